Source: an optimization exercise on an open RTL-to-GDS flow (aim: small area). Production flows keep margins and buffers that such runs may drop.
RTL that was checked went through simulation tests only; none was proved equivalent to the original.
The runs stand in the order in which they began. Some may have run side by side, so a run need not build on the results above it, and the first need not be the original design.
Not every run is shown, and edits may drop behaviour that the tests do not exercise.
No functional check of the RTL was part of runs 1, 4 and 5.
No activity file was given, so power comes from the tool's default toggle rates.

==> flow/design.v <==
module tm_core (
    input  wire        clk,
    input  wire        rst,           
    input  wire [15:0] img_len,       
    output wire        mem_req,
    output wire        mem_we,
    output wire [15:0] mem_addr,
    output wire [15:0] mem_wdata,
    input  wire        mem_gnt,
    input  wire        mem_rvalid,
    input  wire [15:0] mem_rdata,
    output wire [1:0]  status,        
    output wire [2:0]  fault_kind,
    output wire        fault_write,
    output wire [15:0] fault_addr,
    output wire [15:0] ip_o,
    output wire [15:0] len_o
);
    localparam [5:0] S_CHK_IP = 6'd0,    
                     S_RD_OP  = 6'd1,
                     S_W_OP   = 6'd2,
                     S_DEC    = 6'd3,    
                     S_DEC2   = 6'd4,    
                     S_F1A    = 6'd5,    
                     S_F1R    = 6'd6,
                     S_W_F1   = 6'd7,
                     S_JMP    = 6'd8,    
                     S_CHK_F1 = 6'd9,
                     S_IND_R  = 6'd10,
                     S_W_IND  = 6'd11,
                     S_ALLOC  = 6'd12,
                     S_NEXT   = 6'd13,   
                     S_RA_A   = 6'd14,
                     S_RA_R   = 6'd15,
                     S_W_RA   = 6'd16,
                     S_CHK_A  = 6'd17,
                     S_VA_R   = 6'd18,
                     S_W_VA   = 6'd19,
                     S_RB_A   = 6'd20,
                     S_RB_R   = 6'd21,
                     S_W_RB   = 6'd22,
                     S_CHK_B  = 6'd23,
                     S_VB_R   = 6'd24,
                     S_W_VB   = 6'd25,
                     S_EX     = 6'd26,
                     S_DZ     = 6'd27,
                     S_MUL    = 6'd28,
                     S_DIV    = 6'd29,
                     S_ROT    = 6'd30,
                     S_RI_A   = 6'd31,
                     S_RI_R   = 6'd32,
                     S_W_RI   = 6'd33,
                     S_CHK_RI = 6'd34,
                     S_WR     = 6'd35,
                     S_TG_A   = 6'd36,
                     S_TG_R   = 6'd37,
                     S_W_TG   = 6'd38,
                     S_HALT   = 6'd39;
    localparam [2:0] F_TRUNC  = 3'd1,
                     F_INVOP  = 3'd2,
                     F_ACCESS = 3'd3,
                     F_DIVZ   = 3'd4,
                     F_MEMEX  = 3'd5,
                     F_ABNORM = 3'd6;
    reg [5:0]  state;
    reg [15:0] ip, len, A, B, C;
    reg [3:0]  op;
    reg [1:0]  fl;
    reg [3:0]  cnt;
    reg [2:0]  fk;
    reg        fw;
    wire o_arith = (op >= 4'd1) && (op <= 4'd5);
    wire o_add   = (op == 4'd1);
    wire o_mul   = (op == 4'd3);
    wire o_div   = (op == 4'd4);
    wire o_dm    = (op == 4'd4) || (op == 4'd5);
    wire o_w1    = (op == 4'd0) || (op == 4'd15);
    wire o_w2    = (op >= 4'd12) && (op <= 4'd14);
    wire st_chk = (state == S_CHK_IP) || (state == S_DEC2) || (state == S_CHK_F1) ||
                  (state == S_CHK_A) || (state == S_CHK_B) || (state == S_CHK_RI);
    wire st_ipk = (state == S_DEC) || (state == S_F1A) || (state == S_NEXT) ||
                  (state == S_RA_A) || (state == S_RB_A) || (state == S_RI_A) ||
                  (state == S_TG_A);
    wire st_mul = (state == S_MUL);
    wire st_div = (state == S_DIV);
    wire st_ex  = (state == S_EX);
    reg [2:0] k;
    always @(*) begin
        case (state)
            S_DEC:   k = o_w1 ? 3'd0 : o_w2 ? 3'd1 : 3'd4;
            S_F1A:   k = 3'd1;
            S_RA_A:  k = o_arith ? 3'd3 : 3'd2;
            S_RB_A:  k = o_arith ? 3'd4 : 3'd3;
            S_RI_A:  k = 3'd2;
            S_TG_A:  k = 3'd4;
            S_NEXT:  k = (op == 4'd0) ? 3'd1 : (op == 4'd14) ? 3'd2 : 3'd5;
            default: k = 3'd0;
        endcase
    end
    wire sbit  = st_div || (state == S_ROT);
    wire [15:0] xs = {C[14:0], A[15] & sbit};
    wire x_a   = st_ex && !o_dm;
    wire x_l   = st_chk || (state == S_ALLOC);
    wire x_s   = st_mul || st_div;
    wire x_i   = st_ipk;
    wire [15:0] X = ({16{x_a}} & A) | ({16{x_l}} & len) | ({16{x_s}} & xs) |
                    ({16{x_i}} & ip);
    wire inv   = st_chk || st_div || (st_ex && !o_add);
    wire y_b   = st_chk || st_div || (state == S_ALLOC) || (state == S_DZ) ||
                 (st_ex && !o_dm) || (st_mul && A[15]);
    wire cin   = st_div || (st_ex && !o_add && !o_dm);
    wire [15:0] Y = ((B ^ {16{inv}}) & {16{y_b}}) | {13'd0, k & {3{x_i}}};
    wire [16:0] cy;
    wire [16:0] S;
    assign cy[0] = cin;
    genvar gi;
    generate
        for (gi = 0; gi < 16; gi = gi + 1) begin : g_add
            assign S[gi]      = X[gi] ^ Y[gi] ^ cy[gi];
            assign cy[gi + 1] = (X[gi] & Y[gi]) | (cy[gi] & (X[gi] ^ Y[gi]));
        end
    endgenerate
    assign S[16] = cy[16];
    wire s_zero = (S[15:0] == 16'd0);
    wire lt_len = S[16];                
    wire dok    = C[15] | S[16];        
    reg taken;
    always @(*) begin
        case (op)
            4'd6:    taken = !S[16];
            4'd7:    taken = !S[16] || s_zero;
            4'd8:    taken = s_zero;
            4'd9:    taken = !s_zero;
            4'd10:   taken = S[16] && !s_zero;
            default: taken = S[16];
        endcase
    end
    wire rv = mem_rvalid;
    always @(posedge clk) begin
        if (rst) begin
            state <= S_CHK_IP;
            ip    <= 16'd0;
            B     <= 16'd0;
            len   <= img_len;
            cnt   <= 4'd0;
            fk    <= 3'd0;
            fw    <= 1'b0;
        end else begin
            case (state)
                S_CHK_IP: begin
                    if (!lt_len) begin
                        fk    <= F_ABNORM;
                        B     <= 16'd0;
                        state <= S_HALT;
                    end else
                        state <= S_RD_OP;
                end
                S_RD_OP: if (mem_gnt) state <= S_W_OP;
                S_W_OP: if (rv) begin
                    op <= mem_rdata[3:0];
                    if (mem_rdata[15:4] != 12'd0) begin
                        fk    <= F_INVOP;
                        B     <= 16'd0;
                        state <= S_HALT;
                    end else
                        state <= S_DEC;
                end
                S_DEC: begin
                    B <= S[15:0];
                    if (S[16]) begin
                        fk    <= F_TRUNC;
                        B     <= 16'd0;
                        state <= S_HALT;
                    end else if (op == 4'd0)
                        state <= S_NEXT;
                    else if (op == 4'd15) begin
                        B     <= 16'd0;
                        state <= S_HALT;
                    end else
                        state <= S_DEC2;
                end
                S_DEC2: begin
                    if (!lt_len) begin
                        fk    <= F_TRUNC;
                        B     <= 16'd0;
                        state <= S_HALT;
                    end else
                        state <= S_F1A;
                end
                S_F1A: begin
                    B     <= S[15:0];
                    state <= S_F1R;
                end
                S_F1R: if (mem_gnt) state <= S_W_F1;
                S_W_F1: if (rv) begin
                    fl <= mem_rdata[1:0];
                    B  <= mem_rdata;
                    if (op == 4'd12)
                        state <= S_JMP;
                    else if (o_w2)
                        state <= S_CHK_F1;
                    else
                        state <= S_RA_A;
                end
                S_JMP: begin
                    ip    <= B;
                    state <= S_CHK_IP;
                end
                S_CHK_F1: begin
                    if (!lt_len) begin
                        fk    <= F_ACCESS;
                        state <= S_HALT;
                    end else
                        state <= S_IND_R;
                end
                S_IND_R: if (mem_gnt) state <= S_W_IND;
                S_W_IND: if (rv) begin
                    B     <= mem_rdata;
                    state <= (op == 4'd13) ? S_JMP : S_ALLOC;
                end
                S_ALLOC: begin
                    if (S[16]) begin
                        fk    <= F_MEMEX;
                        B     <= 16'd0;
                        state <= S_HALT;
                    end else begin
                        len   <= S[15:0];
                        state <= S_NEXT;
                    end
                end
                S_NEXT: begin
                    B     <= S[15:0];
                    state <= S_JMP;
                end
                S_RA_A: begin
                    B     <= S[15:0];
                    state <= S_RA_R;
                end
                S_RA_R: if (mem_gnt) state <= S_W_RA;
                S_W_RA: if (rv) begin
                    A     <= mem_rdata;
                    B     <= mem_rdata;
                    state <= fl[0] ? S_CHK_A : S_RB_A;
                end
                S_CHK_A: begin
                    if (!lt_len) begin
                        fk    <= F_ACCESS;
                        state <= S_HALT;
                    end else
                        state <= S_VA_R;
                end
                S_VA_R: if (mem_gnt) state <= S_W_VA;
                S_W_VA: if (rv) begin
                    A     <= mem_rdata;
                    state <= S_RB_A;
                end
                S_RB_A: begin
                    B     <= S[15:0];
                    state <= S_RB_R;
                end
                S_RB_R: if (mem_gnt) state <= S_W_RB;
                S_W_RB: if (rv) begin
                    B     <= mem_rdata;
                    state <= fl[1] ? S_CHK_B : S_EX;
                end
                S_CHK_B: begin
                    if (!lt_len) begin
                        fk    <= F_ACCESS;
                        state <= S_HALT;
                    end else
                        state <= S_VB_R;
                end
                S_VB_R: if (mem_gnt) state <= S_W_VB;
                S_W_VB: if (rv) begin
                    B     <= mem_rdata;
                    state <= S_EX;
                end
                S_EX: begin
                    C <= S[15:0];
                    if (!o_arith)
                        state <= taken ? S_TG_A : S_NEXT;
                    else if (o_mul)
                        state <= S_MUL;
                    else if (o_dm)
                        state <= S_DZ;
                    else
                        state <= S_RI_A;
                end
                S_DZ: begin
                    if (s_zero) begin
                        fk    <= F_DIVZ;
                        state <= S_HALT;
                    end else
                        state <= S_DIV;
                end
                S_MUL: begin
                    C   <= S[15:0];
                    A   <= {A[14:0], 1'b0};
                    cnt <= cnt + 4'd1;
                    if (cnt == 4'd15) state <= S_RI_A;
                end
                S_DIV: begin
                    C   <= dok ? S[15:0] : xs;
                    A   <= {A[14:0], dok};
                    cnt <= cnt + 4'd1;
                    if (cnt == 4'd15) state <= o_div ? S_ROT : S_RI_A;
                end
                S_ROT: begin
                    C   <= xs;
                    A   <= {A[14:0], 1'b0};
                    cnt <= cnt + 4'd1;
                    if (cnt == 4'd15) state <= S_RI_A;
                end
                S_RI_A: begin
                    B     <= S[15:0];
                    state <= S_RI_R;
                end
                S_RI_R: if (mem_gnt) state <= S_W_RI;
                S_W_RI: if (rv) begin
                    B     <= mem_rdata;
                    state <= S_CHK_RI;
                end
                S_CHK_RI: begin
                    if (!lt_len) begin
                        fk    <= F_ACCESS;
                        fw    <= 1'b1;
                        state <= S_HALT;
                    end else
                        state <= S_WR;
                end
                S_WR: if (mem_gnt) state <= S_NEXT;
                S_TG_A: begin
                    B     <= S[15:0];
                    state <= S_TG_R;
                end
                S_TG_R: if (mem_gnt) state <= S_W_TG;
                S_W_TG: if (rv) begin
                    B     <= mem_rdata;
                    state <= S_JMP;
                end
                default: state <= S_HALT;
            endcase
        end
    end
    wire halted = (state == S_HALT);
    assign mem_req   = (state == S_RD_OP) || (state == S_F1R) || (state == S_IND_R) ||
                       (state == S_RA_R) || (state == S_VA_R) || (state == S_RB_R) ||
                       (state == S_VB_R) || (state == S_RI_R) || (state == S_TG_R) ||
                       (state == S_WR);
    assign mem_we    = (state == S_WR);
    assign mem_addr  = B;
    assign mem_wdata = C;
    wire fault = (fk != 3'd0);
    assign status      = {halted & fault, halted & ~fault};
    assign fault_kind  = fk;
    assign fault_write = fw;
    assign fault_addr  = B;
    assign ip_o        = ip;
    assign len_o       = len;
endmodule
==> flow/run.sh <==
#!/bin/bash
# synth_recipe.tcl (not shown) runs the flow's synth.tcl, then flattens the netlist and writes it again
# the make line also repeats each setting of config.mk as NAME=value (left out here)
make -C /OpenROAD-flow-scripts/flow DESIGN_CONFIG=/design/flow/config.mk WORK_HOME=/design/flow/orfs CLKGATE_MAP_FILE= SYNTH_SCRIPT=/design/flow/synth_recipe.tcl finish
==> flow/config.mk <==
export PLATFORM = sky130hd
export DESIGN_NAME = tm_core
export DESIGN_NICKNAME = tm_core
export VERILOG_FILES = /design/flow/design.v
export SDC_FILE = /design/flow/constraint.sdc
export NUM_CORES = 4
export LEC_CHECK = 0
export ABC_AREA = 1
export CAP_MARGIN = 20
export CORE_MARGIN = 2
export CORE_UTILIZATION = 40
export PLACE_DENSITY = 0.6
export SLEW_MARGIN = 20
==> flow/constraint.sdc <==
create_clock -name core_clock -period 30.0 [get_ports {clk}]
set_input_delay 6.0000 -clock core_clock [delete_from_list [all_inputs] [get_ports {clk}]]
set_output_delay 6.0000 -clock core_clock [all_outputs]
set_load 0.01 [all_outputs]
==> key figures, run 1 <==
Run status
  – Status: timing/DRC/antenna clean

Finish
  – Ratio of cells with drive above 1 in the final layout: roughly 5.3%
  – Diode count: 0
  – Synth-to-Final Area Change: 22.4%
  – Final Cell Area: about 0.0086 mm²
  – Most frequent cells in the layout: nand2_1, nor2_1, clkdlybuf4s50_1
  – Commonest non-fill, non-tap cell in the layout: nand2_1
  – Nets: around 1200
  – Finished Layout Cells: 1363

CTS
  – CTS Buffer Depth: 2
  – CTS buffer count: 9
  – CTS tree: built
  – Setup Buffers After CTS: 0
  – H-Tree Depth: 3
  – Clock sink total: 100
  – Worst-path clk slew: 80 ps
  – Clock latency on the worst-skew pair: approximately 360 ps
  – CTS Hold Buffers Added: 0
  – Quantity of gates resized following cts: 0
  – Root Driver: clkbuf_16

Drt
  – Routed wl met2: 12.3 mm
  – First-pass DRT Iterations: 8
  – Drc violations: 0
  – Top sig layer: met4
  – Post-DRT Antenna Nets: 0
  – Routed wire length: 26.2 mm
  – Routed wl met3: 1.80 mm
  – Mean number of vias per cell: between 5 and 6
  – Routed met1 length: roughly 11 mm
  – Routed via count: 7359
  – Initial DRC count: 880
  – Routed length per instance: 19.2 µm

Critical path
  – CP most frequent cell: fa_1
  – Critical Path AT: 10830 ps
  – Worst path max stage delay: 700 ps
  – Worst setup path startpoint: state[0]$_SDFFE_PP0P_
  – Worst path required time: a little over 30000 ps
  – Reg2reg path depth: 37
  – Setup crit end: fk[1]$_SDFFE_PP0P_
  – Kind of critical path: reg -> reg
  – Crit. End Element: flip-flop
  – R2r setup slk: 19420 ps
  – Worst R2R End: fk[1]$_SDFFE_PP0P_
  – Crit path launch type: flip-flop
  – Slowest CP cell: nor2_1
  – Worst-path maximum fanout: 32
  – R2r startpoint: state[0]$_SDFFE_PP0P_

Place
  – Port Buf Inserts: 123
  – Place WS: between 15000 and 20000 ps
  – Gp weighted congestion: 1.01
  – Post-placement cell area: 0.00829 mm²
  – DP HPWL: 20.1 mm
  – Placed cell count: 1347

Timing
  – Final hold vios: 0
  – Least-Margin Pin Slew: 985 ps
  – Min setup slack post-route: 19420 ps
  – Clk_skew: about 12 ps
  – Setup_tns: 0 ps
  – RSZ-0062 raised after global routing: false
  – Final period util: between 30% and 40%
  – Final setup viols: 0
  – Min cycle time layout: 10580 ps
  – Pins Over Slew Limit: 0
  – Max Clk Rate: 94.5 MHz
  – Slew HR: 34.3%

Logic synthesis
  – EDFF count, synth: 54
  – Syn nets: around 1100
  – Sequential share of the synthesized area: between 30% and 40%
  – Yosys warns: 1
  – Syn_area_per_cell: 6.70 µm²
  – Share of Yosys cell area claimed by the top area cell type: 23.1%
  – Asr flop ratio synth: 0%
  – Synth cell types: 38
  – Top post-synthesis cells by area: edfxtp_1, nand2_1, dfxtp_1
  – FF+latch count, synth: 100
  – Synthesized cell area: 0.00701 mm²
  – Ys flop type: edfxtp_1
  – Cell accounting for the most synthesized area: edfxtp_1
  – Syn Inst Count: about 1000

Pwr
  – PwrDens: between 90 and 100 mW/mm²
  – P_leak: approximately 3.8 nW
  – Maximum VDD drop: roughly 45 µV

GRT
  – First-pass GRT wire length: 39.7 mm
  – Vias in the first global route: 6896
  – Largest net degree at the start of global routing: 42
  – Grt total ovfl: 0
  – Overall routing resource usage: 28.7%
  – Initial antenna violation count: 0

Worst hold path
  – Worst hold-check path type: reg -> reg
  – Hold Startpoint: fw$_SDFFE_PP0P_

Floorplanning
  – Die width: 136 µm
  – I/O pin cnt: 124
  – Placeable core area: approximately 0.017 mm²
  – Number of core rows: 48
  – Starting Density: between 40% and 50%
  – Die ar.: 0.0186 mm²
  – Die span in y: 136 µm

Flow run
  – Max-cap violations: 0
where the power goes:
group	total [W]	internal (W)	switching, W
Clock	0.000119	0.0000624	0.0000564
Combinational	0.000529	0.000189	0.000340
Sequential	0.000210	0.000182	0.0000278
cell type report:
class                      instances  area [µm²]
tap                              225         282
clock buffer                      12         258
clock inverter                     4        31.3
inverter                         121         454
multi-input combinational        768        3700
timing repair buffer             133        1310
sequential                       100        2540
fill                            1789        8660
critical path: cells and delay by family (launching register included):
kind,cells,cell delay (ps)
DFF,1,350
AOI/OAI and AO/OA,2,420
buffers and inverters,3,220
and+or+nand+nor,16,3320
adders and majority gates,16,6130
stage by stage:
step	util, %	total power, W	hold WS, ps
floorplan	-	0.000553	440
global placement	48.1	0.000738	441
detailed placement	48.1	0.000733	447
CTS	49.8	0.000854	458
global route	49.8	0.000919	484
finish	49.8	0.000857	455
sequential cells by signal, summed over array words and instances (netlist names):
name   flops
A         16
B         16
C         16
cnt        4
fk         3
fl         2
fw         1
ip        16
len       16
op         4
state      6
layer usage:
metal / vias to the layer above / track usage (%)
li1: 3553 / -
met1: 3379 / 37.7
met2: 369 / 47.0
met3: 58 / 5.03
met4: 0 / 11.6
met5: - / 0
cell usage after synthesis (all sizes together), types with 2 or more instances:
master / n
fa: 16
nand3b: 2
clkinv: 2
edfxtp: 54
o21ai: 96
a221oi: 10
a21oi: 35
nand4: 8
o211ai: 6
inv: 119
nor3: 24
nor2: 159
or2: 10
dfxtp: 46
clkbuf: 19
buf: 38
a22oi: 4
and3: 2
nand2: 311
o22ai: 11
nand3: 69
worst min path at each step:
stage / endpoint / cells past startpoint
finish: fw$_SDFFE_PP0P_ / 2
global route: fw$_SDFFE_PP0P_ / 2
CTS: fw$_SDFFE_PP0P_ / 2
detailed placement: fw$_SDFFE_PP0P_ / 2
global placement: fw$_SDFFE_PP0P_ / 2
floorplan: cnt[3]$_SDFFE_PP0P_ / 2
logic make-up after synthesis:
family          Yosys count  share of synthesized area [%]
buf+inv                 178                           10.9
simple gates            588                           35.2
compound gates          163                           12.9
fa+ha+maj                17                           4.75
flops                   100                           36.3
==> inputs of run 2 (changes only) <==
==> flow/design.v (replaced) <==
module tm_core (
    input  wire        clk,
    input  wire        rst,           
    input  wire [15:0] img_len,       
    output wire        mem_req,
    output wire        mem_we,
    output wire [15:0] mem_addr,
    output wire [15:0] mem_wdata,
    input  wire        mem_gnt,
    input  wire        mem_rvalid,
    input  wire [15:0] mem_rdata,
    output wire [1:0]  status,        
    output wire [2:0]  fault_kind,
    output wire        fault_write,
    output wire [15:0] fault_addr,
    output wire [15:0] ip_o,
    output wire [15:0] len_o
);
    localparam [4:0] S_CHK_IP = 5'd0,    
                     S_RD_OP  = 5'd1,    
                     S_DEC2   = 5'd2,    
                     S_RD_F1  = 5'd3,    
                     S_CK_F1  = 5'd4,
                     S_RD_IND = 5'd5,    
                     S_ALLOC  = 5'd6,
                     S_NEXT   = 5'd7,    
                     S_RD_RA  = 5'd8,
                     S_CK_A   = 5'd9,
                     S_RD_VA  = 5'd10,
                     S_RD_RB  = 5'd11,
                     S_CK_B   = 5'd12,
                     S_RD_VB  = 5'd13,
                     S_EX     = 5'd14,
                     S_DZ     = 5'd15,
                     S_MUL    = 5'd16,
                     S_DIV    = 5'd17,   
                     S_ROT    = 5'd18,
                     S_RD_RI  = 5'd19,
                     S_CK_RI  = 5'd20,
                     S_WR     = 5'd21,
                     S_RD_TG  = 5'd22,
                     S_DIVB   = 5'd23,   
                     H_DONE   = 5'd24,
                     H_TRUNC  = 5'd25,
                     H_INVOP  = 5'd26,
                     H_AVR    = 5'd27,
                     H_DIVZ   = 5'd28,
                     H_MEMEX  = 5'd29,
                     H_ABNORM = 5'd30,
                     H_AVW    = 5'd31;
    reg [4:0]  state;
    reg        pend;                     
    reg [15:0] ip, len, A, B, C;
    reg [3:0]  op;
    reg [1:0]  fl;
    reg [3:0]  cnt;
    reg        dsub;                     
    wire halted  = state[4] & state[3];
    wire o_arith = (op >= 4'd1) && (op <= 4'd5);
    wire o_add   = (op == 4'd1);
    wire o_mul   = (op == 4'd3);
    wire o_div   = (op == 4'd4);
    wire o_dm    = (op == 4'd4) || (op == 4'd5);
    wire o_w2    = (op >= 4'd12) && (op <= 4'd14);
    wire [3:0] ro    = mem_rdata[3:0];
    wire       r_inv = (mem_rdata[15:4] != 12'd0);
    wire [2:0] rw1   = (ro == 4'd0 || ro == 4'd15) ? 3'd0 :
                       (ro >= 4'd12) ? 3'd1 : 3'd4;
    wire rv   = mem_rvalid;
    wire last = (cnt == 4'd15);
    reg [4:0] nxt;
    reg [2:0] k;
    reg x_a, x_l, x_s, x_i, y_b, inv, cin, sbit;
    reg b_en, b_s, b_r;                  
    reg a_en, a_r;                       
    reg c_en, l_en, ip_en, op_en, fl_en, cnt_en, ds_en;
    reg rd, wr;
    wire [16:0] S;
    wire s_zero = (S[15:0] == 16'd0);
    wire lt_len = S[16];                 
    wire dok    = C[15] | S[16];         
    reg taken;
    always @(*) begin
        case (op)
            4'd6:    taken = !S[16];
            4'd7:    taken = !S[16] || s_zero;
            4'd8:    taken = s_zero;
            4'd9:    taken = !s_zero;
            4'd10:   taken = S[16] && !s_zero;
            default: taken = S[16];
        endcase
    end
    always @(*) begin
        nxt = state;
        k = 3'd0;
        x_a = 1'b0; x_l = 1'b0; x_s = 1'b0; x_i = 1'b0;
        y_b = 1'b0; inv = 1'b0; cin = 1'b0; sbit = 1'b0;
        b_en = 1'b0; b_s = 1'b0; b_r = 1'b0;
        a_en = 1'b0; a_r = 1'b0;
        c_en = 1'b0; l_en = 1'b0; ip_en = 1'b0; op_en = 1'b0; fl_en = 1'b0;
        cnt_en = 1'b0; ds_en = 1'b0;
        rd = 1'b0; wr = 1'b0;
        case (state)
            S_CHK_IP: begin
                x_l = 1'b1; y_b = 1'b1; inv = 1'b1;
                ip_en = 1'b1;
                if (!lt_len) begin
                    b_en = 1'b1;
                    nxt  = H_ABNORM;
                end else
                    nxt = S_RD_OP;
            end
            S_RD_OP: begin
                rd = 1'b1; x_i = 1'b1;
                k = pend ? rw1 : 3'd0;
                if (rv) begin
                    op_en = 1'b1;
                    b_en  = 1'b1; b_s = 1'b1;
                    if (r_inv) begin
                        b_s = 1'b0;
                        nxt = H_INVOP;
                    end else if (S[16]) begin
                        b_s = 1'b0;
                        nxt = H_TRUNC;
                    end else if (ro == 4'd15) begin
                        b_s = 1'b0;
                        nxt = H_DONE;
                    end else if (ro == 4'd0)
                        nxt = S_NEXT;
                    else
                        nxt = S_DEC2;
                end
            end
            S_DEC2: begin
                x_l = 1'b1; y_b = 1'b1; inv = 1'b1;
                if (!lt_len) begin
                    b_en = 1'b1;
                    nxt  = H_TRUNC;
                end else
                    nxt = S_RD_F1;
            end
            S_RD_F1: begin
                rd = 1'b1; x_i = 1'b1; k = 3'd1;
                if (rv) begin
                    fl_en = 1'b1;
                    b_en = 1'b1; b_r = 1'b1;
                    if (op == 4'd12)
                        nxt = S_CHK_IP;
                    else if (o_w2)
                        nxt = S_CK_F1;
                    else
                        nxt = S_RD_RA;
                end
            end
            S_CK_F1: begin
                x_l = 1'b1; y_b = 1'b1; inv = 1'b1;
                nxt = lt_len ? S_RD_IND : H_AVR;
            end
            S_RD_IND: begin
                rd = 1'b1; y_b = 1'b1;
                if (rv) begin
                    b_en = 1'b1; b_r = 1'b1;
                    nxt = (op == 4'd13) ? S_CHK_IP : S_ALLOC;
                end
            end
            S_ALLOC: begin
                x_l = 1'b1; y_b = 1'b1;
                b_en = S[16];
                l_en = !S[16];
                nxt  = S[16] ? H_MEMEX : S_NEXT;
            end
            S_NEXT: begin
                x_i = 1'b1;
                k = (op == 4'd0) ? 3'd1 : (op == 4'd14) ? 3'd2 : 3'd5;
                b_en = 1'b1; b_s = 1'b1;
                nxt = S_CHK_IP;
            end
            S_RD_RA: begin
                rd = 1'b1; x_i = 1'b1;
                k = o_arith ? 3'd3 : 3'd2;
                if (rv) begin
                    a_en = 1'b1; a_r = 1'b1;
                    b_en = 1'b1; b_r = 1'b1;
                    nxt = fl[0] ? S_CK_A : S_RD_RB;
                end
            end
            S_CK_A: begin
                x_l = 1'b1; y_b = 1'b1; inv = 1'b1;
                nxt = lt_len ? S_RD_VA : H_AVR;
            end
            S_RD_VA: begin
                rd = 1'b1; y_b = 1'b1;
                if (rv) begin
                    a_en = 1'b1; a_r = 1'b1;
                    nxt = S_RD_RB;
                end
            end
            S_RD_RB: begin
                rd = 1'b1; x_i = 1'b1;
                k = o_arith ? 3'd4 : 3'd3;
                if (rv) begin
                    b_en = 1'b1; b_r = 1'b1;
                    nxt = fl[1] ? S_CK_B : S_EX;
                end
            end
            S_CK_B: begin
                x_l = 1'b1; y_b = 1'b1; inv = 1'b1;
                nxt = lt_len ? S_RD_VB : H_AVR;
            end
            S_RD_VB: begin
                rd = 1'b1; y_b = 1'b1;
                if (rv) begin
                    b_en = 1'b1; b_r = 1'b1;
                    nxt = S_EX;
                end
            end
            S_EX: begin
                x_a = !o_dm; y_b = !o_dm;
                inv = !o_add; cin = !o_add && !o_dm;
                c_en = 1'b1;
                if (!o_arith)
                    nxt = taken ? S_RD_TG : S_NEXT;
                else if (o_mul)
                    nxt = S_MUL;
                else if (o_dm)
                    nxt = S_DZ;
                else
                    nxt = S_RD_RI;
            end
            S_DZ: begin
                y_b = 1'b1;
                nxt = s_zero ? H_DIVZ : S_DIV;
            end
            S_MUL: begin
                x_s = 1'b1; y_b = A[15];
                c_en = 1'b1; a_en = 1'b1; cnt_en = 1'b1;
                if (last) nxt = S_RD_RI;
            end
            S_DIV: begin
                x_s = 1'b1; sbit = 1'b1; y_b = 1'b1; inv = 1'b1; cin = 1'b1;
                ds_en = 1'b1;
                nxt = S_DIVB;
            end
            S_DIVB: begin
                x_s = 1'b1; sbit = 1'b1; y_b = dsub; inv = dsub; cin = dsub;
                c_en = 1'b1; a_en = 1'b1; cnt_en = 1'b1;
                nxt = !last ? S_DIV : o_div ? S_ROT : S_RD_RI;
            end
            S_ROT: begin
                x_s = 1'b1; sbit = 1'b1;
                c_en = 1'b1; a_en = 1'b1; cnt_en = 1'b1;
                if (last) nxt = S_RD_RI;
            end
            S_RD_RI: begin
                rd = 1'b1; x_i = 1'b1; k = 3'd2;
                if (rv) begin
                    b_en = 1'b1; b_r = 1'b1;
                    nxt = S_CK_RI;
                end
            end
            S_CK_RI: begin
                x_l = 1'b1; y_b = 1'b1; inv = 1'b1;
                nxt = lt_len ? S_WR : H_AVW;
            end
            S_WR: begin
                wr = 1'b1; y_b = 1'b1;
                if (mem_gnt) nxt = S_NEXT;
            end
            S_RD_TG: begin
                rd = 1'b1; x_i = 1'b1; k = 3'd4;
                if (rv) begin
                    b_en = 1'b1; b_r = 1'b1;
                    nxt = S_CHK_IP;
                end
            end
            default: ;       
        endcase
    end
    wire [15:0] xs = {C[14:0], A[15] & sbit};
    wire [15:0] X  = ({16{x_a}} & A) | ({16{x_l}} & len) | ({16{x_s}} & xs) |
                     ({16{x_i}} & ip);
    wire [15:0] Y  = ((B ^ {16{inv}}) & {16{y_b}}) | {13'd0, k};
    wire [16:0] cy;
    assign cy[0] = cin;
    genvar gi;
    generate
        for (gi = 0; gi < 16; gi = gi + 1) begin : g_add
            assign S[gi]      = X[gi] ^ Y[gi] ^ cy[gi];
            assign cy[gi + 1] = (X[gi] & Y[gi]) | (cy[gi] & (X[gi] ^ Y[gi]));
        end
    endgenerate
    assign S[16] = cy[16];
    always @(posedge clk) begin
        if (rst) begin
            state <= S_CHK_IP;
            pend  <= 1'b0;
            cnt   <= 4'd0;
        end else begin
            state <= nxt;
            if (rd && mem_gnt && !pend)
                pend <= 1'b1;
            if (rv)
                pend <= 1'b0;
            if (cnt_en)
                cnt <= cnt + 4'd1;
        end
        if (rst || b_en)
            B <= ({16{b_s & ~rst}} & S[15:0]) | ({16{b_r & ~rst}} & mem_rdata);
        if (rst || l_en)
            len <= rst ? img_len : S[15:0];
        if (a_en)
            A <= a_r ? mem_rdata : {A[14:0], dsub};
        if (c_en)
            C <= S[15:0];
        if (ip_en)
            ip <= B;
        if (op_en)
            op <= ro;
        if (fl_en)
            fl <= mem_rdata[1:0];
        if (ds_en)
            dsub <= dok;
    end
    assign mem_req   = (rd && !pend) || wr;
    assign mem_we    = wr;
    assign mem_addr  = S[15:0];
    assign mem_wdata = C;
    wire kw = (state[2:0] == 3'd7);
    assign status      = {halted & (state[2:0] != 3'd0), halted & (state[2:0] == 3'd0)};
    assign fault_kind  = {state[2] & ~kw, state[1], state[0]};
    assign fault_write = halted & kw;
    assign fault_addr  = B;
    assign ip_o        = ip;
    assign len_o       = len;
endmodule
==> flow/flow/run.sh (new file) <==
#!/bin/bash
# Layout: the standard flow, with the smallest buffer on the ports.
set -euo pipefail
export BUFFER_PORTS_ARGS="-buffer_cell sky130_fd_sc_hd__buf_1"
bash standard.sh finish > flow_make.log 2>&1
==> flow/standard.sh (new file) <==
#!/bin/bash
# synth_recipe.tcl (not shown) runs the flow's synth.tcl, then flattens the netlist and writes it again
# the make line also repeats each setting of config.mk as NAME=value (left out here)
make -C /OpenROAD-flow-scripts/flow DESIGN_CONFIG=/design/flow/config.mk WORK_HOME=/design/flow/orfs CLKGATE_MAP_FILE= SYNTH_SCRIPT=/design/flow/synth_recipe.tcl "${@:-finish}"
--- a/flow/config.mk
+++ b/flow/config.mk
@@ -9,5 +9,6 @@
 export CAP_MARGIN = 20
 export CORE_MARGIN = 2
 export CORE_UTILIZATION = 40
+export CTS_BUF_LIST = sky130_fd_sc_hd__clkbuf_8
 export PLACE_DENSITY = 0.6
 export SLEW_MARGIN = 20
removed: flow/run.sh
==> run 2 against run 1 <==
Compared with the run above: still clean; flip-flop and latch count is 3 lower; non-clock buffer count is 5 lower; clock-buffer cell count is 3 lower; first-iteration DRC count is 28% lower; clock skew is 8.6 ps higher.
==> key figures, run 2 <==
CTS
  – CTS buffer count: 9 (unchanged)
  – Clock latency on the worst-skew pair: 400 ps (was 360 ps)
  – CTS Buffer Depth: 2 (unchanged)
  – Setup Buffers After CTS: 0 (unchanged)
  – CTS Hold Buffers Added: 0 (unchanged)
  – Quantity of gates resized following cts: 0 (unchanged)
  – Clock sink total: 97 (was 100)
  – H-Tree Depth: 3 (unchanged)
  – Worst-path clk slew: 90 ps (was 80 ps)
  – CTS tree: built (unchanged)
  – Root Driver: clkbuf_8 (was clkbuf_16)

Logic synthesis
  – Share of Yosys cell area claimed by the top area cell type: 44.3% (was 23.1%)
  – Synthesized cell area: 0.00590 mm² (was 0.00701 mm²)
  – Syn nets: 758 (was 1099)
  – Syn_area_per_cell: 8.36 µm² (was 6.70 µm²)
  – EDFF count, synth: 87 (was 54)
  – Asr flop ratio synth: 0% (unchanged)
  – Top post-synthesis cells by area: edfxtp_1, nand2_1, inv_1 (was edfxtp_1, nand2_1, dfxtp_1)
  – Ys flop type: edfxtp_1 (unchanged)
  – Count leader, synth: nand2_1 (unchanged)
  – Yosys warns: 1 (unchanged)
  – Post-synth top cells: nand2_1, edfxtp_1, inv_1, nor2_1, o21ai_0 (was nand2_1, nor2_1, inv_1, o21ai_0, nand3_1)
  – Cell accounting for the most synthesized area: edfxtp_1 (unchanged)
  – Synth cell types: 43 (was 38)
  – FF+latch count, synth: 97 (was 100)
  – Sequential share of the synthesized area: 47.7% (was 36.3%)
  – Syn Inst Count: 705 (was 1046)

Timing
  – Clk_skew: 20.3 ps (was 11.7 ps)
  – Min cycle time layout: 19300 ps (was 10580 ps)
  – RSZ-0062 raised after global routing: false (unchanged)
  – Final setup viols: 0 (unchanged)
  – Final hold vios: 0 (unchanged)
  – Max Clk Rate: 51.8 MHz (was 94.5 MHz)
  – Least-Margin Pin Slew: 970 ps (was 985 ps)
  – Pins Over Slew Limit: 0 (unchanged)
  – Final period util: 64.3% (was 35.3%)
  – Min setup slack post-route: 10700 ps (was 19420 ps)
  – Setup_tns: 0 ps (unchanged)
  – Slew HR: 35.2% (was 34.3%)

Floorplanning
  – Placeable core area: 0.0145 mm² (was 0.0172 mm²)
  – Die span in y: 125 µm (was 136 µm)
  – Number of core rows: 44 (was 48)
  – I/O pin cnt: 124 (unchanged)
  – Starting Density: 40.7% (about the same)
  – Die width: 125 µm (was 136 µm)
  – Die ar.: 0.0157 mm² (was 0.0186 mm²)

Critical path
  – Worst-path maximum fanout: 6 (was 32)
  – Critical Path AT: 13300 ps (was 10830 ps)
  – Crit. End Element: output port (was flip-flop)
  – R2r setup slk: 18780 ps (was 19420 ps)
  – Worst path required time: 24000 ps (was 30250 ps)
  – Kind of critical path: in -> out (was reg -> reg)
  – Crit path launch type: input port (was flip-flop)

Drt
  – Post-DRT Antenna Nets: 0 (unchanged)
  – First-pass DRT Iterations: 5 (was 8)
  – Routed length per instance: 19.6 µm (was 19.2 µm)
  – Initial DRC count: 631 (was 880)
  – Routed via count: 5557 (was 7359)
  – Routed wire length: 19.8 mm (was 26.2 mm)
  – Mean number of vias per cell: 5.50 (was 5.40)
  – Drc violations: 0 (unchanged)

GRT
  – Largest net degree at the start of global routing: 41 (was 42)
  – Overall routing resource usage: 25.4% (was 28.7%)
  – Grt total ovfl: 0 (unchanged)
  – First-pass GRT wire length: 30.5 mm (was 39.7 mm)
  – Initial antenna violation count: 0 (unchanged)
  – Vias in the first global route: 5209 (was 6896)

Finish
  – Synth-to-Final Area Change: 14.4% (was 22.4%)
  – Most frequent cells in the layout: nand2_1, buf_1, edfxtp_1 (was nand2_1, nor2_1, clkdlybuf4s50_1)
  – Diode count: 0 (unchanged)
  – Commonest non-fill, non-tap cell in the layout: nand2_1 (unchanged)
  – Nets: 875 (was 1186)
  – Ratio of cells with drive above 1 in the final layout: 6.29% (was 5.27%)

Place
  – Gp weighted congestion: 0.994 (was 1.01)
  – Port Buf Inserts: 123 (unchanged)
  – Place WS: 10810 ps (was 19570 ps)
  – DP HPWL: 14.7 mm (was 20.1 mm)

Worst hold path
  – Worst hold-check path type: reg -> reg (unchanged)

Run status
  – Status: timing/DRC/antenna clean (unchanged)

Flow run
  – Max-cap violations: 0 (unchanged)
==> run 2: worst max-delay path, cell delays in order <==
cell and delay (ps):
buf_1 210, a2111oi_0 180, nor3_1 280, o21ai_1 120, inv_1 90, fa_1 180
fa_1 180, fa_1 170, inv_1 50, fa_1 400, fa_1 400, fa_1 420
fa_1 440, fa_1 440, fa_1 430, fa_1 420, fa_1 410, fa_1 420
inv_1 90, fa_1 170, inv_1 60, fa_1 450, fa_1 420, inv_1 90
fa_1 510, inv_1 110, buf_1 150
==> run 2: layout make-up <==
cell class / count / area [µm²]
Tap cell: 184 / 230
Sequential cell: 97 / 2810
Timing Repair Buffer: 128 / 508
Clock inverter: 7 / 113
Inverter: 95 / 357
Multi-Input combinational cell: 491 / 2600
Clock buffer: 9 / 124
Fill cell: 1491 / 7730
==> run 2: worst paths after layout <==
check / from / endpoint / depth (start not counted)
worst min-delay path: cnt[3]$_SDFFE_PP0N_ / cnt[3]$_SDFFE_PP0N_ / 2
worst max register to register: state[4]$_SDFFE_PP0P_ / B[1]$_DFFE_PP_ / 34
worst min register to register: cnt[3]$_SDFFE_PP0N_ / cnt[3]$_SDFFE_PP0N_ / 2
worst max-delay path: mem_rdata[0] / mem_addr[15] / 27
==> run 2: logic make-up (layout without fill, tap and decap cells) <==
logic type | after synthesis | count (layout) | share of synthesized area [%]
buf+inv | 117 | 239 | 8.17
fa+ha+maj | 17 | 17 | 5.65
xor+xnor | 11 | 11 | 1.63
simple gates | 363 | 363 | 27.1
flops | 97 | 97 | 47.7
compound gates | 100 | 100 | 9.76
==> run 2: layer usage <==
metal	part of all wire, %	wire length (µm)	up-vias	GRT usage, %
li1	-	-	2578	-
met2	45	9020	303	39.6
met5	0	0	-	0
met1	44	8760	2652	37.4
met4	1.5	298	0	6.27
met3	8.9	1760	24	4.15
==> run 2: metrics by stage <==
step	hold WS [ps]	instances	util, %	instance area, µm²
after floorplan	439	705	-	5900
after global placement	456	994	44.8	6490
final	483	1011	46.6	6750
after detailed placement	462	995	45.0	6510
after global routing	501	1011	46.6	6750
after CTS	480	1011	46.6	6750
Power of run 2 is left out: the tool's default activity adds up to more than one toggle a clock period on the data nets, which glitch-free logic cannot reach.
==> inputs of run 3 (changes only) <==
==> flow/flow/run.sh (replaced) <==
#!/bin/bash
# Layout: the standard flow, with the smallest buffer on the ports, and
# every placed logic cell brought down to the smallest drive strength of its
# kind before clock-tree synthesis (repair_design then fixes slew and
# capacitance where a small cell is too weak).
set -euo pipefail
export BUFFER_PORTS_ARGS="-buffer_cell sky130_fd_sc_hd__buf_1"
bash standard.sh place > flow_place.log 2>&1
R=orfs/results/${FLOW_PLATFORM}/tm_core/base
cp $R/3_place.odb $R/3_place_std.odb
openroad -no_init -exit flow/downsize.tcl > flow_downsize.log 2>&1
bash standard.sh finish > flow_finish.log 2>&1
==> flow/flow/downsize.tcl (new file) <==
set plat $::env(FLOW_HOME)/platforms/$::env(FLOW_PLATFORM)
set R orfs/results/$::env(FLOW_PLATFORM)/tm_core/base
read_liberty $plat/lib/sky130_fd_sc_hd__tt_025C_1v80.lib
read_db $R/3_place_std.odb
read_sdc $R/3_place.sdc
source $plat/setRC.tcl
set db [ord::get_db]
set block [ord::get_db_block]
set before 0.0
set after 0.0
set n 0
foreach inst [$block getInsts] {
  set m [$inst getMaster]
  set name [$m getName]
  if {![regexp {^(sky130_fd_sc_hd__[a-z0-9]+)_([0-9]+)$} $name -> base size]} { continue }
  if {[regexp {tapvpwrvgnd|fill|decap|diode|clkbuf|clkinv|conb} $base]} { continue }
  set best $m
  foreach s {0 1 2 3 4 6 8 12 16} {
    if {$s >= $size} { break }
    set c [$db findMaster ${base}_$s]
    if {$c != "NULL"} { set best $c; break }
  }
  if {$best != $m} {
    set before [expr {$before + [$m getWidth]}]
    set after [expr {$after + [$best getWidth]}]
    $inst swapMaster $best
    incr n
  }
}
puts "downsized $n cells, width $before -> $after"
estimate_parasitics -placement
repair_design
detailed_placement
check_placement -verbose
report_design_area
report_check_types -max_slew -max_capacitance -max_fanout -violators
write_db $R/3_place.odb
==> run 3 against run 2 <==
Compared with the run above: still clean on timing, DRC and antenna; worst hold slack hardly changed; clock-buffer cell count unchanged; routed wire length is 0.36% higher; die area unchanged; global-route usage grew 0.15 points.
==> key figures, run 3 <==
Critical path
  – Worst-path maximum fanout: 6 (unchanged)
  – Reg2reg path depth: 33 (was 34)
  – R2r setup slk: 18360 ps (was 18780 ps)
  – Worst path required time: 24000 ps (about the same)
  – Worst path max stage delay: 500 ps (was 510 ps)
  – Crit-path leading delay family: adder cells (unchanged)
  – R2r startpoint: state[4]$_SDFFE_PP0P_ (unchanged)
  – Slowest CP cell: fa_1 (unchanged)
  – Critical Path AT: 13350 ps (was 13300 ps)
  – Crit. End Element: output port (unchanged)
  – Kind of critical path: in -> out (unchanged)
  – Crit path buffers/inverters: 8 (unchanged)
  – CP most frequent cell: fa_1 (unchanged)
  – Crit path launch type: input port (unchanged)
  – Worst R2R End: B[1]$_DFFE_PP_ (unchanged)

Timing
  – Final setup viols: 0 (unchanged)
  – RSZ-0062 raised after global routing: false (unchanged)
  – Hold Slack: 483 ps (about the same)
  – Pins Over Slew Limit: 0 (unchanged)
  – Least-Margin Pin Slew: 1110 ps (was 970 ps)
  – Min cycle time layout: 19350 ps (was 19300 ps)
  – Clk_skew: 22.0 ps (was 20.3 ps)
  – Slew HR: 26.0% (was 35.2%)
  – Final period util: 64.5% (was 64.3%)
  – Max Clk Rate: 51.7 MHz (was 51.8 MHz)
  – Setup_tns: 0 ps (unchanged)
  – Final hold vios: 0 (unchanged)

GRT
  – Largest net degree at the start of global routing: 41 (unchanged)
  – Initial antenna violation count: 0 (unchanged)
  – First-pass GRT wire length: 30.6 mm (was 30.5 mm)
  – Grt total ovfl: 0 (unchanged)
  – Overall routing resource usage: 25.6% (was 25.4%)
  – Vias in the first global route: 5215 (was 5209)
  – Grt met2 use: 39.8% (was 39.6%)
  – Most Used Layer, Global Route: met2 (unchanged)
  – Grt met3 use: 4.24% (was 4.15%)
  – Grt met1 use: 37.0% (was 37.4%)

Finish
  – Commonest non-fill, non-tap cell in the layout: nand2_1 (unchanged)
  – Most frequent cells in the layout: nand2_1, buf_1, inv_1 (was nand2_1, buf_1, edfxtp_1)
  – Synth-to-Final Area Change: 12.4% (was 14.4%)
  – Diode count: 0 (unchanged)
  – Finished Layout Cells: 1012 (was 1011)
  – Ratio of cells with drive above 1 in the final layout: 2.42% (was 6.29%)
  – Final Core Density: 45.7% (was 46.6%)
  – Nets: 876 (was 875)

Logic synthesis
  – Synthesized cell area: 0.00590 mm² (unchanged)
  – EDFF count, synth: 87 (unchanged)
  – Cell accounting for the most synthesized area: edfxtp_1 (unchanged)
  – Syn nets: 758 (unchanged)
  – Count leader, synth: nand2_1 (unchanged)
  – Syn Inst Count: 705 (unchanged)
  – Syn_area_per_cell: 8.36 µm² (unchanged)
  – Ys flop type: edfxtp_1 (unchanged)
  – FF+latch count, synth: 97 (unchanged)
  – Sequential share of the synthesized area: 47.7% (unchanged)
  – Post-synth top cells: nand2_1, edfxtp_1, inv_1, nor2_1, o21ai_0 (unchanged)
  – Asr flop ratio synth: 0% (unchanged)
  – Synth cell types: 43 (unchanged)
  – Top post-synthesis cells by area: edfxtp_1, nand2_1, inv_1 (unchanged)
  – Yosys warns: 1 (unchanged)
  – Share of Yosys cell area claimed by the top area cell type: 44.3% (unchanged)

Drt
  – Routed via count: 5592 (was 5557)
  – Initial DRC count: 617 (was 631)
  – Drc violations: 0 (unchanged)
  – First-pass DRT Iterations: 6 (was 5)
  – Mean number of vias per cell: 5.53 (was 5.50)
  – Routed wire length: 19.9 mm (was 19.8 mm)
  – Post-DRT Antenna Nets: 0 (unchanged)
  – Routed length per instance: 19.7 µm (was 19.6 µm)

Run status
  – Status: timing/DRC/antenna clean (unchanged)

CTS
  – Setup Buffers After CTS: 0 (unchanged)
  – CTS Buffer Depth: 2 (unchanged)
  – Root Driver: clkbuf_8 (unchanged)
  – Worst-path clk slew: 100 ps (was 90 ps)
  – CTS Hold Buffers Added: 0 (unchanged)
  – Clock latency on the worst-skew pair: 400 ps (about the same)
  – H-Tree Depth: 3 (unchanged)
  – CTS tree: built (unchanged)
  – Quantity of gates resized following cts: 0 (unchanged)
  – CTS buffer count: 9 (unchanged)
  – Clock sink total: 97 (unchanged)

Place
  – Port Buf Inserts: 123 (unchanged)
  – Placed cell count: 995 (unchanged)
  – DP HPWL: 14.7 mm (unchanged)
  – Gp weighted congestion: 0.994 (unchanged)

Floorplanning
  – Die ar.: 0.0157 mm² (unchanged)
  – Die span in y: 125 µm (unchanged)
  – Starting Density: 40.7% (unchanged)
  – Number of core rows: 44 (unchanged)
  – I/O pin cnt: 124 (unchanged)
  – Die width: 125 µm (unchanged)
  – Placeable core area: 0.0145 mm² (unchanged)

Worst hold path
  – Hold Path End: cnt[3]$_SDFFE_PP0N_ (unchanged)
  – WHS Path Cells: 2 (unchanged)
  – Hold Startpoint: cnt[3]$_SDFFE_PP0N_ (unchanged)
  – Worst hold-check path type: reg -> reg (unchanged)

Flow run
  – Max-cap violations: 0 (unchanged)
## run 3: cell counts after synthesis
Identical to the previous run, type by type.
## run 3: how the worst max path moves through the flow
stage              endpoint  cells past startpoint  slack, ps         start
2_1_floorplan  mem_addr[15]                     26      11860  mem_rdata[3]
3_3_place_gp   mem_addr[15]                     27      10930  mem_rdata[0]
3_5_place_dp   mem_addr[15]                     27      10810  mem_rdata[0]
4_1_cts        mem_addr[15]                     27      10730  mem_rdata[0]
5_1_grt        mem_addr[15]                     27      10280  mem_rdata[0]
6_report       mem_addr[15]                     27      10650  mem_rdata[0]
## run 3: worst register-to-register path: cells and delay by family (launching register included)
kind	cells	cell delay, ps
AO/OA/AOI/OAI	4	1750
adder cells (fa/ha/maj)	16	6070
flip-flops	1	610
AND/OR/NAND/NOR	5	1340
buffers and inverters	8	1630
## run 3: logic make-up after synthesis
kind of cell | Yosys count | share of synthesized area, %
AO/OA/AOI/OAI | 100 | 9.76
XOR/XNOR | 11 | 1.63
adder cells (fa/ha/maj) | 17 | 5.65
buffers and inverters | 117 | 8.17
flip-flops | 97 | 47.7
AND/OR/NAND/NOR | 363 | 27.1
## run 3: routing by layer
layer / wire length, µm / share of wire, % / vias to the layer above
met5: 0 / 0 / -
met4: 355 / 1.8 / 0
met3: 1660 / 8.3 / 25
met2: 9120 / 46 / 293
met1: 8780 / 44 / 2695
li1: - / - / 2579
## run 3: metrics by stage
stage          area (µm²)  worst slack, ps
3_5_place_dp         6510            10810
5_1_grt              6620            10280
3_3_place_gp         6490            10930
6_report             6620            10650
4_1_cts              6610            10730
2_1_floorplan        5900            11860
## run 3: area by class of cell
cell class	count	area [µm²]
Clock buffer	9	124
Clock inverter	7	97.6
Fill cell	1524	7860
Inverter	95	357
Multi-Input combinational cell	491	2510
Sequential cell	97	2810
Tap cell	184	230
Timing Repair Buffer	129	495
Power of run 3 is left out for the same reason.
==> inputs of run 4 (changes only) <==
--- a/flow/design.v
+++ b/flow/design.v
@@ -19,20 +19,20 @@
     localparam [4:0] S_CHK_IP = 5'd0,    
                      S_RD_OP  = 5'd1,    
                      S_DEC2   = 5'd2,    
-                     S_RD_F1  = 5'd3,    
-                     S_CK_F1  = 5'd4,
+                     S_RD_F1  = 5'd11,    
+                     S_CK_F1  = 5'd10,
                      S_RD_IND = 5'd5,    
                      S_ALLOC  = 5'd6,
                      S_NEXT   = 5'd7,    
                      S_RD_RA  = 5'd8,
                      S_CK_A   = 5'd9,
-                     S_RD_VA  = 5'd10,
-                     S_RD_RB  = 5'd11,
+                     S_RD_VA  = 5'd4,
+                     S_RD_RB  = 5'd16,
                      S_CK_B   = 5'd12,
                      S_RD_VB  = 5'd13,
                      S_EX     = 5'd14,
                      S_DZ     = 5'd15,
-                     S_MUL    = 5'd16,
+                     S_MUL    = 5'd3,
                      S_DIV    = 5'd17,   
                      S_ROT    = 5'd18,
                      S_RD_RI  = 5'd19,
==> run 4 against run 3 <==
Compared with the run above: routed wire length increased by 7.1%; first-iteration DRC count decreased by 0.65%; die area decreased by 2.7%; sequential share of layout area increased by 0.36 points; global-route usage increased by 2.9 points; clock-buffer cell count unchanged; largest cell class unchanged.
==> key figures, run 4 <==
Run status
  – Status: timing/DRC/antenna clean (unchanged)

GRT
  – Grt total ovfl: 0 (unchanged)
  – Initial antenna violation count: 0 (unchanged)
  – First-pass GRT wire length: 31.5 mm (was 30.6 mm)
  – Overall routing resource usage: 28.5% (was 25.6%)
  – Vias in the first global route: 5113 (was 5215)
  – Largest net degree at the start of global routing: 40 (was 41)

Drt
  – Initial DRC count: 613 (was 617)
  – Routed length per instance: 21.6 µm (was 19.7 µm)
  – First-pass DRT Iterations: 5 (was 6)
  – Drc violations: 0 (unchanged)
  – Routed wire length: 21.3 mm (was 19.9 mm)
  – Routed via count: 5547 (was 5592)
  – Mean number of vias per cell: 5.61 (was 5.53)
  – Post-DRT Antenna Nets: 0 (unchanged)

Timing
  – Min cycle time layout: 19270 ps (was 19350 ps)
  – Pins Over Slew Limit: 0 (unchanged)
  – Slew HR: 33.4% (was 26.0%)
  – Final hold vios: 0 (unchanged)
  – Setup_tns: 0 ps (unchanged)
  – RSZ-0062 raised after global routing: false (unchanged)
  – Final setup viols: 0 (unchanged)
  – Clk_skew: 20.4 ps (was 22.0 ps)
  – Final period util: 64.2% (was 64.5%)
  – Hold Slack: 473 ps (was 483 ps)
  – Max Clk Rate: 51.9 MHz (was 51.7 MHz)
  – Least-Margin Pin Slew: 996 ps (was 1110 ps)

Logic synthesis
  – Asr flop ratio synth: 0% (unchanged)
  – Cell accounting for the most synthesized area: edfxtp_1 (unchanged)
  – Synthesized cell area: 0.00573 mm² (was 0.00590 mm²)
  – EDFF count, synth: 87 (unchanged)
  – FF+latch count, synth: 97 (unchanged)
  – Post-synth top cells: nand2_1, edfxtp_1, inv_1, nor2_1, o21ai_0 (unchanged)
  – Synth cell types: 34 (was 43)
  – Yosys warns: 1 (unchanged)
  – Syn_area_per_cell: 8.34 µm² (was 8.36 µm²)
  – Sequential share of the synthesized area: 49.1% (was 47.7%)
  – Top post-synthesis cells by area: edfxtp_1, nand2_1, fa_1 (was edfxtp_1, nand2_1, inv_1)
  – Syn nets: 740 (was 758)
  – Syn Inst Count: 687 (was 705)
  – Share of Yosys cell area claimed by the top area cell type: 45.6% (was 44.3%)
  – Count leader, synth: nand2_1 (unchanged)
  – Ys flop type: edfxtp_1 (unchanged)

Place
  – Post-placement cell area: 0.00635 mm² (was 0.00651 mm²)
  – Port Buf Inserts: 123 (unchanged)
  – DP HPWL: 16.2 mm (was 14.7 mm)
  – Gp weighted congestion: 0.993 (was 0.994)

Floorplanning
  – Die ar.: 0.0153 mm² (was 0.0157 mm²)
  – Starting Density: 41.1% (was 40.7%)
  – Placeable core area: 0.0139 mm² (was 0.0145 mm²)
  – Die span in y: 124 µm (was 125 µm)
  – Number of core rows: 43 (was 44)
  – I/O pin cnt: 124 (unchanged)
  – Die width: 124 µm (was 125 µm)

Critical path
  – Crit path launch type: input port (unchanged)
  – Worst-path maximum fanout: 4 (was 6)
  – Worst path required time: 24000 ps (about the same)
  – Crit. End Element: output port (unchanged)
  – R2r setup slk: 19100 ps (was 18360 ps)
  – Worst setup path startpoint: mem_rdata[2] (was mem_rdata[0])
  – Kind of critical path: in -> out (unchanged)
  – Reg2reg path depth: 37 (was 33)
  – Worst R2R End: B[2]$_DFFE_PP_ (was B[1]$_DFFE_PP_)
  – Critical Path AT: 13270 ps (was 13350 ps)
  – R2r startpoint: state[2]$_SDFFE_PP0P_ (was state[4]$_SDFFE_PP0P_)

Worst hold path
  – Hold Startpoint: cnt[3]$_SDFFE_PP0N_ (unchanged)
  – Worst hold-check path type: reg -> reg (unchanged)
  – WHS Path Cells: 2 (unchanged)
  – Hold Path End: cnt[3]$_SDFFE_PP0N_ (unchanged)

Finish
  – Synth-to-Final Area Change: 14.6% (was 12.4%)
  – Commonest non-fill, non-tap cell in the layout: nand2_1 (unchanged)
  – Most frequent cells in the layout: nand2_1, buf_1, edfxtp_1 (was nand2_1, buf_1, inv_1)
  – Multi-input combinational cell area: 0.00247 mm² (was 0.00251 mm²)
  – Register Area: 0.00281 mm² (unchanged)
  – Final Cell Area: 0.00657 mm² (was 0.00662 mm²)
  – Nets: 857 (was 876)
  – Ratio of cells with drive above 1 in the final layout: 2.60% (was 2.42%)
  – Final Core Density: 47.1% (was 45.7%)
  – Diode count: 0 (unchanged)
  – Fillers: 1443 (was 1524)

CTS
  – Setup Buffers After CTS: 0 (unchanged)
  – H-Tree Depth: 3 (unchanged)
  – CTS buffer count: 9 (unchanged)
  – CTS tree: built (unchanged)
  – Root Driver: clkbuf_8 (unchanged)
  – Clock latency on the worst-skew pair: 390 ps (was 400 ps)
  – Worst-path clk slew: 100 ps (about the same)
  – Quantity of gates resized following cts: 0 (unchanged)
  – CTS Buffer Depth: 2 (unchanged)
  – Clock sink total: 97 (unchanged)
  – CTS Hold Buffers Added: 0 (unchanged)

Flow run
  – Max-cap violations: 0 (unchanged)
==> run 4: worst max path at each step <==
stage | depth (start not counted) | endpoint | slack, ps
after CTS | 26 | mem_addr[15] | 10800
final | 26 | mem_addr[15] | 10730
after floorplan | 24 | mem_addr[15] | 11700
after global placement | 26 | mem_addr[15] | 10890
after global routing | 26 | mem_addr[15] | 10470
after detailed placement | 26 | mem_addr[15] | 10840
==> run 4: cell type report <==
| class | count | share of cell area [%] |
|---|---|---|
| tap | 180 | 3.43 |
| sequential | 97 | 42.8 |
| clock inverter | 7 | 1.91 |
| timing repair buffer | 128 | 7.51 |
| clock buffer | 9 | 1.89 |
| inverter | 85 | 4.86 |
| multi-input combinational | 483 | 37.6 |
==> run 4: worst max-delay path: stages <==
cell and delay (ps):
buf_1 120, nand2_1 120, a21oi_1 50, nand3_1 100, o2111ai_1 230, a21oi_1 250
fa_1 250, fa_1 200, fa_1 170, inv_1 60, fa_1 380, fa_1 410
fa_1 400, fa_1 390, fa_1 390, fa_1 390, fa_1 380, fa_1 400
fa_1 440, inv_1 90, fa_1 170, inv_1 50, fa_1 440, fa_1 470
fa_1 640, buf_1 250
==> run 4: through the flow <==
stage                     setup WS, ps  cells
after floorplan                  11700    687
after global placement           10890    972
after detailed placement         10840    972
after CTS                        10800    988
after global routing             10470    989
final                            10730    989
==> run 4: cell families after synthesis <==
kind of cell	share of synthesized area, %
AOI/OAI and AO/OA	12.8
xor gates and xnor gates	0.458
adders and majority gates	5.81
buffers and inverters	7.36
DFF	49.1
and+or+nand+nor	24.5
==> run 4: layer usage <==
layer	vias up	global-route usage (%)	wire length (µm)
met5	-	0	0
met4	0	7.39	268
met3	18	5.54	2010
met2	283	40.9	9160
met1	2683	44.0	9870
li1	2563	-	-
Power of run 4 is left out for the same reason.
==> inputs of run 5 (changes only) <==
--- a/flow/flow/run.sh
+++ b/flow/flow/run.sh
@@ -2,9 +2,11 @@
 # Layout: the standard flow, with the smallest buffer on the ports, and
 # every placed logic cell brought down to the smallest drive strength of its
 # kind before clock-tree synthesis (repair_design then fixes slew and
-# capacitance where a small cell is too weak).
+# capacitance where a small cell is too weak), and a clock tree without
+# dummy loads.
 set -euo pipefail
 export BUFFER_PORTS_ARGS="-buffer_cell sky130_fd_sc_hd__buf_1"
+export CTS_ARGS="-sink_clustering_enable -repair_clock_nets -buf_list sky130_fd_sc_hd__clkbuf_8 -dont_use_dummy_load"
 bash standard.sh place > flow_place.log 2>&1
 R=orfs/results/${FLOW_PLATFORM}/tm_core/base
 cp $R/3_place.odb $R/3_place_std.odb
==> run 5 against run 4 <==
Compared with the run above: flip-flop and latch count did not move; critical endpoint unchanged; first-iteration DRC count fell by 10%; final cell count fell by 0.71%; highest routed layer unchanged; still clean; largest cell class unchanged.
==> key figures, run 5 <==
Timing
  – RSZ-0062 raised after global routing: false (unchanged)
  – Hold Slack: 472 ps (was 473 ps)
  – Setup_tns: 0 ps (unchanged)
  – Min setup slack post-route: 10730 ps (about the same)
  – Pins Over Slew Limit: 0 (unchanged)
  – Final hold vios: 0 (unchanged)
  – Min cycle time layout: 19270 ps (about the same)
  – Clk_skew: 34.2 ps (was 20.4 ps)
  – Final period util: 64.2% (about the same)
  – Least-Margin Pin Slew: 982 ps (was 996 ps)
  – Max Clk Rate: 51.9 MHz (about the same)
  – Slew HR: 34.4% (was 33.4%)
  – Final setup viols: 0 (unchanged)

Critical path
  – Crit. End Element: output port (unchanged)
  – R2r setup slk: 19180 ps (was 19100 ps)
  – Critical Path AT: 13270 ps (about the same)
  – R2r startpoint: state[4]$_SDFFE_PP0P_ (was state[2]$_SDFFE_PP0P_)
  – Crit path launch type: input port (unchanged)
  – Worst path max stage delay: 640 ps (about the same)
  – Worst-path maximum fanout: 4 (unchanged)
  – Slowest CP cell: fa_1 (unchanged)
  – Worst path required time: 24000 ps (about the same)
  – Reg2reg path depth: 34 (was 37)
  – Worst R2R End: B[2]$_DFFE_PP_ (unchanged)
  – Kind of critical path: in -> out (unchanged)
  – CP most frequent cell: fa_1 (unchanged)

Drt
  – Mean number of vias per cell: 5.65 (was 5.61)
  – Initial DRC count: 552 (was 613)
  – Post-DRT Antenna Nets: 0 (unchanged)
  – Routed length per instance: 21.5 µm (was 21.6 µm)
  – Routed wire length: 21.2 mm (was 21.3 mm)
  – First-pass DRT Iterations: 5 (unchanged)
  – Drc violations: 0 (unchanged)
  – Routed via count: 5548 (was 5547)

GRT
  – Initial antenna violation count: 0 (unchanged)
  – Grt total ovfl: 0 (unchanged)
  – Overall routing resource usage: 28.5% (about the same)
  – First-pass GRT wire length: 31.5 mm (about the same)
  – Largest net degree at the start of global routing: 40 (unchanged)
  – Vias in the first global route: 5083 (was 5113)

Finish
  – Ratio of cells with drive above 1 in the final layout: 1.87% (was 2.60%)
  – Synth-to-Final Area Change: 12.4% (was 14.6%)
  – Fillers: 1460 (was 1443)
  – Most frequent cells in the layout: nand2_1, buf_1, edfxtp_1 (unchanged)
  – Commonest non-fill, non-tap cell in the layout: nand2_1 (unchanged)
  – Final Core Density: 46.2% (was 47.1%)
  – Nets: 857 (unchanged)
  – Diode count: 0 (unchanged)

Worst hold path
  – Hold Startpoint: cnt[3]$_SDFFE_PP0N_ (unchanged)
  – WHS Path Cells: 2 (unchanged)
  – Worst hold-check path type: reg -> reg (unchanged)
  – Hold Path End: cnt[3]$_SDFFE_PP0N_ (unchanged)

CTS
  – CTS Buffer Depth: 2 (unchanged)
  – Worst-path clk slew: 90 ps (was 100 ps)
  – CTS Hold Buffers Added: 0 (unchanged)
  – H-Tree Depth: 3 (unchanged)
  – CTS tree: built (unchanged)
  – Setup Buffers After CTS: 0 (unchanged)
  – Clock latency on the worst-skew pair: 380 ps (was 390 ps)
  – Clock sink total: 97 (unchanged)
  – Root Driver: clkbuf_8 (unchanged)
  – CTS buffer count: 9 (unchanged)
  – Quantity of gates resized following cts: 0 (unchanged)

Floorplanning
  – Die ar.: 0.0153 mm² (unchanged)
  – Placeable core area: 0.0139 mm² (unchanged)
  – Number of core rows: 43 (unchanged)
  – Die width: 124 µm (unchanged)
  – Die span in y: 124 µm (unchanged)
  – Starting Density: 41.1% (unchanged)
  – I/O pin cnt: 124 (unchanged)

Flow run
  – Max-cap violations: 0 (unchanged)

Place
  – Port Buf Inserts: 123 (unchanged)
  – Gp weighted congestion: 0.993 (unchanged)
  – Place WS: 10840 ps (unchanged)
  – DP HPWL: 16.2 mm (unchanged)

Logic synthesis
  – Asr flop ratio synth: 0% (unchanged)
  – FF+latch count, synth: 97 (unchanged)
  – Syn Inst Count: 687 (unchanged)
  – EDFF count, synth: 87 (unchanged)
  – Synthesized cell area: 0.00573 mm² (unchanged)
  – Yosys warns: 1 (unchanged)
  – Share of Yosys cell area claimed by the top area cell type: 45.6% (unchanged)
  – Post-synth top cells: nand2_1, edfxtp_1, inv_1, nor2_1, o21ai_0 (unchanged)
  – Ys flop type: edfxtp_1 (unchanged)
  – Synth cell types: 34 (unchanged)
  – Cell accounting for the most synthesized area: edfxtp_1 (unchanged)
  – Syn_area_per_cell: 8.34 µm² (unchanged)
  – Top post-synthesis cells by area: edfxtp_1, nand2_1, fa_1 (unchanged)
  – Syn nets: 740 (unchanged)
  – Count leader, synth: nand2_1 (unchanged)
  – Sequential share of the synthesized area: 49.1% (unchanged)

Run status
  – Status: timing/DRC/antenna clean (unchanged)
==> run 5: cell counts after synthesis <==
No cell type changed its count.
==> run 5: worst max-delay path, delay by kind of cell <==
kind                     cells  cell delay (ps)
adder cells (fa/ha/maj)     16             5920
AND/OR/NAND/NOR              2              220
buffers and inverters        5              580
AO/OA/AOI/OAI                3              540
==> run 5: per-stage QoR <==
stage	instance area (µm²)	cells
global placement	6350	972
finish	6440	982
detailed placement	6350	972
CTS	6420	981
global route	6440	982
floorplan	5730	687
==> run 5: layout make-up <==
cell class | instances | area, µm² | share of cell area, %
Clock buffer | 9 | 124 | 1.92
Sequential cell | 97 | 2810 | 43.7
Timing Repair Buffer | 128 | 493 | 7.65
Multi-Input combinational cell | 483 | 2470 | 38.3
Tap cell | 180 | 225 | 3.50
Inverter | 85 | 319 | 4.95
==> run 5: how the worst max path moves through the flow <==
| stage | startpoint | end | slack, ps | depth (start not counted) |
|---|---|---|---|---|
| after CTS | mem_rdata[2] | mem_addr[15] | 10800 | 26 |
| after floorplan | mem_rdata[3] | mem_addr[15] | 11700 | 24 |
| final | mem_rdata[2] | mem_addr[15] | 10730 | 26 |
| after global placement | mem_rdata[3] | mem_addr[15] | 10890 | 26 |
| after detailed placement | mem_rdata[2] | mem_addr[15] | 10840 | 26 |
| after global routing | mem_rdata[2] | mem_addr[15] | 10470 | 26 |
==> run 5: logic make-up (layout without fill, tap and decap cells) <==
kind of cell	count (synthesis)	in the layout	synth area share [%]
AND/OR/NAND/NOR	332	332	24.5
AO/OA/AOI/OAI	131	131	12.8
buffers and inverters	107	222	7.36
flip-flops	97	97	49.1
adder cells (fa/ha/maj)	17	17	5.81
XOR/XNOR	3	3	0.458
==> run 5: metal layers <==
metal	routed length (µm)	track usage (%)
met3	2040	5.68
met2	9010	40.9
met4	308	7.39
met5	0	0
met1	9800	44.0
Power of run 5 is left out for the same reason.
==> inputs of run 6 (changes only) <==
==> flow/design.v (replaced) <==
module tm_core (
    input  wire        clk,
    input  wire        rst,           
    input  wire [15:0] img_len,       
    output wire        mem_req,
    output wire        mem_we,
    output wire [15:0] mem_addr,
    output wire [15:0] mem_wdata,
    input  wire        mem_gnt,
    input  wire        mem_rvalid,
    input  wire [15:0] mem_rdata,
    output wire [1:0]  status,        
    output wire [2:0]  fault_kind,
    output wire        fault_write,
    output wire [15:0] fault_addr,
    output wire [15:0] ip_o,
    output wire [15:0] len_o
);
    localparam [4:0] S_CHK_IP = 5'd6,    
                     S_RD_OP  = 5'd1,    
                     S_RD_F1  = 5'd2,    
                     S_RD_IND = 5'd0,    
                     S_ALLOC  = 5'd4,
                     S_NEXT   = 5'd5,    
                     S_RD_RA  = 5'd3,    
                     S_RD_VA  = 5'd7,    
                     S_MOVA   = 5'd8,    
                     S_ROTA   = 5'd11,    
                     S_RD_RB  = 5'd10,   
                     S_RD_VB  = 5'd9,   
                     S_EX     = 5'd12,   
                     S_DZ     = 5'd13,   
                     S_MUL    = 5'd14,   
                     S_DIV    = 5'd15,   
                     S_DIVB   = 5'd16,   
                     S_ROT    = 5'd17,   
                     S_RD_RI  = 5'd18,   
                     S_CK_RI  = 5'd19,
                     S_WR     = 5'd22,   
                     S_RD_TG  = 5'd21;   
    reg [4:0]  state;
    reg        pend;                     
    reg [15:0] ip, len, A, B, C;
    reg [3:0]  op;
    reg [1:0]  fl;
    reg [3:0]  cnt;
    reg        dsub;                     
    wire halted  = state[4] & state[3];
    wire o_arith = (op >= 4'd1) && (op <= 4'd5);
    wire o_5     = (op >= 4'd1) && (op <= 4'd11);
    wire o_add   = (op == 4'd1);
    wire o_mul   = (op == 4'd3);
    wire o_div   = (op == 4'd4);
    wire o_dm    = (op == 4'd4) || (op == 4'd5);
    wire [3:0] ro    = mem_rdata[3:0];
    wire       r_inv = (mem_rdata[15:4] != 12'd0);
    wire [2:0] rw1   = (ro == 4'd0 || ro == 4'd15) ? 3'd0 :
                       (ro >= 4'd12) ? 3'd1 : 3'd4;
    wire rv   = mem_rvalid;
    wire last = (cnt == 4'd15);
    wire [16:0] S;
    wire s_zero = (S[15:0] == 16'd0);
    wire lt_len = S[16];                 
    wire dok    = C[15] | S[16];         
    reg taken;
    always @(*) begin
        case (op)
            4'd6:    taken = !S[16];
            4'd7:    taken = !S[16] || s_zero;
            4'd8:    taken = s_zero;
            4'd9:    taken = !s_zero;
            4'd10:   taken = S[16] && !s_zero;
            default: taken = S[16];
        endcase
    end
    wire st_chk = (state == S_CHK_IP) || (state == S_CK_RI);
    wire rdchk  = (state == S_RD_F1) || (state == S_RD_IND) || (state == S_RD_VA) ||
                  (state == S_RD_VB) || (state == S_RD_TG);
    wire chk    = st_chk || (rdchk && pend);
    wire rd     = (state == S_RD_OP) || (state == S_RD_F1) || (state == S_RD_IND) ||
                  (state == S_RD_RA) || (state == S_RD_VA) || (state == S_RD_RB) ||
                  (state == S_RD_VB) || (state == S_RD_RI) || (state == S_RD_TG);
    wire wr     = (state == S_WR);
    wire loop   = (state == S_MUL) || (state == S_ROT) || (state == S_ROTA);
    reg       flt;
    reg [2:0] fk;
    always @(*) begin
        flt = 1'b0;
        fk  = 3'd3;
        case (state)
            S_CHK_IP: begin flt = !lt_len; fk = 3'd6; end
            S_RD_OP: begin
                flt = rv && (r_inv || S[16] || (ro == 4'd15));
                fk  = r_inv ? 3'd2 : S[16] ? 3'd1 : 3'd0;
            end
            S_RD_F1:  begin flt = pend && !lt_len; fk = 3'd1; end
            S_RD_TG:  begin flt = pend && !lt_len && (op == 4'd12); fk = 3'd1; end
            S_ALLOC:  begin flt = S[16];   fk = 3'd5; end
            S_DZ:     begin flt = s_zero;  fk = 3'd4; end
            S_CK_RI:  begin flt = !lt_len; fk = 3'd7; end
            S_RD_IND, S_RD_VA, S_RD_VB: flt = pend && !lt_len;
            default: ;
        endcase
    end
    wire go = flt || (rd ? rv : wr ? mem_gnt : loop ? last : !halted);
    wire f_av = (fk == 3'd3) || (fk == 3'd7);
    reg       cond;
    reg [4:0] t1, t0;
    always @(*) begin
        cond = 1'b0;
        t1   = S_CHK_IP;
        t0   = S_CHK_IP;
        case (state)
            S_CHK_IP: t0 = S_RD_OP;
            S_RD_OP:  begin cond = (ro == 4'd0); t1 = S_NEXT;
                            t0 = (ro == 4'd12) ? S_RD_TG : S_RD_F1; end
            S_RD_F1:  begin cond = o_5; t1 = S_RD_RA; t0 = S_RD_IND; end
            S_RD_IND: begin cond = (op == 4'd13); t1 = S_CHK_IP; t0 = S_ALLOC; end
            S_ALLOC:  t0 = S_NEXT;
            S_NEXT:   t0 = S_CHK_IP;
            S_RD_RA:  begin cond = fl[0]; t1 = S_RD_VA; t0 = S_MOVA; end
            S_RD_VA:  t0 = S_MOVA;
            S_MOVA:   t0 = S_ROTA;
            S_ROTA:   t0 = S_RD_RB;
            S_RD_RB:  begin cond = fl[1]; t1 = S_RD_VB; t0 = S_EX; end
            S_RD_VB:  t0 = S_EX;
            S_EX: begin
                cond = o_arith ? o_dm : taken;
                t1   = o_arith ? S_DZ : S_RD_TG;
                t0   = o_arith ? S_MUL : S_NEXT;
            end
            S_DZ:     t0 = S_DIV;
            S_MUL:    t0 = S_RD_RI;
            S_DIV:    t0 = S_DIVB;
            S_DIVB:   begin cond = last; t1 = S_ROT; t0 = S_DIV; end
            S_ROT:    t0 = S_RD_RI;
            S_RD_RI:  t0 = S_CK_RI;
            S_CK_RI:  t0 = S_WR;
            S_WR:     t0 = S_NEXT;
            default:  t0 = S_CHK_IP;
        endcase
    end
    wire [4:0] nxt = flt ? {2'b11, fk} : cond ? t1 : t0;
    wire step = !rd || rv;               
    reg [2:0] k;
    always @(*) begin
        case (state)
            S_RD_OP: k = pend ? rw1 : 3'd0;
            S_RD_F1: k = 3'd1;
            S_RD_RA: k = o_arith ? 3'd3 : 3'd2;
            S_RD_RB: k = o_arith ? 3'd4 : 3'd3;
            S_RD_RI: k = 3'd2;
            S_RD_TG: k = o_5 ? 3'd4 : 3'd1;
            S_NEXT:  k = (op == 4'd0) ? 3'd1 : (op == 4'd14) ? 3'd2 : 3'd5;
            default: k = 3'd0;
        endcase
    end
    wire st_mul = (state == S_MUL);
    wire st_div = (state == S_DIV);
    wire st_dvb = (state == S_DIVB);
    wire st_ex  = (state == S_EX);
    wire st_rot = (state == S_ROT) || (state == S_ROTA);
    wire st_ind = (((state == S_RD_IND) || (state == S_RD_VA) || (state == S_RD_VB)) && !pend) ||
                  wr;
    wire x_a  = st_ex && !o_dm;
    wire x_l  = chk || (state == S_ALLOC);
    wire x_s  = st_mul || st_div || st_dvb || st_rot;
    wire x_i  = (state == S_RD_OP) || (state == S_RD_RA) || (state == S_RD_RB) ||
                (state == S_RD_RI) || (state == S_NEXT) ||
                (((state == S_RD_F1) || (state == S_RD_TG)) && !pend);
    wire sbit = st_div || st_dvb || st_rot;
    wire dsb  = st_div || (st_dvb && dsub);
    wire y_b  = chk || st_ind || dsb || (state == S_ALLOC) || (state == S_DZ) ||
                (state == S_MOVA) || x_a || (st_mul && A[15]);
    wire inv  = chk || dsb || (x_a && !o_add);
    wire cin  = dsb || (x_a && !o_add);
    wire b_r  = rd && (state != S_RD_OP);
    wire b_s  = (state == S_NEXT) || (state == S_RD_OP);
    wire fgo  = flt && go;
    wire b_en = fgo ? !f_av : (step && (b_r || b_s));
    wire a_en = st_mul || st_dvb || st_rot;
    wire a_sb = st_dvb ? dsub : C[15];
    wire c_en = st_ex || (st_mul && o_mul) || st_dvb || ((state == S_ROT) && o_div) ||
                (state == S_MOVA) || (state == S_ROTA);
    wire l_en = (state == S_ALLOC) && !S[16];
    wire cnt_en = st_mul || st_dvb || st_rot;
    wire [15:0] xs = {C[14:0], A[15] & sbit};
    wire [15:0] X  = ({16{x_a}} & A) | ({16{x_l}} & len) | ({16{x_s}} & xs) |
                     ({16{x_i}} & ip);
    wire [15:0] Y  = ((B ^ {16{inv}}) & {16{y_b}}) | {13'd0, k & {3{x_i}}};
    wire [16:0] cy;
    assign cy[0] = cin;
    genvar gi;
    generate
        for (gi = 0; gi < 16; gi = gi + 1) begin : g_add
            assign S[gi]      = X[gi] ^ Y[gi] ^ cy[gi];
            assign cy[gi + 1] = (X[gi] & Y[gi]) | (cy[gi] & (X[gi] ^ Y[gi]));
        end
    endgenerate
    assign S[16] = cy[16];
    always @(posedge clk) begin
        if (rst) begin
            state <= S_CHK_IP;
            pend  <= 1'b0;
            cnt   <= 4'd0;
        end else begin
            if (go)
                state <= nxt;
            if (rd && mem_gnt && !pend)
                pend <= 1'b1;
            if (rv)
                pend <= 1'b0;
            if (cnt_en)
                cnt <= cnt + 4'd1;
        end
        if (rst || b_en)
            B <= ({16{b_s & ~fgo & ~rst}} & S[15:0]) | ({16{b_r & ~fgo & ~rst}} & mem_rdata);
        if (rst || l_en)
            len <= rst ? img_len : S[15:0];
        if (a_en)
            A <= {A[14:0], a_sb};
        if (c_en)
            C <= S[15:0];
        if (state == S_CHK_IP)
            ip <= B;
        if ((state == S_RD_OP) && rv)
            op <= ro;
        if ((state == S_RD_F1) && rv)
            fl <= mem_rdata[1:0];
        if (st_div)
            dsub <= dok;
    end
    assign mem_req   = (rd && !pend) || wr;
    assign mem_we    = wr;
    assign mem_addr  = S[15:0];
    assign mem_wdata = C;
    wire kw = (state[2:0] == 3'd7);
    assign status      = {halted & (state[2:0] != 3'd0), halted & (state[2:0] == 3'd0)};
    assign fault_kind  = {state[2] & ~kw, state[1], state[0]};
    assign fault_write = halted & kw;
    assign fault_addr  = B;
    assign ip_o        = ip;
    assign len_o       = len;
endmodule
==> run 6 against run 5 <==
Compared with the run above: still clean; routed wire length is 5.0% lower; die area increased by 1.9%; global-route usage down 2.5 points; cell area decreased by 1.0%; critical path type unchanged.
==> key figures, run 6 <==
Drt
  – Post-DRT Antenna Nets: 0 (unchanged)
  – Routed met1 length: 9.48 mm (was 9.80 mm)
  – Drc violations: 0 (unchanged)
  – First-pass DRT Iterations: 6 (was 5)
  – Routed wl met2: 8.56 mm (was 9.01 mm)
  – Top sig layer: met5 (was met4)
  – Initial DRC count: 609 (was 552)
  – Routed wl met3: 1.64 mm (was 2.04 mm)
  – Routed wire length: 20.1 mm (was 21.2 mm)
  – Routed length per instance: 20.7 µm (was 21.5 µm)
  – Routed via count: 5364 (was 5548)
  – Mean number of vias per cell: 5.53 (was 5.65)

Critical path
  – Crit-path leading delay family: adder cells (unchanged)
  – Crit path launch type: input port (unchanged)
  – Crit path buffers/inverters: 7 (was 5)
  – R2r startpoint: op[3]$_DFFE_PP_ (was state[4]$_SDFFE_PP0P_)
  – Worst setup path startpoint: mem_rdata[2] (unchanged)
  – Worst path required time: 24000 ps (about the same)
  – Worst path max stage delay: 470 ps (was 640 ps)
  – Crit. End Element: output port (unchanged)
  – Kind of critical path: in -> out (unchanged)
  – Reg2reg path depth: 36 (was 34)
  – Slowest CP cell: fa_1 (unchanged)
  – Worst R2R End: B[14]$_DFFE_PP_ (was B[2]$_DFFE_PP_)
  – CP most frequent cell: fa_1 (unchanged)
  – Worst-path maximum fanout: 4 (unchanged)
  – Critical Path AT: 13110 ps (was 13270 ps)
  – R2r setup slk: 19130 ps (was 19180 ps)

Logic synthesis
  – Share of Yosys cell area claimed by the top area cell type: 44.7% (was 45.6%)
  – Cell accounting for the most synthesized area: edfxtp_1 (unchanged)
  – Syn Inst Count: 669 (was 687)
  – Synth cell types: 44 (was 34)
  – Syn nets: 722 (was 740)
  – EDFF count, synth: 87 (unchanged)
  – FF+latch count, synth: 97 (unchanged)
  – Yosys warns: 1 (unchanged)
  – Synthesized cell area: 0.00584 mm² (was 0.00573 mm²)
  – Asr flop ratio synth: 0% (unchanged)
  – Sequential share of the synthesized area: 48.1% (was 49.1%)
  – Count leader, synth: nand2_1 (unchanged)
  – Ys flop type: edfxtp_1 (unchanged)
  – Syn_area_per_cell: 8.73 µm² (was 8.34 µm²)
  – Post-synth top cells: nand2_1, edfxtp_1, inv_1, nor2_1, o21ai_0 (unchanged)
  – Top post-synthesis cells by area: edfxtp_1, nand2_1, inv_1 (was edfxtp_1, nand2_1, fa_1)

Timing
  – Min cycle time layout: 19110 ps (was 19270 ps)
  – Slew HR: 27.1% (was 34.4%)
  – Hold Slack: 462 ps (was 472 ps)
  – Final period util: 63.7% (was 64.2%)
  – Least-Margin Pin Slew: 1090 ps (was 982 ps)
  – Final hold vios: 0 (unchanged)
  – Final setup viols: 0 (unchanged)
  – Clk_skew: 30.7 ps (was 34.2 ps)
  – Pins Over Slew Limit: 0 (unchanged)
  – Max Clk Rate: 52.3 MHz (was 51.9 MHz)
  – RSZ-0062 raised after global routing: false (unchanged)
  – Setup_tns: 0 ps (unchanged)

Floorplanning
  – Die span in y: 125 µm (was 124 µm)
  – Number of core rows: 44 (was 43)
  – Placeable core area: 0.0144 mm² (was 0.0139 mm²)
  – Die width: 125 µm (was 124 µm)
  – I/O pin cnt: 124 (unchanged)
  – Die ar.: 0.0156 mm² (was 0.0153 mm²)
  – Starting Density: 40.5% (was 41.1%)

CTS
  – Clock latency on the worst-skew pair: 390 ps (was 380 ps)
  – CTS tree: built (unchanged)
  – Quantity of gates resized following cts: 0 (unchanged)
  – Clock sink total: 97 (unchanged)
  – Setup Buffers After CTS: 0 (unchanged)
  – Root Driver: clkbuf_8 (unchanged)
  – H-Tree Depth: 3 (unchanged)
  – Worst-path clk slew: 80 ps (was 90 ps)
  – CTS Hold Buffers Added: 0 (unchanged)
  – CTS Buffer Depth: 2 (unchanged)
  – CTS buffer count: 9 (unchanged)

Finish
  – Diode count: 0 (unchanged)
  – Nets: 841 (was 857)
  – Final Core Density: 44.2% (was 46.2%)
  – Ratio of cells with drive above 1 in the final layout: 1.53% (was 1.87%)
  – Fillers: 1514 (was 1460)
  – Commonest non-fill, non-tap cell in the layout: nand2_1 (unchanged)
  – Final Cell Area: 0.00638 mm² (was 0.00644 mm²)
  – Most frequent cells in the layout: nand2_1, buf_1, inv_1 (was nand2_1, buf_1, edfxtp_1)
  – Synth-to-Final Area Change: 9.14% (was 12.4%)

Worst hold path
  – Hold Startpoint: A[4]$_DFFE_PP_ (was cnt[3]$_SDFFE_PP0N_)
  – Hold Path End: A[5]$_DFFE_PP_ (was cnt[3]$_SDFFE_PP0N_)
  – WHS Path Cells: 0 (was 2)
  – Worst hold-check path type: reg -> reg (unchanged)

Run status
  – Status: timing/DRC/antenna clean (unchanged)

Place
  – Gp weighted congestion: 0.916 (was 0.993)
  – DP HPWL: 15.4 mm (was 16.2 mm)
  – Post-placement cell area: 0.00646 mm² (was 0.00635 mm²)
  – Port Buf Inserts: 123 (unchanged)

GRT
  – Largest net degree at the start of global routing: 37 (was 40)
  – Grt total ovfl: 0 (unchanged)
  – First-pass GRT wire length: 30.6 mm (was 31.5 mm)
  – Overall routing resource usage: 26.0% (was 28.5%)
  – Initial antenna violation count: 1 (was 0)
  – Vias in the first global route: 5191 (was 5083)

Flow run
  – Max-cap violations: 0 (unchanged)
## run 6: cell types whose count changed after synthesis, moves of 12 or more
cell,change
o22ai_1,-14
o21ai_0,-13
a21oi_1,-15
inv_1,+12
nand2_1,-15
o22ai_2,+14
## run 6: through the flow
stage / cells / setup slack [ps]
after floorplan: 669 / 11950
after global placement: 960 / 11100
after detailed placement: 960 / 11030
after CTS: 969 / 10980
after global routing: 970 / 10610
final: 970 / 10890
## run 6: cells by family after synthesis
kind of cell	count (synthesis)	share of synthesized area [%]
adder cells (fa/ha/maj)	17	5.70
AO/OA/AOI/OAI	118	13.4
AND/OR/NAND/NOR	314	24.2
flip-flops	97	48.1
buffers and inverters	123	8.54
## run 6: how the worst max path moves through the flow
stage | end | slack (ps) | cells past startpoint
after floorplan | mem_addr[15] | 11950 | 27
after global placement | mem_addr[15] | 11100 | 29
after detailed placement | mem_addr[15] | 11030 | 29
after CTS | mem_addr[15] | 10980 | 29
after global routing | mem_addr[15] | 10610 | 29
final | mem_addr[15] | 10890 | 29
## run 6: routing by layer
layer	up-vias	track usage, %
met5	-	0
met1	2608	38.7
met4	2	8.89
met3	35	6.40
li1	2479	-
met2	240	37.0
## run 6: area by class of cell
type,instances,area (µm²),area share [%]
clock buffers,9,124,1.94
inverters,104,390,6.12
well taps,184,230,3.61
multi-input cells,449,2330,36.5
repair buffers,127,490,7.69
flip-flops and latches,97,2810,44.1
Power of run 6 is not shown: the default activity estimate is doubtful for this run.
==> inputs of run 7 (changes only) <==
--- a/flow/design.v
+++ b/flow/design.v
@@ -16,27 +16,26 @@
     output wire [15:0] ip_o,
     output wire [15:0] len_o
 );
-    localparam [4:0] S_CHK_IP = 5'd6,    
-                     S_RD_OP  = 5'd1,    
-                     S_RD_F1  = 5'd2,    
-                     S_RD_IND = 5'd0,    
+    localparam [4:0] S_CHK_IP = 5'd0,    
+                     S_RD_OP  = 5'd14,    
+                     S_RD_F1  = 5'd6,    
+                     S_RD_IND = 5'd8,    
                      S_ALLOC  = 5'd4,
                      S_NEXT   = 5'd5,    
-                     S_RD_RA  = 5'd3,    
+                     S_RD_RA  = 5'd2,    
                      S_RD_VA  = 5'd7,    
-                     S_MOVA   = 5'd8,    
-                     S_ROTA   = 5'd11,    
+                     S_MOVA   = 5'd3,    
+                     S_ROTA   = 5'd9,    
                      S_RD_RB  = 5'd10,   
-                     S_RD_VB  = 5'd9,   
+                     S_RD_VB  = 5'd11,   
                      S_EX     = 5'd12,   
-                     S_DZ     = 5'd13,   
-                     S_MUL    = 5'd14,   
+                     S_MUL    = 5'd1,   
                      S_DIV    = 5'd15,   
                      S_DIVB   = 5'd16,   
                      S_ROT    = 5'd17,   
                      S_RD_RI  = 5'd18,   
                      S_CK_RI  = 5'd19,
-                     S_WR     = 5'd22,   
+                     S_WR     = 5'd20,   
                      S_RD_TG  = 5'd21;   
     reg [4:0]  state;
     reg        pend;                     
@@ -96,7 +95,7 @@
             S_RD_F1:  begin flt = pend && !lt_len; fk = 3'd1; end
             S_RD_TG:  begin flt = pend && !lt_len && (op == 4'd12); fk = 3'd1; end
             S_ALLOC:  begin flt = S[16];   fk = 3'd5; end
-            S_DZ:     begin flt = s_zero;  fk = 3'd4; end
+            S_EX:     begin flt = o_dm && s_zero; fk = 3'd4; end
             S_CK_RI:  begin flt = !lt_len; fk = 3'd7; end
             S_RD_IND, S_RD_VA, S_RD_VB: flt = pend && !lt_len;
             default: ;
@@ -126,10 +125,9 @@
             S_RD_VB:  t0 = S_EX;
             S_EX: begin
                 cond = o_arith ? o_dm : taken;
-                t1   = o_arith ? S_DZ : S_RD_TG;
+                t1   = o_arith ? S_DIV : S_RD_TG;
                 t0   = o_arith ? S_MUL : S_NEXT;
             end
-            S_DZ:     t0 = S_DIV;
             S_MUL:    t0 = S_RD_RI;
             S_DIV:    t0 = S_DIVB;
             S_DIVB:   begin cond = last; t1 = S_ROT; t0 = S_DIV; end
@@ -168,10 +166,10 @@
     wire x_i  = (state == S_RD_OP) || (state == S_RD_RA) || (state == S_RD_RB) ||
                 (state == S_RD_RI) || (state == S_NEXT) ||
                 (((state == S_RD_F1) || (state == S_RD_TG)) && !pend);
-    wire sbit = st_div || st_dvb || st_rot;
+    wire sbit = st_div || st_dvb || (state == S_ROT);
     wire dsb  = st_div || (st_dvb && dsub);
-    wire y_b  = chk || st_ind || dsb || (state == S_ALLOC) || (state == S_DZ) ||
-                (state == S_MOVA) || x_a || (st_mul && A[15]);
+    wire y_b  = chk || st_ind || dsb || (state == S_ALLOC) || st_ex ||
+                (state == S_MOVA) || (st_mul && A[15]);
     wire inv  = chk || dsb || (x_a && !o_add);
     wire cin  = dsb || (x_a && !o_add);
     wire b_r  = rd && (state != S_RD_OP);
@@ -180,7 +178,7 @@
     wire b_en = fgo ? !f_av : (step && (b_r || b_s));
     wire a_en = st_mul || st_dvb || st_rot;
     wire a_sb = st_dvb ? dsub : C[15];
-    wire c_en = st_ex || (st_mul && o_mul) || st_dvb || ((state == S_ROT) && o_div) ||
+    wire c_en = x_a || (st_mul && o_mul) || st_dvb || ((state == S_ROT) && o_div) ||
                 (state == S_MOVA) || (state == S_ROTA);
     wire l_en = (state == S_ALLOC) && !S[16];
     wire cnt_en = st_mul || st_dvb || st_rot;
==> run 7 against run 6 <==
Compared with the run above: maximum frequency rose by 1.4%; largest cell class unchanged; clock skew down 5.5 ps; still clean on timing, DRC and antenna; flip-flop and latch count unchanged; die area decreased by 0.78%; first-iteration DRC count is 4.8% lower; critical path depth shrank 2; critical endpoint unchanged; core utilization up 1.4 points; critical path type unchanged.
==> key figures, run 7 <==
Critical path
  – R2r setup slk: 19200 ps (was 19130 ps)
  – Reg2reg path depth: 35 (was 36)
  – Worst path required time: 24000 ps (about the same)
  – Crit path launch type: input port (unchanged)
  – Setup crit end: mem_addr[15] (unchanged)
  – Critical Path AT: 12840 ps (was 13110 ps)
  – Worst-path maximum fanout: 5 (was 4)
  – Kind of critical path: in -> out (unchanged)
  – Worst setup path startpoint: mem_rdata[1] (was mem_rdata[2])
  – Crit. End Element: output port (unchanged)
  – Worst R2R End: B[0]$_DFFE_PP_ (was B[14]$_DFFE_PP_)
  – R2r startpoint: state[4]$_SDFFE_PP0P_ (was op[3]$_DFFE_PP_)

Logic synthesis
  – Adder-cell share of the synthesized area: 5.74% (was 5.70%)
  – Syn Inst Count: 694 (was 669)
  – Asr flop ratio synth: 0% (unchanged)
  – EDFF count, synth: 87 (unchanged)
  – Top post-synthesis cells by area: edfxtp_1, nand2_1, fa_1 (was edfxtp_1, nand2_1, inv_1)
  – Mux cell area share after synthesis: 0% (unchanged)
  – Main combinational cell family by area after synthesis: simple AND/OR/NAND/NOR gates (unchanged)
  – FF+latch count, synth: 97 (unchanged)
  – Yosys warns: 1 (unchanged)
  – Syn_area_per_cell: 8.35 µm² (was 8.73 µm²)
  – XOR/XNOR share of the synthesized area: 0% (unchanged)
  – Sequential share of the synthesized area: 48.5% (was 48.1%)
  – Compound-Gate Fraction of Synth Area: 9.35% (was 13.4%)
  – Synth cell types: 38 (was 44)
  – Synthesized cell area: 0.00580 mm² (was 0.00584 mm²)
  – Count leader, synth: nand2_1 (unchanged)
  – Ys flop type: edfxtp_1 (unchanged)
  – Cell accounting for the most synthesized area: edfxtp_1 (unchanged)
  – Syn nets: 747 (was 722)
  – Share of Yosys cell area claimed by the top area cell type: 45.1% (was 44.7%)
  – Post-synth top cells: nand2_1, edfxtp_1, inv_1, nor2_1, nand3_1 (was nand2_1, edfxtp_1, inv_1, nor2_1, o21ai_0)
  – Simple-Gate Fraction of Synth Area: 28.6% (was 24.2%)

Floorplanning
  – Placeable core area: 0.0140 mm² (was 0.0144 mm²)
  – Die width: 124 µm (was 125 µm)
  – Number of core rows: 43 (was 44)
  – Die span in y: 124 µm (was 125 µm)
  – Starting Density: 41.3% (was 40.5%)
  – Die ar.: 0.0155 mm² (was 0.0156 mm²)
  – I/O pin cnt: 124 (unchanged)

Drt
  – Initial DRC count: 580 (was 609)
  – Mean number of vias per cell: 5.48 (was 5.53)
  – Drc violations: 0 (unchanged)
  – Routed via count: 5419 (was 5364)
  – Post-DRT Antenna Nets: 0 (unchanged)
  – Routed wire length: 19.5 mm (was 20.1 mm)
  – First-pass DRT Iterations: 5 (was 6)
  – Routed length per instance: 19.7 µm (was 20.7 µm)

GRT
  – Initial antenna violation count: 0 (was 1)
  – Grt met3 use: 4.30% (was 6.40%)
  – Grt met1 use: 40.8% (was 38.7%)
  – Largest net degree at the start of global routing: 41 (was 37)
  – First-pass GRT wire length: 29.7 mm (was 30.6 mm)
  – Grt total ovfl: 0 (unchanged)
  – Overall routing resource usage: 25.0% (was 26.0%)
  – Grt met2 use: 33.9% (was 37.0%)
  – Most Used Layer, Global Route: met1 (unchanged)
  – Vias in the first global route: 5056 (was 5191)

Timing
  – Slew HR: 30.1% (was 27.1%)
  – Clk_skew: 25.2 ps (was 30.7 ps)
  – Final hold vios: 0 (unchanged)
  – RSZ-0062 raised after global routing: false (unchanged)
  – Pins Over Slew Limit: 0 (unchanged)
  – Max Clk Rate: 53.1 MHz (was 52.3 MHz)
  – Min cycle time layout: 18840 ps (was 19110 ps)
  – Setup_tns: 0 ps (unchanged)
  – Final setup viols: 0 (unchanged)
  – Final period util: 62.8% (was 63.7%)
  – Least-Margin Pin Slew: 1040 ps (was 1090 ps)

Finish
  – Nets: 864 (was 841)
  – Synth-to-Final Area Change: 10.5% (was 9.14%)
  – Most frequent cells in the layout: nand2_1, buf_1, inv_1 (unchanged)
  – Fillers: 1454 (was 1514)
  – Commonest non-fill, non-tap cell in the layout: nand2_1 (unchanged)
  – Ratio of cells with drive above 1 in the final layout: 1.73% (was 1.53%)
  – Diode count: 0 (unchanged)

CTS
  – CTS buffer count: 9 (unchanged)
  – Worst-path clk slew: 100 ps (was 80 ps)
  – Clock latency on the worst-skew pair: 380 ps (was 390 ps)
  – CTS tree: built (unchanged)
  – Setup Buffers After CTS: 0 (unchanged)
  – CTS Hold Buffers Added: 0 (unchanged)
  – Clock sink total: 97 (unchanged)
  – Root Driver: clkbuf_8 (unchanged)
  – H-Tree Depth: 3 (unchanged)
  – CTS Buffer Depth: 2 (unchanged)
  – Quantity of gates resized following cts: 0 (unchanged)

Place
  – DP HPWL: 15.5 mm (was 15.4 mm)
  – Port Buf Inserts: 123 (unchanged)
  – Gp weighted congestion: 0.979 (was 0.916)

Flow run
  – Max-cap violations: 0 (unchanged)

Run status
  – Status: timing/DRC/antenna clean (unchanged)

Worst hold path
  – Worst hold-check path type: reg -> reg (unchanged)
[run 7: changes by cell type after synthesis, moves of 5 or more]
cell and delta:
a21oi_1 +8, a221oi_1 -5, a22oi_1 -5, inv_2 -11, nand2_1 +44, nand3_1 +11, nand4_1 +5, o21ai_0 -9
o21ai_2 +7, o22ai_2 -14
[run 7: per-stage QoR]
step / util [%] / instances / hold WS, ps / cell area [µm²] / setup slack (ps)
finish: 45.6 / 989 / 433 / 6400 / 11160
global route: 45.6 / 989 / 449 / 6400 / 10790
CTS: 45.6 / 989 / 435 / 6400 / 11190
detailed placement: 45.5 / 979 / 438 / 6390 / 11200
global placement: 45.5 / 979 / 439 / 6390 / 11310
floorplan: - / 694 / 427 / 5800 / 12050
[run 7: cell type report]
type,count,area [µm²],area share (%)
sequential,97,2810,43.9
multi-input combinational,485,2410,37.7
timing repair buffer,126,483,7.54
inverter,92,345,5.39
tap,180,225,3.52
clock buffer,9,124,1.93
[run 7: cells by family after synthesis]
group	count (synthesis)
buffers and inverters	112
flip-flops	97
AND/OR/NAND/NOR	375
AO/OA/AOI/OAI	93
adder cells (fa/ha/maj)	17
[run 7: worst min-delay path by stage]
stage,start,end,slack [ps],cells past startpoint
global route,A[0]$_DFFE_PP_,A[1]$_DFFE_PP_,450,0
detailed placement,A[4]$_DFFE_PP_,A[5]$_DFFE_PP_,440,0
floorplan,A[12]$_DFFE_PP_,A[13]$_DFFE_PP_,430,0
CTS,A[0]$_DFFE_PP_,A[1]$_DFFE_PP_,430,0
finish,A[0]$_DFFE_PP_,A[1]$_DFFE_PP_,430,0
global placement,A[2]$_DFFE_PP_,A[3]$_DFFE_PP_,440,0
[run 7: critical path, stage by stage]
cell	delay [ps]
buf_1	180
nand2_1	100
nand3_1	90
nor2_1	50
o41ai_1	340
nand2_1	150
fa_1	400
inv_1	80
fa_1	180
fa_1	200
inv_1	60
fa_1	400
fa_1	400
fa_1	400
fa_1	390
fa_1	400
fa_1	390
fa_1	390
fa_1	390
fa_1	380
inv_1	80
fa_1	170
fa_1	190
fa_1	200
fa_1	480
inv_1	120
buf_1	220
[run 7: layer usage]
metal  vias up  share of wire (%)
li1       2528                  -
met1      2546                 47
met2       318                 40
met3        27                 11
met4         0                1.9
met5         -                  0
Power of run 7 is not shown: default switching activity piles up to over one toggle a cycle in this logic, so the estimate is an artifact.
==> inputs of run 8 (changes only) <==
--- a/flow/design.v
+++ b/flow/design.v
@@ -18,25 +18,25 @@
 );
     localparam [4:0] S_CHK_IP = 5'd0,    
                      S_RD_OP  = 5'd14,    
-                     S_RD_F1  = 5'd6,    
-                     S_RD_IND = 5'd8,    
+                     S_RD_F1  = 5'd21,    
+                     S_RD_IND = 5'd12,    
                      S_ALLOC  = 5'd4,
                      S_NEXT   = 5'd5,    
                      S_RD_RA  = 5'd2,    
                      S_RD_VA  = 5'd7,    
                      S_MOVA   = 5'd3,    
-                     S_ROTA   = 5'd9,    
+                     S_ROTA   = 5'd15,    
                      S_RD_RB  = 5'd10,   
-                     S_RD_VB  = 5'd11,   
-                     S_EX     = 5'd12,   
+                     S_RD_VB  = 5'd8,   
+                     S_EX     = 5'd13,   
                      S_MUL    = 5'd1,   
-                     S_DIV    = 5'd15,   
+                     S_DIV    = 5'd9,   
                      S_DIVB   = 5'd16,   
-                     S_ROT    = 5'd17,   
-                     S_RD_RI  = 5'd18,   
+                     S_ROT    = 5'd11,   
+                     S_RD_RI  = 5'd22,   
                      S_CK_RI  = 5'd19,
                      S_WR     = 5'd20,   
-                     S_RD_TG  = 5'd21;   
+                     S_RD_TG  = 5'd6;   
     reg [4:0]  state;
     reg        pend;                     
     reg [15:0] ip, len, A, B, C;
==> run 8 against run 7 <==
Compared with the run above: worst hold slack better by 31 ps; clock skew is 6.2 ps higher; area after synthesis is 2.0% lower; flip-flop and latch count stayed put.
==> key figures, run 8 <==
CTS
  – H-Tree Depth: 3 (unchanged)
  – Clock latency on the worst-skew pair: 380 ps (about the same)
  – CTS buffer count: 9 (unchanged)
  – CTS Buffer Depth: 2 (unchanged)
  – CTS Hold Buffers Added: 0 (unchanged)
  – Quantity of gates resized following cts: 0 (unchanged)
  – Root Driver: clkbuf_8 (unchanged)
  – Worst-path clk slew: 90 ps (was 100 ps)
  – Setup Buffers After CTS: 0 (unchanged)
  – Clock sink total: 97 (unchanged)
  – CTS tree: built (unchanged)

Logic synthesis
  – Yosys warns: 1 (unchanged)
  – Synthesized cell area: 0.00568 mm² (was 0.00580 mm²)
  – Syn_area_per_cell: 9.04 µm² (was 8.35 µm²)
  – Sequential share of the synthesized area: 49.5% (was 48.5%)
  – Cell accounting for the most synthesized area: edfxtp_1 (unchanged)
  – Post-synth top cells: nand2_1, edfxtp_1, inv_1, nor2_1, nand3_1 (unchanged)
  – EDFF count, synth: 87 (unchanged)
  – Synth cell types: 40 (was 38)
  – Ys flop type: edfxtp_1 (unchanged)
  – Asr flop ratio synth: 0% (unchanged)
  – Syn nets: 681 (was 747)
  – Share of Yosys cell area claimed by the top area cell type: 46.0% (was 45.1%)
  – FF+latch count, synth: 97 (unchanged)
  – Count leader, synth: nand2_1 (unchanged)
  – Syn Inst Count: 628 (was 694)
  – Top post-synthesis cells by area: edfxtp_1, nand2_1, fa_1 (unchanged)

Drt
  – Initial DRC count: 682 (was 580)
  – Post-DRT Antenna Nets: 0 (unchanged)
  – Drc violations: 0 (unchanged)
  – Routed met1 length: 9.08 mm (was 9.16 mm)
  – Top sig layer: met4 (unchanged)
  – Routed wire length: 19.6 mm (was 19.5 mm)
  – Routed length per instance: 21.1 µm (was 19.7 µm)
  – Mean number of vias per cell: 5.58 (was 5.48)
  – Routed wl met3: 2.09 mm (was 2.16 mm)
  – First-pass DRT Iterations: 6 (was 5)
  – Routed via count: 5180 (was 5419)
  – Routed wl met2: 8.06 mm (was 7.78 mm)

Finish
  – Finished Layout Cells: 928 (was 989)
  – Nets: 803 (was 864)
  – Multi-input combinational cell area: 0.00224 mm² (was 0.00241 mm²)
  – Ratio of cells with drive above 1 in the final layout: 1.74% (was 1.73%)
  – Commonest non-fill, non-tap cell in the layout: nand2_1 (unchanged)
  – Most frequent cells in the layout: nand2_1, buf_1, edfxtp_1 (was nand2_1, buf_1, inv_1)
  – Final Cell Area: 0.00622 mm² (was 0.00640 mm²)
  – Diode count: 0 (unchanged)
  – Register Area: 0.00281 mm² (unchanged)
  – Synth-to-Final Area Change: 9.58% (was 10.5%)
  – Fillers: 1427 (was 1454)

Floorplanning
  – I/O pin cnt: 124 (unchanged)
  – Starting Density: 40.9% (was 41.3%)
  – Placeable core area: 0.0139 mm² (was 0.0140 mm²)
  – Die ar.: 0.0152 mm² (was 0.0155 mm²)
  – Die span in y: 123 µm (was 124 µm)
  – Number of core rows: 43 (unchanged)
  – Die width: 123 µm (was 124 µm)

GRT
  – Initial antenna violation count: 1 (was 0)
  – First-pass GRT wire length: 28.7 mm (was 29.7 mm)
  – Largest net degree at the start of global routing: 42 (was 41)
  – Grt total ovfl: 0 (unchanged)
  – Overall routing resource usage: 26.1% (was 25.0%)
  – Vias in the first global route: 4735 (was 5056)

Timing
  – Final hold vios: 0 (unchanged)
  – Max Clk Rate: 53.3 MHz (was 53.1 MHz)
  – Final setup viols: 0 (unchanged)
  – Least-Margin Pin Slew: 1120 ps (was 1040 ps)
  – RSZ-0062 raised after global routing: false (unchanged)
  – Clk_skew: 31.3 ps (was 25.2 ps)
  – Min cycle time layout: 18780 ps (was 18840 ps)
  – Setup_tns: 0 ps (unchanged)
  – Slew HR: 25.3% (was 30.1%)
  – Min setup slack post-route: 11220 ps (was 11160 ps)
  – Pins Over Slew Limit: 0 (unchanged)
  – Final period util: 62.6% (was 62.8%)

Critical path
  – R2r setup slk: 18560 ps (was 19200 ps)
  – Worst path max stage delay: 460 ps (was 480 ps)
  – Critical Path AT: 12780 ps (was 12840 ps)
  – CP most frequent cell: fa_1 (unchanged)
  – Kind of critical path: in -> out (unchanged)
  – Worst-path maximum fanout: 4 (was 5)
  – Crit path launch type: input port (unchanged)
  – Slowest CP cell: fa_1 (unchanged)
  – Crit. End Element: output port (unchanged)
  – Worst path required time: 24000 ps (about the same)

Place
  – Gp weighted congestion: 0.964 (was 0.979)
  – Port Buf Inserts: 123 (unchanged)
  – Place WS: 11310 ps (was 11200 ps)
  – DP HPWL: 15.4 mm (was 15.5 mm)
  – Post-placement cell area: 0.00629 mm² (was 0.00639 mm²)
  – Placed cell count: 918 (was 979)

Worst hold path
  – Worst hold-check path type: reg -> reg (unchanged)

Run status
  – Status: timing/DRC/antenna clean (unchanged)

Flow run
  – Max-cap violations: 0 (unchanged)
[run 8: path summary, 6_finish.rpt]
path	endpoint	depth (start not counted)	startpoint
hold / removal	A[2]$_DFFE_PP_	0	A[1]$_DFFE_PP_
hold reg to reg	A[2]$_DFFE_PP_	0	A[1]$_DFFE_PP_
setup reg to reg	B[0]$_DFFE_PP_	39	state[4]$_SDFFE_PP0P_
setup / recovery	mem_addr[15]	29	mem_rdata[3]
[run 8: per-layer routing]
| layer | track usage, % | vias up |
|---|---|---|
| li1 | - | 2383 |
| met1 | 41.4 | 2478 |
| met2 | 35.5 | 286 |
| met3 | 5.72 | 33 |
| met4 | 7.46 | 0 |
| met5 | 0 | - |
[run 8: kinds of logic (layout without fill, tap and decap cells)]
logic type	count (synthesis)	in the layout	share of synthesized area [%]
fa+ha+maj	17	17	5.86
simple gates	288	288	23.2
flops	97	97	49.5
xor+xnor	1	1	0.154
compound gates	121	121	13.6
buf+inv	104	224	7.64
[run 8: layout make-up]
type                    instances  area share, %
clock buffers                   9           1.99
inverters                      86           5.19
multi-input cells             427           36.0
flip-flops and latches         97           45.2
well taps                     180           3.62
repair buffers                129           7.96
[run 8: critical path: cells and delay by family]
kind	cells	cell delay (ps)
AO/OA/AOI/OAI	2	260
adder cells (fa/ha/maj)	16	5350
buffers and inverters	7	770
AND/OR/NAND/NOR	4	380
[run 8: stage by stage]
| step | hold WS, ps | util (%) |
|---|---|---|
| after global placement | 437 | 45.3 |
| after CTS | 460 | 44.7 |
| after global routing | 478 | 44.8 |
| after detailed placement | 441 | 45.3 |
| final | 464 | 44.8 |
| after floorplan | 423 | - |
Power of run 8 is not shown: the default activity estimate is doubtful for this run.
==> inputs of run 9 (changes only) <==
--- a/flow/design.v
+++ b/flow/design.v
@@ -17,33 +17,34 @@
     output wire [15:0] len_o
 );
     localparam [4:0] S_CHK_IP = 5'd0,    
-                     S_RD_OP  = 5'd14,    
-                     S_RD_F1  = 5'd21,    
-                     S_RD_IND = 5'd12,    
+                     S_RD_OP  = 5'd1,    
+                     S_RD_F1  = 5'd18,    
+                     S_RD_IND = 5'd3,    
                      S_ALLOC  = 5'd4,
                      S_NEXT   = 5'd5,    
-                     S_RD_RA  = 5'd2,    
+                     S_RD_RA  = 5'd6,    
                      S_RD_VA  = 5'd7,    
-                     S_MOVA   = 5'd3,    
-                     S_ROTA   = 5'd15,    
-                     S_RD_RB  = 5'd10,   
-                     S_RD_VB  = 5'd8,   
+                     S_MOVA   = 5'd21,    
+                     S_RD_RB  = 5'd9,    
+                     S_RD_VB  = 5'd15,   
+                     S_DZ     = 5'd11,   
+                     S_ROTA   = 5'd12,   
                      S_EX     = 5'd13,   
-                     S_MUL    = 5'd1,   
-                     S_DIV    = 5'd9,   
-                     S_DIVB   = 5'd16,   
-                     S_ROT    = 5'd11,   
-                     S_RD_RI  = 5'd22,   
+                     S_MUL    = 5'd14,   
+                     S_DIV    = 5'd10,   
+                     S_ROT    = 5'd16,   
+                     S_FIX    = 5'd17,   
+                     S_RD_RI  = 5'd2,   
                      S_CK_RI  = 5'd19,
                      S_WR     = 5'd20,   
-                     S_RD_TG  = 5'd6;   
+                     S_RD_TG  = 5'd8;   
     reg [4:0]  state;
     reg        pend;                     
     reg [15:0] ip, len, A, B, C;
     reg [3:0]  op;
     reg [1:0]  fl;
     reg [3:0]  cnt;
-    reg        dsub;                     
+    reg        E;                        
     wire halted  = state[4] & state[3];
     wire o_arith = (op >= 4'd1) && (op <= 4'd5);
     wire o_5     = (op >= 4'd1) && (op <= 4'd11);
@@ -60,7 +61,7 @@
     wire [16:0] S;
     wire s_zero = (S[15:0] == 16'd0);
     wire lt_len = S[16];                 
-    wire dok    = C[15] | S[16];         
+    wire e_new  = C[15] ^ ~E ^ S[16];
     reg taken;
     always @(*) begin
         case (op)
@@ -80,7 +81,8 @@
                   (state == S_RD_RA) || (state == S_RD_VA) || (state == S_RD_RB) ||
                   (state == S_RD_VB) || (state == S_RD_RI) || (state == S_RD_TG);
     wire wr     = (state == S_WR);
-    wire loop   = (state == S_MUL) || (state == S_ROT) || (state == S_ROTA);
+    wire loop   = (state == S_MUL) || (state == S_DIV) || (state == S_ROT) ||
+                  (state == S_ROTA);
     reg       flt;
     reg [2:0] fk;
     always @(*) begin
@@ -95,7 +97,7 @@
             S_RD_F1:  begin flt = pend && !lt_len; fk = 3'd1; end
             S_RD_TG:  begin flt = pend && !lt_len && (op == 4'd12); fk = 3'd1; end
             S_ALLOC:  begin flt = S[16];   fk = 3'd5; end
-            S_EX:     begin flt = o_dm && s_zero; fk = 3'd4; end
+            S_DZ:     begin flt = s_zero;  fk = 3'd4; end
             S_CK_RI:  begin flt = !lt_len; fk = 3'd7; end
             S_RD_IND, S_RD_VA, S_RD_VB: flt = pend && !lt_len;
             default: ;
@@ -119,19 +121,20 @@
             S_NEXT:   t0 = S_CHK_IP;
             S_RD_RA:  begin cond = fl[0]; t1 = S_RD_VA; t0 = S_MOVA; end
             S_RD_VA:  t0 = S_MOVA;
-            S_MOVA:   t0 = S_ROTA;
-            S_ROTA:   t0 = S_RD_RB;
-            S_RD_RB:  begin cond = fl[1]; t1 = S_RD_VB; t0 = S_EX; end
-            S_RD_VB:  t0 = S_EX;
+            S_MOVA:   t0 = S_RD_RB;
+            S_RD_RB:  begin cond = fl[1]; t1 = S_RD_VB; t0 = o_dm ? S_DZ : S_ROTA; end
+            S_RD_VB:  t0 = o_dm ? S_DZ : S_ROTA;
+            S_DZ:     t0 = S_ROTA;
+            S_ROTA:   t0 = o_mul ? S_MUL : o_dm ? S_DIV : S_EX;
             S_EX: begin
-                cond = o_arith ? o_dm : taken;
-                t1   = o_arith ? S_DIV : S_RD_TG;
-                t0   = o_arith ? S_MUL : S_NEXT;
+                cond = o_arith || taken;
+                t1   = o_arith ? S_RD_RI : S_RD_TG;
+                t0   = S_NEXT;
             end
             S_MUL:    t0 = S_RD_RI;
-            S_DIV:    t0 = S_DIVB;
-            S_DIVB:   begin cond = last; t1 = S_ROT; t0 = S_DIV; end
-            S_ROT:    t0 = S_RD_RI;
+            S_DIV:    t0 = S_ROT;
+            S_ROT:    begin cond = o_div; t1 = S_RD_RI; t0 = S_FIX; end
+            S_FIX:    t0 = S_RD_RI;
             S_RD_RI:  t0 = S_CK_RI;
             S_CK_RI:  t0 = S_WR;
             S_WR:     t0 = S_NEXT;
@@ -155,33 +158,31 @@
     end
     wire st_mul = (state == S_MUL);
     wire st_div = (state == S_DIV);
-    wire st_dvb = (state == S_DIVB);
     wire st_ex  = (state == S_EX);
-    wire st_rot = (state == S_ROT) || (state == S_ROTA);
+    wire st_fix = (state == S_FIX);
     wire st_ind = (((state == S_RD_IND) || (state == S_RD_VA) || (state == S_RD_VB)) && !pend) ||
                   wr;
-    wire x_a  = st_ex && !o_dm;
+    wire x_a  = st_ex || st_fix;
     wire x_l  = chk || (state == S_ALLOC);
-    wire x_s  = st_mul || st_div || st_dvb || st_rot;
+    wire x_s  = st_mul || st_div || (state == S_ROT) || (state == S_ROTA);
     wire x_i  = (state == S_RD_OP) || (state == S_RD_RA) || (state == S_RD_RB) ||
                 (state == S_RD_RI) || (state == S_NEXT) ||
                 (((state == S_RD_F1) || (state == S_RD_TG)) && !pend);
-    wire sbit = st_div || st_dvb || (state == S_ROT);
-    wire dsb  = st_div || (st_dvb && dsub);
-    wire y_b  = chk || st_ind || dsb || (state == S_ALLOC) || st_ex ||
-                (state == S_MOVA) || (st_mul && A[15]);
-    wire inv  = chk || dsb || (x_a && !o_add);
-    wire cin  = dsb || (x_a && !o_add);
+    wire sbit = st_div || (state == S_ROT);
+    wire dsb  = st_div && !E;            
+    wire y_b  = chk || st_ind || st_div || (state == S_ALLOC) || st_ex ||
+                (state == S_DZ) || (state == S_MOVA) || (st_mul && A[15]) ||
+                (st_fix && E);
+    wire inv  = chk || dsb || (st_ex && !o_add);
+    wire cin  = dsb || (st_ex && !o_add);
     wire b_r  = rd && (state != S_RD_OP);
     wire b_s  = (state == S_NEXT) || (state == S_RD_OP);
     wire fgo  = flt && go;
     wire b_en = fgo ? !f_av : (step && (b_r || b_s));
-    wire a_en = st_mul || st_dvb || st_rot;
-    wire a_sb = st_dvb ? dsub : C[15];
-    wire c_en = x_a || (st_mul && o_mul) || st_dvb || ((state == S_ROT) && o_div) ||
-                (state == S_MOVA) || (state == S_ROTA);
+    wire a_sb = st_div ? ~e_new : C[15];
+    wire c_en = st_ex || x_s || (state == S_MOVA) || st_fix;
     wire l_en = (state == S_ALLOC) && !S[16];
-    wire cnt_en = st_mul || st_dvb || st_rot;
+    wire cnt_en = loop;
     wire [15:0] xs = {C[14:0], A[15] & sbit};
     wire [15:0] X  = ({16{x_a}} & A) | ({16{x_l}} & len) | ({16{x_s}} & xs) |
                      ({16{x_i}} & ip);
@@ -215,8 +216,7 @@
             B <= ({16{b_s & ~fgo & ~rst}} & S[15:0]) | ({16{b_r & ~fgo & ~rst}} & mem_rdata);
         if (rst || l_en)
             len <= rst ? img_len : S[15:0];
-        if (a_en)
-            A <= {A[14:0], a_sb};
+        A <= {A[14:0], a_sb};
         if (c_en)
             C <= S[15:0];
         if (state == S_CHK_IP)
@@ -225,8 +225,8 @@
             op <= ro;
         if ((state == S_RD_F1) && rv)
             fl <= mem_rdata[1:0];
-        if (st_div)
-            dsub <= dok;
+        if (st_div || (state == S_ROTA))
+            E <= st_div & e_new;
     end
     assign mem_req   = (rd && !pend) || wr;
     assign mem_we    = wr;
==> run 9 against run 8 <==
Compared with the run above: still clean; maximum frequency shrank 0.24%; flip-flop and latch count is the same; via count shrank 2.8%; register-to-register slack gained 310 ps; largest cell class unchanged.
==> key figures, run 9 <==
Timing
  – RSZ-0062 raised after global routing: false (unchanged)
  – Final period util: 62.7% (was 62.6%)
  – Final setup viols: 0 (unchanged)
  – Clk_skew: 37.3 ps (was 31.3 ps)
  – Pins Over Slew Limit: 0 (unchanged)
  – Min cycle time layout: 18820 ps (was 18780 ps)
  – Slew HR: 30.2% (was 25.3%)
  – Max Clk Rate: 53.1 MHz (was 53.3 MHz)
  – Least-Margin Pin Slew: 1050 ps (was 1120 ps)
  – Final hold vios: 0 (unchanged)
  – Min setup slack post-route: 11180 ps (was 11220 ps)
  – Setup_tns: 0 ps (unchanged)

Logic synthesis
  – Share of Yosys cell area claimed by the top area cell type: 38.4% (was 46.0%)
  – Top post-synthesis cells by area: edfxtp_1, dfxtp_1, nand2_1 (was edfxtp_1, nand2_1, fa_1)
  – Synth cell types: 44 (was 40)
  – Syn Inst Count: 631 (was 628)
  – Ys flop type: edfxtp_1 (unchanged)
  – Synthesized cell area: 0.00555 mm² (was 0.00568 mm²)
  – XOR/XNOR share of the synthesized area: 1.42% (was 0.154%)
  – Syn nets: 684 (was 681)
  – Adder-cell share of the synthesized area: 6.00% (was 5.86%)
  – Mux cell area share after synthesis: 0% (unchanged)
  – Simple-Gate Fraction of Synth Area: 22.7% (was 23.2%)
  – Compound-Gate Fraction of Synth Area: 13.8% (was 13.6%)
  – EDFF count, synth: 71 (was 87)
  – Count leader, synth: nand2_1 (unchanged)
  – Cell accounting for the most synthesized area: edfxtp_1 (unchanged)
  – Asr flop ratio synth: 0% (unchanged)
  – Syn_area_per_cell: 8.79 µm² (was 9.04 µm²)
  – Main combinational cell family by area after synthesis: simple AND/OR/NAND/NOR gates (unchanged)
  – Yosys warns: 1 (unchanged)
  – Post-synth top cells: nand2_1, inv_1, edfxtp_1, nor2_1 (was nand2_1, edfxtp_1, inv_1, nor2_1, nand3_1)
  – FF+latch count, synth: 97 (unchanged)
  – Sequential share of the synthesized area: 47.8% (was 49.5%)

Finish
  – Final Cell Area: 0.00610 mm² (was 0.00622 mm²)
  – Most frequent cells in the layout: nand2_1, buf_1, inv_1 (was nand2_1, buf_1, edfxtp_1)
  – Commonest non-fill, non-tap cell in the layout: nand2_1 (unchanged)
  – Synth-to-Final Area Change: 10.0% (was 9.58%)
  – Ratio of cells with drive above 1 in the final layout: 1.74% (about the same)
  – Diode count: 0 (unchanged)
  – Nets: 804 (was 803)

Place
  – Place WS: 11230 ps (was 11310 ps)
  – Port Buf Inserts: 123 (unchanged)
  – DP HPWL: 14.8 mm (was 15.4 mm)
  – Gp weighted congestion: 0.941 (was 0.964)
  – Post-placement cell area: 0.00614 mm² (was 0.00629 mm²)

Critical path
  – Worst path required time: 24000 ps (about the same)
  – Slowest CP cell: fa_1 (unchanged)
  – Kind of critical path: in -> out (unchanged)
  – Crit-path leading delay family: adder cells (unchanged)
  – Critical Path AT: 12820 ps (was 12780 ps)
  – Crit path launch type: input port (unchanged)
  – Worst-path maximum fanout: 3 (was 4)
  – Crit path buffers/inverters: 7 (unchanged)
  – Crit. End Element: output port (unchanged)
  – CP most frequent cell: fa_1 (unchanged)
  – Worst path max stage delay: 470 ps (was 460 ps)

Floorplanning
  – Die ar.: 0.0148 mm² (was 0.0152 mm²)
  – Placeable core area: 0.0137 mm² (was 0.0139 mm²)
  – Starting Density: 40.4% (was 40.9%)
  – I/O pin cnt: 124 (unchanged)
  – Die span in y: 122 µm (was 123 µm)
  – Number of core rows: 43 (unchanged)
  – Die width: 122 µm (was 123 µm)

Drt
  – Initial DRC count: 611 (was 682)
  – First-pass DRT Iterations: 5 (was 6)
  – Mean number of vias per cell: 5.42 (was 5.58)
  – Post-DRT Antenna Nets: 0 (unchanged)
  – Routed length per instance: 20.3 µm (was 21.1 µm)
  – Routed via count: 5036 (was 5180)
  – Routed wire length: 18.9 mm (was 19.6 mm)
  – Drc violations: 0 (unchanged)

Run status
  – Status: timing/DRC/antenna clean (unchanged)

CTS
  – Setup Buffers After CTS: 0 (unchanged)
  – Worst-path clk slew: 110 ps (was 90 ps)
  – CTS Buffer Depth: 2 (unchanged)
  – Clock latency on the worst-skew pair: 390 ps (was 380 ps)
  – Clock sink total: 97 (unchanged)
  – Root Driver: clkbuf_8 (unchanged)
  – CTS Hold Buffers Added: 0 (unchanged)
  – CTS buffer count: 9 (unchanged)
  – Quantity of gates resized following cts: 0 (unchanged)
  – H-Tree Depth: 3 (unchanged)
  – CTS tree: built (unchanged)

GRT
  – Vias in the first global route: 4778 (was 4735)
  – Overall routing resource usage: 26.0% (was 26.1%)
  – Initial antenna violation count: 0 (was 1)
  – Grt total ovfl: 0 (unchanged)
  – Largest net degree at the start of global routing: 41 (was 42)
  – First-pass GRT wire length: 28.5 mm (was 28.7 mm)

Worst hold path
  – Worst hold-check path type: reg -> reg (unchanged)

Flow run
  – Max-cap violations: 0 (unchanged)
## run 9: cell types whose count changed in the layout (fill, tap and decap cells not counted), moves of 7 or more
cell	before	now
edfxtp_1	87	71
inv_1	86	94
nand2_1	149	141
nor2_1	61	68
a21oi_1	31	22
dfxtp_1	10	26
## run 9: logic make-up (layout without fill, tap and decap cells)
logic type / after synthesis / in the layout
buffers and inverters: 112 / 230
DFF: 97 / 97
and+or+nand+nor: 281 / 281
adders and majority gates: 17 / 17
xor gates and xnor gates: 9 / 9
AOI/OAI and AO/OA: 115 / 115
## run 9: final cells by class
| class | instances | area, µm² |
|---|---|---|
| Clock buffer | 9 | 124 |
| Fill cell | 1441 | 7620 |
| Inverter | 94 | 353 |
| Multi-Input combinational cell | 422 | 2270 |
| Sequential cell | 97 | 2650 |
| Tap cell | 180 | 225 |
| Timing Repair Buffer | 127 | 482 |
## run 9: metal layers
layer | wire (µm) | track usage [%] | vias to the layer above
li1 | - | - | 2356
met2 | 8070 | 36.9 | 230
met3 | 1590 | 5.10 | 25
met1 | 8920 | 40.7 | 2425
met5 | 0 | 0 | -
met4 | 280 | 6.25 | 0
## run 9: worst paths after layout
kind,endpoint,from,slack (ps),cells after the start
hold / removal,A[1]$_DFF_P_,A[0]$_DFF_P_,330,0
setup reg to reg,B[3]$_DFFE_PP_,state[4]$_SDFFE_PP0P_,18870,36
hold reg to reg,A[1]$_DFF_P_,A[0]$_DFF_P_,330,0
setup / recovery,mem_addr[15],mem_rdata[2],11180,29
## run 9: stage by stage
| stage | hold slack [ps] | cells | util [%] |
|---|---|---|---|
| finish | 333 | 929 | 44.5 |
| global route | 340 | 929 | 44.5 |
| CTS | 334 | 927 | 44.4 |
| detailed placement | 340 | 918 | 44.8 |
| global placement | 339 | 918 | 44.8 |
| floorplan | 331 | 631 | - |
## run 9: worst register-to-register path: cells and delay by family (launching register included)
family,cells,cell delay [ps]
adders and majority gates,16,5360
and+or+nand+nor,11,3060
buffers and inverters,7,1060
DFF,1,640
AOI/OAI and AO/OA,2,480
Power of run 9 is left out: the tool's default activity adds up to more than one toggle a clock period on the data nets, which glitch-free logic cannot reach.
==> inputs of run 10 (changes only) <==
--- a/flow/design.v
+++ b/flow/design.v
@@ -18,31 +18,31 @@
 );
     localparam [4:0] S_CHK_IP = 5'd0,    
                      S_RD_OP  = 5'd1,    
-                     S_RD_F1  = 5'd18,    
+                     S_RD_F1  = 5'd7,    
                      S_RD_IND = 5'd3,    
-                     S_ALLOC  = 5'd4,
+                     S_ALLOC  = 5'd20,
                      S_NEXT   = 5'd5,    
                      S_RD_RA  = 5'd6,    
-                     S_RD_VA  = 5'd7,    
-                     S_MOVA   = 5'd21,    
+                     S_RD_VA  = 5'd13,    
+                     S_MOVA   = 5'd8,    
                      S_RD_RB  = 5'd9,    
-                     S_RD_VB  = 5'd15,   
-                     S_DZ     = 5'd11,   
-                     S_ROTA   = 5'd12,   
-                     S_EX     = 5'd13,   
+                     S_RD_VB  = 5'd11,   
+                     S_DZ     = 5'd10,   
+                     S_ROTA   = 5'd16,   
+                     S_EX     = 5'd12,   
                      S_MUL    = 5'd14,   
-                     S_DIV    = 5'd10,   
-                     S_ROT    = 5'd16,   
-                     S_FIX    = 5'd17,   
-                     S_RD_RI  = 5'd2,   
+                     S_DIV    = 5'd15,   
+                     S_ROT    = 5'd2,   
+                     S_FIX    = 5'd21,   
+                     S_RD_RI  = 5'd17,   
                      S_CK_RI  = 5'd19,
-                     S_WR     = 5'd20,   
-                     S_RD_TG  = 5'd8;   
+                     S_WR     = 5'd18,   
+                     S_RD_FB  = 5'd22,   
+                     S_RD_TG  = 5'd23;   
     reg [4:0]  state;
     reg        pend;                     
     reg [15:0] ip, len, A, B, C;
     reg [3:0]  op;
-    reg [1:0]  fl;
     reg [3:0]  cnt;
     reg        E;                        
     wire halted  = state[4] & state[3];
@@ -79,10 +79,11 @@
     wire chk    = st_chk || (rdchk && pend);
     wire rd     = (state == S_RD_OP) || (state == S_RD_F1) || (state == S_RD_IND) ||
                   (state == S_RD_RA) || (state == S_RD_VA) || (state == S_RD_RB) ||
-                  (state == S_RD_VB) || (state == S_RD_RI) || (state == S_RD_TG);
+                  (state == S_RD_VB) || (state == S_RD_RI) || (state == S_RD_TG) ||
+                  (state == S_RD_FB);
     wire wr     = (state == S_WR);
     wire loop   = (state == S_MUL) || (state == S_DIV) || (state == S_ROT) ||
-                  (state == S_ROTA);
+                  (state == S_ROTA) || (state == S_DZ);
     reg       flt;
     reg [2:0] fk;
     always @(*) begin
@@ -97,7 +98,7 @@
             S_RD_F1:  begin flt = pend && !lt_len; fk = 3'd1; end
             S_RD_TG:  begin flt = pend && !lt_len && (op == 4'd12); fk = 3'd1; end
             S_ALLOC:  begin flt = S[16];   fk = 3'd5; end
-            S_DZ:     begin flt = s_zero;  fk = 3'd4; end
+            S_DZ:     begin flt = o_dm && s_zero; fk = 3'd4; end
             S_CK_RI:  begin flt = !lt_len; fk = 3'd7; end
             S_RD_IND, S_RD_VA, S_RD_VB: flt = pend && !lt_len;
             default: ;
@@ -119,11 +120,12 @@
             S_RD_IND: begin cond = (op == 4'd13); t1 = S_CHK_IP; t0 = S_ALLOC; end
             S_ALLOC:  t0 = S_NEXT;
             S_NEXT:   t0 = S_CHK_IP;
-            S_RD_RA:  begin cond = fl[0]; t1 = S_RD_VA; t0 = S_MOVA; end
+            S_RD_RA:  begin cond = B[0]; t1 = S_RD_VA; t0 = S_MOVA; end
             S_RD_VA:  t0 = S_MOVA;
-            S_MOVA:   t0 = S_RD_RB;
-            S_RD_RB:  begin cond = fl[1]; t1 = S_RD_VB; t0 = o_dm ? S_DZ : S_ROTA; end
-            S_RD_VB:  t0 = o_dm ? S_DZ : S_ROTA;
+            S_MOVA:   t0 = S_RD_FB;
+            S_RD_FB:  t0 = S_RD_RB;
+            S_RD_RB:  begin cond = B[1]; t1 = S_RD_VB; t0 = S_DZ; end
+            S_RD_VB:  t0 = S_DZ;
             S_DZ:     t0 = S_ROTA;
             S_ROTA:   t0 = o_mul ? S_MUL : o_dm ? S_DIV : S_EX;
             S_EX: begin
@@ -147,7 +149,7 @@
     always @(*) begin
         case (state)
             S_RD_OP: k = pend ? rw1 : 3'd0;
-            S_RD_F1: k = 3'd1;
+            S_RD_F1, S_RD_FB: k = 3'd1;
             S_RD_RA: k = o_arith ? 3'd3 : 3'd2;
             S_RD_RB: k = o_arith ? 3'd4 : 3'd3;
             S_RD_RI: k = 3'd2;
@@ -166,6 +168,7 @@
     wire x_l  = chk || (state == S_ALLOC);
     wire x_s  = st_mul || st_div || (state == S_ROT) || (state == S_ROTA);
     wire x_i  = (state == S_RD_OP) || (state == S_RD_RA) || (state == S_RD_RB) ||
+                (state == S_RD_FB) ||
                 (state == S_RD_RI) || (state == S_NEXT) ||
                 (((state == S_RD_F1) || (state == S_RD_TG)) && !pend);
     wire sbit = st_div || (state == S_ROT);
@@ -182,7 +185,6 @@
     wire a_sb = st_div ? ~e_new : C[15];
     wire c_en = st_ex || x_s || (state == S_MOVA) || st_fix;
     wire l_en = (state == S_ALLOC) && !S[16];
-    wire cnt_en = loop;
     wire [15:0] xs = {C[14:0], A[15] & sbit};
     wire [15:0] X  = ({16{x_a}} & A) | ({16{x_l}} & len) | ({16{x_s}} & xs) |
                      ({16{x_i}} & ip);
@@ -209,8 +211,7 @@
                 pend <= 1'b1;
             if (rv)
                 pend <= 1'b0;
-            if (cnt_en)
-                cnt <= cnt + 4'd1;
+            cnt <= cnt + 4'd1;           
         end
         if (rst || b_en)
             B <= ({16{b_s & ~fgo & ~rst}} & S[15:0]) | ({16{b_r & ~fgo & ~rst}} & mem_rdata);
@@ -223,8 +224,6 @@
             ip <= B;
         if ((state == S_RD_OP) && rv)
             op <= ro;
-        if ((state == S_RD_F1) && rv)
-            fl <= mem_rdata[1:0];
         if (st_div || (state == S_ROTA))
             E <= st_div & e_new;
     end
--- a/flow/flow/downsize.tcl
+++ b/flow/flow/downsize.tcl
@@ -28,6 +28,8 @@
   }
 }
 puts "downsized $n cells, width $before -> $after"
+# the platform's don't-use cells (DONT_USE_CELLS in its config.mk)
+set_dont_use [get_lib_cells {sky130_fd_sc_hd__probe_p_8 sky130_fd_sc_hd__probec_p_8 sky130_fd_sc_hd__lpflow_*}]
 estimate_parasitics -placement
 repair_design
 detailed_placement
==> run 10 against run 9 <==
Compared with the run above: via count is 0.54% lower; still clean on timing, DRC and antenna; flip-flop and latch count down 2; register-to-register slack lost 300 ps; non-clock buffer count is 2 lower; global-route usage down 1.3 points; core utilization increased by 0.42 points; routed wire length down 5.5%; maximum frequency fell by 0.55%; area after synthesis fell by 1.2%; setup slack worse by 100 ps; critical path depth is 2 lower; cell area is 2.2% lower.
==> key figures, run 10 <==
Critical path
  – R2r setup slk: 18570 ps (was 18870 ps)
  – Worst-path maximum fanout: 4 (was 3)
  – R2r startpoint: state[1]$_SDFFE_PP0P_ (was state[4]$_SDFFE_PP0P_)
  – Crit path launch type: input port (unchanged)
  – Worst R2R End: B[9]$_DFFE_PP_ (was B[3]$_DFFE_PP_)
  – Reg2reg path depth: 36 (unchanged)
  – Kind of critical path: in -> out (unchanged)
  – Critical Path AT: 12930 ps (was 12820 ps)
  – Worst setup path startpoint: mem_rdata[2] (unchanged)
  – Worst path required time: 24000 ps (about the same)
  – Crit. End Element: output port (unchanged)

GRT
  – Initial antenna violation count: 0 (unchanged)
  – Overall routing resource usage: 24.7% (was 26.0%)
  – Vias in the first global route: 4670 (was 4778)
  – Grt total ovfl: 0 (unchanged)
  – Largest net degree at the start of global routing: 38 (was 41)
  – First-pass GRT wire length: 27.0 mm (was 28.5 mm)

Worst hold path
  – Hold Path End: A[4]$_DFF_P_ (was A[1]$_DFF_P_)
  – Hold Startpoint: A[3]$_DFF_P_ (was A[0]$_DFF_P_)
  – WHS Path Cells: 0 (unchanged)
  – Worst hold-check path type: reg -> reg (unchanged)

CTS
  – Setup Buffers After CTS: 0 (unchanged)
  – Clock sink total: 95 (was 97)
  – Clock latency on the worst-skew pair: 390 ps (about the same)
  – CTS Buffer Depth: 2 (unchanged)
  – H-Tree Depth: 3 (unchanged)
  – CTS tree: built (unchanged)
  – CTS Hold Buffers Added: 0 (unchanged)
  – Root Driver: clkbuf_8 (unchanged)
  – Quantity of gates resized following cts: 0 (unchanged)
  – CTS buffer count: 9 (unchanged)
  – Worst-path clk slew: 90 ps (was 110 ps)

Logic synthesis
  – Syn_area_per_cell: 8.79 µm² (about the same)
  – Mux cell area share after synthesis: 0% (unchanged)
  – Syn Inst Count: 624 (was 631)
  – FF+latch count, synth: 95 (was 97)
  – Cell accounting for the most synthesized area: edfxtp_1 (unchanged)
  – XOR/XNOR share of the synthesized area: 0.639% (was 1.42%)
  – Adder-cell share of the synthesized area: 6.07% (was 6.00%)
  – Share of Yosys cell area claimed by the top area cell type: 37.8% (was 38.4%)
  – Simple-Gate Fraction of Synth Area: 24.6% (was 22.7%)
  – EDFF count, synth: 69 (was 71)
  – Compound-Gate Fraction of Synth Area: 12.8% (was 13.8%)
  – Main combinational cell family by area after synthesis: simple AND/OR/NAND/NOR gates (unchanged)
  – Yosys warns: 1 (unchanged)
  – Synth cell types: 44 (unchanged)
  – Syn nets: 677 (was 684)
  – Asr flop ratio synth: 0% (unchanged)
  – Ys flop type: edfxtp_1 (unchanged)
  – Sequential share of the synthesized area: 47.3% (was 47.8%)
  – Synthesized cell area: 0.00548 mm² (was 0.00555 mm²)
  – Top post-synthesis cells by area: edfxtp_1, dfxtp_1, nand2_1 (unchanged)
  – Count leader, synth: nand2_1 (unchanged)
  – Post-synth top cells: nand2_1, inv_1, edfxtp_1, nor2_1, o21ai_0 (was nand2_1, inv_1, edfxtp_1, nor2_1)

Floorplanning
  – I/O pin cnt: 124 (unchanged)
  – Die width: 121 µm (was 122 µm)
  – Number of core rows: 42 (was 43)
  – Die span in y: 121 µm (was 122 µm)
  – Die ar.: 0.0147 mm² (was 0.0148 mm²)
  – Placeable core area: 0.0133 mm² (was 0.0137 mm²)
  – Starting Density: 41.2% (was 40.4%)

Timing
  – Final period util: 63.1% (was 62.7%)
  – Max Clk Rate: 52.8 MHz (was 53.1 MHz)
  – Setup_tns: 0 ps (unchanged)
  – Clk_skew: 32.7 ps (was 37.3 ps)
  – Min setup slack post-route: 11070 ps (was 11180 ps)
  – Min cycle time layout: 18930 ps (was 18820 ps)
  – Pins Over Slew Limit: 0 (unchanged)
  – RSZ-0062 raised after global routing: false (unchanged)
  – Final hold vios: 0 (unchanged)
  – Final setup viols: 0 (unchanged)
  – Slew HR: 29.6% (was 30.2%)
  – Least-Margin Pin Slew: 1050 ps (about the same)

Place
  – DP HPWL: 13.5 mm (was 14.8 mm)
  – Port Buf Inserts: 123 (unchanged)
  – Gp weighted congestion: 1.01 (was 0.941)
  – Place WS: 11190 ps (was 11230 ps)

Finish
  – Nets: 793 (was 804)
  – Synth-to-Final Area Change: 8.88% (was 10.0%)
  – Fillers: 1377 (was 1441)
  – Commonest non-fill, non-tap cell in the layout: nand2_1 (unchanged)
  – Multi-input combinational cell area: 0.00223 mm² (was 0.00227 mm²)
  – Register Area: 0.00259 mm² (was 0.00265 mm²)
  – Ratio of cells with drive above 1 in the final layout: 1.49% (was 1.74%)
  – Most frequent cells in the layout: nand2_1, buf_1, inv_1 (unchanged)
  – Diode count: 0 (unchanged)

Drt
  – Drc violations: 0 (unchanged)
  – Routed length per instance: 19.5 µm (was 20.3 µm)
  – First-pass DRT Iterations: 5 (unchanged)
  – Routed via count: 5009 (was 5036)
  – Routed wire length: 17.8 mm (was 18.9 mm)
  – Post-DRT Antenna Nets: 0 (unchanged)
  – Mean number of vias per cell: 5.48 (was 5.42)
  – Initial DRC count: 513 (was 611)

Run status
  – Status: timing/DRC/antenna clean (unchanged)

Flow run
  – Max-cap violations: 0 (unchanged)
## run 10: changes by cell type after synthesis, sizes merged, moves of 4 or more
cell,change
nor3,-4
a21o,+4
nor2,+7
inv,-7
nand4,+8
xnor2,-4
## run 10: how the worst max path moves through the flow
stage	to	slack (ps)	cells past startpoint
2_1_floorplan	mem_addr[15]	12070	25
3_3_place_gp	mem_addr[15]	11340	27
3_5_place_dp	mem_addr[15]	11190	27
4_1_cts	mem_addr[15]	11150	27
5_1_grt	mem_addr[15]	10770	27
6_report	mem_addr[15]	11070	27
## run 10: critical path, stage by stage
cell and delay [ps]:
buf_1 150, nand2_1 140, nor3_1 240, nor4_1 100, nor4_1 230, o22ai_1 150, fa_1 450, inv_1 90
fa_1 170, fa_1 190, inv_1 60, fa_1 380, fa_1 400, fa_1 400, fa_1 390, fa_1 390
fa_1 400, fa_1 400, fa_1 390, fa_1 380, inv_1 80, fa_1 180, fa_1 200, fa_1 190
fa_1 440, inv_1 160, buf_1 190
## run 10: per-layer routing
layer | share of wire, % | track usage [%] | vias up
li1 | - | - | 2320
met1 | 45 | 35.4 | 2403
met2 | 46 | 38.0 | 267
met3 | 8.5 | 5.97 | 19
met4 | 1.1 | 5.45 | 0
met5 | 0 | 0 | -
## run 10: cell type report
| class | count | area share, % |
|---|---|---|
| Timing Repair Buffer | 125 | 7.90 |
| Tap cell | 176 | 3.69 |
| Sequential cell | 95 | 43.4 |
| Clock buffer | 9 | 2.07 |
| Multi-Input combinational cell | 420 | 37.3 |
| Inverter | 89 | 5.60 |
## run 10: metrics by stage
stage / area, µm² / std cells / hold slack (ps) / utilization, %
global route: 5970 / 914 / 360 / 44.9
global placement: 6040 / 905 / 339 / 45.5
finish: 5970 / 914 / 348 / 44.9
floorplan: 5480 / 624 / 331 / -
CTS: 5970 / 914 / 351 / 44.9
detailed placement: 6040 / 905 / 341 / 45.5
## run 10: logic make-up after synthesis
group                    Yosys count
AND/OR/NAND/NOR                  292
buffers and inverters            109
AO/OA/AOI/OAI                    107
flip-flops                        95
adder cells (fa/ha/maj)           17
XOR/XNOR                           4
Power of run 10 is not shown: the default activity estimate is doubtful for this run.
==> inputs of run 11 (changes only) <==
--- a/flow/config.mk
+++ b/flow/config.mk
@@ -8,7 +8,7 @@
 export ABC_AREA = 1
 export CAP_MARGIN = 20
 export CORE_MARGIN = 2
-export CORE_UTILIZATION = 40
+export CORE_UTILIZATION = 65
 export CTS_BUF_LIST = sky130_fd_sc_hd__clkbuf_8
-export PLACE_DENSITY = 0.6
+export PLACE_DENSITY = 0.8
 export SLEW_MARGIN = 20
==> run 11 against run 10 <==
Compared with the run above: synthesized cell count unchanged; worst hold slack got worse by 16 ps; clock-buffer cell count unchanged; non-clock buffer count increased by 1; cell area decreased by 1.4%; core utilization increased by 27 points; first-iteration DRC count increased by 25%; largest cell class unchanged; highest routed layer unchanged.
==> key figures, run 11 <==
Timing
  – RSZ-0062 raised after global routing: false (unchanged)
  – Final period util: 63.8% (was 63.1%)
  – Least-Margin Pin Slew: 1040 ps (was 1050 ps)
  – Pins Over Slew Limit: 0 (unchanged)
  – Setup_tns: 0 ps (unchanged)
  – Max Clk Rate: 52.2 MHz (was 52.8 MHz)
  – Slew HR: 30.6% (was 29.6%)
  – Clk_skew: 51.5 ps (was 32.7 ps)
  – Final hold vios: 0 (unchanged)
  – Min cycle time layout: 19150 ps (was 18930 ps)
  – Final setup viols: 0 (unchanged)

Logic synthesis
  – Synth cell types: 44 (unchanged)
  – EDFF count, synth: 69 (unchanged)
  – Top post-synthesis cells by area: edfxtp_1, dfxtp_1, nand2_1 (unchanged)
  – Asr flop ratio synth: 0% (unchanged)
  – Syn Inst Count: 624 (unchanged)
  – Synthesized cell area: 0.00548 mm² (unchanged)
  – Syn_area_per_cell: 8.79 µm² (unchanged)
  – Cell accounting for the most synthesized area: edfxtp_1 (unchanged)
  – Sequential share of the synthesized area: 47.3% (unchanged)
  – Syn nets: 677 (unchanged)
  – Yosys warns: 1 (unchanged)
  – Share of Yosys cell area claimed by the top area cell type: 37.8% (unchanged)
  – Post-synth top cells: nand2_1, inv_1, edfxtp_1, nor2_1, o21ai_0 (unchanged)
  – Count leader, synth: nand2_1 (unchanged)
  – Ys flop type: edfxtp_1 (unchanged)
  – FF+latch count, synth: 95 (unchanged)

CTS
  – CTS Buffer Depth: 2 (unchanged)
  – Worst-path clk slew: 120 ps (was 90 ps)
  – Clock latency on the worst-skew pair: 380 ps (was 390 ps)
  – CTS tree: built (unchanged)
  – H-Tree Depth: 3 (unchanged)
  – Setup Buffers After CTS: 0 (unchanged)
  – Root Driver: clkbuf_8 (unchanged)
  – CTS buffer count: 9 (unchanged)
  – Clock sink total: 95 (unchanged)
  – CTS Hold Buffers Added: 0 (unchanged)
  – Quantity of gates resized following cts: 0 (unchanged)

Floorplanning
  – Number of core rows: 33 (was 42)
  – Die width: 95.9 µm (was 121 µm)
  – I/O pin cnt: 124 (unchanged)
  – Die span in y: 95.9 µm (was 121 µm)
  – Placeable core area: 0.00822 mm² (was 0.0133 mm²)
  – Starting Density: 66.7% (was 41.2%)
  – Die ar.: 0.00919 mm² (was 0.0147 mm²)

Drt
  – Routed wire length: 17.6 mm (was 17.8 mm)
  – Initial DRC count: 642 (was 513)
  – Post-DRT Antenna Nets: 0 (unchanged)
  – First-pass DRT Iterations: 6 (was 5)
  – Routed via count: 5271 (was 5009)
  – Routed length per instance: 20.9 µm (was 19.5 µm)
  – Drc violations: 0 (unchanged)
  – Mean number of vias per cell: 6.25 (was 5.48)

Critical path
  – Worst path required time: 24000 ps (about the same)
  – Kind of critical path: in -> out (unchanged)
  – R2r setup slk: 18260 ps (was 18570 ps)
  – Reg2reg path depth: 39 (was 36)
  – CP most frequent cell: fa_1 (unchanged)
  – Worst-path maximum fanout: 4 (unchanged)
  – R2r startpoint: state[4]$_SDFFE_PP0P_ (was state[1]$_SDFFE_PP0P_)
  – Slowest CP cell: fa_1 (unchanged)
  – Worst path max stage delay: 450 ps (about the same)
  – Crit. End Element: output port (unchanged)
  – Critical Path AT: 13150 ps (was 12930 ps)
  – Crit path buffers/inverters: 6 (unchanged)
  – Crit path launch type: input port (unchanged)
  – Worst R2R End: B[3]$_DFFE_PP_ (was B[9]$_DFFE_PP_)
  – Crit-path leading delay family: adder cells (unchanged)

GRT
  – First-pass GRT wire length: 25.6 mm (was 27.0 mm)
  – Vias in the first global route: 4792 (was 4670)
  – Largest net degree at the start of global routing: 38 (unchanged)
  – Initial antenna violation count: 0 (unchanged)
  – Overall routing resource usage: 38.3% (was 24.7%)
  – Grt total ovfl: 0 (unchanged)

Finish
  – Most frequent cells in the layout: nand2_1, buf_1, inv_1 (unchanged)
  – Final Core Density: 71.7% (was 44.9%)
  – Commonest non-fill, non-tap cell in the layout: nand2_1 (unchanged)
  – Diode count: 0 (unchanged)
  – Synth-to-Final Area Change: 7.37% (was 8.88%)
  – Nets: 794 (was 793)
  – Ratio of cells with drive above 1 in the final layout: 1.49% (about the same)
  – Fillers: 682 (was 1377)

Place
  – DP HPWL: 13.2 mm (was 13.5 mm)
  – Gp weighted congestion: 1.09 (was 1.01)
  – Port Buf Inserts: 123 (unchanged)

Worst hold path
  – Hold Path End: A[3]$_DFF_P_ (was A[4]$_DFF_P_)
  – Worst hold-check path type: reg -> reg (unchanged)
  – WHS Path Cells: 0 (unchanged)
  – Hold Startpoint: A[2]$_DFF_P_ (was A[3]$_DFF_P_)

Run status
  – Status: timing/DRC/antenna clean (unchanged)

Flow run
  – Max-cap violations: 0 (unchanged)
[run 11: worst max-delay path by stage]
stage                 startpoint            to  slack (ps)  cells past startpoint
floorplan           mem_rdata[0]  mem_addr[15]       12070                     25
global placement    mem_rdata[2]  mem_addr[15]       11230                     27
detailed placement  mem_rdata[3]  mem_addr[15]       11050                     27
CTS                 mem_rdata[3]  mem_addr[15]       11000                     27
global route        mem_rdata[3]  mem_addr[15]       10560                     27
finish              mem_rdata[3]  mem_addr[15]       10850                     27
[run 11: layout make-up]
type                    instances  area, µm²  area share [%]
inverters                      89        334            5.67
multi-input cells             420       2230            37.8
flip-flops and latches         95       2590            44.0
repair buffers                126        478            8.12
well taps                     105        131            2.23
clock buffers                   9        124            2.10
[run 11: logic make-up after synthesis]
group                    share of synthesized area (%)
AND/OR/NAND/NOR                                   24.6
buffers and inverters                             8.60
XOR/XNOR                                         0.639
AO/OA/AOI/OAI                                     12.8
flip-flops                                        47.3
adder cells (fa/ha/maj)                           6.07
[run 11: routing by layer]
metal  vias to the layer above  part of all wire [%]  GRT usage [%]
met5                         -                     0              0
met3                        48                    12           6.89
met2                       415                    47           60.8
li1                       2335                     -              -
met4                         0                   2.5           12.0
met1                      2473                    39           53.9
[run 11: per-stage QoR]
stage	cells	cell area [µm²]	hold slack [ps]	setup slack, ps
2_1_floorplan	624	5480	331	12070
3_3_place_gp	834	5950	342	11230
5_1_grt	844	5890	346	10560
4_1_cts	844	5890	339	11000
6_report	844	5890	333	10850
3_5_place_dp	834	5950	341	11050
Power of run 11 is not shown: the default activity estimate is doubtful for this run.

==> separate check: timing with driven ports <==
The flow's constraints put no driver on any port. The routed layouts listed below were extracted and timed again, unchanged, in two steps. Step 1: set_driving_cell puts a clkbuf_16 on clk and a buf_2 on each other input, an assumption about the parent block. Step 2 also shifts input and output timing later by t, the mid clock arrival at the registers, as if the neighbouring blocks saw the same clock. Slacks: ideal / step 1 / step 2; pairs: ideal / step 1.
run	t, ns	setup WS [ns]	hold slack, ns	worst slew at a driven data input, ns
run 1	0.398	19.418 / 19.418 / 19.418	0.455 / 0.455 / 0.455	0.05
run 2	0.429	10.700 / 10.678 / 10.678	0.483 / 0.483 / 0.483	0.05
run 3	0.429	10.648 / 10.626 / 10.626	0.483 / 0.483 / 0.483	0.05
run 4	0.414	10.733 / 10.714 / 10.714	0.473 / 0.473 / 0.473	0.05
run 5	0.405	10.734 / 10.715 / 10.715	0.472 / 0.472 / 0.472	0.05
run 6	0.406	10.893 / 10.871 / 10.871	0.462 / 0.462 / 0.462	0.03
run 7	0.408	11.161 / 11.139 / 11.139	0.433 / 0.433 / 0.433	0.07
run 8	0.404	11.222 / 11.202 / 11.202	0.464 / 0.464 / 0.464	0.04
run 9	0.404	11.177 / 11.154 / 11.154	0.333 / 0.333 / 0.333	0.03
run 10	0.410	11.074 / 11.052 / 11.052	0.348 / 0.348 / 0.348	0.04
run 11	0.388	10.849 / 10.825 / 10.825	0.333 / 0.333 / 0.333	0.05
After both steps setup and hold are still met in every run listed. The setup slack of run 11, which loses most, moves by -0.024 ns with the drivers and by -0.024 ns with both steps.
